What follows belongs to an exercise in optimizing a design on an open flow for small area, a short achievable clock period and few clock cycles; a production flow would make more cautious choices. RTL that was checked went through simulation tests only; none was proved equivalent to the original. Runs are listed by start time; runs that overlapped did not see each other's results, and the first one shown may already differ from the original design. The series may have gaps, and a smaller design here may also do less where the tests do not look. Only the layout flow was run in runs 2 to 13, 16 to 22 and 28; the RTL was not checked for function there. No activity file was given, so power comes from the tool's default toggle rates.

==> design/flow/design.v <==
module nr_vadd (
    input  wire        clk,
    input  wire        rst,         
    input  wire        in_valid,
    input  wire [31:0] in_a,
    input  wire [31:0] in_b,
    output wire        in_ready,
    output reg         out_valid,
    output reg  [31:0] out_sum,
    input  wire        out_ready
);
    assign in_ready = !out_valid || out_ready;
    wire        a_s = in_a[31];
    wire [7:0]  a_e = in_a[30:23];
    wire [22:0] a_f = in_a[22:0];
    wire        b_s = in_b[31];
    wire [7:0]  b_e = in_b[30:23];
    wire [22:0] b_f = in_b[22:0];
    wire a_nan = (a_e == 8'hFF) && (a_f != 23'd0);
    wire b_nan = (b_e == 8'hFF) && (b_f != 23'd0);
    wire a_inf = (a_e == 8'hFF) && (a_f == 23'd0);
    wire b_inf = (b_e == 8'hFF) && (b_f == 23'd0);
    wire        swap = (in_b[30:0] > in_a[30:0]);
    wire        x_s  = swap ? b_s : a_s;
    wire [7:0]  x_e  = swap ? b_e : a_e;
    wire [22:0] x_f  = swap ? b_f : a_f;
    wire        y_s  = swap ? a_s : b_s;
    wire [7:0]  y_e  = swap ? a_e : b_e;
    wire [22:0] y_f  = swap ? a_f : b_f;
    wire [23:0] x_m  = {(x_e != 8'd0), x_f};
    wire [23:0] y_m  = {(y_e != 8'd0), y_f};
    wire [7:0]  x_ee = (x_e == 8'd0) ? 8'd1 : x_e;
    wire [7:0]  y_ee = (y_e == 8'd0) ? 8'd1 : y_e;
    wire [7:0]  d    = x_ee - y_ee;
    wire [26:0] y_ext  = {y_m, 3'd0};
    wire [26:0] y_shr  = (d >= 8'd27) ? 27'd0 : (y_ext >> d);
    wire [26:0] y_mask = (d >= 8'd27) ? {27{1'b1}} : ~({27{1'b1}} << d);
    wire        y_st   = |(y_ext & y_mask);
    wire [26:0] y_al   = {y_shr[26:1], y_shr[0] | y_st};
    wire        eff_sub = x_s ^ y_s;
    wire [27:0] mag     = eff_sub ? ({1'b0, x_m, 3'd0} - {1'b0, y_al})
                                  : ({1'b0, x_m, 3'd0} + {1'b0, y_al});
    reg [4:0] lz;
    integer i;
    always @(*) begin
        lz = 5'd27;
        for (i = 0; i < 27; i = i + 1)
            if (mag[i]) lz = 5'd26 - i[4:0];
    end
    wire [7:0]  lsh_max = x_ee - 8'd1;
    wire [7:0]  lsh     = ({3'd0, lz} > lsh_max) ? lsh_max : {3'd0, lz};
    reg  [26:0] nm;
    reg  [8:0]  ne;
    always @(*) begin
        if (mag[27]) begin
            nm = {mag[27:2], mag[1] | mag[0]};
            ne = {1'b0, x_ee} + 9'd1;
        end else begin
            nm = mag[26:0] << lsh;
            ne = {1'b0, x_ee} - {1'b0, lsh};
        end
    end
    wire        r_g  = nm[2];
    wire        r_rs = nm[1] | nm[0];
    wire        r_up = r_g & (r_rs | nm[3]);
    wire [30:0] pk   = {(nm[26] ? ne[7:0] : 8'd0), nm[25:3]};
    wire [31:0] rnd  = {1'b0, pk} + {31'd0, r_up};
    reg [31:0] sum;
    always @(*) begin
        if (a_nan || b_nan || (a_inf && b_inf && (a_s != b_s)))
            sum = 32'h7FC00000;
        else if (a_inf)
            sum = in_a;
        else if (b_inf)
            sum = in_b;
        else if (mag == 28'd0)
            sum = {a_s & b_s, 31'd0};
        else if (ne >= 9'd255 || rnd[31])
            sum = {x_s, 8'hFF, 23'd0};
        else
            sum = {x_s, rnd[30:0]};
    end
    always @(posedge clk) begin
        if (rst) begin
            out_valid <= 1'b0;
            out_sum   <= 32'd0;
        end else if (in_ready) begin
            out_valid <= in_valid;
            if (in_valid)
                out_sum <= sum;
        end
    end
endmodule
==> design/flow/run.sh <==
#!/bin/bash
# synth_recipe.tcl (not shown) runs the flow's synth.tcl, then flattens the netlist and writes it again
# the make line also repeats each setting of config.mk as NAME=value (left out here)
make -C /OpenROAD-flow-scripts/flow DESIGN_CONFIG=/design/flow/config.mk WORK_HOME=/design/flow/orfs CLKGATE_MAP_FILE= SYNTH_SCRIPT=/design/flow/synth_recipe.tcl finish
==> design/flow/config.mk <==
export PLATFORM = sky130hd
export DESIGN_NAME = nr_vadd
export DESIGN_NICKNAME = nr_vadd
export VERILOG_FILES = /design/flow/design.v
export SDC_FILE = /design/flow/constraint.sdc
export NUM_CORES = 4
export LEC_CHECK = 0
export CAP_MARGIN = 20
export CORE_MARGIN = 2
export CORE_UTILIZATION = 40
export PLACE_DENSITY = 0.6
export SLEW_MARGIN = 20
==> design/flow/constraint.sdc <==
create_clock -name core_clock -period 20.0 [get_ports {clk}]
set_input_delay 4.0000 -clock core_clock [delete_from_list [all_inputs] [get_ports {clk}]]
set_output_delay 4.0000 -clock core_clock [all_outputs]
set_load 0.01 [all_outputs]
==> results of run 1 <==
-- state kept, by name, indices dropped and copies added, names as in the netlist --
name,cells
out_sum,32
out_valid,1
-- per-layer routing --
layer	vias up	wire [µm]
met1	8077	26700
met4	0	1760
li1	7799	-
met5	-	0
met3	121	6390
met2	991	26300
-- layout by cell type (no fill, tap or decap), drive strengths merged, types with 21 or more instances in the layout --
| master | n |
|---|---|
| o211ai | 32 |
| o31ai | 21 |
| a31oi | 39 |
| nor3 | 72 |
| nand4 | 27 |
| inv | 114 |
| a21oi | 169 |
| xnor2 | 55 |
| nand3 | 73 |
| and3 | 21 |
| o21ai | 150 |
| ha | 105 |
| buf | 104 |
| nor2 | 221 |
| mux2i | 41 |
| nor4 | 21 |
| mux4 | 25 |
| dfxtp | 33 |
| nand2b | 25 |
| nand2 | 238 |
| a21o | 23 |
| clkdlybuf4s50 | 101 |
| a211oi | 42 |
| and2 | 28 |
-- power groups by stage --
stage	sequential [mW]	clock (mW)	combinational (mW)
5_1_grt	0.101	0.0796	1.70
3_3_place_gp	0.0992	0	1.51
2_1_floorplan	0.109	0	0.985
3_5_place_dp	0.100	0	1.50
4_1_cts	0.0991	0.0757	1.51
6_report	0.0988	0.0746	1.59
-- metrics by stage --
| step | setup slack, ps | total power, mW |
|---|---|---|
| after global placement | 445 | 1.61 |
| after global routing | 26.6 | 1.88 |
| after CTS | 446 | 1.68 |
| final | 946 | 1.76 |
| after detailed placement | 183 | 1.60 |
| after floorplan | 458 | 1.09 |
-- repair_timing --
| action | CTS | global route |
|---|---|---|
| setup buffers | 0 | 4 |
| endpoints found under the setup margin | 0 | 31 |
| resized for setup | 0 | 30 |
-- cell type report --
| type | instances | area share [%] |
|---|---|---|
| multi-input cells | 1767 | 76.9 |
| repair buffers | 205 | 11.6 |
| flip-flops and latches | 33 | 4.26 |
| clock buffers | 8 | 0.879 |
| inverters | 114 | 2.76 |
| well taps | 442 | 3.57 |
-- worst min-delay path, stage by stage (launching register included) --
cell     delay (ps)
dfxtp_1         320
nand2_1          50
o21ai_0          50
-- cells by family (layout without fill, tap and decap cells) --
| kind of cell | after synthesis | count (layout) | synth area share, % |
|---|---|---|---|
| multiplexers | 79 | 79 | 8.37 |
| AO/OA/AOI/OAI | 678 | 678 | 33.9 |
| buffers and inverters | 233 | 327 | 7.31 |
| AND/OR/NAND/NOR | 827 | 827 | 30.3 |
| XOR/XNOR | 74 | 75 | 4.85 |
| flip-flops | 33 | 33 | 4.94 |
| adder cells (fa/ha/maj) | 108 | 108 | 10.3 |
-- path summary, 6_finish.rpt --
check	endpoint	cells after the start	startpoint
min	out_sum[21]$_SDFFE_PP0P_	2	out_sum[21]$_SDFFE_PP0P_
min reg2reg	out_sum[21]$_SDFFE_PP0P_	2	out_sum[21]$_SDFFE_PP0P_
max reg2reg	out_sum[6]$_SDFFE_PP0P_	7	out_valid$_SDFFE_PP0N_
max	out_sum[30]$_SDFFE_PP0P_	62	in_a[4]
==> flow_metrics.tcl, run 1 <==
set metrics [dict create \
    synth_ff_type "dfxtp_1" \
    status "complete, no violations" \
    multi_input_area_mm2 0.0119 \
    synth_cell_types 102 \
    cts.sink_count 33 \
    dp.final_hpwl_um 49400 \
    post-route-period-util_pct 95.3 \
    cts_buffer_depth 2 \
    drive_above_1_share_pct 11.0 \
    busiest_layer "met2" \
    fin_nets 2302 \
    fmax_mhz 52.5 \
    clkPwrFrac_pct 4.2 \
    hold_path.class "flip-flop to flip-flop" \
    tritoncts "built" \
    portBuffers 101 \
    switchingPower_mw 1.05 \
    critPathSlowestCell "o41ai_1" \
    gr-usage-met3_pct 6.06 \
    die_x_um 187 \
    cp_slowest_stage_delay_ps 640 \
    grt_max_degree 69 \
    antenna_found_initial 0 \
    cts-root-buf "clkbuf_16" \
    min_period_ps 19050 \
    grt_pass1_vias 15797 \
    routed_via_density 6.61 \
    setup_viol_count_final 0 \
    routed_wl_um 61100 \
    final_util_pct 47.4 \
    overflow 0 \
    hold_viol 0 \
    maxSlewHeadroom_pct 34.2 \
    synthTopCellsByCount "nand2_1 (238), nor2_1 (219), a21oi_1 (167)" \
    tightest_slew_ps 981 \
    vias 16988 \
    required_ps 20180 \
    ioPinCount 102 \
    slew_viol_final 0 \
    syn_to_final_growth_pct 16.0 \
    wl_per_cell_um 23.8 \
    ys_warn_count 1 \
    synth.avg_cell_area_um2 6.58 \
    coreArea_mm2 0.0327 \
    power_frac_seq_pct 5.6 \
    reg2reg_slack_ps 17690 \
    seqCellArea_um2 661 \
    clk_pin_slew_ps 50 \
    grt_util_met1_pct 48.2 \
    clock_latency_ps 290 \
    crit_path_start_kind "primary input" \
    drc_errors 0 \
    fin_skew_ps 3.96 \
    crit_buf_inv 10 \
    worstSetupPathType "primary input to flip-flop" \
    syn_area_mm2 0.0134 \
    sw_frac_of_total_pct 59.5 \
    gp_congestion 0.982 \
    p_leak_nw 6.27 \
    synth_cells 2032 \
    die_area_mm2 0.0349 \
    crit_arrival_ps 19230 \
    start_util_pct 40.9 \
    dpl_cell_area_mm2 0.0152 \
    synth-async-reset-ratio_pct 0 \
    synth_seq_cells 33 \
    pwr-share-comb_pct 90.2 \
    rows 66 \
    nFillCells 3394 \
    crit_fanout 25 \
    ir_drop_mv 0.0520 \
    die_h_um 187 \
    first_pass_iters 6 \
    post-route-cell-area_mm2 0.0155 \
    grtUsageMet2_pct 51.9 \
    synth_top_area_share_pct 9.83 \
    cts.hold.buffers_added 0 \
    crit_family "compound AO/OA/AOI/OAI gates" \
    cp_common_cell "buf_4" \
    diodes 0 \
    rsz0062_at_grt "false" \
    yosysSeqAreaShare_pct 4.94 \
    ant_nets 0 \
    grt_pass1_wl_um 93800 \
    max-cap-violations 0 \
    fin_hold_ws_ps 454 \
    grtUsageTotal_pct 33.5 \
    dp_cells 2555 \
    tns_ps 0 \
    yosysMostFrequentCell "nand2_1" \
    internal-power_mw 0.714 \
    synthesis.nets 2208 \
    yosys-top-cells-area "ha_1 (9.8%), nand2_1 (6.7%), a21oi_1 (6.3%)" \
    synth-edff-count 0 \
    final_cells 2569 \
    htree_levels 2 \
    synth_top_area_cell "ha_1" \
    cts_made_buffers 5 \
    p_per_area_mw_per_mm2 114 \
    first_iter_violations 2304 \
    crit_path_end_kind "flip-flop" \
]
Testbench counts, summed over its fixed seeds: cycles 16,000.
==> inputs of run 2 (changes only) <==
==> design/flow/design.v (replaced) <==
module nr_vadd (
    input  wire        clk,
    input  wire        rst,         
    input  wire        in_valid,
    input  wire [31:0] in_a,
    input  wire [31:0] in_b,
    output wire        in_ready,
    output reg         out_valid,
    output reg  [31:0] out_sum,
    input  wire        out_ready
);
    reg         v0, v1, v2, vk;
    reg         rdy;            
    reg  [31:0] skid;
    wire        adv = rdy;      
    assign in_ready = rdy;
    reg  [31:0] ra, rb;
    always @(posedge clk) if (adv) begin ra <= in_a; rb <= in_b; end
    wire [7:0]  a_e = ra[30:23];
    wire [7:0]  b_e = rb[30:23];
    wire        a_h = |a_e;
    wire        b_h = |b_e;
    wire        a_emax = &a_e;
    wire        b_emax = &b_e;
    wire        a_fz = ~|ra[22:0];
    wire        b_fz = ~|rb[22:0];
    wire        a_nan = a_emax & ~a_fz;
    wire        b_nan = b_emax & ~b_fz;
    wire        a_inf = a_emax & a_fz;
    wire        b_inf = b_emax & b_fz;
    wire        s_nan = a_nan | b_nan | (a_inf & b_inf & (ra[31] ^ rb[31]));
    wire        s_inf = a_inf | b_inf;
    wire        sub   = ra[31] ^ rb[31];
    wire        swap = rb[30:0] > ra[30:0];
    wire        same = rb[30:0] == ra[30:0];
    wire        s_zero = (sub & same) | (~a_h & a_fz & ~b_h & b_fz);
    wire [7:0]  a_ee = {a_e[7:1], a_e[0] | ~a_h};
    wire [7:0]  b_ee = {b_e[7:1], b_e[0] | ~b_h};
    wire [8:0]  dab = {1'b0, a_ee} - {1'b0, b_ee};
    wire [7:0]  dba = b_ee - a_ee;
    wire [7:0]  d   = dab[8] ? dba : dab[7:0];
    wire [4:0]  sh  = (|d[7:5]) ? 5'd31 : d[4:0];
    wire        x_s  = swap ? rb[31] : ra[31];
    wire [7:0]  x_ee = swap ? b_ee : a_ee;
    wire [23:0] x_m  = swap ? {b_h, rb[22:0]} : {a_h, ra[22:0]};
    wire [23:0] y_m  = swap ? {a_h, ra[22:0]} : {b_h, rb[22:0]};
    wire [26:0] t0 = {y_m, 3'd0};
    wire [26:0] t1 = sh[4] ? {16'd0, t0[26:16]} : t0;
    wire        k1 = sh[4] & (|t0[15:0]);
    wire [26:0] t2 = sh[3] ? {8'd0, t1[26:8]} : t1;
    wire        k2 = sh[3] & (|t1[7:0]);
    wire [26:0] t3 = sh[2] ? {4'd0, t2[26:4]} : t2;
    wire        k3 = sh[2] & (|t2[3:0]);
    wire [26:0] t4 = sh[1] ? {2'd0, t3[26:2]} : t3;
    wire        k4 = sh[1] & (|t3[1:0]);
    wire [26:0] t5 = sh[0] ? {1'd0, t4[26:1]} : t4;
    wire        k5 = sh[0] & t4[0];
    wire [26:0] y_al = {t5[26:1], t5[0] | k1 | k2 | k3 | k4 | k5};
    reg         p_s, p_sub, p_nan, p_inf, p_zero;
    reg  [7:0]  p_e;
    reg  [23:0] p_x;
    reg  [26:0] p_y;
    always @(posedge clk) if (adv) begin
        p_s    <= x_s;
        p_sub  <= sub;
        p_nan  <= s_nan;
        p_inf  <= s_inf;
        p_zero <= s_zero;
        p_e    <= x_ee;
        p_x    <= x_m;
        p_y    <= y_al;
    end
    wire [27:0] mag = {1'b0, p_x, 3'd0} + {p_sub, p_y ^ {27{p_sub}}} + {27'd0, p_sub};
    wire [26:0] lim = (p_e > 8'd27) ? 27'd0 : (27'h4000000 >> (p_e - 8'd1));
    wire [26:0] lzin = mag[26:0] | lim;
    reg  [4:0]  lz;
    integer i;
    always @(*) begin
        lz = 5'd0;
        for (i = 0; i < 27; i = i + 1)
            if (lzin[i]) lz = 5'd26 - i[4:0];
    end
    reg         q_s, q_zs, q_nan, q_inf, q_zero;
    reg  [7:0]  q_e;
    reg  [27:0] q_m;
    reg  [4:0]  q_lz;
    always @(posedge clk) if (adv) begin
        q_s    <= p_s;
        q_zs   <= p_s & ~p_sub;
        q_nan  <= p_nan;
        q_inf  <= p_inf;
        q_zero <= p_zero;
        q_e    <= p_e;
        q_m    <= mag;
        q_lz   <= lz;
    end
    reg  [26:0] nm;
    reg  [7:0]  ne;
    always @(*) begin
        if (q_m[27]) begin
            nm = {q_m[27:2], q_m[1] | q_m[0]};
            ne = q_e + 8'd1;
        end else begin
            nm = q_m[26:0] << q_lz;
            ne = q_e - {3'd0, q_lz};
        end
    end
    wire        r_up = nm[2] & (nm[1] | nm[0] | nm[3]);
    wire [30:0] pk   = {(nm[26] ? ne : 8'd0), nm[25:3]};
    wire [30:0] rnd  = pk + {30'd0, r_up};
    wire        ovf  = q_m[27] & (q_e == 8'd254);
    reg  [31:0] res;
    always @(*) begin
        if (q_nan)
            res = 32'h7FC00000;
        else if (q_inf | ovf)
            res = {q_s, 8'hFF, 23'd0};
        else if (q_zero)
            res = {q_zs, 31'd0};
        else
            res = {q_s, rnd};
    end
    wire        push = adv & v2;
    always @(posedge clk) begin
        if (!vk) skid <= res;
        if (out_ready) out_sum <= vk ? skid : res;
        else if (!out_valid) out_sum <= res;
    end
    always @(posedge clk) begin
        if (rst) begin
            v0 <= 1'b0; v1 <= 1'b0; v2 <= 1'b0; vk <= 1'b0; rdy <= 1'b1;
            out_valid <= 1'b0;
        end else begin
            if (adv) begin
                v0 <= in_valid;
                v1 <= v0;
                v2 <= v1;
            end
            if (vk) begin
                if (out_ready) begin vk <= 1'b0; rdy <= 1'b1; end
            end else if (push & out_valid & ~out_ready) begin
                vk <= 1'b1; rdy <= 1'b0;
            end
            out_valid <= vk | push | (out_valid & ~out_ready);
        end
    end
endmodule
==> run 2 against run 1 <==
Against the previous run: utilization shrank 1.5 points; critical path depth shrank 61; largest cell class unchanged; global-route usage decreased by 13 points; clock skew rose by 13 ps; total power rose by 42%; synthesized cell count shrank 16%; clock power rose to 6.8 times the previous value; register-to-register slack got worse by 3500 ps; combinational power shrank 26%; sequential power rose to 8.3 times the previous value; worst setup slack gained 13000 ps.
==> flow_metrics.tcl, run 2 <==
set metrics [dict create \
    status "complete, no violations" \
    gp_congestion 0.999 \
    fmax_mhz 163 \
    syn_area_mm2 0.0168 \
    whs_path_depth 0 \
    p_per_area_mw_per_mm2 131 \
    required_ps 16000 \
    synthTopCellsByCount "nand2_1 (217), edfxtp_1 (206), o21ai_0 (140)" \
    portBuffers 101 \
    fin_skew_ps 16.9 \
    crit_path_end_kind "output pin" \
    grtUsageMet2_pct 34.9 \
    busiest_layer "met2" \
    dp.final_hpwl_um 34800 \
    worstSetupPathType "flip-flop to output pin" \
    final_common_cell "nand2_1" \
    pwr-share-comb_pct 47.1 \
    drc_errors 0 \
    dp_cells 2278 \
    cts-root-buf "clkbuf_16" \
    crit_family "flip-flops" \
    sw_frac_of_total_pct 38.6 \
    crit_cells 1 \
    vias 13552 \
    drive_above_1_share_pct 7.49 \
    p_leak_nw 7.60 \
    cts-resized-gates 0 \
    clkPwrFrac_pct 20.2 \
    synth.avg_cell_area_um2 9.88 \
    switchingPower_mw 0.967 \
    grt_pass1_vias 12988 \
    cts.sink_count 244 \
    post_cts_buffers 0 \
    hold_path.class "flip-flop to flip-flop" \
    final_cell_mix "nand2_1 (217), edfxtp_1 (206), o21ai_0 (140), nor2_1 (105), clkdlybuf4s50_1 (101)" \
    grt_util_met1_pct 26.8 \
    synth_cell_types 98 \
    synthesis.nets 1850 \
    synth_top_area_cell "edfxtp_1" \
    yosysSeqAreaShare_pct 41.3 \
    power_frac_seq_pct 32.6 \
    min_period_ps 6120 \
    rows 75 \
    cts.hold.buffers_added 0 \
    synth-async-reset-ratio_pct 0 \
    cts_made_buffers 27 \
    maxSlewHeadroom_pct 32.3 \
    crit_fanout 54 \
    coreArea_mm2 0.0418 \
    max-cap-violations 0 \
    start_util_pct 40.3 \
    crit_path_start_kind "flip-flop" \
    critPathSlowestCell "dfxtp_4" \
    synth_cells 1703 \
    routed_via_density 5.82 \
    path_cells "clkdlybuf4s50_1" \
    antenna_found_initial 0 \
    clk_pin_slew_ps 60 \
    cp_slowest_stage_delay_ps 850 \
    first_pass_iters 5 \
    grt_pass1_wl_um 71500 \
    die_h_um 209 \
    syn_to_final_growth_pct 13.9 \
    rsz0062_at_grt "false" \
    synth_ff_type "edfxtp_1" \
    htree_levels 1 \
    post-route-period-util_pct 30.6 \
    overflow 0 \
    routed_wl_um 45800 \
    yosysMostFrequentCell "nand2_1" \
    yosys-top-cells-area "edfxtp_1 (37%), ha_1 (5.6%), nand2_1 (4.8%)" \
    synth-edff-count 206 \
    hold_viol 0 \
    grtUsageTotal_pct 20.5 \
    die_x_um 209 \
    slew_viol_final 0 \
    first_iter_violations 1076 \
    synth_top_area_share_pct 36.8 \
    cts_buffer_depth 3 \
    fin_nets 1916 \
    tritoncts "built" \
    synth_seq_cells 244 \
    die_area_mm2 0.0437 \
    crit_arrival_ps 2120 \
    grt_max_degree 79 \
    r2r_cells 14 \
    ant_nets 0 \
    crit_buf_inv 1 \
    final_cells 2329 \
    ioPinCount 102 \
    clock_latency_ps 560 \
    gr-usage-met3_pct 2.37 \
    wl_per_cell_um 19.7 \
    tightest_slew_ps 1020 \
    ys_warn_count 1 \
    ir_drop_mv 0.0700 \
    tns_ps 0 \
    diodes 0 \
    internal-power_mw 1.54 \
    setup_viol_count_final 0 \
]
## run 2: changes by cell type after synthesis, sizes merged, moves of 22 or more
| cell | change |
|---|---|
| a21oi | -80 |
| nor3 | -24 |
| nor2 | -113 |
| mux2i | +30 |
| nand3 | -37 |
| a31oi | -22 |
| clkbuf | -24 |
| xor2 | +26 |
| inv | -42 |
| edfxtp | +206 |
| ha | -29 |
## run 2: final timing paths
path                    start               end  slack, ps
max          rdy$_SDFFE_PP1P_          in_ready      13880
min           p_nan$_DFFE_PP_   q_nan$_DFFE_PP_        420
max reg2reg  rb[30]$_DFFE_PP_  p_y[4]$_DFFE_PP_      14150
min reg2reg   p_nan$_DFFE_PP_   q_nan$_DFFE_PP_        420
## run 2: cell families after synthesis
| logic type | synth area share (%) |
|---|---|
| buf+inv | 4.04 |
| flops | 41.3 |
| compound gates | 18.4 |
| fa+ha+maj | 6.01 |
| simple gates | 15.1 |
| mux | 10.5 |
| xor+xnor | 4.74 |
## run 2: metrics by stage
step | util, % | setup slack, ps | total power [mW] | hold slack (ps) | area [µm²]
final | 45.9 | 13880 | 2.51 | 420 | 19200
after floorplan | - | 11840 | 1.65 | 400 | 16800
after global routing | 45.9 | 13740 | 2.66 | 428 | 19200
after CTS | 45.9 | 13840 | 2.51 | 422 | 19200
after global placement | 43.7 | 14190 | 1.98 | 406 | 18300
after detailed placement | 43.7 | 14130 | 2.00 | 407 | 18300
## run 2: cell type report
cell class              count  area (µm²)
clock buffers              29         683
multi-input cells        1303        9210
well taps                 539         674
clock inverters            21         221
fillers                  3880       22600
inverters                  74         278
flip-flops and latches    244        6950
repair buffers            119        1150
## run 2: metal layers
layer | wire (µm) | share of wire, %
met1 | 20000 | 44
met2 | 22100 | 48
met3 | 2030 | 4.4
met4 | 1700 | 3.7
met5 | 0 | 0
## run 2: power groups by stage
stage	logic [mW]	clock network (mW)	registers (mW)
after floorplan	0.857	0	0.794
after global placement	1.16	0	0.824
after detailed placement	1.17	0	0.827
after CTS	1.18	0.521	0.817
after global routing	1.29	0.541	0.830
final	1.18	0.508	0.819
==> inputs of run 3 (changes only) <==
--- a/design/flow/config.mk
+++ b/design/flow/config.mk
@@ -6,4 +6,5 @@
 export NUM_CORES = 4
 export LEC_CHECK = 0
+export ABC_CLOCK_PERIOD_IN_PS = 4000
 export CAP_MARGIN = 20
 export CORE_MARGIN = 2
==> run 3 against run 2 <==
Against the previous run: still clean on timing, DRC and antenna; via count stayed put; global-route usage stayed put; first-iteration DRC count stayed put; register-to-register slack hardly changed; synthesized cell count stayed put; utilization stayed put; highest routed layer unchanged.
==> flow_metrics.tcl, run 3 <==
set metrics [dict create \
    fin_skew_ps 16.9 \
    start_util_pct 40.3 \
    synthesis.nets 1850 \
    first_iter_violations 1076 \
    rows 75 \
    final_common_cell "nand2_1" \
    tritoncts "built" \
    grt_pass1_vias 12988 \
    crit_buf_inv 1 \
    drc_errors 0 \
    syn_to_final_growth_pct 13.9 \
    synth_cell_types 98 \
    p_leak_nw 7.60 \
    syn_area_mm2 0.0168 \
    cts_made_buffers 27 \
    crit_path_start_kind "flip-flop" \
    required_ps 16000 \
    overflow 0 \
    tightest_slew_ps 1020 \
    post-route-period-util_pct 30.6 \
    synthTopCellsByCount "nand2_1 (217), edfxtp_1 (206), o21ai_0 (140)" \
    gp_congestion 0.999 \
    cts-root-buf "clkbuf_16" \
    die_x_um 209 \
    final_util_pct 45.9 \
    synth-async-reset-ratio_pct 0 \
    finalWorstSetupSlack_ps 13880 \
    critPathSlowestCell "dfxtp_4" \
    crit_arrival_ps 2120 \
    ys_warn_count 1 \
    synth_top_area_share_pct 36.8 \
    drive_above_1_share_pct 7.49 \
    ioPinCount 102 \
    worstSetupPathType "flip-flop to output pin" \
    die_h_um 209 \
    yosysSeqAreaShare_pct 41.3 \
    first_pass_iters 5 \
    dpl_cell_area_mm2 0.0183 \
    cts.sink_count 244 \
    dp.final_hpwl_um 34800 \
    cts.hold.buffers_added 0 \
    rsz0062_at_grt "false" \
    synth_top_area_cell "edfxtp_1" \
    maxSlewHeadroom_pct 32.3 \
    cp_slowest_stage_delay_ps 850 \
    die_area_mm2 0.0437 \
    grt_max_degree 79 \
    path_cells "clkdlybuf4s50_1" \
    status "complete, no violations" \
    crit_fanout 54 \
    fin_nets 1916 \
    diodes 0 \
    hold_path.class "flip-flop to flip-flop" \
    crit_path_end_kind "output pin" \
    clk_pin_slew_ps 60 \
    synth_ff_type "edfxtp_1" \
    synth-edff-count 206 \
    grt_pass1_wl_um 71500 \
    post_cts_buffers 0 \
    post-route-cell-area_mm2 0.0192 \
    wl_per_cell_um 19.7 \
    hold_viol 0 \
    ant_nets 0 \
    vias 13552 \
    grtUsageTotal_pct 20.5 \
    nFillCells 3880 \
    min_period_ps 6120 \
    post-place-ws_ps 14130 \
    coreArea_mm2 0.0418 \
    yosysMostFrequentCell "nand2_1" \
    tns_ps 0 \
    cts_buffer_depth 3 \
    routed_wl_um 45800 \
    antenna_found_initial 0 \
    power_mw 2.51 \
    ir_drop_mv 0.0700 \
    slew_viol_final 0 \
    routed_via_density 5.82 \
    synth_cells 1703 \
    max-cap-violations 0 \
    portBuffers 101 \
    clock_latency_ps 560 \
    synth.avg_cell_area_um2 9.88 \
    yosys-top-cells-area "edfxtp_1 (37%), ha_1 (5.6%), nand2_1 (4.8%)" \
    crit_family "flip-flops" \
    synth_seq_cells 244 \
    setup_viol_count_final 0 \
    final_cell_mix "nand2_1 (217), edfxtp_1 (206), o21ai_0 (140), nor2_1 (105), clkdlybuf4s50_1 (101)" \
    p_per_area_mw_per_mm2 131 \
    fmax_mhz 163 \
    cts-resized-gates 0 \
    htree_levels 1 \
]
run 3: cell counts after synthesis:
No cell type changed its count.
run 3: where the power goes:
part / total (mW) / internal (mW) / switching, mW
combinational: 1.18 / 0.527 / 0.655
clock: 0.508 / 0.300 / 0.207
sequential: 0.819 / 0.714 / 0.105
total: 2.51 / 1.54 / 0.967
run 3: per-stage QoR:
stage          cells  hold slack [ps]
2_1_floorplan   1703              400
3_3_place_gp    2278              406
3_5_place_dp    2278              407
4_1_cts         2328              422
5_1_grt         2329              428
6_report        2329              420
run 3: layout make-up:
class | count | area (µm²) | area share, %
inverters | 74 | 278 | 1.45
well taps | 539 | 674 | 3.52
clock buffers | 29 | 683 | 3.56
flip-flops and latches | 244 | 6950 | 36.3
clock inverters | 21 | 221 | 1.16
repair buffers | 119 | 1150 | 5.98
multi-input cells | 1303 | 9210 | 48.1
run 3: metal layers:
metal  GRT usage (%)  routed length (µm)  vias up  share of wire (%)
li1                -                   -     6548                  -
met1            26.8               20000     6485                 44
met2            34.9               22100      422                 48
met3            2.37                2030       97                4.4
met4            7.51                1700        0                3.7
met5               0                   0        -                  0
run 3: path summary, 6_finish.rpt:
check | start | endpoint | slack, ps | cells after the start
hold reg to reg | p_nan$_DFFE_PP_ | q_nan$_DFFE_PP_ | 420 | 0
setup / recovery | rdy$_SDFFE_PP1P_ | in_ready | 13880 | 1
setup reg to reg | rb[30]$_DFFE_PP_ | p_y[4]$_DFFE_PP_ | 14150 | 14
hold / removal | p_nan$_DFFE_PP_ | q_nan$_DFFE_PP_ | 420 | 0
run 3: kinds of logic after synthesis:
kind of cell / count (synthesis) / synth area share [%]
AOI/OAI and AO/OA: 468 / 18.4
xor gates and xnor gates: 91 / 4.74
adders and majority gates: 79 / 6.01
buffers and inverters: 156 / 4.04
DFF: 244 / 41.3
muxes: 128 / 10.5
and+or+nand+nor: 537 / 15.1
==> inputs of run 4 (changes only) <==
==> design/flow/design.v (replaced) <==
module nr_vadd (
    input  wire        clk,
    input  wire        rst,         
    input  wire        in_valid,
    input  wire [31:0] in_a,
    input  wire [31:0] in_b,
    output wire        in_ready,
    output reg         out_valid,
    output reg  [31:0] out_sum,
    input  wire        out_ready
);
    reg         v1, v2, vk;
    reg         rdy;            
    reg         adv;            
    reg  [31:0] skid;
    assign in_ready = rdy;
    wire [7:0]  ia_e  = in_a[30:23];
    wire [7:0]  ib_e  = in_b[30:23];
    wire [7:0]  ia_ee = {ia_e[7:1], ia_e[0] | ~|ia_e};
    wire [7:0]  ib_ee = {ib_e[7:1], ib_e[0] | ~|ib_e};
    reg  [31:0] ra, rb;
    reg         r_swap;
    reg  [8:0]  r_dab;
    reg  [7:0]  r_dba;
    always @(posedge clk) if (adv) begin
        ra     <= in_a;
        rb     <= in_b;
        r_swap <= in_b[30:0] > in_a[30:0];
        r_dab  <= {1'b0, ia_ee} - {1'b0, ib_ee};
        r_dba  <= ib_ee - ia_ee;
    end
    wire [7:0]  a_e = ra[30:23];
    wire [7:0]  b_e = rb[30:23];
    wire        a_h = |a_e;
    wire        b_h = |b_e;
    wire        a_emax = &a_e;
    wire        b_emax = &b_e;
    wire        a_fz = ~|ra[22:0];
    wire        b_fz = ~|rb[22:0];
    wire        a_nan = a_emax & ~a_fz;
    wire        b_nan = b_emax & ~b_fz;
    wire        a_inf = a_emax & a_fz;
    wire        b_inf = b_emax & b_fz;
    wire        sub   = ra[31] ^ rb[31];
    wire        s_nan = a_nan | b_nan | (a_inf & b_inf & sub);
    wire        s_inf = a_inf | b_inf;
    wire        same  = ra[30:0] == rb[30:0];
    wire        s_zero = (sub & same) | (~a_h & a_fz & ~b_h & b_fz);
    wire [7:0]  a_ee = {a_e[7:1], a_e[0] | ~a_h};
    wire [7:0]  b_ee = {b_e[7:1], b_e[0] | ~b_h};
    wire [7:0]  d    = r_dab[8] ? r_dba : r_dab[7:0];
    wire [4:0]  sh   = (|d[7:5]) ? 5'd31 : d[4:0];
    wire        x_s  = r_swap ? rb[31] : ra[31];
    wire [7:0]  x_ee = r_swap ? b_ee : a_ee;
    wire [23:0] x_m  = r_swap ? {b_h, rb[22:0]} : {a_h, ra[22:0]};
    wire [23:0] y_m  = r_swap ? {a_h, ra[22:0]} : {b_h, rb[22:0]};
    wire [26:0] t0 = {y_m, 3'd0};
    wire [26:0] t1 = sh[4] ? {16'd0, t0[26:16]} : t0;
    wire        k1 = sh[4] & (|t0[15:0]);
    wire [26:0] t2 = sh[3] ? {8'd0, t1[26:8]} : t1;
    wire        k2 = sh[3] & (|t1[7:0]);
    wire [26:0] t3 = sh[2] ? {4'd0, t2[26:4]} : t2;
    wire        k3 = sh[2] & (|t2[3:0]);
    wire [26:0] t4 = sh[1] ? {2'd0, t3[26:2]} : t3;
    wire        k4 = sh[1] & (|t3[1:0]);
    wire [26:0] t5 = sh[0] ? {1'd0, t4[26:1]} : t4;
    wire        k5 = sh[0] & t4[0];
    wire [26:0] y_al = {t5[26:1], t5[0] | k1 | k2 | k3 | k4 | k5};
    wire [27:0] mag = {1'b0, x_m, 3'd0} + {sub, y_al ^ {27{sub}}} + {27'd0, sub};
    reg         q_s, q_zs, q_nan, q_inf, q_zero;
    reg  [7:0]  q_e;
    reg  [27:0] q_m;
    always @(posedge clk) if (adv) begin
        q_s    <= x_s;
        q_zs   <= ra[31] & rb[31];
        q_nan  <= s_nan;
        q_inf  <= s_inf;
        q_zero <= s_zero;
        q_e    <= x_ee;
        q_m    <= mag;
    end
    wire [26:0] lim  = (q_e > 8'd27) ? 27'd0 : (27'h4000000 >> (q_e - 8'd1));
    wire [26:0] lzin = q_m[26:0] | lim;
    reg  [4:0]  lz;
    integer i;
    always @(*) begin
        lz = 5'd0;
        for (i = 0; i < 27; i = i + 1)
            if (lzin[i]) lz = 5'd26 - i[4:0];
    end
    reg  [26:0] nm;
    reg  [7:0]  ne;
    always @(*) begin
        if (q_m[27]) begin
            nm = {q_m[27:2], q_m[1] | q_m[0]};
            ne = q_e + 8'd1;
        end else begin
            nm = q_m[26:0] << lz;
            ne = q_e - {3'd0, lz};
        end
    end
    wire        r_up = nm[2] & (nm[1] | nm[0] | nm[3]);
    wire [30:0] pk   = {(nm[26] ? ne : 8'd0), nm[25:3]};
    wire [30:0] rnd  = pk + {30'd0, r_up};
    wire        ovf  = q_m[27] & (q_e == 8'd254);
    reg  [31:0] res;
    always @(*) begin
        if (q_nan)
            res = 32'h7FC00000;
        else if (q_inf | ovf)
            res = {q_s, 8'hFF, 23'd0};
        else if (q_zero)
            res = {q_zs, 31'd0};
        else
            res = {q_s, rnd};
    end
    wire        push = adv & v2;
    always @(posedge clk) begin
        if (!vk) skid <= res;
        if (out_ready) out_sum <= vk ? skid : res;
        else if (!out_valid) out_sum <= res;
    end
    always @(posedge clk) begin
        if (rst) begin
            v1 <= 1'b0; v2 <= 1'b0; vk <= 1'b0; rdy <= 1'b0; adv <= 1'b1;
            out_valid <= 1'b0;
        end else begin
            if (adv) begin
                v1 <= in_valid & rdy;
                v2 <= v1;
            end
            if (vk) begin
                if (out_ready) begin vk <= 1'b0; rdy <= 1'b1; adv <= 1'b1; end
            end else if (push & out_valid & ~out_ready) begin
                vk <= 1'b1; rdy <= 1'b0; adv <= 1'b0;
            end else begin
                rdy <= 1'b1;
            end
            out_valid <= vk | push | (out_valid & ~out_ready);
        end
    end
endmodule
--- a/design/flow/config.mk
+++ b/design/flow/config.mk
@@ -6,5 +6,4 @@
 export NUM_CORES = 4
 export LEC_CHECK = 0
-export ABC_CLOCK_PERIOD_IN_PS = 4000
 export CAP_MARGIN = 20
 export CORE_MARGIN = 2
==> run 4 against run 3 <==
Against the previous run: worst setup slack worse by 1300 ps; utilization decreased by 0.45 points; sequential share of layout area is 7.2 points lower; via count grew 11%; first-iteration DRC count rose by 30%; total power increased by 3.4%; final area is 3.2% lower; largest power group unchanged.
==> flow_metrics.tcl, run 4 <==
set metrics [dict create \
    min_period_ps 7430 \
    synth.avg_cell_area_um2 8.79 \
    sw_frac_of_total_pct 47.3 \
    cts_buffer_depth 2 \
    clk_pin_slew_ps 70 \
    grt_pass1_wl_um 86000 \
    min_to "skid[5]$_DFF_P_" \
    cts_made_buffers 17 \
    final_cells 2457 \
    synth_ff_type "edfxtp_1" \
    diodes 0 \
    status "complete, no violations" \
    die_x_um 207 \
    coreArea_mm2 0.0408 \
    ir_drop_mv 0.0609 \
    final_common_cell "nand2_1" \
    crit_fanout 29 \
    reg2reg_slack_ps 12570 \
    tightest_slew_ps 1070 \
    dp_cells 2425 \
    synth-edff-count 154 \
    cts-resized-gates 0 \
    htree_levels 4 \
    maxSlewHeadroom_pct 28.6 \
    first_iter_violations 1400 \
    dpl_cell_area_mm2 0.0180 \
    final_util_pct 45.4 \
    worstSetupPathType "flip-flop to flip-flop" \
    tritoncts "built" \
    pwr-share-comb_pct 57.6 \
    fin_nets 2061 \
    drive_above_1_share_pct 8.52 \
    finalWorstSetupSlack_ps 12570 \
    dp.final_hpwl_um 43400 \
    slew_viol_final 0 \
    rows 74 \
    overflow 0 \
    p_per_area_mw_per_mm2 140 \
    post-route-cell-area_mm2 0.0186 \
    gp_congestion 0.999 \
    routed_via_density 6.14 \
    yosys-top-cells-area "edfxtp_1 (28%), ha_1 (5.9%), dfxtp_1 (4.6%)" \
    synthTopCellsByCount "nand2_1 (192), edfxtp_1 (154), a21oi_1 (120)" \
    synth_top_area_cell "edfxtp_1" \
    fmax_mhz 135 \
    required_ps 20330 \
    first_pass_iters 6 \
    grt_max_degree 69 \
    crit_arrival_ps 7760 \
    grtUsageTotal_pct 25.6 \
    internal-power_mw 1.37 \
    r2r_cells 20 \
    hold_path.class "flip-flop to flip-flop" \
    post_cts_buffers 0 \
    ant_nets 0 \
    synthesis.nets 2031 \
    routed_wl_um 55900 \
    syn_to_final_growth_pct 12.2 \
    grt_pass1_vias 14602 \
    yosysSeqAreaShare_pct 32.6 \
    die_area_mm2 0.0430 \
    post-route-period-util_pct 37.2 \
    cts.sink_count 192 \
    yosysMostFrequentCell "nand2_1" \
    vias 15098 \
    ioPinCount 102 \
    antenna_found_initial 0 \
    crit_path_end_kind "flip-flop" \
    tns_ps 0 \
    min_from "skid[5]$_DFF_P_" \
    setup_viol_count_final 0 \
    ys_warn_count 1 \
    switchingPower_mw 1.23 \
    rsz0062_at_grt "false" \
    final_cell_mix "nand2_1 (192), edfxtp_1 (154), a21oi_1 (120), nor2_1 (108), clkdlybuf4s50_1 (101)" \
    reg2reg_from "q_e[0]$_DFFE_PP_" \
    crit_path_start_kind "flip-flop" \
    cts-root-buf "clkbuf_16" \
    start_util_pct 40.5 \
    post-place-ws_ps 12270 \
    clkPwrFrac_pct 13.4 \
    timing.rr.end "out_sum[30]$_DFFE_PN_" \
    synth-async-reset-ratio_pct 0 \
    synth_seq_cells 192 \
    wl_per_cell_um 22.8 \
    clock_latency_ps 470 \
    synth_cells 1882 \
    cts.hold.buffers_added 0 \
    fin_skew_ps 16.3 \
    synth_top_area_share_pct 28.0 \
    synth_cell_types 94 \
    drc_errors 0 \
    portBuffers 101 \
    power_frac_seq_pct 29.1 \
    die_h_um 207 \
    hold_viol 0 \
    p_leak_nw 7.09 \
    max-cap-violations 0 \
    whs_path_depth 2 \
    syn_area_mm2 0.0165 \
]
==> run 4: cell count changes after synthesis, sizes merged, moves of 10 or more <==
cell / before / now
clkbuf: 52 / 90
o31ai: 6 / 36
o21ai: 146 / 95
mux2: 27 / 55
xnor2: 46 / 74
mux4: 30 / 6
nor4: 10 / 50
edfxtp: 206 / 154
nand2: 218 / 192
nand3: 36 / 76
nand4: 24 / 34
o211ai: 14 / 44
a21oi: 89 / 120
xor2: 45 / 58
==> run 4: cell type report <==
cell class	count	area, µm²
clock buffer	18	429
clock inverter	14	159
fill	3993	22300
inverter	81	304
multi-input combinational	1491	10400
sequential	192	5390
tap	532	666
timing repair buffer	129	1220
==> run 4: routing by layer <==
metal	up-vias	global-route usage, %	wire [µm]
met1	7133	30.6	22400
met2	636	44.4	27300
met5	-	0	0
met4	0	13.5	2820
li1	7184	-	-
met3	145	3.80	3380
==> run 4: worst max-delay path by stage <==
stage,start,end,slack (ps)
2_1_floorplan,in_a[1],r_swap$_DFFE_PP_,13500
3_3_place_gp,in_a[1],r_swap$_DFFE_PP_,12360
3_5_place_dp,in_a[1],r_swap$_DFFE_PP_,12270
4_1_cts,q_e[0]$_DFFE_PP_,out_sum[30]$_DFFE_PN_,12630
5_1_grt,q_e[0]$_DFFE_PP_,out_sum[30]$_DFFE_PN_,11950
6_report,q_e[0]$_DFFE_PP_,out_sum[30]$_DFFE_PN_,12570
==> run 4: kinds of logic after synthesis <==
| group | Yosys count | share of synthesized area (%) |
|---|---|---|
| compound gates | 530 | 22.0 |
| xor+xnor | 132 | 6.99 |
| fa+ha+maj | 81 | 6.26 |
| buf+inv | 199 | 4.87 |
| flops | 192 | 32.6 |
| mux | 137 | 9.18 |
| simple gates | 611 | 18.1 |
==> run 4: power by group through the flow <==
stage / registers [mW] / logic (mW) / clock network [mW]
final: 0.754 / 1.49 / 0.347
after global routing: 0.761 / 1.62 / 0.370
after CTS: 0.748 / 1.47 / 0.355
after detailed placement: 0.756 / 1.47 / 0
after global placement: 0.757 / 1.46 / 0
after floorplan: 0.661 / 1.07 / 0
==> run 4: per-stage QoR <==
stage / hold slack (ps) / total power [mW]
2_1_floorplan: 428 / 1.73
3_3_place_gp: 437 / 2.22
3_5_place_dp: 442 / 2.22
4_1_cts: 460 / 2.58
5_1_grt: 480 / 2.75
6_report: 456 / 2.59
==> run 4: critical path, stage by stage, from the launching register on <==
cell	delay (ps)
edfxtp_1	790
inv_1	250
ha_1	680
inv_1	170
nor2_1	460
and4_4	310
mux2_4	300
a2111oi_2	390
o21ai_1	210
a21o_1	190
buf_4	240
inv_1	390
buf_4	400
mux2_2	400
a22oi_1	280
o211ai_1	280
or2_2	420
nor4_4	310
nand4_1	290
or3_1	420
nand3_1	90
==> inputs of run 5 (changes only) <==
==> design/flow/flow/run.sh (new file) <==
#!/bin/bash
set -euo pipefail
export BUFFER_PORTS_ARGS="-buffer_cell sky130_fd_sc_hd__buf_2"
bash standard.sh finish > flow_make.log 2>&1
==> design/flow/standard.sh (new file) <==
#!/bin/bash
# synth_recipe.tcl (not shown) runs the flow's synth.tcl, then flattens the netlist and writes it again
# the make line also repeats each setting of config.mk as NAME=value (left out here)
make -C /OpenROAD-flow-scripts/flow DESIGN_CONFIG=/design/flow/config.mk WORK_HOME=/design/flow/orfs CLKGATE_MAP_FILE= SYNTH_SCRIPT=/design/flow/synth_recipe.tcl "${@:-finish}"
removed: design/flow/run.sh
==> run 5 against run 4 <==
Against the previous run: synthesized area is the same; clock power grew 2%; worst setup slack lost 360 ps; sequential share of layout area grew 0.79 points; utilization shrank 1.2 points; sequential cell count is the same; sequential power is essentially flat; cell count grew 0.12%; global-route usage is essentially flat; non-clock buffer count grew 3; critical path type unchanged; largest power group unchanged.
==> flow_metrics.tcl, run 5 <==
set metrics [dict create \
    dp.final_hpwl_um 42900 \
    first_iter_violations 1445 \
    cts.sink_count 192 \
    rsz0062_at_grt "false" \
    portBuffers 101 \
    die_h_um 207 \
    drive_above_1_share_pct 13.6 \
    coreArea_mm2 0.0408 \
    final_common_cell "nand2_1" \
    final_util_pct 44.2 \
    drc_errors 0 \
    yosys-top-cells-area "edfxtp_1 (28%), ha_1 (5.9%), dfxtp_1 (4.6%)" \
    ys_warn_count 1 \
    required_ps 20340 \
    start_util_pct 40.5 \
    synth-async-reset-ratio_pct 0 \
    hold_viol 0 \
    routed_via_density 6.15 \
    synth_cell_types 94 \
    crit_path_start_kind "flip-flop" \
    cts.hold.buffers_added 0 \
    reg2reg_slack_ps 12210 \
    synthesis.nets 2031 \
    synth_seq_cells 192 \
    p_per_area_mw_per_mm2 140 \
    worstSetupPathType "flip-flop to flip-flop" \
    fin_nets 2064 \
    grt_pass1_wl_um 86000 \
    fmax_mhz 128 \
    syn_area_mm2 0.0165 \
    tightest_slew_ps 1060 \
    diodes 0 \
    clk_pin_slew_ps 70 \
    antenna_found_initial 0 \
    multi_input_area_mm2 0.0104 \
    cts_made_buffers 17 \
    synth_top_area_share_pct 28.0 \
    synthTopCellsByCount "nand2_1 (192), edfxtp_1 (154), a21oi_1 (120)" \
    synth_top_area_cell "edfxtp_1" \
    synth_cells 1882 \
    die_x_um 207 \
    die_area_mm2 0.0430 \
    ir_drop_mv 0.0729 \
    clock_latency_ps 470 \
    yosysSeqAreaShare_pct 32.6 \
    post-route-period-util_pct 39.0 \
    status "complete, no violations" \
    yosysMostFrequentCell "nand2_1" \
    crit_arrival_ps 8140 \
    synth_ff_type "edfxtp_1" \
    grt_max_degree 71 \
    maxSlewHeadroom_pct 29.3 \
    crit_path_end_kind "flip-flop" \
    vias 15132 \
    fin_skew_ps 14.8 \
    p_leak_nw 7.11 \
    post_cts_buffers 0 \
    wl_per_cell_um 22.6 \
    cts_buffer_depth 2 \
    overflow 0 \
    timing.rr.end "out_sum[30]$_DFFE_PN_" \
    syn_to_final_growth_pct 9.22 \
    seqCellArea_mm2 0.00539 \
    dp_cells 2428 \
    grt_pass1_vias 14747 \
    grtUsageTotal_pct 25.6 \
    cp-startpoint "q_e[0]$_DFFE_PP_" \
    htree_levels 4 \
    nFillCells 3976 \
    final_cell_mix "nand2_1 (192), edfxtp_1 (154), a21oi_1 (120), nor2_1 (108), buf_2 (101)" \
    cts-resized-gates 0 \
    synth.avg_cell_area_um2 8.79 \
    final_cells 2460 \
    gp_congestion 0.972 \
    first_pass_iters 5 \
    tritoncts "built" \
    tns_ps 0 \
    crit_fanout 29 \
    ioPinCount 102 \
    setup_viol_count_final 0 \
    min_period_ps 7790 \
    hold_path.class "flip-flop to flip-flop" \
    cp-endpoint "out_sum[30]$_DFFE_PN_" \
    reg2reg_from "q_e[0]$_DFFE_PP_" \
    cts-root-buf "clkbuf_16" \
    rows 74 \
    r2r_cells 19 \
    ant_nets 0 \
    max-cap-violations 0 \
    slew_viol_final 0 \
    synth-edff-count 154 \
    routed_wl_um 55700 \
]
==> run 5: cell counts after synthesis <==
No cell type changed its count.
==> run 5: routing by layer <==
metal	vias to the layer above	part of all wire [%]	GRT usage (%)	wire (µm)
met4	0	5.1	13.5	2840
met5	-	0	0	0
li1	7187	-	-	-
met3	151	5.8	4.21	3230
met2	615	49	43.7	27100
met1	7179	40	30.9	22500
==> run 5: final cells by class <==
type	instances	area share, %
multi-input combinational	1491	57.4
sequential	192	29.8
timing repair buffer	132	4.09
tap	532	3.68
clock buffer	19	2.40
inverter	81	1.68
clock inverter	13	0.880
==> run 5: metrics by stage <==
stage	cell area, µm²	setup slack [ps]	hold WS [ps]	total power, mW
global placement	17500	11930	437	2.15
floorplan	16500	13500	428	1.73
global route	18100	11610	489	2.69
CTS	18100	11860	464	2.51
finish	18100	12210	462	2.53
detailed placement	17500	11880	446	2.15
==> run 5: worst min path at each step <==
stage / start / to / cells past startpoint
floorplan: skid[0]$_DFF_P_ / skid[0]$_DFF_P_ / 2
global placement: skid[5]$_DFF_P_ / skid[5]$_DFF_P_ / 2
detailed placement: skid[6]$_DFF_P_ / skid[6]$_DFF_P_ / 2
CTS: skid[12]$_DFF_P_ / skid[12]$_DFF_P_ / 2
global route: skid[2]$_DFF_P_ / skid[2]$_DFF_P_ / 2
finish: skid[7]$_DFF_P_ / skid[7]$_DFF_P_ / 2
==> run 5: cells by family (layout without fill, tap and decap cells) <==
group / count (synthesis) / after routing / synth area share [%]
XOR/XNOR: 132 / 132 / 6.99
AO/OA/AOI/OAI: 530 / 530 / 22.0
AND/OR/NAND/NOR: 611 / 611 / 18.1
adder cells (fa/ha/maj): 81 / 81 / 6.26
flip-flops: 192 / 192 / 32.6
multiplexers: 137 / 137 / 9.18
buffers and inverters: 199 / 245 / 4.87
==> run 5: critical path, cell delays in order (launching register included) <==
cell and delay [ps]:
edfxtp_1 770, inv_1 260, ha_1 650, inv_1 160, nor2_1 440, and4_4 310, mux2_4 300, a2111oi_2 380
o21ai_1 230, a21o_2 480, inv_1 660, buf_4 380, mux4_2 550, a221oi_1 350, nor4_1 160, or3b_1 440
nor4_4 400, nand4_1 230, or3_1 420, nand3_1 80
==> run 5: report_power, final <==
group | total [mW] | switching, mW | internal (mW)
clock network | 0.353 | 0.157 | 0.196
logic | 1.42 | 0.869 | 0.552
registers | 0.754 | 0.165 | 0.589
total | 2.53 | 1.19 | 1.34
==> inputs of run 6 (changes only) <==
==> design/flow/design.v (replaced) <==
module nr_vadd (
    input  wire        clk,
    input  wire        rst,         
    input  wire        in_valid,
    input  wire [31:0] in_a,
    input  wire [31:0] in_b,
    output wire        in_ready,
    output reg         out_valid,
    output reg  [31:0] out_sum,
    input  wire        out_ready
);
    reg         v0, v1, v2, vk;
    reg         rdy;            
    reg         adv;            
    reg  [31:0] skid;
    assign in_ready = rdy;
    reg  [31:0] ra, rb;
    always @(posedge clk) if (adv) begin ra <= in_a; rb <= in_b; end
    wire [7:0]  a_e = ra[30:23];
    wire [7:0]  b_e = rb[30:23];
    wire        a_h = |a_e;
    wire        b_h = |b_e;
    wire        a_emax = &a_e;
    wire        b_emax = &b_e;
    wire        a_fz = ~|ra[22:0];
    wire        b_fz = ~|rb[22:0];
    wire        a_nan = a_emax & ~a_fz;
    wire        b_nan = b_emax & ~b_fz;
    wire        a_inf = a_emax & a_fz;
    wire        b_inf = b_emax & b_fz;
    wire        sub   = ra[31] ^ rb[31];
    wire        s_nan = a_nan | b_nan | (a_inf & b_inf & sub);
    wire        s_inf = a_inf | b_inf;
    wire [7:0]  a_ee = {a_e[7:1], a_e[0] | ~a_h};
    wire [7:0]  b_ee = {b_e[7:1], b_e[0] | ~b_h};
    wire [8:0]  dab  = {1'b0, a_ee} - {1'b0, b_ee};
    wire [7:0]  dba  = b_ee - a_ee;
    wire        bige = dab[8];                  
    wire [7:0]  d    = bige ? dba : dab[7:0];
    wire [4:0]  sh   = (|d[7:5]) ? 5'd31 : d[4:0];
    wire [23:0] a_m  = {a_h, ra[22:0]};
    wire [23:0] b_m  = {b_h, rb[22:0]};
    wire [23:0] x_m  = bige ? b_m : a_m;
    wire [23:0] y_m  = bige ? a_m : b_m;
    wire [7:0]  x_ee = bige ? b_ee : a_ee;
    wire        neg  = sub & (dab[7:0] == 8'd0) & (b_m > a_m);
    wire        x_s  = (bige | neg) ? rb[31] : ra[31];
    wire [26:0] t0 = {y_m, 3'd0};
    wire [26:0] t1 = sh[4] ? {16'd0, t0[26:16]} : t0;
    wire        k1 = sh[4] & (|t0[15:0]);
    wire [26:0] t2 = sh[3] ? {8'd0, t1[26:8]} : t1;
    wire        k2 = sh[3] & (|t1[7:0]);
    wire [26:0] t3 = sh[2] ? {4'd0, t2[26:4]} : t2;
    wire        k3 = sh[2] & (|t2[3:0]);
    wire [26:0] t4 = sh[1] ? {2'd0, t3[26:2]} : t3;
    wire        k4 = sh[1] & (|t3[1:0]);
    wire [26:0] t5 = sh[0] ? {1'd0, t4[26:1]} : t4;
    wire        k5 = sh[0] & t4[0];
    wire [26:0] y_al = {t5[26:1], t5[0] | k1 | k2 | k3 | k4 | k5};
    reg         p_s, p_zs, p_sub, p_neg, p_nan, p_inf;
    reg  [7:0]  p_e;
    reg  [23:0] p_x;
    reg  [26:0] p_y;
    always @(posedge clk) if (adv) begin
        p_s   <= x_s;
        p_zs  <= ra[31] & rb[31];
        p_sub <= sub;
        p_neg <= neg;
        p_nan <= s_nan;
        p_inf <= s_inf;
        p_e   <= x_ee;
        p_x   <= x_m;
        p_y   <= y_al;
    end
    wire [27:0] ad_a = {1'b0, p_x, 3'd0} ^ {28{p_neg}};
    wire [27:0] ad_b = {1'b0, p_y} ^ {28{p_sub & ~p_neg}};
    wire [27:0] ad_p = ad_a ^ ad_b;
    reg  [27:0] cg, cp;
    integer l, j;
    always @(*) begin
        cg = ad_a & ad_b;
        cp = ad_p;
        cg[0] = cg[0] | (cp[0] & p_sub);
        for (l = 1; l < 32; l = l * 2)
            for (j = 2*l - 1; j < 28; j = j + 2*l) begin
                cg[j] = cg[j] | (cp[j] & cg[j-l]);
                cp[j] = cp[j] & cp[j-l];
            end
        for (l = 8; l >= 1; l = l / 2)
            for (j = 3*l - 1; j < 28; j = j + 2*l) begin
                cg[j] = cg[j] | (cp[j] & cg[j-l]);
                cp[j] = cp[j] & cp[j-l];
            end
    end
    wire [27:0] mag = ad_p ^ {cg[26:0], p_sub};
    wire [27:0] lim  = (p_e > 8'd27) ? 28'd0 : (28'h8000000 >> p_e);
    wire [31:0] lzin = {mag | lim, 4'b1111};
    wire [15:0] z1v; wire [15:0] z1c;
    wire [7:0]  z2v; wire [15:0] z2c;
    wire [3:0]  z3v; wire [11:0] z3c;
    wire [1:0]  z4v; wire [7:0]  z4c;
    genvar g;
    generate
        for (g = 0; g < 16; g = g + 1) begin : lz1
            assign z1v[g] = lzin[2*g+1] | lzin[2*g];
            assign z1c[g] = ~lzin[2*g+1];
        end
        for (g = 0; g < 8; g = g + 1) begin : lz2
            assign z2v[g] = z1v[2*g+1] | z1v[2*g];
            assign z2c[2*g+1:2*g] = z1v[2*g+1] ? {1'b0, z1c[2*g+1]} : {1'b1, z1c[2*g]};
        end
        for (g = 0; g < 4; g = g + 1) begin : lz3
            assign z3v[g] = z2v[2*g+1] | z2v[2*g];
            assign z3c[3*g+2:3*g] = z2v[2*g+1] ? {1'b0, z2c[4*g+3:4*g+2]} : {1'b1, z2c[4*g+1:4*g]};
        end
        for (g = 0; g < 2; g = g + 1) begin : lz4
            assign z4v[g] = z3v[2*g+1] | z3v[2*g];
            assign z4c[4*g+3:4*g] = z3v[2*g+1] ? {1'b0, z3c[6*g+5:6*g+3]} : {1'b1, z3c[6*g+2:6*g]};
        end
    endgenerate
    wire [4:0]  lz = z4v[1] ? {1'b0, z4c[7:4]} : {1'b1, z4c[3:0]};
    reg         q_s, q_zs, q_nan, q_inf;
    reg  [7:0]  q_e;
    reg  [27:0] q_m;
    reg  [4:0]  q_lz;
    always @(posedge clk) if (adv) begin
        q_s   <= p_s;
        q_zs  <= p_zs;
        q_nan <= p_nan;
        q_inf <= p_inf;
        q_e   <= p_e;
        q_m   <= mag;
        q_lz  <= lz;
    end
    wire [27:0] sl = q_m << q_lz;
    wire [26:0] nm = {sl[27:2], sl[1] | (sl[0] & ~|q_lz)};
    wire [8:0]  ne = {1'b0, q_e} + 9'd1 - {4'd0, q_lz};
    wire        r_up = nm[2] & (nm[1] | nm[0] | nm[3]);
    wire [30:0] pk   = {(nm[26] ? ne[7:0] : 8'd0), nm[25:3]};
    reg  [30:0] ones;
    integer m, n;
    always @(*) begin
        ones = pk;
        for (m = 1; m < 32; m = m * 2)
            for (n = 30; n >= m; n = n - 1)
                ones[n] = ones[n] & ones[n-m];
    end
    wire [30:0] rnd  = pk ^ ({ones[29:0], 1'b1} & {31{r_up}});
    wire        ovf  = ne[8] | (ne[7:0] == 8'hFF);
    wire        zero = ~|q_m;
    reg  [31:0] res;
    always @(*) begin
        if (q_nan)
            res = 32'h7FC00000;
        else if (q_inf | ovf)
            res = {q_s, 8'hFF, 23'd0};
        else
            res = {zero ? q_zs : q_s, rnd};
    end
    wire        push = adv & v2;
    always @(posedge clk) begin
        if (!vk) skid <= res;
        if (out_ready) out_sum <= vk ? skid : res;
        else if (!out_valid) out_sum <= res;
    end
    always @(posedge clk) begin
        if (rst) begin
            v0 <= 1'b0; v1 <= 1'b0; v2 <= 1'b0; vk <= 1'b0;
            rdy <= 1'b0; adv <= 1'b1; out_valid <= 1'b0;
        end else begin
            if (adv) begin
                v0 <= in_valid & rdy;
                v1 <= v0;
                v2 <= v1;
            end
            if (vk) begin
                if (out_ready) begin vk <= 1'b0; rdy <= 1'b1; adv <= 1'b1; end
            end else if (push & out_valid & ~out_ready) begin
                vk <= 1'b1; rdy <= 1'b0; adv <= 1'b0;
            end else begin
                rdy <= 1'b1;
            end
            out_valid <= vk | push | (out_valid & ~out_ready);
        end
    end
endmodule
==> run 6 against run 5 <==
Against the previous run: synthesized area down 1.1%; count of clock-buffer cells in the layout up 18; critical endpoint is now q_lz[0]$_DFFE_PP_; register-to-register slack better by 1300 ps; utilization up 0.63 points; clock skew down 3.8 ps; via count down 16%.
==> flow_metrics.tcl, run 6 <==
set metrics [dict create \
    status "complete, no violations" \
    fin_nets 1861 \
    post_cts_buffers 0 \
    ir_drop_mv 0.0703 \
    cts_made_buffers 26 \
    synthTopCellsByCount "edfxtp_1 (206), nand2_1 (187), o21ai_0 (146)" \
    setup_viol_count_final 0 \
    dp.final_hpwl_um 33000 \
    first_iter_violations 701 \
    synth_cells 1636 \
    crit_arrival_ps 6860 \
    diodes 0 \
    grt_pass1_wl_um 67900 \
    clk_pin_slew_ps 60 \
    start_util_pct 40.3 \
    hold_viol 0 \
    drc_errors 0 \
    antenna_found_initial 0 \
    tightest_slew_ps 1030 \
    synthesis.nets 1796 \
    gp_congestion 0.921 \
    min_period_ps 6480 \
    nFillCells 3873 \
    overflow 0 \
    drive_above_1_share_pct 12.8 \
    routed_wl_um 42800 \
    synth.avg_cell_area_um2 10.0 \
    seqCellArea_mm2 0.00697 \
    post-route-cell-area_mm2 0.0182 \
    crit_path_start_kind "flip-flop" \
    die_h_um 206 \
    synth_ff_type "edfxtp_1" \
    synth_top_area_share_pct 37.8 \
    fin_skew_ps 11.0 \
    htree_levels 1 \
    syn_area_mm2 0.0164 \
    grt_max_degree 74 \
    crit_fanout 30 \
    wl_per_cell_um 19.0 \
    p_leak_nw 7.18 \
    portBuffers 101 \
    cts-root-buf "clkbuf_16" \
    rows 74 \
    tritoncts "built" \
    cts.hold.buffers_added 0 \
    synth_seq_cells 245 \
    clock_latency_ps 550 \
    multi_input_area_mm2 0.00875 \
    cts_buffer_depth 3 \
    hold_path.class "flip-flop to flip-flop" \
    finalWorstSetupSlack_ps 13520 \
    final_cell_mix "edfxtp_1 (206), nand2_1 (187), o21ai_0 (146), nor2_1 (102), buf_2 (101)" \
    post-place-ws_ps 13440 \
    yosys-top-cells-area "edfxtp_1 (38%), ha_1 (5.7%), dfxtp_1 (4.8%)" \
    synth_cell_types 82 \
    tns_ps 0 \
    die_x_um 206 \
    coreArea_mm2 0.0406 \
    final_common_cell "edfxtp_1" \
    yosysMostFrequentCell "edfxtp_1" \
    grt_pass1_vias 12449 \
    first_pass_iters 6 \
    required_ps 20370 \
    synth-edff-count 206 \
    ys_warn_count 1 \
    max-cap-violations 0 \
    yosysSeqAreaShare_pct 42.6 \
    slew_viol_final 0 \
    grtUsageTotal_pct 20.3 \
    fmax_mhz 154 \
    p_per_area_mw_per_mm2 125 \
    vias 12736 \
    post-route-period-util_pct 32.4 \
    syn_to_final_growth_pct 11.3 \
    rsz0062_at_grt "false" \
    cts.sink_count 245 \
    worstSetupPathType "flip-flop to flip-flop" \
    synth-async-reset-ratio_pct 0 \
    synth_top_area_cell "edfxtp_1" \
    ant_nets 0 \
    dpl_cell_area_mm2 0.0173 \
    die_area_mm2 0.0425 \
    routed_via_density 5.65 \
    ioPinCount 102 \
    crit_path_end_kind "flip-flop" \
    cts-resized-gates 0 \
    maxSlewHeadroom_pct 30.7 \
]
-- run 6: cell types whose count changed after synthesis, moves of 26 or more --
| cell | previous run | this run |
|---|---|---|
| nand3_1 | 76 | 44 |
| mux2_2 | 54 | 14 |
| o21ai_0 | 89 | 146 |
| nor4_1 | 48 | 22 |
| o211ai_1 | 43 | 13 |
| o31ai_1 | 35 | 5 |
| a21oi_1 | 120 | 94 |
| edfxtp_1 | 154 | 206 |
| clkbuf_1 | 90 | 61 |
-- run 6: critical path: stages, from the launching register on --
cell and delay (ps):
edfxtp_1 330, buf_4 380, inv_1 140, nand2_1 360, xnor2_1 170, ha_1 250, or4_1 500, o22a_1 240
a41oi_1 270, o21ai_0 160, o41ai_1 580, o21ai_0 240, o41ai_1 390, o21bai_1 150, fa_1 600, a31oi_1 70
nor2b_1 190, o211ai_1 180, a21oi_1 60, a2111oi_0 510, o21bai_1 110, a21oi_1 160, a21oi_1 50, o31ai_1 190
-- run 6: final timing paths --
path	startpoint	to	slack, ps	depth (start not counted)
setup reg to reg	p_neg$_DFFE_PP_	q_lz[0]$_DFFE_PP_	13520	23
hold reg to reg	p_zs$_DFFE_PP_	q_zs$_DFFE_PP_	420	0
setup / recovery	p_neg$_DFFE_PP_	q_lz[0]$_DFFE_PP_	13520	23
hold / removal	p_zs$_DFFE_PP_	q_zs$_DFFE_PP_	420	0
-- run 6: routing by layer --
layer	vias to the layer above	part of all wire, %	global-route usage [%]	wire length [µm]
li1	6218	-	-	-
met2	347	51	36.4	21700
met5	-	0	0	0
met4	0	3.9	7.65	1660
met1	6084	42	25.1	17800
met3	87	3.6	1.99	1530
-- run 6: kinds of logic after synthesis --
group	synth area share, %
mux	9.27
flops	42.6
simple gates	14.9
buf+inv	4.05
compound gates	15.9
fa+ha+maj	7.82
xor+xnor	5.46
-- run 6: stage by stage --
step / hold slack, ps / std cells / power, mW / util, %
after floorplan: 400 / 1636 / 1.52 / -
after global placement: 405 / 2205 / 1.78 / 42.7
after detailed placement: 408 / 2205 / 1.80 / 42.7
after CTS: 423 / 2253 / 2.29 / 44.9
after global routing: 437 / 2253 / 2.43 / 44.9
final: 425 / 2253 / 2.27 / 44.9
-- run 6: where the power goes --
group	leakage [nW]	internal (mW)	total, mW	switching (mW)
Sequential	2.59	0.695	0.773	0.0779
Clock	0.434	0.286	0.481	0.195
Combinational	4.16	0.418	1.02	0.604
-- run 6: final cells by class --
class                      count  share of cell area, %
tap                          532                   3.66
multi-input combinational   1230                   48.1
sequential                   245                   38.3
clock buffer                  37                   4.32
timing repair buffer         121                   3.60
inverter                      77                   1.59
clock inverter                11                  0.447
==> inputs of run 7 (changes only) <==
==> design/flow/run.sh (new file) <==
#!/bin/bash
# synth_recipe.tcl (not shown) runs the flow's synth.tcl, then flattens the netlist and writes it again
# the make line also repeats each setting of config.mk as NAME=value (left out here)
make -C /OpenROAD-flow-scripts/flow DESIGN_CONFIG=/design/flow/config.mk WORK_HOME=/design/flow/orfs CLKGATE_MAP_FILE= SYNTH_SCRIPT=/design/flow/synth_recipe.tcl finish
removed: design/flow/flow/run.sh
removed: design/flow/standard.sh
==> run 7 against run 6 <==
Against the previous run: highest routed layer unchanged; count of clock-buffer cells in the layout is 3 higher; combinational power is 4% higher; total power is 0.59% higher; sequential share of layout area is 0.97 points lower; synthesized cell count stayed put; routed wire length is 0.78% higher; final area is 2.6% higher; synthesized area stayed put; critical path depth is 1 higher; cell count hardly changed.
==> flow_metrics.tcl, run 7 <==
set metrics [dict create \
    status "complete, no violations" \
    synth_cell_types 82 \
    dpl_cell_area_mm2 0.0179 \
    busiest_layer "met2" \
    ys_warn_count 1 \
    cp_slowest_stage_delay_ps 600 \
    timing.rr.end "q_lz[0]$_DFFE_PP_" \
    coreArea_mm2 0.0406 \
    synth_cells 1636 \
    drive_above_1_share_pct 6.73 \
    crit_fanout 30 \
    diodes 0 \
    grt_pass1_vias 12273 \
    min_to "q_zs$_DFFE_PP_" \
    synth_ff_type "edfxtp_1" \
    slew_viol_final 0 \
    antenna_found_initial 0 \
    dp.final_hpwl_um 33600 \
    synth_seq_cells 245 \
    cts_buffer_depth 3 \
    cts.hold.buffers_added 0 \
    synth_top_area_share_pct 37.8 \
    tns_ps 0 \
    tritoncts "built" \
    p_leak_nw 7.13 \
    routed_via_density 5.60 \
    path_cells "buf_4 -> inv_1 -> nand2_1 -> xnor2_1 -> ha_1 -> nor2b_1 -> o31a_1 -> o22a_1 -> a41oi_1 -> o21ai_0 -> o41ai_1 -> o21ai_0 -> o41ai_1 -> o21bai_1 -> fa_1 -> a31oi_1 -> nor2b_1 -> o211ai_1 -> a21oi_1 -> a2111oi_0 -> o21bai_1 -> a21oi_1 -> a21oi_1 -> o31ai_1" \
    cts-root-buf "clkbuf_16" \
    tightest_slew_ps 1050 \
    final_common_cell "edfxtp_1" \
    post-route-cell-area_mm2 0.0187 \
    rows 74 \
    nFillCells 3878 \
    overflow 0 \
    first_iter_violations 684 \
    die_area_mm2 0.0425 \
    setup_viol_count_final 0 \
    syn_area_mm2 0.0164 \
    synth-edff-count 206 \
    fin_skew_ps 8.81 \
    whs_path_depth 0 \
    p_per_area_mw_per_mm2 123 \
    ant_nets 0 \
    grtUsageTotal_pct 20.4 \
    cp-startpoint "p_neg$_DFFE_PP_" \
    synth-async-reset-ratio_pct 0 \
    crit_buf_inv 2 \
    cts_made_buffers 26 \
    ioPinCount 102 \
    routed_wl_um 43100 \
    reg2reg_slack_ps 13510 \
    final_util_pct 46.0 \
    cp_common_cell "a21oi_1" \
    first_pass_iters 5 \
    cts-resized-gates 0 \
    vias 12621 \
    drc_errors 0 \
    syn_to_final_growth_pct 14.2 \
    required_ps 20380 \
    critPathSlowestCell "fa_1" \
    min_period_ps 6490 \
    grt_pass1_wl_um 67600 \
    synth_top_area_cell "edfxtp_1" \
    synth.avg_cell_area_um2 10.0 \
    post-route-period-util_pct 32.5 \
    synthTopCellsByCount "edfxtp_1 (206), nand2_1 (187), o21ai_0 (146)" \
    yosysMostFrequentCell "edfxtp_1" \
    ir_drop_mv 0.0699 \
    grt_util_met1_pct 24.8 \
    htree_levels 1 \
    wl_per_cell_um 19.1 \
    portBuffers 101 \
    fin_nets 1864 \
    r2r_cells 24 \
    crit_arrival_ps 6870 \
    yosysSeqAreaShare_pct 42.6 \
    gr-usage-met3_pct 2.14 \
    rsz0062_at_grt "false" \
    hold_path.class "flip-flop to flip-flop" \
    fin_hold_ws_ps 424 \
    grt_max_degree 72 \
    hold_viol 0 \
    clock_latency_ps 550 \
    grtUsageMet2_pct 35.9 \
    max-cap-violations 0 \
    min_from "p_zs$_DFFE_PP_" \
    reg2reg_from "p_neg$_DFFE_PP_" \
    gp_congestion 0.929 \
    start_util_pct 40.3 \
    die_h_um 206 \
    clk_pin_slew_ps 70 \
    worstSetupPathType "flip-flop to flip-flop" \
    crit_path_start_kind "flip-flop" \
    crit_family "compound AO/OA/AOI/OAI gates" \
    maxSlewHeadroom_pct 29.1 \
    cts.sink_count 245 \
    yosys-top-cells-area "edfxtp_1 (38%), ha_1 (5.7%), dfxtp_1 (4.8%)" \
    final_cell_mix "edfxtp_1 (206), nand2_1 (187), o21ai_0 (146), nor2_1 (102), clkdlybuf4s50_1 (101)" \
    crit_path_end_kind "flip-flop" \
    die_x_um 206 \
    synthesis.nets 1796 \
    post_cts_buffers 0 \
    fmax_mhz 154 \
]
==> run 7: cell counts after synthesis <==
No cell type changed its count.
==> run 7: cells by family (layout without fill, tap and decap cells) <==
| group | Yosys count | in the layout | synth area share, % |
|---|---|---|---|
| muxes | 106 | 106 | 9.27 |
| and+or+nand+nor | 512 | 512 | 14.9 |
| DFF | 245 | 245 | 42.6 |
| AOI/OAI and AO/OA | 418 | 418 | 15.9 |
| xor gates and xnor gates | 102 | 102 | 5.46 |
| adders and majority gates | 92 | 92 | 7.82 |
| buffers and inverters | 161 | 248 | 4.05 |
==> run 7: stage by stage <==
| stage | power [mW] | instances | worst slack [ps] |
|---|---|---|---|
| CTS | 2.30 | 2255 | 13400 |
| floorplan | 1.52 | 1636 | 13860 |
| global placement | 1.82 | 2208 | 13630 |
| detailed placement | 1.84 | 2208 | 13430 |
| global route | 2.43 | 2255 | 12860 |
| finish | 2.29 | 2255 | 13510 |
==> run 7: worst max-delay path by stage <==
| stage | end | slack, ps | cells past startpoint |
|---|---|---|---|
| after floorplan | q_lz[0]$_DFFE_PP_ | 13860 | 25 |
| after global placement | q_lz[0]$_DFFE_PP_ | 13630 | 23 |
| after detailed placement | q_lz[0]$_DFFE_PP_ | 13430 | 22 |
| after CTS | q_lz[0]$_DFFE_PP_ | 13400 | 24 |
| after global routing | q_lz[0]$_DFFE_PP_ | 12860 | 23 |
| final | q_lz[0]$_DFFE_PP_ | 13510 | 24 |
==> run 7: worst reg2reg max path, stage by stage (launching register included) <==
cell and delay (ps):
edfxtp_1 330, buf_4 390, inv_1 170, nand2_1 340, xnor2_1 220, ha_1 280, nor2b_1 140, o31a_1 250
o22a_1 250, a41oi_1 290, o21ai_0 190, o41ai_1 560, o21ai_0 230, o41ai_1 410, o21bai_1 150, fa_1 600
a31oi_1 60, nor2b_1 180, o211ai_1 180, a21oi_1 80, a2111oi_0 500, o21bai_1 110, a21oi_1 150, a21oi_1 60
o31ai_1 210
==> run 7: power breakdown <==
| group | total [mW] | internal (mW) | leakage (nW) | switching [mW] |
|---|---|---|---|---|
| sequential | 0.771 | 0.694 | 2.59 | 0.0763 |
| combinational | 1.06 | 0.450 | 4.15 | 0.611 |
| clock | 0.457 | 0.266 | 0.397 | 0.191 |
==> run 7: final cells by class <==
class | instances | area [µm²] | area share [%]
Tap cell | 532 | 666 | 3.57
Multi-Input combinational cell | 1230 | 8740 | 46.8
Timing Repair Buffer | 124 | 1180 | 6.34
Inverter | 77 | 289 | 1.55
Sequential cell | 245 | 6970 | 37.3
Clock buffer | 40 | 776 | 4.16
Clock inverter | 7 | 40.0 | 0.214
==> run 7: layer usage <==
layer | routed length, µm | share of wire [%] | vias up
met3 | 1340 | 3.1 | 98
met4 | 2280 | 5.3 | 0
met1 | 17900 | 41 | 6017
met2 | 21600 | 50 | 287
met5 | 0 | 0 | -
li1 | - | - | 6219
==> inputs of run 8 (changes only) <==
--- a/design/flow/design.v
+++ b/design/flow/design.v
@@ -15,12 +15,17 @@
     reg  [31:0] skid;
     assign in_ready = rdy;
-    reg  [31:0] ra, rb;
-    always @(posedge clk) if (adv) begin ra <= in_a; rb <= in_b; end
-    wire [7:0]  a_e = ra[30:23];
-    wire [7:0]  b_e = rb[30:23];
-    wire        a_h = |a_e;
-    wire        b_h = |b_e;
-    wire        a_emax = &a_e;
-    wire        b_emax = &b_e;
+    wire        ia_h = |in_a[30:23];
+    wire        ib_h = |in_b[30:23];
+    reg  [32:0] ra, rb;
+    always @(posedge clk) if (adv) begin
+        ra <= {in_a[31], in_a[30:24], in_a[23] | ~ia_h, ia_h, in_a[22:0]};
+        rb <= {in_b[31], in_b[30:24], in_b[23] | ~ib_h, ib_h, in_b[22:0]};
+    end
+    wire [7:0]  a_ee = ra[31:24];
+    wire [7:0]  b_ee = rb[31:24];
+    wire        a_h  = ra[23];
+    wire        b_h  = rb[23];
+    wire        a_emax = &a_ee;
+    wire        b_emax = &b_ee;
     wire        a_fz = ~|ra[22:0];
     wire        b_fz = ~|rb[22:0];
@@ -29,14 +34,13 @@
     wire        a_inf = a_emax & a_fz;
     wire        b_inf = b_emax & b_fz;
-    wire        sub   = ra[31] ^ rb[31];
+    wire        sub   = ra[32] ^ rb[32];
     wire        s_nan = a_nan | b_nan | (a_inf & b_inf & sub);
     wire        s_inf = a_inf | b_inf;
-    wire [7:0]  a_ee = {a_e[7:1], a_e[0] | ~a_h};
-    wire [7:0]  b_ee = {b_e[7:1], b_e[0] | ~b_h};
     wire [8:0]  dab  = {1'b0, a_ee} - {1'b0, b_ee};
     wire [7:0]  dba  = b_ee - a_ee;
     wire        bige = dab[8];                  
     wire [7:0]  d    = bige ? dba : dab[7:0];
-    wire [4:0]  sh   = (|d[7:5]) ? 5'd31 : d[4:0];
+    wire [4:0]  sh   = d[4:0];
+    wire        big  = |d[7:5];                 
     wire [23:0] a_m  = {a_h, ra[22:0]};
     wire [23:0] b_m  = {b_h, rb[22:0]};
@@ -45,5 +49,5 @@
     wire [7:0]  x_ee = bige ? b_ee : a_ee;
     wire        neg  = sub & (dab[7:0] == 8'd0) & (b_m > a_m);
-    wire        x_s  = (bige | neg) ? rb[31] : ra[31];
+    wire        x_s  = (bige | neg) ? rb[32] : ra[32];
     wire [26:0] t0 = {y_m, 3'd0};
     wire [26:0] t1 = sh[4] ? {16'd0, t0[26:16]} : t0;
@@ -57,5 +61,5 @@
     wire [26:0] t5 = sh[0] ? {1'd0, t4[26:1]} : t4;
     wire        k5 = sh[0] & t4[0];
-    wire [26:0] y_al = {t5[26:1], t5[0] | k1 | k2 | k3 | k4 | k5};
+    wire [26:0] y_al = big ? {26'd0, |y_m} : {t5[26:1], t5[0] | k1 | k2 | k3 | k4 | k5};
     reg         p_s, p_zs, p_sub, p_neg, p_nan, p_inf;
     reg  [7:0]  p_e;
@@ -64,5 +68,5 @@
     always @(posedge clk) if (adv) begin
         p_s   <= x_s;
-        p_zs  <= ra[31] & rb[31];
+        p_zs  <= ra[32] & rb[32];
         p_sub <= sub;
         p_neg <= neg;
@@ -75,23 +79,5 @@
     wire [27:0] ad_a = {1'b0, p_x, 3'd0} ^ {28{p_neg}};
     wire [27:0] ad_b = {1'b0, p_y} ^ {28{p_sub & ~p_neg}};
-    wire [27:0] ad_p = ad_a ^ ad_b;
-    reg  [27:0] cg, cp;
-    integer l, j;
-    always @(*) begin
-        cg = ad_a & ad_b;
-        cp = ad_p;
-        cg[0] = cg[0] | (cp[0] & p_sub);
-        for (l = 1; l < 32; l = l * 2)
-            for (j = 2*l - 1; j < 28; j = j + 2*l) begin
-                cg[j] = cg[j] | (cp[j] & cg[j-l]);
-                cp[j] = cp[j] & cp[j-l];
-            end
-        for (l = 8; l >= 1; l = l / 2)
-            for (j = 3*l - 1; j < 28; j = j + 2*l) begin
-                cg[j] = cg[j] | (cp[j] & cg[j-l]);
-                cp[j] = cp[j] & cp[j-l];
-            end
-    end
-    wire [27:0] mag = ad_p ^ {cg[26:0], p_sub};
+    wire [27:0] mag  = ad_a + ad_b + {27'd0, p_sub};
     wire [27:0] lim  = (p_e > 8'd27) ? 28'd0 : (28'h8000000 >> p_e);
     wire [31:0] lzin = {mag | lim, 4'b1111};
==> run 8 against run 7 <==
Against the previous run: register-to-register slack improved by 1300 ps; sequential cell count is 2 higher; clock skew increased by 19 ps; routed wire length rose by 9.5%; clock power grew 18%; cell count increased by 4.7%; critical path type is now flip-flop to output pin; still clean; total power increased by 10%; global-route usage up 0.92 points; combinational power rose by 12%; first-iteration DRC count grew 40%; synthesized cell count up 6.0%; sequential share of layout area fell by 1.2 points; critical endpoint is now out_valid.
==> flow_metrics.tcl, run 8 <==
set metrics [dict create \
    vias 13500 \
    crit_family "buffers and inverters" \
    drc_errors 0 \
    tns_ps 0 \
    finalWorstSetupSlack_ps 14500 \
    synth-edff-count 208 \
    drive_above_1_share_pct 7.85 \
    hold_path.class "flip-flop to flip-flop" \
    fin_nets 1951 \
    yosysSeqAreaShare_pct 41.2 \
    p_leak_nw 7.62 \
    synth-async-reset-ratio_pct 0 \
    r2r_cells 16 \
    grt_pass1_wl_um 74400 \
    path_cells "clkdlybuf4s50_1" \
    crit_path_end_kind "output pin" \
    portBuffers 101 \
    wl_per_cell_um 20.0 \
    ioPinCount 102 \
    die_h_um 210 \
    die_x_um 210 \
    p_per_area_mw_per_mm2 129 \
    ir_drop_mv 0.0644 \
    synth_cell_types 86 \
    final_cells 2360 \
    cts-resized-gates 0 \
    crit_cells 1 \
    slew_viol_final 0 \
    post-place-ws_ps 14280 \
    ys_warn_count 1 \
    status "complete, no violations" \
    fmax_mhz 182 \
    cp_slowest_stage_delay_ps 550 \
    nFillCells 3996 \
    min_period_ps 5500 \
    synth_cells 1734 \
    diodes 0 \
    synth.avg_cell_area_um2 9.83 \
    first_iter_violations 959 \
    final_common_cell "edfxtp_1" \
    cts.sink_count 247 \
    cts.hold.buffers_added 0 \
    synth_seq_cells 247 \
    routed_wl_um 47200 \
    gp_congestion 0.933 \
    yosysMostFrequentCell "edfxtp_1" \
    synth_top_area_share_pct 36.6 \
    crit_path_start_kind "flip-flop" \
    cts_made_buffers 28 \
    clk_pin_slew_ps 60 \
    start_util_pct 40.6 \
    dpl_cell_area_mm2 0.0185 \
    synthTopCellsByCount "edfxtp_1 (208), nand2_1 (203), o21ai_0 (124)" \
    cts_buffer_depth 3 \
    syn_to_final_growth_pct 14.2 \
    cp-endpoint "out_valid" \
    max-cap-violations 0 \
    htree_levels 1 \
    yosys-top-cells-area "edfxtp_1 (37%), ha_1 (5.7%), dfxtp_1 (4.6%)" \
    tritoncts "built" \
    critPathSlowestCell "clkdlybuf4s50_1" \
    synth_ff_type "edfxtp_1" \
    worstSetupPathType "flip-flop to output pin" \
    largest_registers "ra (33), rb (33)" \
    grt_max_degree 79 \
    clock_latency_ps 580 \
    seqCellArea_mm2 0.00703 \
    syn_area_mm2 0.0171 \
    synth_top_area_cell "edfxtp_1" \
    ant_nets 0 \
    coreArea_mm2 0.0420 \
    cp-startpoint "out_valid$_SDFF_PP0_" \
    rsz0062_at_grt "false" \
    final_util_pct 46.3 \
    die_area_mm2 0.0443 \
    hold_viol 0 \
    crit_buf_inv 1 \
    reg2reg_slack_ps 14790 \
    rows 75 \
    grt_pass1_vias 13312 \
    synthesis.nets 1884 \
    dp_cells 2310 \
    crit_fanout 4 \
    maxSlewHeadroom_pct 26.4 \
    tightest_slew_ps 1090 \
    antenna_found_initial 0 \
    grtUsageTotal_pct 21.3 \
    fin_skew_ps 27.8 \
    required_ps 16000 \
    cts-root-buf "clkbuf_16" \
    crit_arrival_ps 1500 \
    setup_viol_count_final 0 \
    routed_via_density 5.72 \
    post-route-cell-area_mm2 0.0195 \
    post_cts_buffers 0 \
    reg2reg_from "ra[24]$_DFFE_PP_" \
    multi_input_area_mm2 0.00931 \
    timing.rr.end "p_y[0]$_DFFE_PP_" \
    final_cell_mix "edfxtp_1 (208), nand2_1 (203), o21ai_0 (124), nor2_1 (119), clkdlybuf4s50_1 (101)" \
    post-route-period-util_pct 27.5 \
    first_pass_iters 5 \
    dp.final_hpwl_um 36400 \
    overflow 0 \
]
==> run 8: layout make-up <==
| cell class | count | share of cell area (%) |
|---|---|---|
| multi-input combinational | 1316 | 47.8 |
| sequential | 247 | 36.1 |
| timing repair buffer | 120 | 5.92 |
| clock buffer | 42 | 4.28 |
| tap | 539 | 3.46 |
| inverter | 88 | 1.70 |
| clock inverter | 8 | 0.758 |
==> run 8: kinds of logic after synthesis <==
family / share of synthesized area [%]
AO/OA/AOI/OAI: 15.4
XOR/XNOR: 6.05
adder cells (fa/ha/maj): 6.19
buffers and inverters: 4.29
flip-flops: 41.2
multiplexers: 10.8
AND/OR/NAND/NOR: 16.1
==> run 8: routing by layer <==
metal	vias up	share of wire [%]	GRT usage (%)
li1	6591	-	-
met1	6457	41	24.9
met2	353	51	39.3
met3	99	3.5	2.46
met4	0	4.7	9.18
met5	-	0	0
==> run 8: worst min path at each step <==
stage,from,end,slack (ps),cells after the start
6_report,p_inf$_DFFE_PP_,q_inf$_DFFE_PP_,420,0
3_5_place_dp,p_inf$_DFFE_PP_,q_inf$_DFFE_PP_,400,0
5_1_grt,p_zs$_DFFE_PP_,q_zs$_DFFE_PP_,420,0
4_1_cts,p_inf$_DFFE_PP_,q_inf$_DFFE_PP_,410,0
3_3_place_gp,p_nan$_DFFE_PP_,q_nan$_DFFE_PP_,400,0
2_1_floorplan,p_inf$_DFFE_PP_,q_inf$_DFFE_PP_,400,0
==> run 8: power by group <==
group          internal [mW]  total, mW  switching (mW)
logic                  0.519       1.19           0.671
clock network          0.327      0.537           0.209
registers              0.704      0.791          0.0868
total                   1.55       2.52           0.967
==> run 8: through the flow <==
step	hold WS, ps	power (mW)
after global placement	403	1.97
after floorplan	400	1.64
after global routing	425	2.68
final	417	2.52
after detailed placement	405	1.98
after CTS	415	2.53
==> inputs of run 9 (changes only) <==
==> design/flow/flow/run.sh (new file) <==
#!/bin/bash
set -euo pipefail
export BUFFER_PORTS_ARGS="-buffer_cell sky130_fd_sc_hd__buf_2"
bash standard.sh finish > flow_make.log 2>&1
==> design/flow/standard.sh (new file) <==
#!/bin/bash
# synth_recipe.tcl (not shown) runs the flow's synth.tcl, then flattens the netlist and writes it again
# the make line also repeats each setting of config.mk as NAME=value (left out here)
make -C /OpenROAD-flow-scripts/flow DESIGN_CONFIG=/design/flow/config.mk WORK_HOME=/design/flow/orfs CLKGATE_MAP_FILE= SYNTH_SCRIPT=/design/flow/synth_recipe.tcl "${@:-finish}"
removed: design/flow/run.sh
==> run 9 against run 8 <==
Against the previous run: worst setup slack got worse by 24 ps; routed wire length decreased by 1.3%; critical path depth increased by 10; fmax decreased by 0.43%; synthesized area unchanged; critical path type is now flip-flop to flip-flop.
==> flow_metrics.tcl, run 9 <==
set metrics [dict create \
    power_frac_seq_pct 32.6 \
    start_util_pct 40.6 \
    crit_buf_inv 2 \
    crit_fanout 72 \
    gp_congestion 1.02 \
    cts.hold.buffers_added 0 \
    cts_made_buffers 28 \
    ioPinCount 102 \
    slew_viol_final 0 \
    switchingPower_mw 0.951 \
    cts_buffer_depth 3 \
    first_iter_violations 967 \
    crit_arrival_ps 5870 \
    synthTopCellsByCount "edfxtp_1 (208), nand2_1 (203), o21ai_0 (124)" \
    die_h_um 210 \
    wl_per_cell_um 19.7 \
    reg2reg_slack_ps 14470 \
    cts.sink_count 247 \
    reg2reg_from "ra[28]$_DFFE_PP_" \
    seqCellArea_mm2 0.00703 \
    dp_cells 2308 \
    antenna_found_initial 0 \
    fmax_mhz 181 \
    whs_path_depth 0 \
    synth_cell_types 86 \
    final_cells 2360 \
    cts-resized-gates 0 \
    crit_path_end_kind "flip-flop" \
    die_area_mm2 0.0443 \
    ant_nets 0 \
    rsz0062_at_grt "false" \
    multi_input_area_mm2 0.00931 \
    cts-root-buf "clkbuf_16" \
    critPathSlowestCell "xnor2_1" \
    max-cap-violations 0 \
    synth_seq_cells 247 \
    portBuffers 101 \
    synth-async-reset-ratio_pct 0 \
    maxSlewHeadroom_pct 30.0 \
    dp.final_hpwl_um 36200 \
    setup_viol_count_final 0 \
    grt_max_degree 73 \
    timing.rr.end "p_y[25]$_SDFFCE_PN0P_" \
    synth-edff-count 208 \
    min_to "q_nan$_DFFE_PP_" \
    fin_nets 1949 \
    synth_cells 1734 \
    p_per_area_mw_per_mm2 128 \
    min_period_ps 5530 \
    tritoncts "built" \
    grtUsageTotal_pct 20.9 \
    vias 13558 \
    cp_slowest_stage_delay_ps 810 \
    routed_wl_um 46600 \
    worstSetupPathType "flip-flop to flip-flop" \
    ys_warn_count 1 \
    grt_pass1_wl_um 72900 \
    grt_pass1_vias 13043 \
    post_cts_buffers 0 \
    finalWorstSetupSlack_ps 14470 \
    fin_skew_ps 24.8 \
    hold_viol 0 \
    clkPwrFrac_pct 19.8 \
    required_ps 20340 \
    clock_latency_ps 580 \
    final_cell_mix "edfxtp_1 (208), nand2_1 (203), o21ai_0 (124), nor2_1 (119), buf_2 (101)" \
    crit_path_start_kind "flip-flop" \
    internal-power_mw 1.47 \
    drc_errors 0 \
    routed_via_density 5.74 \
    status "complete, no violations" \
    post-route-period-util_pct 27.6 \
    diodes 0 \
    synth_top_area_share_pct 36.6 \
    p_leak_nw 7.57 \
    overflow 0 \
    first_pass_iters 5 \
    clk_pin_slew_ps 50 \
    crit_family "compound AO/OA/AOI/OAI gates" \
    min_from "p_nan$_DFFE_PP_" \
    tightest_slew_ps 1040 \
    sw_frac_of_total_pct 39.4 \
    synth_ff_type "edfxtp_1" \
    hold_path.class "flip-flop to flip-flop" \
    path_cells "inv_1 -> ha_1 -> and3_1 -> a221oi_2 -> o21a_2 -> buf_4 -> o21ai_1 -> xnor2_1 -> nand2_1 -> or3_1 -> a2111oi_0" \
    synth_top_area_cell "edfxtp_1" \
    syn_area_mm2 0.0171 \
    tns_ps 0 \
    coreArea_mm2 0.0420 \
    synth.avg_cell_area_um2 9.83 \
    drive_above_1_share_pct 13.0 \
    rows 75 \
    die_x_um 210 \
    largest_registers "ra (33), rb (33)" \
    yosysSeqAreaShare_pct 41.2 \
    yosys-top-cells-area "edfxtp_1 (37%), ha_1 (5.7%), dfxtp_1 (4.6%)" \
    pwr-share-comb_pct 47.6 \
    r2r_cells 11 \
    ir_drop_mv 0.0643 \
    synthesis.nets 1884 \
    nFillCells 4059 \
    yosysMostFrequentCell "edfxtp_1" \
    htree_levels 1 \
    syn_to_final_growth_pct 10.5 \
    post-place-ws_ps 14560 \
    final_common_cell "edfxtp_1" \
]
run 9: cell type report:
class	instances	area share, %
Inverter	88	1.75
Timing Repair Buffer	118	3.36
Clock inverter	11	0.332
Multi-Input combinational cell	1316	49.4
Tap cell	539	3.58
Sequential cell	247	37.3
Clock buffer	41	4.25
run 9: power groups by stage:
| stage | Clock (mW) | Combinational (mW) | Sequential [mW] |
|---|---|---|---|
| finish | 0.477 | 1.15 | 0.788 |
| floorplan | 0 | 0.866 | 0.779 |
| global route | 0.510 | 1.26 | 0.803 |
| CTS | 0.491 | 1.15 | 0.788 |
| global placement | 0 | 1.13 | 0.794 |
| detailed placement | 0 | 1.15 | 0.798 |
run 9: through the flow:
stage	cell area [µm²]	power (mW)	hold WS [ps]	utilization [%]
after CTS	18800	2.43	419	44.8
after floorplan	17100	1.64	400	-
after global placement	18000	1.93	402	42.8
after global routing	18800	2.58	425	44.8
final	18800	2.42	418	44.8
after detailed placement	18000	1.94	405	42.8
run 9: how the worst max path moves through the flow:
stage	start	endpoint	slack, ps	cells after the start
2_1_floorplan	out_ready	adv$_SDFFE_PP1P_	14720	4
3_3_place_gp	ra[24]$_DFFE_PP_	p_y[25]$_SDFFCE_PN0P_	14670	13
3_5_place_dp	ra[24]$_DFFE_PP_	p_y[25]$_SDFFCE_PN0P_	14560	13
4_1_cts	ra[28]$_DFFE_PP_	p_y[25]$_SDFFCE_PN0P_	14560	11
5_1_grt	ra[28]$_DFFE_PP_	p_y[25]$_SDFFCE_PN0P_	13930	11
6_report	ra[28]$_DFFE_PP_	p_y[25]$_SDFFCE_PN0P_	14470	11
run 9: cells by family (layout without fill, tap and decap cells):
family          count (synthesis)  count (layout)  synth area share [%]
compound gates                413             413                  15.4
xor+xnor                      117             117                  6.05
fa+ha+maj                      82              82                  6.19
buf+inv                       171             258                  4.29
flops                         247             247                  41.2
mux                           127             127                  10.8
simple gates                  577             577                  16.1
run 9: routing by layer:
layer	vias up	global-route usage (%)	wire, µm	share of wire (%)
met1	6478	24.1	18600	40
met3	117	2.35	1720	3.7
met4	0	11.0	2680	5.8
met2	381	38.2	23600	51
met5	-	0	0	0
li1	6582	-	-	-
==> inputs of run 10 (changes only) <==
--- a/design/flow/config.mk
+++ b/design/flow/config.mk
@@ -6,7 +6,7 @@
 export NUM_CORES = 4
 export LEC_CHECK = 0
-export CAP_MARGIN = 20
+export CAP_MARGIN = 60
 export CORE_MARGIN = 2
 export CORE_UTILIZATION = 40
 export PLACE_DENSITY = 0.6
-export SLEW_MARGIN = 20
+export SLEW_MARGIN = 60
==> run 10 against run 9 <==
Against the previous run: synthesized area unchanged; synthesized cell count did not move; critical endpoint is now q_lz[1]$_DFFE_PP_; fmax rose by 5.7%; sequential power about the same; largest power group unchanged; combinational power barely moved; highest routed layer unchanged; global-route usage rose by 0.20 points; clock skew is 8.3 ps higher.
==> flow_metrics.tcl, run 10 <==
set metrics [dict create \
    whs_path_depth 0 \
    largest_registers "ra (33), rb (33)" \
    die_x_um 210 \
    final_common_cell "edfxtp_1" \
    ioPinCount 102 \
    reg2reg_slack_ps 14770 \
    setup_viol_count_final 0 \
    synth_top_area_share_pct 36.6 \
    overflow 0 \
    grtUsageTotal_pct 21.1 \
    vias 13639 \
    final_cells 2366 \
    grt_max_degree 73 \
    dp_cells 2313 \
    synth-edff-count 208 \
    cts-resized-gates 0 \
    tightest_slew_ps 647 \
    first_iter_violations 944 \
    clock_latency_ps 580 \
    portBuffers 101 \
    crit_fanout 30 \
    max-cap-violations 0 \
    drc_errors 0 \
    routed_via_density 5.76 \
    min_period_ps 5230 \
    start_util_pct 40.6 \
    reg2reg_from "p_neg$_DFFE_PP_" \
    synth_cell_types 86 \
    fin_nets 1955 \
    cts.sink_count 247 \
    tns_ps 0 \
    cp-startpoint "p_neg$_DFFE_PP_" \
    grt_pass1_wl_um 73800 \
    coreArea_mm2 0.0420 \
    gp_congestion 1.02 \
    required_ps 20330 \
    synth_seq_cells 247 \
    ant_nets 0 \
    rows 75 \
    diodes 0 \
    worstSetupPathType "flip-flop to flip-flop" \
    hold_path.class "flip-flop to flip-flop" \
    timing.rr.end "q_lz[1]$_DFFE_PP_" \
    ys_warn_count 1 \
    htree_levels 1 \
    synth_ff_type "edfxtp_1" \
    cts-root-buf "clkbuf_16" \
    power_mw 2.45 \
    cts_made_buffers 28 \
    r2r_cells 16 \
    cts_buffer_depth 3 \
    drive_above_1_share_pct 14.3 \
    routed_wl_um 47000 \
    tritoncts "built" \
    dp.final_hpwl_um 36400 \
    synth.avg_cell_area_um2 9.83 \
    fmax_mhz 191 \
    hold_viol 0 \
    yosys-top-cells-area "edfxtp_1 (37%), ha_1 (5.7%), dfxtp_1 (4.6%)" \
    grt_pass1_vias 13327 \
    crit_path_start_kind "flip-flop" \
    nFillCells 4036 \
    syn_to_final_growth_pct 11.8 \
    yosysMostFrequentCell "edfxtp_1" \
    post-route-period-util_pct 26.1 \
    die_area_mm2 0.0443 \
    status "complete, no violations" \
    synthTopCellsByCount "edfxtp_1 (208), nand2_1 (203), o21ai_0 (124)" \
    maxSlewHeadroom_pct 56.5 \
    rsz0062_at_grt "false" \
    synth_top_area_cell "edfxtp_1" \
    wl_per_cell_um 19.9 \
    syn_area_mm2 0.0171 \
    clk_pin_slew_ps 60 \
    synthesis.nets 1884 \
    cp-endpoint "q_lz[1]$_DFFE_PP_" \
    yosysSeqAreaShare_pct 41.2 \
    fin_skew_ps 33.1 \
    crit_arrival_ps 5560 \
    antenna_found_initial 0 \
    slew_viol_final 0 \
    p_per_area_mw_per_mm2 128 \
    final_cell_mix "edfxtp_1 (208), nand2_1 (203), o21ai_0 (122), nor2_1 (118), buf_2 (102)" \
    die_h_um 210 \
    synth-async-reset-ratio_pct 0 \
    first_pass_iters 6 \
    ir_drop_mv 0.0662 \
    cts.hold.buffers_added 0 \
    multi_input_area_mm2 0.00938 \
    crit_path_end_kind "flip-flop" \
    synth_cells 1734 \
    seqCellArea_mm2 0.00703 \
    post_cts_buffers 0 \
    p_leak_nw 7.66 \
]
-- run 10: cell counts after synthesis --
No cell type changed its count.
-- run 10: kinds of logic after synthesis --
kind of cell             count (synthesis)  synth area share (%)
XOR/XNOR                               117                  6.05
multiplexers                           127                  10.8
AND/OR/NAND/NOR                        577                  16.1
buffers and inverters                  171                  4.29
flip-flops                             247                  41.2
AO/OA/AOI/OAI                          413                  15.4
adder cells (fa/ha/maj)                 82                  6.19
-- run 10: critical path, stage by stage, from the launching register on --
cell and delay [ps]:
edfxtp_1 320, buf_4 400, inv_1 150, nand2_1 90, buf_4 360, xnor2_1 120
ha_1 420, a21oi_1 340, o221ai_1 170, a41oi_2 300, o21ai_1 190, a211oi_1 430
o21ai_0 320, xnor2_1 290, nand4bb_1 350, nand2b_1 290, o41ai_1 440
-- run 10: area by class of cell --
| type | instances | area share (%) |
|---|---|---|
| Inverter | 88 | 1.75 |
| Timing Repair Buffer | 124 | 3.82 |
| Tap cell | 539 | 3.54 |
| Sequential cell | 247 | 36.9 |
| Multi-Input combinational cell | 1316 | 49.2 |
| Clock inverter | 14 | 0.558 |
| Clock buffer | 38 | 4.20 |
-- run 10: power by group --
group / total, mW / switching (mW) / leakage (nW) / internal, mW
logic: 1.16 / 0.669 / 4.62 / 0.489
registers: 0.788 / 0.0847 / 2.61 / 0.704
clock network: 0.502 / 0.209 / 0.442 / 0.293
total: 2.45 / 0.962 / 7.66 / 1.49
-- run 10: routing by layer --
metal / wire length [µm] / GRT usage (%) / vias up
li1: - / - / 6596
met1: 18600 / 24.3 / 6507
met2: 23700 / 38.7 / 409
met3: 1930 / 2.41 / 127
met4: 2770 / 10.9 / 0
met5: 0 / 0 / -
-- run 10: how the worst min path moves through the flow --
stage                    startpoint         endpoint  slack (ps)
finish              p_nan$_DFFE_PP_  q_nan$_DFFE_PP_         420
CTS                 p_nan$_DFFE_PP_  q_nan$_DFFE_PP_         420
global placement    p_nan$_DFFE_PP_  q_nan$_DFFE_PP_         400
floorplan           p_inf$_DFFE_PP_  q_inf$_DFFE_PP_         400
detailed placement  p_nan$_DFFE_PP_  q_nan$_DFFE_PP_         410
global route         p_zs$_DFFE_PP_   q_zs$_DFFE_PP_         430
-- run 10: per-stage QoR --
stage	setup slack, ps	cell area (µm²)	hold slack (ps)	utilization [%]
CTS	14820	19000	420	45.3
global route	14580	19100	426	45.3
finish	14770	19100	419	45.3
detailed placement	14670	18100	405	43.1
floorplan	14720	17100	400	-
global placement	14670	18000	402	42.8
==> inputs of run 11 (changes only) <==
--- a/design/flow/config.mk
+++ b/design/flow/config.mk
@@ -6,7 +6,7 @@
 export NUM_CORES = 4
 export LEC_CHECK = 0
-export CAP_MARGIN = 60
+export CAP_MARGIN = 90
 export CORE_MARGIN = 2
 export CORE_UTILIZATION = 40
 export PLACE_DENSITY = 0.6
-export SLEW_MARGIN = 60
+export SLEW_MARGIN = 90
==> run 11 against run 10 <==
Against the previous run: the flow now stops in 5_1_grt; synthesized area unchanged; synthesized cell count unchanged.
==> flow_metrics.tcl, run 11 <==
set metrics [dict create \
    yosysSeqAreaShare_pct 41.2 \
    synthesis.nets 1884 \
    portBuffers 101 \
    syn_area_mm2 0.0171 \
    synth_top_area_cell "edfxtp_1" \
    gp_congestion 1.02 \
    cts_made_buffers 29 \
    rows 75 \
    synthTopCellsByCount "edfxtp_1 (208), nand2_1 (203), o21ai_0 (124)" \
    synth_xor_area_share_pct 6.05 \
    yosysMostFrequentCell "edfxtp_1" \
    post_cts_buffers 0 \
    synth_cells 1734 \
    cts.sink_count 247 \
    htree_levels 1 \
    ioPinCount 102 \
    synth_seq_cells 247 \
    status "did not finish" \
    synth_cell_types 86 \
    grt_max_degree 17 \
    synth_comb_area_leader "simple AND/OR/NAND/NOR gates" \
    synthSimpleGateAreaFrac_pct 16.1 \
    synth_fa_ha_area_share_pct 6.19 \
    ys_warn_count 1 \
    synth_ff_type "edfxtp_1" \
    synth.avg_cell_area_um2 9.83 \
    synth.area.mux_share_pct 10.8 \
    haltStage "5_1_grt" \
    die_h_um 210 \
    synth_compound_area_share_pct 15.4 \
    cts.hold.buffers_added 0 \
    yosys-top-cells-area "edfxtp_1 (37%), ha_1 (5.7%), dfxtp_1 (4.6%)" \
    cts_buffer_depth 3 \
    dp.final_hpwl_um 71600 \
    error "[ERROR DPL-0038] Utilization greater than 100%, impossible to legalize" \
    synth-edff-count 208 \
    synth_top_area_share_pct 36.6 \
    synth-async-reset-ratio_pct 0 \
    cts-resized-gates 0 \
    cts-root-buf "clkbuf_16" \
    start_util_pct 40.6 \
    die_x_um 210 \
]
## run 11: cell counts after synthesis
Identical to the previous run, type by type.
## run 11: worst max path at each step
stage | start | to | slack (ps) | depth (start not counted)
floorplan | out_ready | adv$_SDFFE_PP1P_ | 14720 | 4
global placement | ra[24]$_DFFE_PP_ | p_y[25]$_SDFFCE_PN0P_ | 14670 | 13
detailed placement | q_lz[3]$_DFFE_PP_ | skid[0]$_DFF_P_ | 8220 | 43
CTS | q_lz[3]$_DFFE_PP_ | skid[0]$_DFF_P_ | 8120 | 43
## run 11: power groups by stage
stage / Combinational (mW) / Clock [mW] / Sequential, mW
detailed placement: 2.96 / 0 / 0.793
CTS: 3.06 / 0.541 / 0.789
floorplan: 0.866 / 0 / 0.779
global placement: 1.13 / 0 / 0.794
## run 11: cells by family after synthesis
group,count (synthesis)
xor gates and xnor gates,117
buffers and inverters,171
DFF,247
adders and majority gates,82
AOI/OAI and AO/OA,413
and+or+nand+nor,577
muxes,127
## run 11: per-stage QoR
stage                     cell area [µm²]  setup WS, ps  cells  power (mW)
after detailed placement            33100          8220   3454        3.75
after CTS                           34100          8120   3508        4.39
after global placement              18000         14670   2308        1.93
after floorplan                     17100         14720   1734        1.64
==> inputs of run 12 (changes only) <==
--- a/design/flow/design.v
+++ b/design/flow/design.v
@@ -15,10 +15,14 @@
     reg  [31:0] skid;
     assign in_ready = rdy;
-    wire        ia_h = |in_a[30:23];
-    wire        ib_h = |in_b[30:23];
+    wire        ia_h  = |in_a[30:23];
+    wire        ib_h  = |in_b[30:23];
+    wire [7:0]  ia_ee = {in_a[30:24], in_a[23] | ~ia_h};
+    wire [7:0]  ib_ee = {in_b[30:24], in_b[23] | ~ib_h};
     reg  [32:0] ra, rb;
+    reg         bige;                       
     always @(posedge clk) if (adv) begin
-        ra <= {in_a[31], in_a[30:24], in_a[23] | ~ia_h, ia_h, in_a[22:0]};
-        rb <= {in_b[31], in_b[30:24], in_b[23] | ~ib_h, ib_h, in_b[22:0]};
+        ra   <= {in_a[31], ia_ee, ia_h, in_a[22:0]};
+        rb   <= {in_b[31], ib_ee, ib_h, in_b[22:0]};
+        bige <= ib_ee > ia_ee;
     end
     wire [7:0]  a_ee = ra[31:24];
@@ -37,10 +41,4 @@
     wire        s_nan = a_nan | b_nan | (a_inf & b_inf & sub);
     wire        s_inf = a_inf | b_inf;
-    wire [8:0]  dab  = {1'b0, a_ee} - {1'b0, b_ee};
-    wire [7:0]  dba  = b_ee - a_ee;
-    wire        bige = dab[8];                  
-    wire [7:0]  d    = bige ? dba : dab[7:0];
-    wire [4:0]  sh   = d[4:0];
-    wire        big  = |d[7:5];                 
     wire [23:0] a_m  = {a_h, ra[22:0]};
     wire [23:0] b_m  = {b_h, rb[22:0]};
@@ -48,5 +46,9 @@
     wire [23:0] y_m  = bige ? a_m : b_m;
     wire [7:0]  x_ee = bige ? b_ee : a_ee;
-    wire        neg  = sub & (dab[7:0] == 8'd0) & (b_m > a_m);
+    wire [7:0]  y_ee = bige ? a_ee : b_ee;
+    wire [7:0]  d    = x_ee - y_ee;
+    wire [4:0]  sh   = d[4:0];
+    wire        big  = |d[7:5];                 
+    wire        neg  = sub & (a_ee == b_ee) & (b_m > a_m);
     wire        x_s  = (bige | neg) ? rb[32] : ra[32];
     wire [26:0] t0 = {y_m, 3'd0};
@@ -62,5 +64,5 @@
     wire        k5 = sh[0] & t4[0];
     wire [26:0] y_al = big ? {26'd0, |y_m} : {t5[26:1], t5[0] | k1 | k2 | k3 | k4 | k5};
-    reg         p_s, p_zs, p_sub, p_neg, p_nan, p_inf;
+    reg         p_s, p_zs, p_sub, p_neg, p_invb, p_nan, p_inf;
     reg  [7:0]  p_e;
     reg  [23:0] p_x;
@@ -71,12 +73,13 @@
         p_sub <= sub;
         p_neg <= neg;
+        p_invb <= sub & ~neg;
         p_nan <= s_nan;
         p_inf <= s_inf;
         p_e   <= x_ee;
-        p_x   <= x_m;
+        p_x   <= x_m ^ {24{neg}};
         p_y   <= y_al;
     end
-    wire [27:0] ad_a = {1'b0, p_x, 3'd0} ^ {28{p_neg}};
-    wire [27:0] ad_b = {1'b0, p_y} ^ {28{p_sub & ~p_neg}};
+    wire [27:0] ad_a = {p_neg, p_x, {3{p_neg}}};
+    wire [27:0] ad_b = {1'b0, p_y} ^ {28{p_invb}};
     wire [27:0] mag  = ad_a + ad_b + {27'd0, p_sub};
     wire [27:0] lim  = (p_e > 8'd27) ? 28'd0 : (28'h8000000 >> p_e);
@@ -147,6 +150,5 @@
     always @(posedge clk) begin
         if (!vk) skid <= res;
-        if (out_ready) out_sum <= vk ? skid : res;
-        else if (!out_valid) out_sum <= res;
+        if (out_ready | ~out_valid) out_sum <= vk ? skid : res;
     end
     always @(posedge clk) begin
--- a/design/flow/config.mk
+++ b/design/flow/config.mk
@@ -6,7 +6,7 @@
 export NUM_CORES = 4
 export LEC_CHECK = 0
-export CAP_MARGIN = 90
+export CAP_MARGIN = 60
 export CORE_MARGIN = 2
 export CORE_UTILIZATION = 40
 export PLACE_DENSITY = 0.6
-export SLEW_MARGIN = 90
+export SLEW_MARGIN = 60
==> run 12 against run 11 <==
Against the previous run: now clean on timing, DRC and antenna; synthesized cell count decreased by 3.7%; synthesized area increased by 0.23%.
==> flow_metrics.tcl, run 12 <==
set metrics [dict create \
    ant_nets 0 \
    maxSlewHeadroom_pct 60.3 \
    synth-edff-count 210 \
    seqCellArea_mm2 0.00709 \
    syn_to_final_growth_pct 12.6 \
    vias 13398 \
    routed_via_density 5.79 \
    cts.sink_count 249 \
    ys_warn_count 1 \
    dp.final_hpwl_um 34100 \
    whs_path_depth 0 \
    synthesis.nets 1813 \
    drive_above_1_share_pct 15.2 \
    cts-resized-gates 0 \
    syn_area_mm2 0.0171 \
    synth_cells 1670 \
    overflow 0 \
    synth-async-reset-ratio_pct 0 \
    grtUsageTotal_pct 19.6 \
    post_cts_buffers 0 \
    antenna_found_initial 0 \
    reg2reg_slack_ps 15180 \
    crit_fanout 3 \
    fin_hold_ws_ps 418 \
    synthTopCellsByCount "edfxtp_1 (210), nand2_1 (122), nor2_1 (99)" \
    gp_congestion 0.961 \
    synth_top_area_cell "edfxtp_1" \
    die_h_um 211 \
    wl_per_cell_um 18.8 \
    rows 75 \
    nFillCells 3970 \
    portBuffers 101 \
    final_cell_mix "edfxtp_1 (210), nand2_1 (121), buf_2 (103), nor2_1 (98), a21oi_1 (92)" \
    fmax_mhz 179 \
    p_per_area_mw_per_mm2 127 \
    yosys-top-cells-area "edfxtp_1 (37%), ha_1 (5.3%), mux2i_1 (5.1%)" \
    dp_cells 2258 \
    status "complete, no violations" \
    start_util_pct 40.7 \
    synth.avg_cell_area_um2 10.2 \
    ioPinCount 102 \
    routed_wl_um 43400 \
    grt_max_degree 72 \
    crit_arrival_ps 5890 \
    grt_pass1_vias 13082 \
    die_area_mm2 0.0444 \
    required_ps 20310 \
    multi_input_area_mm2 0.00949 \
    crit_path_end_kind "flip-flop" \
    synth_seq_cells 249 \
    diodes 0 \
    ir_drop_mv 0.0697 \
    htree_levels 1 \
    hold_path.class "flip-flop to flip-flop" \
    cts-root-buf "clkbuf_16" \
    cts_buffer_depth 3 \
    final_cells 2312 \
    p_leak_nw 7.62 \
    rsz0062_at_grt "false" \
    grt_pass1_wl_um 70000 \
    worstSetupPathType "primary input to flip-flop" \
    first_pass_iters 6 \
    coreArea_mm2 0.0420 \
    largest_registers "ra (33), rb (33)" \
    yosysSeqAreaShare_pct 41.5 \
    first_iter_violations 830 \
    synth_top_area_share_pct 36.9 \
    post-route-period-util_pct 27.9 \
    clk_pin_slew_ps 60 \
    setup_viol_count_final 0 \
    tightest_slew_ps 591 \
    min_period_ps 5580 \
    synth_cell_types 88 \
    synth_ff_type "edfxtp_1" \
    yosysMostFrequentCell "edfxtp_1" \
    max-cap-violations 0 \
    tns_ps 0 \
    hold_viol 0 \
    drc_errors 0 \
    die_x_um 211 \
    slew_viol_final 0 \
    fin_nets 1894 \
    fin_skew_ps 15.5 \
    r2r_cells 17 \
    tritoncts "built" \
    crit_path_start_kind "primary input" \
    clock_latency_ps 560 \
    cts_made_buffers 28 \
    cts.hold.buffers_added 0 \
    power_mw 2.45 \
    final_common_cell "edfxtp_1" \
]
-- run 12: layer usage --
layer  vias up  wire length (µm)  GRT usage, %  share of wire [%]
met4         0              1990          8.69                4.6
li1       6591                 -             -                  -
met5         -                 0             0                  0
met2       294             21400          34.1                 49
met1      6404             18600          24.6                 43
met3       109              1440          2.27                3.3
-- run 12: path summary, 6_finish.rpt --
path	endpoint	from
setup / recovery	bige$_DFFE_PP_	in_a[28]
hold / removal	q_zs$_DFFE_PP_	p_zs$_DFFE_PP_
setup reg to reg	q_lz[1]$_DFFE_PP_	p_invb$_DFFE_PP_
hold reg to reg	q_zs$_DFFE_PP_	p_zs$_DFFE_PP_
-- run 12: metrics by stage --
stage	instance area (µm²)	worst slack, ps	utilization [%]
5_1_grt	19200	14170	45.8
4_1_cts	19200	14410	45.7
3_3_place_gp	18100	13800	43.0
6_report	19200	14420	45.8
3_5_place_dp	18300	13820	43.5
2_1_floorplan	17100	14390	-
-- run 12: critical path, cell delays in order --
cell,delay (ps)
buf_2,110
nor4_1,490
nand2_1,130
nand2b_1,130
ha_1,150
nor2b_1,40
o21a_1,160
o21ai_0,140
nand2b_1,70
a21oi_1,140
nor2_1,50
a211oi_1,210
a21oi_1,60
-- run 12: kinds of logic after synthesis --
kind of cell / count (synthesis) / synth area share, %
buffers and inverters: 159 / 3.79
flip-flops: 249 / 41.5
AO/OA/AOI/OAI: 407 / 16.1
XOR/XNOR: 97 / 4.97
multiplexers: 148 / 11.7
AND/OR/NAND/NOR: 533 / 16.2
adder cells (fa/ha/maj): 77 / 5.74
-- run 12: cell type report --
type	instances	area share, %
Multi-Input combinational cell	1262	49.3
Sequential cell	249	36.8
Timing Repair Buffer	133	4.04
Clock buffer	39	3.97
Tap cell	539	3.50
Inverter	77	1.51
Clock inverter	13	0.800
-- run 12: report_power, final --
group	internal [mW]	leakage, nW	total [mW]	switching [mW]
clock	0.306	0.448	0.514	0.208
sequential	0.709	2.62	0.780	0.0708
combinational	0.492	4.56	1.16	0.664
==> inputs of run 13 (changes only) <==
--- a/design/flow/design.v
+++ b/design/flow/design.v
@@ -132,6 +132,7 @@
         ones = pk;
         for (m = 1; m < 32; m = m * 2)
-            for (n = 30; n >= m; n = n - 1)
-                ones[n] = ones[n] & ones[n-m];
+            for (n = 0; n < 31; n = n + 1)
+                if (n & m)
+                    ones[n] = ones[n] & ones[(n & ~(m - 1)) - 1];
     end
     wire [30:0] rnd  = pk ^ ({ones[29:0], 1'b1} & {31{r_up}});
==> run 13 against run 12 <==
Against the previous run: clock skew about the same; sequential share of layout area increased by 1.3 points; critical path depth unchanged; sequential power increased by 0.9%; first-iteration DRC count decreased by 9.0%; clock power about the same; die area decreased by 4.1%; routed wire length decreased by 6.9%; critical endpoint unchanged; highest routed layer unchanged; hold slack improved by 4.2 ps; final area decreased by 3.3%; non-clock buffer count decreased by 4; sequential cell count unchanged.
==> flow_metrics.tcl, run 13 <==
set metrics [dict create \
    grt_pass1_wl_um 64500 \
    min_period_ps 5370 \
    diodes 0 \
    status "complete, no violations" \
    clk_pin_slew_ps 60 \
    fin_skew_ps 15.7 \
    ir_drop_mv 0.0729 \
    synthTopCellsByCount "edfxtp_1 (210), nand2_1 (137), nor2_1 (105)" \
    overflow 0 \
    internal-power_mw 1.50 \
    crit_path_start_kind "primary input" \
    wl_per_cell_um 18.1 \
    min_from "p_zs$_DFFE_PP_" \
    pwr-share-comb_pct 45.9 \
    dp_cells 2188 \
    drive_above_1_share_pct 15.2 \
    rows 74 \
    first_iter_violations 755 \
    yosysMostFrequentCell "edfxtp_1" \
    synth_top_area_cell "edfxtp_1" \
    clock_latency_ps 550 \
    switchingPower_mw 0.913 \
    yosys-top-cells-area "edfxtp_1 (38%), ha_1 (5.5%), dfxtp_1 (4.8%)" \
    htree_levels 1 \
    post-place-ws_ps 14060 \
    crit_path_end_kind "flip-flop" \
    fin_nets 1830 \
    hold_path.class "flip-flop to flip-flop" \
    cts_buffer_depth 3 \
    grtUsageTotal_pct 19.0 \
    synth_cells 1605 \
    synth_ff_type "edfxtp_1" \
    start_util_pct 40.3 \
    drc_errors 0 \
    final_common_cell "edfxtp_1" \
    nFillCells 3807 \
    cp-startpoint "in_a[26]" \
    cts_made_buffers 28 \
    grt_pass1_vias 12179 \
    fin_hold_ws_ps 422 \
    tightest_slew_ps 572 \
    grt_max_degree 79 \
    routed_wl_um 40500 \
    tritoncts "built" \
    yosysSeqAreaShare_pct 43.3 \
    synthesis.nets 1748 \
    die_x_um 206 \
    crit_arrival_ps 5660 \
    first_pass_iters 5 \
    vias 12569 \
    max-cap-violations 0 \
    r2r_cells 14 \
    ys_warn_count 1 \
    coreArea_mm2 0.0406 \
    die_h_um 206 \
    antenna_found_initial 0 \
    syn_area_mm2 0.0164 \
    hold_viol 0 \
    portBuffers 101 \
    required_ps 20300 \
    whs_path_depth 0 \
    seqCellArea_mm2 0.00709 \
    cts-root-buf "clkbuf_16" \
    reg2reg_from "p_invb$_DFFE_PP_" \
    cts.sink_count 249 \
    p_leak_nw 7.35 \
    p_per_area_mw_per_mm2 130 \
    slew_viol_final 0 \
    ant_nets 0 \
    power_frac_seq_pct 32.6 \
    rsz0062_at_grt "false" \
    clkPwrFrac_pct 21.4 \
    final_cells 2239 \
    sw_frac_of_total_pct 37.9 \
    synth-edff-count 210 \
    fmax_mhz 186 \
    synth_seq_cells 249 \
    cts-resized-gates 0 \
    maxSlewHeadroom_pct 60.8 \
    post_cts_buffers 0 \
    finalWorstSetupSlack_ps 14630 \
    syn_to_final_growth_pct 13.6 \
    crit_fanout 3 \
    largest_registers "ra (33), rb (33)" \
    cts.hold.buffers_added 0 \
    synth_cell_types 89 \
    dp.final_hpwl_um 31700 \
    gp_congestion 0.965 \
    final_cell_mix "edfxtp_1 (210), nand2_1 (135), nor2_1 (104), buf_2 (102), a21oi_1 (90)" \
    post-route-period-util_pct 26.8 \
    setup_viol_count_final 0 \
    synth-async-reset-ratio_pct 0 \
    multi_input_area_mm2 0.00884 \
    die_area_mm2 0.0426 \
    worstSetupPathType "primary input to flip-flop" \
    ioPinCount 102 \
    synth_top_area_share_pct 38.5 \
    tns_ps 0 \
    routed_via_density 5.61 \
    synth.avg_cell_area_um2 10.2 \
]
run 13: cell count changes after synthesis, sizes merged, moves of 8 or more:
cell / delta
clkbuf: -8
xor2: -16
nor4: -9
nand2: +15
nor3: -20
a211oi: -17
a21o: +9
inv: -9
xnor2: +30
nand3: +10
mux2i: -11
nand4: -9
run 13: power by group through the flow:
| stage | clock network [mW] | logic (mW) | registers [mW] |
|---|---|---|---|
| floorplan | 0 | 0.822 | 0.784 |
| global placement | 0 | 1.08 | 0.794 |
| detailed placement | 0 | 1.10 | 0.797 |
| CTS | 0.530 | 1.11 | 0.787 |
| global route | 0.550 | 1.22 | 0.800 |
| finish | 0.516 | 1.11 | 0.787 |
run 13: per-stage QoR:
stage / total power, mW / util, % / cell area, µm²
4_1_cts: 2.43 / 45.6 / 18600
3_3_place_gp: 1.87 / 42.8 / 17400
6_report: 2.41 / 45.8 / 18600
5_1_grt: 2.57 / 45.8 / 18600
3_5_place_dp: 1.90 / 43.3 / 17600
2_1_floorplan: 1.61 / - / 16400
run 13: final cells by class:
class                           count  share of cell area (%)
Clock inverter                     12                   0.646
Inverter                           69                    1.40
Clock buffer                       38                    4.52
Tap cell                          532                    3.58
Timing Repair Buffer              129                    4.24
Sequential cell                   249                    38.1
Multi-Input combinational cell   1210                    47.5
run 13: critical path: stages:
cell and delay (ps):
buf_2 120, nor4_1 290, nand2_1 110, nand2b_1 100, ha_1 140, nor2b_1 50, o21a_1 160, o21ai_0 160
nand2b_1 80, a21oi_1 140, nor2_1 50, a211oi_1 210, a21oi_1 60
run 13: final timing paths:
check,endpoint,slack (ps)
worst min-delay path,q_zs$_DFFE_PP_,420
worst max register to register,q_lz[0]$_DFFE_PP_,15370
worst min register to register,q_zs$_DFFE_PP_,420
worst max-delay path,bige$_DFFE_PP_,14630
run 13: per-layer routing:
layer,up-vias,wire length [µm],track usage (%)
met5,-,0,0
met4,0,1370,6.48
met3,80,1420,2.05
met2,282,20300,34.2
met1,5969,17300,23.6
li1,6238,-,-
run 13: cells by family (layout without fill, tap and decap cells):
kind of cell | Yosys count | in the layout | share of synthesized area, %
AO/OA/AOI/OAI | 385 | 385 | 15.7
XOR/XNOR | 111 | 111 | 5.93
flip-flops | 249 | 249 | 43.3
adder cells (fa/ha/maj) | 77 | 77 | 5.99
buffers and inverters | 146 | 248 | 3.55
multiplexers | 123 | 123 | 9.75
AND/OR/NAND/NOR | 514 | 514 | 15.8
==> inputs of run 14 (changes only) <==
--- a/design/flow/design.v
+++ b/design/flow/design.v
@@ -24,5 +24,5 @@
         ra   <= {in_a[31], ia_ee, ia_h, in_a[22:0]};
         rb   <= {in_b[31], ib_ee, ib_h, in_b[22:0]};
-        bige <= ib_ee > ia_ee;
+        bige <= in_b[30:23] > in_a[30:23];
     end
     wire [7:0]  a_ee = ra[31:24];
@@ -50,5 +50,5 @@
     wire [4:0]  sh   = d[4:0];
     wire        big  = |d[7:5];                 
-    wire        neg  = sub & (a_ee == b_ee) & (b_m > a_m);
+    wire        neg  = sub & ~bige & (a_ee == b_ee) & (b_m > a_m);
     wire        x_s  = (bige | neg) ? rb[32] : ra[32];
     wire [26:0] t0 = {y_m, 3'd0};
--- a/design/flow/config.mk
+++ b/design/flow/config.mk
@@ -9,4 +9,6 @@
 export CORE_MARGIN = 2
 export CORE_UTILIZATION = 40
+export CTS_CLUSTER_DIAMETER = 150
+export CTS_CLUSTER_SIZE = 30
 export PLACE_DENSITY = 0.6
 export SLEW_MARGIN = 60
==> run 14 against run 13 <==
Against the previous run: utilization decreased by 1.1 points; sequential power about the same; final area decreased by 1.8%; total power decreased by 7.2%; routed wire length increased by 2.3%; worst setup slack improved by 290 ps; highest routed layer unchanged.
==> flow_metrics.tcl, run 14 <==
set metrics [dict create \
    antenna_found_initial 0 \
    final_cell_mix "edfxtp_1 (210), nand2_1 (101), buf_2 (101), a21oi_1 (97), nor2_1 (93)" \
    worstSetupPathType "flip-flop to output pin" \
    crit_fanout 1 \
    fin_nets 1804 \
    slew_viol_final 0 \
    start_util_pct 40.6 \
    first_pass_iters 8 \
    routed_via_density 5.74 \
    reg2reg_slack_ps 15410 \
    synthTopCellsByCount "edfxtp_1 (210), nand2_1 (103), a21oi_1 (97)" \
    synth_ff_type "edfxtp_1" \
    pwr-share-comb_pct 52.3 \
    maxSlewHeadroom_pct 61.0 \
    critPathSlowestCell "edfxtp_1" \
    crit_family "flip-flops" \
    crit_path_start_kind "flip-flop" \
    grt_max_degree 63 \
    fin_hold_ws_ps 435 \
    largest_registers "ra (33), rb (33)" \
    required_ps 16000 \
    portBuffers 101 \
    clk_pin_slew_ps 110 \
    grt_pass1_vias 12265 \
    fin_skew_ps 35.8 \
    first_iter_violations 737 \
    synth_top_area_share_pct 38.0 \
    final_cells 2198 \
    die_area_mm2 0.0432 \
    drc_errors 0 \
    cts.sink_count 249 \
    die_h_um 208 \
    die_x_um 208 \
    max-cap-violations 0 \
    grt_pass1_wl_um 66400 \
    wl_per_cell_um 18.8 \
    post-route-period-util_pct 25.4 \
    synth-edff-count 210 \
    synth_seq_cells 249 \
    grtUsageTotal_pct 18.8 \
    clock_latency_ps 520 \
    cts_buffer_depth 3 \
    path_cells "buf_2" \
    power_frac_seq_pct 35.1 \
    overflow 0 \
    synth_cells 1597 \
    fmax_mhz 197 \
    cts-resized-gates 0 \
    hold_viol 0 \
    synth-async-reset-ratio_pct 0 \
    post_cts_buffers 0 \
    synth_cell_types 78 \
    power_mw 2.24 \
    vias 12608 \
    switchingPower_mw 0.893 \
    yosysMostFrequentCell "edfxtp_1" \
    yosysSeqAreaShare_pct 42.7 \
    drive_above_1_share_pct 15.1 \
    tns_ps 0 \
    cts.hold.buffers_added 0 \
    ant_nets 0 \
    coreArea_mm2 0.0409 \
    synth_top_area_cell "edfxtp_1" \
    hold_path.class "flip-flop to flip-flop" \
    yosys-top-cells-area "edfxtp_1 (38%), ha_1 (5.4%), dfxtp_1 (4.7%)" \
    p_leak_nw 7.07 \
    rsz0062_at_grt "false" \
    dp.final_hpwl_um 32600 \
    syn_area_mm2 0.0166 \
    min_period_ps 5070 \
    setup_viol_count_final 0 \
    ir_drop_mv 0.0740 \
    diodes 0 \
    rows 74 \
    tritoncts "built" \
    synth.avg_cell_area_um2 10.4 \
    sw_frac_of_total_pct 40.0 \
    status "complete, no violations" \
    routed_wl_um 41400 \
    synthesis.nets 1740 \
    syn_to_final_growth_pct 10.1 \
    dp_cells 2176 \
    final_common_cell "edfxtp_1" \
    cp_slowest_stage_delay_ps 430 \
    ioPinCount 102 \
    crit_path_end_kind "output pin" \
    htree_levels 1 \
    crit_buf_inv 1 \
    clkPwrFrac_pct 12.6 \
    final_util_pct 44.7 \
    gp_congestion 0.903 \
    cts_made_buffers 12 \
    p_per_area_mw_per_mm2 122 \
    tightest_slew_ps 579 \
    crit_arrival_ps 1070 \
    cts-root-buf "clkbuf_16" \
    ys_warn_count 1 \
    internal-power_mw 1.34 \
]
==> run 14: cell type report <==
| type | count | area [µm²] |
|---|---|---|
| Clock buffer | 17 | 340 |
| Clock inverter | 2 | 23.8 |
| Fill cell | 3898 | 22600 |
| Inverter | 63 | 236 |
| Multi-Input combinational cell | 1203 | 9140 |
| Sequential cell | 249 | 7090 |
| Tap cell | 532 | 666 |
| Timing Repair Buffer | 132 | 785 |
==> run 14: worst paths after layout <==
kind,end,start,cells past startpoint
setup / recovery,out_sum[23],out_sum[23]$_DFFE_PN_,1
hold / removal,q_s$_DFFE_PP_,p_s$_DFFE_PP_,0
setup reg to reg,q_lz[0]$_DFFE_PP_,p_invb$_DFFE_PP_,13
hold reg to reg,q_s$_DFFE_PP_,p_s$_DFFE_PP_,0
==> run 14: per-stage QoR <==
stage	worst slack [ps]	instance area [µm²]
final	14930	18300
after global routing	14870	18300
after CTS	14900	18200
after detailed placement	14640	17800
after global placement	14660	17600
after floorplan	14870	16600
==> run 14: power groups by stage <==
stage / Clock [mW] / Combinational [mW] / Sequential (mW)
after floorplan: 0 / 0.862 / 0.782
after detailed placement: 0 / 1.16 / 0.797
final: 0.282 / 1.17 / 0.784
after CTS: 0.292 / 1.16 / 0.786
after global placement: 0 / 1.14 / 0.800
after global routing: 0.310 / 1.29 / 0.798
==> run 14: cells by family after synthesis <==
kind of cell               Yosys count  synth area share [%]
xor gates and xnor gates           117                  6.17
DFF                                249                  42.7
muxes                              130                  10.6
buffers and inverters              145                  3.44
adders and majority gates           75                  5.79
AOI/OAI and AO/OA                  397                  16.1
and+or+nand+nor                    484                  15.1
==> run 14: routing by layer <==
metal	share of wire [%]	wire, µm	up-vias	track usage [%]
met1	43	17900	6041	24.1
li1	-	-	6232	-
met2	50	20700	260	33.2
met4	4.0	1650	0	7.14
met5	0	0	-	0
met3	2.7	1130	75	1.63
Testbench counts for the RTL of run 14, summed over its fixed seeds: cycles 16,024.
==> inputs of run 15 (changes only) <==
--- a/design/flow/config.mk
+++ b/design/flow/config.mk
@@ -9,6 +9,4 @@
 export CORE_MARGIN = 2
 export CORE_UTILIZATION = 40
-export CTS_CLUSTER_DIAMETER = 150
-export CTS_CLUSTER_SIZE = 30
 export PLACE_DENSITY = 0.6
 export SLEW_MARGIN = 60
==> run 15 against run 14 <==
Against the previous run: still clean; combinational power hardly changed; non-clock buffer count stayed put; count of clock-buffer cells in the layout is 17 higher.
==> flow_metrics.tcl, run 15 <==
set metrics [dict create \
    clk_pin_slew_ps 60 \
    post_cts_buffers 0 \
    grt_pass1_wl_um 67100 \
    clock_latency_ps 550 \
    crit_cells 1 \
    synthesis.nets 1740 \
    tritoncts "built" \
    critPathSlowestCell "edfxtp_1" \
    cp_slowest_stage_delay_ps 410 \
    rsz0062_at_grt "false" \
    cts_buffer_depth 3 \
    yosysSeqAreaShare_pct 42.7 \
    synth_seq_cells 249 \
    tns_ps 0 \
    final_cell_mix "edfxtp_1 (210), nand2_1 (101), buf_2 (101), a21oi_1 (97), nor2_1 (93)" \
    synth_comb_area_leader "compound AO/OA/AOI/OAI gates" \
    crit_arrival_ps 1120 \
    cts_made_buffers 27 \
    die_area_mm2 0.0432 \
    syn_to_final_growth_pct 13.1 \
    crit_family "flip-flops" \
    grtUsageTotal_pct 19.0 \
    start_util_pct 40.6 \
    diodes 0 \
    grt_pass1_vias 12484 \
    synth_ff_type "edfxtp_1" \
    synth.area.mux_share_pct 10.6 \
    finalWorstSetupSlack_ps 14880 \
    cts.hold.buffers_added 0 \
    synth_xor_area_share_pct 6.17 \
    reg2reg_slack_ps 15460 \
    p_leak_nw 7.32 \
    synth_top_area_share_pct 38.0 \
    power_mw 2.43 \
    overflow 0 \
    cp-startpoint "out_sum[23]$_DFFE_PN_" \
    drive_above_1_share_pct 16.4 \
    dp.final_hpwl_um 32600 \
    cts-resized-gates 0 \
    synth_top_area_cell "edfxtp_1" \
    nFillCells 3854 \
    synth_fa_ha_area_share_pct 5.79 \
    first_iter_violations 739 \
    max-cap-violations 0 \
    cts.sink_count 249 \
    cts-root-buf "clkbuf_16" \
    routed_wl_um 41600 \
    die_x_um 208 \
    ioPinCount 102 \
    rows 74 \
    fin_nets 1819 \
    crit_fanout 1 \
    vias 12759 \
    cp-endpoint "out_sum[23]" \
    largest_registers "ra (33), rb (33)" \
    synthSimpleGateAreaFrac_pct 15.1 \
    syn_area_mm2 0.0166 \
    slew_viol_final 0 \
    min_period_ps 5120 \
    synth_cell_types 78 \
    die_h_um 208 \
    final_util_pct 45.9 \
    tightest_slew_ps 573 \
    post-route-period-util_pct 25.6 \
    synth_cells 1597 \
    maxSlewHeadroom_pct 61.4 \
    yosys-top-cells-area "edfxtp_1 (38%), ha_1 (5.4%), dfxtp_1 (4.7%)" \
    first_pass_iters 5 \
    wl_per_cell_um 18.7 \
    fmax_mhz 195 \
    yosysMostFrequentCell "edfxtp_1" \
    grt_max_degree 63 \
    antenna_found_initial 0 \
    crit_buf_inv 1 \
    synth-async-reset-ratio_pct 0 \
    final_cells 2227 \
    synthTopCellsByCount "edfxtp_1 (210), nand2_1 (103), a21oi_1 (97)" \
    setup_viol_count_final 0 \
    htree_levels 1 \
    required_ps 16000 \
    synth.avg_cell_area_um2 10.4 \
    crit_path_start_kind "flip-flop" \
    post-place-ws_ps 14640 \
    worstSetupPathType "flip-flop to output pin" \
    ys_warn_count 1 \
    crit_path_end_kind "output pin" \
    routed_via_density 5.73 \
    final_common_cell "edfxtp_1" \
    portBuffers 101 \
    synth_compound_area_share_pct 16.1 \
    p_per_area_mw_per_mm2 130 \
    synth-edff-count 210 \
    coreArea_mm2 0.0409 \
    hold_path.class "flip-flop to flip-flop" \
    dp_cells 2176 \
    dpl_cell_area_mm2 0.0178 \
    fin_hold_ws_ps 422 \
    post-route-cell-area_mm2 0.0188 \
    status "complete, no violations" \
    timing.rr.end "q_lz[0]$_DFFE_PP_" \
    reg2reg_from "p_invb$_DFFE_PP_" \
    drc_errors 0 \
    hold_viol 0 \
    fin_skew_ps 14.1 \
    ir_drop_mv 0.0665 \
    gp_congestion 0.903 \
    ant_nets 0 \
    path_cells "buf_2" \
    r2r_cells 13 \
]
run 15: worst min-delay path by stage:
| stage | start | to | slack, ps | cells past startpoint |
|---|---|---|---|---|
| 3_3_place_gp | p_zs$_DFFE_PP_ | q_zs$_DFFE_PP_ | 400 | 0 |
| 3_5_place_dp | p_s$_DFFE_PP_ | q_s$_DFFE_PP_ | 410 | 0 |
| 2_1_floorplan | p_inf$_DFFE_PP_ | q_inf$_DFFE_PP_ | 400 | 0 |
| 6_report | p_s$_DFFE_PP_ | q_s$_DFFE_PP_ | 420 | 0 |
| 5_1_grt | p_s$_DFFE_PP_ | q_s$_DFFE_PP_ | 440 | 0 |
| 4_1_cts | p_s$_DFFE_PP_ | q_s$_DFFE_PP_ | 430 | 0 |
run 15: layer usage:
metal  part of all wire (%)  routed length, µm  global-route usage, %
met1                     43              17900                   24.0
met2                     50              20800                   33.3
met3                    2.9               1230                   1.89
met4                    4.1               1720                   7.87
met5                      0                  0                      0
run 15: layout make-up:
| type | instances | area [µm²] | share of cell area [%] |
|---|---|---|---|
| Clock buffer | 34 | 723 | 3.85 |
| Clock inverter | 14 | 140 | 0.746 |
| Inverter | 63 | 236 | 1.26 |
| Multi-Input combinational cell | 1203 | 9140 | 48.7 |
| Sequential cell | 249 | 7090 | 37.8 |
| Tap cell | 532 | 666 | 3.55 |
| Timing Repair Buffer | 132 | 785 | 4.18 |
run 15: cells by family (layout without fill, tap and decap cells):
logic type / after synthesis / in the layout
and+or+nand+nor: 484 / 484
AOI/OAI and AO/OA: 397 / 397
DFF: 249 / 249
buffers and inverters: 145 / 243
muxes: 130 / 130
xor gates and xnor gates: 117 / 117
adders and majority gates: 75 / 75
run 15: power breakdown:
part / internal, mW / switching, mW
combinational: 0.508 / 0.661
clock: 0.283 / 0.198
sequential: 0.712 / 0.0736
total: 1.50 / 0.932
==> inputs of run 16 (changes only) <==
--- a/design/flow/design.v
+++ b/design/flow/design.v
@@ -64,5 +64,5 @@
     wire        k5 = sh[0] & t4[0];
     wire [26:0] y_al = big ? {26'd0, |y_m} : {t5[26:1], t5[0] | k1 | k2 | k3 | k4 | k5};
-    reg         p_s, p_zs, p_sub, p_neg, p_invb, p_nan, p_inf;
+    reg         p_s, p_zs, p_sub, p_neg, p_invb, p_nan, p_inf;    
     reg  [7:0]  p_e;
     reg  [23:0] p_x;
@@ -78,9 +78,27 @@
         p_e   <= x_ee;
         p_x   <= x_m ^ {24{neg}};
-        p_y   <= y_al;
+        p_y   <= y_al ^ {27{sub & ~neg}};
     end
     wire [27:0] ad_a = {p_neg, p_x, {3{p_neg}}};
-    wire [27:0] ad_b = {1'b0, p_y} ^ {28{p_invb}};
-    wire [27:0] mag  = ad_a + ad_b + {27'd0, p_sub};
+    wire [27:0] ad_b = {p_invb, p_y};
+    wire [27:0] ad_p = ad_a ^ ad_b;
+    reg  [27:0] cg, cp;
+    integer l, j;
+    always @(*) begin
+        cg = ad_a & ad_b;
+        cp = ad_p;
+        cg[0] = cg[0] | (cp[0] & p_sub);
+        for (l = 1; l < 32; l = l * 2)
+            for (j = 2*l - 1; j < 28; j = j + 2*l) begin
+                cg[j] = cg[j] | (cp[j] & cg[j-l]);
+                cp[j] = cp[j] & cp[j-l];
+            end
+        for (l = 8; l >= 1; l = l / 2)
+            for (j = 3*l - 1; j < 28; j = j + 2*l) begin
+                cg[j] = cg[j] | (cp[j] & cg[j-l]);
+                cp[j] = cp[j] & cp[j-l];
+            end
+    end
+    wire [27:0] mag = ad_p ^ {cg[26:0], p_sub};
     wire [27:0] lim  = (p_e > 8'd27) ? 28'd0 : (28'h8000000 >> p_e);
     wire [31:0] lzin = {mag | lim, 4'b1111};
--- a/design/flow/config.mk
+++ b/design/flow/config.mk
@@ -9,4 +9,6 @@
 export CORE_MARGIN = 2
 export CORE_UTILIZATION = 40
+export CTS_CLUSTER_DIAMETER = 120
+export CTS_CLUSTER_SIZE = 24
 export PLACE_DENSITY = 0.6
 export SLEW_MARGIN = 60
==> run 16 against run 15 <==
Against the previous run: still clean on timing, DRC and antenna; routed wire length down 1.9%; cell count is 3.4% lower; combinational power is 9% lower; register-to-register slack worse by 670 ps; sequential cell count unchanged; total power shrank 10%; critical endpoint is now q_lz[0]$_DFFE_PP_; largest power group unchanged.
==> flow_metrics.tcl, run 16 <==
set metrics [dict create \
    gr-usage-met3_pct 2.05 \
    p_leak_nw 7.07 \
    crit_fanout 4 \
    synth_top_area_cell "edfxtp_1" \
    cts_made_buffers 14 \
    status "complete, no violations" \
    synth_cells 1548 \
    die_x_um 206 \
    ys_warn_count 1 \
    synthTopCellsByCount "edfxtp_1 (210), nand2_1 (120), nor2_1 (111)" \
    post_cts_buffers 0 \
    dp.final_hpwl_um 31500 \
    synthesis.nets 1702 \
    cts-root-buf "clkbuf_16" \
    setup_viol_count_final 0 \
    yosysSeqAreaShare_pct 43.4 \
    busiest_layer "met2" \
    fmax_mhz 192 \
    slew_viol_final 0 \
    clk_pin_slew_ps 90 \
    crit_path_start_kind "flip-flop" \
    ioPinCount 102 \
    gp_congestion 0.925 \
    synth_top_area_share_pct 38.7 \
    crit_path_end_kind "flip-flop" \
    post-route-cell-area_mm2 0.0181 \
    path_cells "inv_1 -> fa_1 -> inv_1 -> fa_1 -> a21o_1 -> a21o_1 -> a21o_1 -> nand2_1 -> o21ai_0 -> o31ai_1 -> o21bai_1 -> fa_1 -> xor2_1 -> nor4_1 -> o21a_1 -> o31a_1 -> o41ai_1 -> a31oi_1 -> o21ai_0 -> o21ai_0 -> a211oi_1" \
    vias 12245 \
    routed_wl_um 40800 \
    tns_ps 0 \
    die_area_mm2 0.0424 \
    ant_nets 0 \
    rows 73 \
    die_h_um 206 \
    crit_family "compound AO/OA/AOI/OAI gates" \
    tritoncts "built" \
    required_ps 20330 \
    first_iter_violations 820 \
    drc_errors 0 \
    power_mw 2.18 \
    cts.sink_count 249 \
    routed_via_density 5.69 \
    dpl_cell_area_mm2 0.0175 \
    grt_util_met1_pct 25.7 \
    cts_buffer_depth 3 \
    rsz0062_at_grt "false" \
    drive_above_1_share_pct 15.1 \
    hold_viol 0 \
    yosysMostFrequentCell "edfxtp_1" \
    largest_registers "ra (33), rb (33)" \
    syn_to_final_growth_pct 10.8 \
    fin_skew_ps 17.9 \
    cts.hold.buffers_added 0 \
    wl_per_cell_um 19.0 \
    tightest_slew_ps 553 \
    final_util_pct 45.2 \
    portBuffers 101 \
    first_pass_iters 7 \
    grt_pass1_vias 11901 \
    synth_cell_types 86 \
    synth_ff_type "edfxtp_1" \
    maxSlewHeadroom_pct 62.4 \
    clock_latency_ps 520 \
    post-route-period-util_pct 26.0 \
    start_util_pct 40.8 \
    final_common_cell "edfxtp_1" \
    worstSetupPathType "flip-flop to flip-flop" \
    grtUsageMet2_pct 33.7 \
    synth-async-reset-ratio_pct 0 \
    grt_pass1_wl_um 65600 \
    yosys-top-cells-area "edfxtp_1 (39%), ha_1 (5.4%), mux2i_1 (5.3%)" \
    final_cell_mix "edfxtp_1 (210), nand2_1 (120), nor2_1 (108), buf_2 (103), mux2i_1 (84)" \
    grtUsageTotal_pct 19.4 \
    crit_buf_inv 2 \
    diodes 0 \
    crit_arrival_ps 5540 \
    antenna_found_initial 0 \
    fin_hold_ws_ps 427 \
    synth-edff-count 210 \
    htree_levels 1 \
    coreArea_mm2 0.0400 \
    critPathSlowestCell "edfxtp_1" \
    synth_seq_cells 249 \
    ir_drop_mv 0.0762 \
    hold_path.class "flip-flop to flip-flop" \
    cts-resized-gates 0 \
    fin_nets 1774 \
    overflow 0 \
    p_per_area_mw_per_mm2 121 \
    cp_slowest_stage_delay_ps 480 \
    synth.avg_cell_area_um2 10.5 \
    syn_area_mm2 0.0163 \
    min_period_ps 5210 \
    grt_max_degree 83 \
    max-cap-violations 0 \
]
run 16: changes by cell type in the layout (fill, tap and decap cells not counted), sizes merged, moves of 17 or more:
cell / delta
a211oi: -19
a21oi: -38
mux2i: +20
nand2: +17
nor2: +18
xnor2: -35
run 16: cells by family after synthesis:
logic type | after synthesis | share of synthesized area [%]
adders and majority gates | 88 | 7.46
buffers and inverters | 157 | 3.89
muxes | 136 | 10.7
DFF | 249 | 43.4
AOI/OAI and AO/OA | 335 | 14.2
and+or+nand+nor | 490 | 15.3
xor gates and xnor gates | 93 | 4.99
run 16: layout make-up:
class	instances	area [µm²]
clock buffers	20	404
clock inverters	3	41.3
fillers	3815	21900
inverters	79	297
multi-input cells	1142	8760
flip-flops and latches	249	7090
well taps	525	657
repair buffers	134	822
run 16: metal layers:
layer  part of all wire (%)  vias up
li1                       -     6018
met1                     44     5901
met2                     50      266
met3                    3.5       60
met4                    2.5        0
met5                      0        -
run 16: worst paths after layout:
check                                      from                end  slack (ps)  cells after the start
worst max register to register  p_neg$_DFFE_PP_  q_lz[0]$_DFFE_PP_       14790                     21
worst max-delay path            p_neg$_DFFE_PP_  q_lz[0]$_DFFE_PP_       14790                     21
worst min-delay path              p_s$_DFFE_PP_      q_s$_DFFE_PP_         430                      0
worst min register to register    p_s$_DFFE_PP_      q_s$_DFFE_PP_         430                      0
run 16: where the power goes:
group / internal (mW) / switching (mW)
clock: 0.156 / 0.169
combinational: 0.444 / 0.624
sequential: 0.714 / 0.0745
total: 1.31 / 0.867
run 16: through the flow:
step,setup WS (ps),std cells
after CTS,14810,2145
after global routing,14410,2152
after detailed placement,14680,2122
after floorplan,14800,1548
final,14790,2152
after global placement,14700,2118
==> inputs of run 17 (changes only) <==
--- a/design/flow/design.v
+++ b/design/flow/design.v
@@ -40,5 +40,4 @@
     wire        sub   = ra[32] ^ rb[32];
     wire        s_nan = a_nan | b_nan | (a_inf & b_inf & sub);
-    wire        s_inf = a_inf | b_inf;
     wire [23:0] a_m  = {a_h, ra[22:0]};
     wire [23:0] b_m  = {b_h, rb[22:0]};
@@ -64,5 +63,5 @@
     wire        k5 = sh[0] & t4[0];
     wire [26:0] y_al = big ? {26'd0, |y_m} : {t5[26:1], t5[0] | k1 | k2 | k3 | k4 | k5};
-    reg         p_s, p_zs, p_sub, p_neg, p_invb, p_nan, p_inf;    
+    reg         p_s, p_sub, p_neg, p_nan;    
     reg  [7:0]  p_e;
     reg  [23:0] p_x;
@@ -70,10 +69,7 @@
     always @(posedge clk) if (adv) begin
         p_s   <= x_s;
-        p_zs  <= ra[32] & rb[32];
         p_sub <= sub;
         p_neg <= neg;
-        p_invb <= sub & ~neg;
         p_nan <= s_nan;
-        p_inf <= s_inf;
         p_e   <= x_ee;
         p_x   <= x_m ^ {24{neg}};
@@ -81,5 +77,5 @@
     end
     wire [27:0] ad_a = {p_neg, p_x, {3{p_neg}}};
-    wire [27:0] ad_b = {p_invb, p_y};
+    wire [27:0] ad_b = {p_sub & ~p_neg, p_y};
     wire [27:0] ad_p = ad_a ^ ad_b;
     reg  [27:0] cg, cp;
@@ -127,5 +123,5 @@
     endgenerate
     wire [4:0]  lz = z4v[1] ? {1'b0, z4c[7:4]} : {1'b1, z4c[3:0]};
-    reg         q_s, q_zs, q_nan, q_inf;
+    reg         q_s, q_zs, q_nan;
     reg  [7:0]  q_e;
     reg  [27:0] q_m;
@@ -133,7 +129,6 @@
     always @(posedge clk) if (adv) begin
         q_s   <= p_s;
-        q_zs  <= p_zs;
+        q_zs  <= p_s & ~p_sub;
         q_nan <= p_nan;
-        q_inf <= p_inf;
         q_e   <= p_e;
         q_m   <= mag;
@@ -161,5 +156,5 @@
         if (q_nan)
             res = 32'h7FC00000;
-        else if (q_inf | ovf)
+        else if ((&q_e) | ovf)           
             res = {q_s, 8'hFF, 23'd0};
         else
--- a/design/flow/config.mk
+++ b/design/flow/config.mk
@@ -8,7 +8,7 @@
 export CAP_MARGIN = 60
 export CORE_MARGIN = 2
-export CORE_UTILIZATION = 40
+export CORE_UTILIZATION = 60
 export CTS_CLUSTER_DIAMETER = 120
 export CTS_CLUSTER_SIZE = 24
-export PLACE_DENSITY = 0.6
+export PLACE_DENSITY = 0.75
 export SLEW_MARGIN = 60
==> run 17 against run 16 <==
Against the previous run: still clean; total power is 3.9% lower; final area is 3.0% lower; clock power is 5% lower; combinational power is 7% lower; register-to-register slack worse by 140 ps; synthesized area is 0.71% lower; first-iteration DRC count is 18% higher; worst setup slack worse by 140 ps; sequential share of layout area is 0.54 points higher; largest cell class unchanged.
==> flow_metrics.tcl, run 17 <==
set metrics [dict create \
    ys_warn_count 1 \
    crit_path_end_kind "flip-flop" \
    slew_viol_final 0 \
    cts-resized-gates 0 \
    post-route-period-util_pct 26.7 \
    first_iter_violations 964 \
    min_period_ps 5340 \
    first_pass_iters 6 \
    status "complete, no violations" \
    yosys-top-cells-area "edfxtp_1 (38%), ha_1 (5.4%), dfxtp_1 (4.8%)" \
    cts_made_buffers 14 \
    dpl_cell_area_mm2 0.0170 \
    htree_levels 1 \
    max-cap-violations 0 \
    clock_latency_ps 500 \
    cts.hold.buffers_added 0 \
    die_area_mm2 0.0283 \
    synth_cells 1496 \
    rsz0062_at_grt "false" \
    tritoncts "built" \
    grtUsageTotal_pct 25.9 \
    worstSetupPathType "flip-flop to flip-flop" \
    grtUsageMet2_pct 46.2 \
    synthTopCellsByCount "edfxtp_1 (206), nand2_1 (135), nor2_1 (93)" \
    synth_top_area_share_pct 38.2 \
    crit_path_start_kind "flip-flop" \
    start_util_pct 60.6 \
    cts.sink_count 245 \
    final_common_cell "edfxtp_1" \
    clk_pin_slew_ps 100 \
    crit_arrival_ps 5670 \
    synth_seq_cells 245 \
    synthesis.nets 1650 \
    cp_slowest_stage_delay_ps 480 \
    diodes 0 \
    portBuffers 101 \
    final_cell_mix "edfxtp_1 (206), nand2_1 (133), buf_2 (102), nor2_1 (93), inv_1 (87)" \
    crit_family "compound AO/OA/AOI/OAI gates" \
    crit_buf_inv 2 \
    overflow 0 \
    busiest_layer "met2" \
    die_h_um 168 \
    yosysMostFrequentCell "edfxtp_1" \
    wl_per_cell_um 19.1 \
    critPathSlowestCell "edfxtp_1" \
    hold_viol 0 \
    fmax_mhz 187 \
    cts_buffer_depth 3 \
    routed_via_density 6.22 \
    p_per_area_mw_per_mm2 120 \
    post-route-cell-area_mm2 0.0175 \
    vias 11907 \
    coreArea_mm2 0.0267 \
    gp_congestion 0.947 \
    dp.final_hpwl_um 28200 \
    power_mw 2.10 \
    syn_area_mm2 0.0162 \
    synth_cell_types 91 \
    synth_top_area_cell "edfxtp_1" \
    ir_drop_mv 0.0702 \
    yosysSeqAreaShare_pct 43.0 \
    die_x_um 168 \
    synth_ff_type "edfxtp_1" \
    rows 60 \
    grt_max_degree 75 \
    maxSlewHeadroom_pct 61.8 \
    gr-usage-met3_pct 2.80 \
    post_cts_buffers 0 \
    routed_wl_um 36600 \
    syn_to_final_growth_pct 8.22 \
    synth-edff-count 206 \
    largest_registers "ra (33), rb (33)" \
    hold_path.class "flip-flop to flip-flop" \
    fin_hold_ws_ps 469 \
    fin_nets 1718 \
    synth.avg_cell_area_um2 10.8 \
    p_leak_nw 6.96 \
    required_ps 20330 \
    grt_pass1_vias 11455 \
    grt_pass1_wl_um 59100 \
    ant_nets 0 \
    fin_skew_ps 23.2 \
    ioPinCount 102 \
    setup_viol_count_final 0 \
    synth-async-reset-ratio_pct 0 \
    tns_ps 0 \
    final_util_pct 65.6 \
    cts-root-buf "clkbuf_16" \
    tightest_slew_ps 558 \
    drc_errors 0 \
    antenna_found_initial 0 \
    grt_util_met1_pct 32.1 \
    path_cells "inv_1 -> fa_1 -> inv_1 -> fa_1 -> a21o_1 -> a21o_1 -> a21oi_1 -> o41ai_1 -> a311oi_2 -> o211ai_1 -> a31o_2 -> a21o_1 -> nand2_1 -> nand2b_1 -> fa_1 -> xor2_1 -> nor3_1 -> nand2_1 -> or2_2 -> nor3_1 -> o221ai_1 -> o31ai_1" \
    crit_fanout 6 \
    drive_above_1_share_pct 16.0 \
]
==> run 17: changes by cell type in the layout (fill, tap and decap cells not counted), moves of 9 or more <==
cell     previous run  this run
o21ai_0            71        55
xnor2_1            31        50
nand2_1           120       133
mux4_1             12        21
nor2_1            108        93
mux2i_1            84        72
xor2_1             61        51
and2_1             12         3
a21oi_1            58        79
inv_1              74        87
==> run 17: path summary, 6_finish.rpt <==
check / startpoint / cells past startpoint / slack (ps) / end
worst max-delay path: p_neg$_DFFE_PP_ / 22 / 14660 / q_lz[0]$_DFFE_PP_
worst min-delay path: p_s$_DFFE_PP_ / 0 / 470 / q_s$_DFFE_PP_
worst max register to register: p_neg$_DFFE_PP_ / 22 / 14660 / q_lz[0]$_DFFE_PP_
worst min register to register: p_s$_DFFE_PP_ / 0 / 470 / q_s$_DFFE_PP_
==> run 17: final cells by class <==
| type | instances | area [µm²] |
|---|---|---|
| clock buffer | 23 | 415 |
| fill | 2100 | 9200 |
| timing repair buffer | 125 | 747 |
| multi-input combinational | 1088 | 8610 |
| tap | 341 | 427 |
| clock inverter | 1 | 20.0 |
| sequential | 245 | 6970 |
| inverter | 90 | 339 |
==> run 17: cell families after synthesis <==
family,Yosys count,share of synthesized area (%)
AND/OR/NAND/NOR,460,14.2
AO/OA/AOI/OAI,291,11.9
flip-flops,245,43.0
buffers and inverters,163,4.69
multiplexers,148,13.2
XOR/XNOR,103,5.57
adder cells (fa/ha/maj),86,7.39
==> run 17: metrics by stage <==
stage / std cells / worst slack [ps]
finish: 1913 / 14660
global placement: 1880 / 14360
floorplan: 1496 / 14550
CTS: 1909 / 14620
detailed placement: 1885 / 14240
global route: 1913 / 14250
==> run 17: power breakdown <==
part | leakage [nW] | total [mW] | switching [mW] | internal, mW
combinational | 4.21 | 1.00 | 0.554 | 0.451
sequential | 2.53 | 0.783 | 0.0772 | 0.706
clock | 0.210 | 0.309 | 0.163 | 0.147
==> run 17: metal layers <==
layer	wire length, µm	vias to the layer above
li1	-	5741
met1	14900	5652
met2	18400	416
met3	1610	98
met4	1730	0
met5	0	-
==> inputs of run 18 (changes only) <==
--- a/design/flow/design.v
+++ b/design/flow/design.v
@@ -78,23 +78,5 @@
     wire [27:0] ad_a = {p_neg, p_x, {3{p_neg}}};
     wire [27:0] ad_b = {p_sub & ~p_neg, p_y};
-    wire [27:0] ad_p = ad_a ^ ad_b;
-    reg  [27:0] cg, cp;
-    integer l, j;
-    always @(*) begin
-        cg = ad_a & ad_b;
-        cp = ad_p;
-        cg[0] = cg[0] | (cp[0] & p_sub);
-        for (l = 1; l < 32; l = l * 2)
-            for (j = 2*l - 1; j < 28; j = j + 2*l) begin
-                cg[j] = cg[j] | (cp[j] & cg[j-l]);
-                cp[j] = cp[j] & cp[j-l];
-            end
-        for (l = 8; l >= 1; l = l / 2)
-            for (j = 3*l - 1; j < 28; j = j + 2*l) begin
-                cg[j] = cg[j] | (cp[j] & cg[j-l]);
-                cp[j] = cp[j] & cp[j-l];
-            end
-    end
-    wire [27:0] mag = ad_p ^ {cg[26:0], p_sub};
+    wire [27:0] mag  = ad_a + ad_b + {27'd0, p_sub};
     wire [27:0] lim  = (p_e > 8'd27) ? 28'd0 : (28'h8000000 >> p_e);
     wire [31:0] lzin = {mag | lim, 4'b1111};
--- a/design/flow/config.mk
+++ b/design/flow/config.mk
@@ -8,7 +8,7 @@
 export CAP_MARGIN = 60
 export CORE_MARGIN = 2
-export CORE_UTILIZATION = 60
+export CORE_UTILIZATION = 40
 export CTS_CLUSTER_DIAMETER = 120
 export CTS_CLUSTER_SIZE = 24
-export PLACE_DENSITY = 0.75
+export PLACE_DENSITY = 0.6
 export SLEW_MARGIN = 60
==> run 18 against run 17 <==
Against the previous run: utilization is 21 points lower; total power is 5.7% higher; register-to-register slack better by 410 ps; highest routed layer unchanged; fmax is 3.7% higher; non-clock buffer count is 3 higher; global-route usage is 7.6 points lower; synthesized area is 2.1% higher; clock power is 2% lower; via count is 6.1% higher; sequential cell count stayed put; synthesized cell count is 9.0% higher; still clean on timing, DRC and antenna.
==> flow_metrics.tcl, run 18 <==
set metrics [dict create \
    ir_drop_mv 0.0785 \
    crit_family "compound AO/OA/AOI/OAI gates" \
    dp_cells 2206 \
    grt_pass1_vias 12077 \
    ys_warn_count 1 \
    p_leak_nw 7.12 \
    max-cap-violations 0 \
    internal-power_mw 1.33 \
    synth.avg_cell_area_um2 10.1 \
    coreArea_mm2 0.0408 \
    synth-async-reset-ratio_pct 0 \
    yosys-top-cells-area "edfxtp_1 (37%), ha_1 (5.4%), mux2i_1 (5.2%)" \
    critPathSlowestCell "ha_1" \
    tns_ps 0 \
    setup_viol_count_final 0 \
    clock_latency_ps 510 \
    tritoncts "built" \
    die_x_um 207 \
    cts.sink_count 245 \
    routed_via_density 5.67 \
    synth_cells 1631 \
    overflow 0 \
    post-route-period-util_pct 25.8 \
    cts_buffer_depth 3 \
    synth_seq_cells 245 \
    die_area_mm2 0.0430 \
    first_iter_violations 693 \
    grt_max_degree 81 \
    first_pass_iters 5 \
    required_ps 20270 \
    status "complete, no violations" \
    cts.hold.buffers_added 0 \
    clkPwrFrac_pct 13.7 \
    wl_per_cell_um 18.2 \
    die_h_um 207 \
    syn_area_mm2 0.0165 \
    maxSlewHeadroom_pct 57.2 \
    synth-edff-count 206 \
    cts_made_buffers 14 \
    cts-root-buf "clkbuf_16" \
    yosysSeqAreaShare_pct 42.1 \
    vias 12633 \
    final_common_cell "edfxtp_1" \
    crit_buf_inv 2 \
    synth_top_area_share_pct 37.4 \
    yosysMostFrequentCell "edfxtp_1" \
    synth_top_area_cell "edfxtp_1" \
    htree_levels 1 \
    cts-resized-gates 0 \
    synth_ff_type "edfxtp_1" \
    power_frac_seq_pct 35.5 \
    worstSetupPathType "primary input to flip-flop" \
    post_cts_buffers 0 \
    crit_path_start_kind "primary input" \
    crit_path_end_kind "flip-flop" \
    antenna_found_initial 0 \
    rsz0062_at_grt "false" \
    portBuffers 101 \
    routed_wl_um 40500 \
    min_period_ps 5150 \
    fin_skew_ps 20.6 \
    path_cells "buf_2 -> inv_1 -> ha_1 -> nor2b_1 -> o21a_1 -> o21ai_0 -> nand2b_1 -> a21oi_1 -> nor2_1 -> a211oi_1 -> a21oi_1" \
    synthesis.nets 1774 \
    start_util_pct 40.5 \
    hold_path.class "flip-flop to flip-flop" \
    crit_fanout 3 \
    largest_registers "ra (33), rb (33)" \
    gp_congestion 0.967 \
    synth_cell_types 83 \
    final_cells 2228 \
    clk_pin_slew_ps 100 \
    nFillCells 3845 \
    cp_slowest_stage_delay_ps 290 \
    pwr-share-comb_pct 50.8 \
    crit_arrival_ps 5430 \
    fin_nets 1834 \
    switchingPower_mw 0.886 \
    syn_to_final_growth_pct 9.86 \
    cp_common_cell "a21oi_1" \
    sw_frac_of_total_pct 40.0 \
    tightest_slew_ps 623 \
    p_per_area_mw_per_mm2 122 \
    synthTopCellsByCount "edfxtp_1 (206), nand2_1 (126), nor2_1 (108)" \
    final_cell_mix "edfxtp_1 (206), nand2_1 (125), nor2_1 (107), buf_2 (101), a21oi_1 (97)" \
    fmax_mhz 194 \
    ant_nets 0 \
    grt_pass1_wl_um 64600 \
    slew_viol_final 0 \
    ioPinCount 102 \
    diodes 0 \
    dp.final_hpwl_um 31900 \
    rows 74 \
    drc_errors 0 \
    drive_above_1_share_pct 13.9 \
    grtUsageTotal_pct 18.3 \
    hold_viol 0 \
]
## run 18: metrics by stage
| stage | setup WS (ps) | total power [mW] | hold WS (ps) | cell area (µm²) | util [%] |
|---|---|---|---|---|---|
| floorplan | 14550 | 1.63 | 400 | 16500 | - |
| global route | 14610 | 2.37 | 452 | 18200 | 44.5 |
| global placement | 14310 | 1.89 | 414 | 17500 | 42.9 |
| CTS | 14850 | 2.22 | 439 | 18100 | 44.3 |
| finish | 14850 | 2.22 | 434 | 18200 | 44.5 |
| detailed placement | 14330 | 1.91 | 415 | 17700 | 43.3 |
## run 18: cell families (layout without fill, tap and decap cells)
| group | after synthesis | after routing | share of synthesized area [%] |
|---|---|---|---|
| DFF | 245 | 245 | 42.1 |
| muxes | 140 | 140 | 10.9 |
| buffers and inverters | 156 | 221 | 3.72 |
| and+or+nand+nor | 517 | 517 | 16.0 |
| xor gates and xnor gates | 120 | 120 | 6.36 |
| adders and majority gates | 81 | 81 | 6.18 |
| AOI/OAI and AO/OA | 372 | 372 | 14.7 |
## run 18: final timing paths
check,from,end,depth (start not counted),slack (ps)
setup / recovery,in_a[24],bige$_DFFE_PP_,11,14850
hold / removal,p_nan$_DFFE_PP_,q_nan$_DFFE_PP_,0,430
setup reg to reg,p_neg$_DFFE_PP_,q_lz[0]$_DFFE_PP_,15,15070
hold reg to reg,p_nan$_DFFE_PP_,q_nan$_DFFE_PP_,0,430
## run 18: area by class of cell
class	instances	area (µm²)	area share, %
Clock buffer	19	390	2.15
Multi-Input combinational cell	1230	9080	50.0
Clock inverter	2	22.5	0.124
Sequential cell	245	6970	38.4
Tap cell	532	666	3.66
Timing Repair Buffer	128	764	4.21
Inverter	72	270	1.49
## run 18: routing by layer
metal / GRT usage (%) / part of all wire [%]
met1: 22.6 / 43
met2: 32.0 / 49
met3: 2.09 / 3.4
met4: 8.57 / 5.1
met5: 0 / 0
## run 18: power groups by stage
stage	clock (mW)	combinational (mW)	sequential [mW]
2_1_floorplan	0	0.841	0.784
3_3_place_gp	0	1.09	0.798
3_5_place_dp	0	1.11	0.799
4_1_cts	0.314	1.12	0.787
5_1_grt	0.331	1.23	0.802
6_report	0.304	1.13	0.786
==> inputs of run 19 (changes only) <==
--- a/design/flow/design.v
+++ b/design/flow/design.v
@@ -19,4 +19,15 @@
     wire [7:0]  ia_ee = {in_a[30:24], in_a[23] | ~ia_h};
     wire [7:0]  ib_ee = {in_b[30:24], in_b[23] | ~ib_h};
+    reg  [7:0]  bgt, beq;
+    integer t, u;
+    always @(*) begin
+        bgt = in_b[30:23] & ~in_a[30:23];
+        beq = ~(in_b[30:23] ^ in_a[30:23]);
+        for (t = 1; t < 8; t = t * 2)
+            for (u = 2*t - 1; u < 8; u = u + 2*t) begin
+                bgt[u] = bgt[u] | (beq[u] & bgt[u-t]);
+                beq[u] = beq[u] & beq[u-t];
+            end
+    end
     reg  [32:0] ra, rb;
     reg         bige;                       
@@ -24,5 +35,5 @@
         ra   <= {in_a[31], ia_ee, ia_h, in_a[22:0]};
         rb   <= {in_b[31], ib_ee, ib_h, in_b[22:0]};
-        bige <= in_b[30:23] > in_a[30:23];
+        bige <= bgt[7];
     end
     wire [7:0]  a_ee = ra[31:24];
--- a/design/flow/config.mk
+++ b/design/flow/config.mk
@@ -8,7 +8,7 @@
 export CAP_MARGIN = 60
 export CORE_MARGIN = 2
-export CORE_UTILIZATION = 40
+export CORE_UTILIZATION = 60
 export CTS_CLUSTER_DIAMETER = 120
 export CTS_CLUSTER_SIZE = 24
-export PLACE_DENSITY = 0.6
+export PLACE_DENSITY = 0.75
 export SLEW_MARGIN = 60
==> run 19 against run 18 <==
Against the previous run: sequential cell count is the same; critical path type unchanged; register-to-register slack gained 350 ps; via count grew 1.2%; synthesized cell count shrank 2.0%; non-clock buffer count shrank 3; largest cell class unchanged; final area shrank 0.78%; clock power is essentially flat; global-route usage grew 9.2 points; hold slack lost 7.5 ps; cell count shrank 9.8%; fmax shrank 0.47%.
==> flow_metrics.tcl, run 19 <==
set metrics [dict create \
    status "complete, no violations" \
    gp_congestion 0.985 \
    synth_cell_types 81 \
    fin_nets 1802 \
    grt_max_degree 73 \
    synthesis.nets 1740 \
    tritoncts "built" \
    tightest_slew_ps 660 \
    ioPinCount 102 \
    cts-resized-gates 0 \
    dp_cells 1984 \
    min_period_ps 5180 \
    p_leak_nw 7.06 \
    cts_buffer_depth 3 \
    vias 12779 \
    crit_path_start_kind "primary input" \
    htree_levels 1 \
    synth_top_area_share_pct 37.3 \
    synthTopCellsByCount "edfxtp_1 (206), nand2_1 (141), a21oi_1 (93), nor2_1 (93), mux2i_1 (78)" \
    grt_pass1_wl_um 63500 \
    maxSlewHeadroom_pct 55.6 \
    antenna_found_initial 0 \
    coreArea_mm2 0.0270 \
    start_util_pct 61.4 \
    yosys-top-cells-area "edfxtp_1 (37%), mux4_2 (6.1%), ha_1 (5.4%)" \
    grt_pass1_vias 12278 \
    ys_warn_count 1 \
    diodes 0 \
    tns_ps 0 \
    synth_cells 1598 \
    syn_to_final_growth_pct 8.59 \
    routed_via_density 6.36 \
    worstSetupPathType "primary input to flip-flop" \
    p_per_area_mw_per_mm2 117 \
    die_area_mm2 0.0290 \
    die_h_um 170 \
    dpl_cell_area_mm2 0.0175 \
    post-route-cell-area_mm2 0.0180 \
    crit_fanout 3 \
    routed_wl_um 39500 \
    final_cells 2009 \
    syn_area_mm2 0.0166 \
    portBuffers 101 \
    synth_top_area_cell "edfxtp_1" \
    cts_made_buffers 14 \
    cts.hold.buffers_added 0 \
    rows 60 \
    yosysSeqAreaShare_pct 42.0 \
    setup_viol_count_final 0 \
    multi_input_area_mm2 0.00914 \
    die_x_um 170 \
    post_cts_buffers 0 \
    required_ps 20260 \
    synth_seq_cells 245 \
    cts-root-buf "clkbuf_16" \
    dp.final_hpwl_um 30700 \
    slew_viol_final 0 \
    seqCellArea_mm2 0.00697 \
    drc_errors 0 \
    synth_ff_type "edfxtp_1" \
    crit_arrival_ps 5440 \
    final_cell_mix "edfxtp_1 (206), nand2_1 (140), buf_2 (101), nor2_1 (93), a21oi_1 (93)" \
    final_common_cell "edfxtp_1" \
    max-cap-violations 0 \
    grtUsageTotal_pct 27.5 \
    post-route-period-util_pct 25.9 \
    fin_hold_ws_ps 427 \
    hold_path.class "flip-flop to flip-flop" \
    fmax_mhz 193 \
    first_pass_iters 5 \
    clk_pin_slew_ps 90 \
    ir_drop_mv 0.0767 \
    crit_path_end_kind "flip-flop" \
    largest_registers "ra (33), rb (33)" \
    synth.avg_cell_area_um2 10.4 \
    yosysMostFrequentCell "edfxtp_1" \
    wl_per_cell_um 19.6 \
    cts.sink_count 245 \
    ant_nets 0 \
    clock_latency_ps 510 \
    rsz0062_at_grt "false" \
    synth-edff-count 206 \
    first_iter_violations 1230 \
    synth-async-reset-ratio_pct 0 \
    hold_viol 0 \
    fin_skew_ps 28.5 \
    nFillCells 2093 \
    overflow 0 \
    drive_above_1_share_pct 15.5 \
]
run 19: layer usage:
| metal | wire length [µm] | vias up | track usage (%) |
|---|---|---|---|
| li1 | - | 6161 | - |
| met1 | 16400 | 6095 | 34.6 |
| met2 | 19900 | 424 | 49.2 |
| met3 | 1630 | 99 | 2.49 |
| met4 | 1530 | 0 | 10.7 |
| met5 | 0 | - | 0 |
run 19: power by group:
group	internal, mW	total [mW]	switching (mW)
Clock	0.143	0.304	0.161
Sequential	0.699	0.773	0.0738
Combinational	0.441	1.03	0.594
Total	1.28	2.11	0.828
run 19: worst paths after layout:
path / startpoint / to / slack (ps) / cells past startpoint
worst max-delay path: in_a[24] / bige$_DFFE_PP_ / 14820 / 13
worst min-delay path: p_nan$_DFFE_PP_ / q_nan$_DFFE_PP_ / 430 / 0
worst max register to register: q_lz[2]$_DFFE_PP_ / out_sum[16]$_DFFE_PN_ / 15420 / 15
worst min register to register: p_nan$_DFFE_PP_ / q_nan$_DFFE_PP_ / 430 / 0
run 19: final cells by class:
type	count	area share [%]
Inverter	79	1.67
Tap cell	341	2.37
Multi-Input combinational cell	1195	50.7
Timing Repair Buffer	125	4.21
Clock buffer	23	2.25
Clock inverter	1	0.111
Sequential cell	245	38.7
run 19: metrics by stage:
stage	power (mW)	util, %	setup slack, ps
after floorplan	1.53	-	14610
after global placement	1.77	64.1	14350
after detailed placement	1.80	64.8	14300
after CTS	2.10	66.4	14840
after global routing	2.24	66.7	14620
final	2.11	66.7	14820
run 19: cell families after synthesis:
| kind of cell | count (synthesis) | share of synthesized area (%) |
|---|---|---|
| and+or+nand+nor | 486 | 14.8 |
| buffers and inverters | 158 | 3.91 |
| AOI/OAI and AO/OA | 372 | 15.0 |
| DFF | 245 | 42.0 |
| adders and majority gates | 76 | 5.83 |
| xor gates and xnor gates | 112 | 5.91 |
| muxes | 149 | 12.6 |
run 19: critical path: stages:
cell and delay (ps):
buf_2 100, inv_1 40, ha_1 280, nand2_1 70, o21bai_1 60, a21oi_1 160, nor2b_1 60, o21ai_0 160
nand2b_1 80, a21oi_1 140, nor2b_1 60, o21ai_0 140, nand2b_1 70
==> inputs of run 20 (changes only) <==
--- a/design/flow/config.mk
+++ b/design/flow/config.mk
@@ -8,7 +8,7 @@
 export CAP_MARGIN = 60
 export CORE_MARGIN = 2
-export CORE_UTILIZATION = 60
+export CORE_UTILIZATION = 70
 export CTS_CLUSTER_DIAMETER = 120
 export CTS_CLUSTER_SIZE = 24
-export PLACE_DENSITY = 0.75
+export PLACE_DENSITY = 0.82
 export SLEW_MARGIN = 60
==> run 20 against run 19 <==
Against the previous run: sequential share of layout area is 0.14 points higher; highest routed layer unchanged; synthesized area unchanged; clock skew increased by 5.6 ps; worst setup slack got worse by 56 ps; non-clock buffer count shrank 2; cell count down 1.2%; sequential cell count is the same; total power increased by 1.5%; register-to-register slack gained 70 ps; still clean.
==> flow_metrics.tcl, run 20 <==
set metrics [dict create \
    clock_latency_ps 500 \
    crit_arrival_ps 5490 \
    drc_errors 0 \
    clk_pin_slew_ps 90 \
    ys_warn_count 1 \
    gp_congestion 1.01 \
    final_util_pct 76.7 \
    wl_per_cell_um 21.2 \
    maxSlewHeadroom_pct 59.3 \
    min_period_ps 5230 \
    coreArea_mm2 0.0234 \
    dp.final_hpwl_um 32200 \
    start_util_pct 70.9 \
    nFillCells 1573 \
    first_pass_iters 5 \
    largest_registers "ra (33), rb (33)" \
    fin_skew_ps 34.1 \
    post-route-period-util_pct 26.2 \
    ant_nets 0 \
    final_common_cell "edfxtp_1" \
    cts_buffer_depth 3 \
    crit_fanout 3 \
    synth.avg_cell_area_um2 10.4 \
    critPathSlowestCell "ha_1" \
    path_cells "buf_2 -> inv_1 -> ha_1 -> nand2_1 -> o21bai_1 -> a21oi_1 -> nor2b_1 -> o21ai_0 -> nand2b_1 -> a21oi_1 -> nor2b_1 -> o21ai_0 -> nand2b_1" \
    hold_path.class "flip-flop to flip-flop" \
    ioPinCount 102 \
    ir_drop_mv 0.0987 \
    grt_pass1_vias 12464 \
    rsz0062_at_grt "false" \
    setup_viol_count_final 0 \
    syn_area_mm2 0.0166 \
    synth-edff-count 206 \
    slew_viol_final 0 \
    synth_seq_cells 245 \
    synth_top_area_share_pct 37.3 \
    multi_input_area_mm2 0.00913 \
    p_per_area_mw_per_mm2 119 \
    hold_viol 0 \
    cts_made_buffers 14 \
    die_h_um 158 \
    grt_pass1_wl_um 65200 \
    grt_max_degree 75 \
    cts-root-buf "clkbuf_16" \
    drive_above_1_share_pct 15.5 \
    vias 13254 \
    fmax_mhz 191 \
    seqCellArea_mm2 0.00697 \
    tns_ps 0 \
    final_cell_mix "edfxtp_1 (206), nand2_1 (140), buf_2 (102), nor2_1 (93), a21oi_1 (93)" \
    synth_cell_types 81 \
    synth_cells 1598 \
    die_area_mm2 0.0250 \
    synthTopCellsByCount "edfxtp_1 (206), nand2_1 (141), a21oi_1 (93), nor2_1 (93), mux2i_1 (78)" \
    cts.hold.buffers_added 0 \
    antenna_found_initial 0 \
    post_cts_buffers 0 \
    portBuffers 101 \
    rows 56 \
    htree_levels 1 \
    tightest_slew_ps 604 \
    die_x_um 158 \
    crit_path_end_kind "flip-flop" \
    synth_ff_type "edfxtp_1" \
    diodes 0 \
    crit_path_start_kind "primary input" \
    synthesis.nets 1740 \
    status "complete, no violations" \
    syn_to_final_growth_pct 8.19 \
    cp_slowest_stage_delay_ps 280 \
    cts-resized-gates 0 \
    first_iter_violations 1297 \
    yosysMostFrequentCell "edfxtp_1" \
    cts.sink_count 245 \
    synth-async-reset-ratio_pct 0 \
    max-cap-violations 0 \
    yosysSeqAreaShare_pct 42.0 \
    worstSetupPathType "primary input to flip-flop" \
    required_ps 20250 \
    routed_wl_um 42000 \
    synth_top_area_cell "edfxtp_1" \
    overflow 0 \
    fin_nets 1800 \
    routed_via_density 6.68 \
    yosys-top-cells-area "edfxtp_1 (37%), mux4_2 (6.1%), ha_1 (5.4%)" \
    tritoncts "built" \
    grtUsageTotal_pct 33.4 \
    p_leak_nw 7.05 \
]
==> run 20: final timing paths <==
| check | startpoint | to | slack, ps | cells past startpoint |
|---|---|---|---|---|
| worst max-delay path | in_a[24] | bige$_DFFE_PP_ | 14770 | 13 |
| worst min-delay path | p_nan$_DFFE_PP_ | q_nan$_DFFE_PP_ | 430 | 0 |
| worst max register to register | q_lz[2]$_DFFE_PP_ | out_sum[5]$_DFFE_PN_ | 15490 | 15 |
| worst min register to register | p_nan$_DFFE_PP_ | q_nan$_DFFE_PP_ | 430 | 0 |
==> run 20: kinds of logic after synthesis <==
family	synth area share [%]
AOI/OAI and AO/OA	15.0
xor gates and xnor gates	5.91
adders and majority gates	5.83
buffers and inverters	3.91
DFF	42.0
muxes	12.6
and+or+nand+nor	14.8
==> run 20: cell type report <==
cell class / count / area share [%]
multi-input combinational: 1195 / 50.8
sequential: 245 / 38.8
timing repair buffer: 123 / 4.09
clock buffer: 23 / 2.26
tap: 319 / 2.22
inverter: 79 / 1.67
clock inverter: 1 / 0.111
==> run 20: layer usage <==
metal	global-route usage, %	vias to the layer above	routed length, µm
li1	-	6160	-
met1	41.2	6359	16800
met2	59.5	605	20900
met3	3.83	130	2310
met4	14.2	0	2020
met5	0	-	0
==> run 20: power breakdown <==
part	total (mW)	switching (mW)	leakage (nW)	internal (mW)
Clock	0.304	0.161	0.204	0.143
Sequential	0.780	0.0803	2.53	0.699
Combinational	1.06	0.617	4.31	0.441
Total	2.14	0.859	7.05	1.28
==> run 20: per-stage QoR <==
stage	area, µm²	std cells	power, mW	hold slack [ps]	setup slack [ps]
finish	18000	1985	2.14	431	14770
global route	18000	1985	2.25	446	14600
CTS	17900	1984	2.12	434	14760
detailed placement	17500	1960	1.81	408	14250
floorplan	16600	1598	1.53	400	14610
global placement	17300	1954	1.77	404	14390
==> run 20: critical path, delay by kind of cell <==
kind,cells,cell delay [ps]
compound gates,5,720
buf+inv,2,140
fa+ha+maj,1,280
simple gates,5,350
==> inputs of run 21 (changes only) <==
--- a/design/flow/design.v
+++ b/design/flow/design.v
@@ -19,21 +19,14 @@
     wire [7:0]  ia_ee = {in_a[30:24], in_a[23] | ~ia_h};
     wire [7:0]  ib_ee = {in_b[30:24], in_b[23] | ~ib_h};
-    reg  [7:0]  bgt, beq;
-    integer t, u;
-    always @(*) begin
-        bgt = in_b[30:23] & ~in_a[30:23];
-        beq = ~(in_b[30:23] ^ in_a[30:23]);
-        for (t = 1; t < 8; t = t * 2)
-            for (u = 2*t - 1; u < 8; u = u + 2*t) begin
-                bgt[u] = bgt[u] | (beq[u] & bgt[u-t]);
-                beq[u] = beq[u] & beq[u-t];
-            end
-    end
+    wire [3:0]  ia_eh = in_a[30:27], ib_eh = in_b[30:27];
+    wire [3:0]  ia_el = in_a[26:23], ib_el = in_b[26:23];
     reg  [32:0] ra, rb;
-    reg         bige;                       
+    reg         bgt_h, beq_h, bgt_l;
     always @(posedge clk) if (adv) begin
         ra   <= {in_a[31], ia_ee, ia_h, in_a[22:0]};
         rb   <= {in_b[31], ib_ee, ib_h, in_b[22:0]};
-        bige <= bgt[7];
+        bgt_h <= ib_eh > ia_eh;
+        beq_h <= ib_eh == ia_eh;
+        bgt_l <= ib_el > ia_el;
     end
     wire [7:0]  a_ee = ra[31:24];
@@ -51,4 +44,5 @@
     wire        sub   = ra[32] ^ rb[32];
     wire        s_nan = a_nan | b_nan | (a_inf & b_inf & sub);
+    wire        bige = bgt_h | (beq_h & bgt_l);    
     wire [23:0] a_m  = {a_h, ra[22:0]};
     wire [23:0] b_m  = {b_h, rb[22:0]};
@@ -89,5 +83,26 @@
     wire [27:0] ad_a = {p_neg, p_x, {3{p_neg}}};
     wire [27:0] ad_b = {p_sub & ~p_neg, p_y};
-    wire [27:0] mag  = ad_a + ad_b + {27'd0, p_sub};
+    wire [27:0] ad_p = ad_a ^ ad_b;
+    reg  [27:0] cg, cp;
+    integer l, j;
+    always @(*) begin
+        cg = ad_a & ad_b;
+        cp = ad_p;
+        cg[0] = cg[0] | (cp[0] & p_sub);
+        for (j = 1; j < 28; j = j + 2) begin
+            cg[j] = cg[j] | (cp[j] & cg[j-1]);
+            cp[j] = cp[j] & cp[j-1];
+        end
+        for (l = 2; l < 28; l = l * 2)
+            for (j = 27; j > l; j = j - 2) begin
+                cg[j] = cg[j] | (cp[j] & cg[j-l]);
+                cp[j] = cp[j] & cp[j-l];
+            end
+        for (j = 2; j < 28; j = j + 2) begin
+            cg[j] = cg[j] | (cp[j] & cg[j-1]);
+            cp[j] = cp[j] & cp[j-1];
+        end
+    end
+    wire [27:0] mag = ad_p ^ {cg[26:0], p_sub};
     wire [27:0] lim  = (p_e > 8'd27) ? 28'd0 : (28'h8000000 >> p_e);
     wire [31:0] lzin = {mag | lim, 4'b1111};
--- a/design/flow/config.mk
+++ b/design/flow/config.mk
@@ -8,7 +8,7 @@
 export CAP_MARGIN = 60
 export CORE_MARGIN = 2
-export CORE_UTILIZATION = 70
+export CORE_UTILIZATION = 60
 export CTS_CLUSTER_DIAMETER = 120
 export CTS_CLUSTER_SIZE = 24
-export PLACE_DENSITY = 0.82
+export PLACE_DENSITY = 0.75
 export SLEW_MARGIN = 60
==> run 21 against run 20 <==
Against the previous run: clock skew shrank 13 ps; fmax shrank 4.8%; synthesized area shrank 2.9%; synthesized cell count shrank 1.6%; sequential cell count grew 2; final area shrank 2.2%; clock power is essentially flat; highest routed layer unchanged; via count shrank 5.3%; total power grew 6.1%; critical path depth grew 11; hold slack gained 9.6 ps.
==> flow_metrics.tcl, run 21 <==
set metrics [dict create \
    status "complete, no violations" \
    cts.sink_count 247 \
    rows 59 \
    hold_path.class "flip-flop to flip-flop" \
    synth_xor_area_share_pct 5.81 \
    tritoncts "built" \
    min_from "p_nan$_DFFE_PP_" \
    cts-root-buf "clkbuf_16" \
    drc_errors 0 \
    wl_per_cell_um 19.9 \
    synth_ff_type "edfxtp_1" \
    worstSetupPathType "flip-flop to flip-flop" \
    crit_path_start_kind "flip-flop" \
    synthesis.nets 1726 \
    post_cts_buffers 0 \
    grt_max_degree 81 \
    tns_ps 0 \
    p_leak_nw 6.93 \
    routed_via_density 6.34 \
    crit_fanout 5 \
    die_area_mm2 0.0282 \
    crit_path_end_kind "flip-flop" \
    post-route-period-util_pct 27.5 \
    yosysMostFrequentCell "edfxtp_1" \
    overflow 0 \
    slew_viol_final 0 \
    synthTopCellsByCount "edfxtp_1 (208), nor2_1 (139), nand2_1 (136)" \
    grt_pass1_vias 12155 \
    synth_cells 1572 \
    clock_latency_ps 500 \
    synth_seq_cells 247 \
    synthSimpleGateAreaFrac_pct 14.7 \
    first_pass_iters 5 \
    yosysSeqAreaShare_pct 43.6 \
    maxSlewHeadroom_pct 61.5 \
    cts-resized-gates 0 \
    start_util_pct 61.5 \
    ir_drop_mv 0.0765 \
    fin_nets 1790 \
    p_per_area_mw_per_mm2 129 \
    synth-edff-count 208 \
    largest_registers "ra (33), rb (33)" \
    reg2reg_from "p_neg$_DFFE_PP_" \
    synth_comb_area_leader "compound AO/OA/AOI/OAI gates" \
    final_cell_mix "edfxtp_1 (208), nor2_1 (136), nand2_1 (134), buf_2 (102), a21oi_1 (94)" \
    synth_compound_area_share_pct 15.9 \
    drive_above_1_share_pct 15.1 \
    hold_viol 0 \
    synth_top_area_share_pct 38.8 \
    synth.avg_cell_area_um2 10.3 \
    fin_hold_ws_ps 441 \
    cts_made_buffers 14 \
    syn_to_final_growth_pct 8.99 \
    fmax_mhz 182 \
    synth-async-reset-ratio_pct 0 \
    grt_pass1_wl_um 63100 \
    ys_warn_count 1 \
    fin_skew_ps 20.7 \
    synth.area.mux_share_pct 8.21 \
    ant_nets 0 \
    final_common_cell "edfxtp_1" \
    synth_cell_types 82 \
    cp-startpoint "p_neg$_DFFE_PP_" \
    ioPinCount 102 \
    rsz0062_at_grt "false" \
    gp_congestion 0.971 \
    min_period_ps 5490 \
    portBuffers 101 \
    dp.final_hpwl_um 30100 \
    die_h_um 168 \
    setup_viol_count_final 0 \
    yosys-top-cells-area "edfxtp_1 (39%), ha_1 (5.4%), mux4_2 (4.9%)" \
    grtUsageTotal_pct 27.9 \
    first_iter_violations 1312 \
    antenna_found_initial 0 \
    clk_pin_slew_ps 100 \
    required_ps 20240 \
    synth_fa_ha_area_share_pct 7.55 \
    coreArea_mm2 0.0262 \
    syn_area_mm2 0.0161 \
    vias 12555 \
    max-cap-violations 0 \
    crit_arrival_ps 5730 \
    tightest_slew_ps 577 \
    htree_levels 1 \
    die_x_um 168 \
    routed_wl_um 39400 \
    synth_top_area_cell "edfxtp_1" \
    cts_buffer_depth 3 \
    cts.hold.buffers_added 0 \
    dp_cells 1953 \
    final_cells 1979 \
    diodes 0 \
]
-- run 21: final cells by class --
| class | count | area (µm²) |
|---|---|---|
| clock buffer | 23 | 405 |
| multi-input combinational | 1153 | 8620 |
| timing repair buffer | 125 | 711 |
| clock inverter | 1 | 20.0 |
| tap | 335 | 419 |
| inverter | 95 | 359 |
| sequential | 247 | 7030 |
| fill | 2075 | 8640 |
-- run 21: cells by family (layout without fill, tap and decap cells) --
family / Yosys count / count (layout)
adder cells (fa/ha/maj): 88 / 88
buffers and inverters: 172 / 244
AO/OA/AOI/OAI: 383 / 383
multiplexers: 85 / 85
XOR/XNOR: 107 / 107
flip-flops: 247 / 247
AND/OR/NAND/NOR: 490 / 490
-- run 21: per-layer routing --
metal,GRT usage (%),up-vias,share of wire [%]
li1,-,6031,-
met1,35.6,5915,41
met2,49.0,504,50
met3,2.26,105,4.8
met4,11.9,0,4.5
met5,0,-,0
-- run 21: power by group --
part	internal, mW	switching, mW
Combinational	0.488	0.670
Sequential	0.722	0.0858
Clock	0.143	0.164
Total	1.35	0.919
-- run 21: critical path, stage by stage (launching register included) --
cell       delay [ps]
edfxtp_1          510
inv_1             120
fa_1              170
inv_1              50
fa_1              400
a21o_1            180
a21o_1            220
a21o_1            190
a21oi_1           200
nand2b_1          160
a21oi_1           100
a21oi_1           180
o21bai_1          110
a21o_1            200
a21o_1            190
fa_1              370
xor2_1            320
nor3_1             90
o21ai_0           140
inv_1              70
o311ai_0          450
a2111oi_0         170
or3_1             330
a221oi_1          240
a2111oi_0         100
-- run 21: worst paths after layout --
path	endpoint	slack (ps)	depth (start not counted)
setup / recovery	q_lz[0]$_DFFE_PP_	14510	24
hold / removal	q_nan$_DFFE_PP_	440	0
setup reg to reg	q_lz[0]$_DFFE_PP_	14510	24
hold reg to reg	q_nan$_DFFE_PP_	440	0
-- run 21: metrics by stage --
step | power (mW) | instance area [µm²] | setup WS (ps) | utilization (%)
after global placement | 1.92 | 16900 | 14700 | 64.5
final | 2.27 | 17600 | 14510 | 67.0
after detailed placement | 1.96 | 17100 | 14590 | 65.1
after global routing | 2.41 | 17600 | 14010 | 67.0
after CTS | 2.27 | 17500 | 14550 | 66.8
after floorplan | 1.64 | 16100 | 14850 | -
==> inputs of run 22 (changes only) <==
--- a/design/flow/config.mk
+++ b/design/flow/config.mk
@@ -6,4 +6,5 @@
 export NUM_CORES = 4
 export LEC_CHECK = 0
+export ABC_AREA = 1
 export CAP_MARGIN = 60
 export CORE_MARGIN = 2
==> run 22 against run 21 <==
Against the previous run: still clean on timing, DRC and antenna; worst setup slack better by 81 ps; final area is 1.7% higher; synthesized cell count is 30% higher; sequential power is 0.5% lower; fmax is 1.5% higher; register-to-register slack better by 80 ps; via count is 12% higher; combinational power is 17% higher; critical path type unchanged; highest routed layer is now met5.
==> flow_metrics.tcl, run 22 <==
set metrics [dict create \
    yosysSeqAreaShare_pct 42.2 \
    pwr-share-comb_pct 55.1 \
    status "complete, no violations" \
    clkPwrFrac_pct 12.2 \
    ioPinCount 102 \
    clk_pin_slew_ps 90 \
    whs_path_depth 2 \
    grtUsageTotal_pct 28.7 \
    synth_top_area_share_pct 37.5 \
    overflow 0 \
    cts.hold.buffers_added 0 \
    first_pass_iters 6 \
    crit_family "compound AO/OA/AOI/OAI gates" \
    reg2reg_from "p_neg$_DFFE_PP_" \
    ys_warn_count 1 \
    die_x_um 171 \
    die_area_mm2 0.0291 \
    post-route-period-util_pct 27.1 \
    synth_top_area_cell "edfxtp_1" \
    p_leak_nw 8.05 \
    synthTopCellsByCount "nand2_1 (513), nand3_1 (250), inv_1 (220)" \
    gp_congestion 0.967 \
    synth_cell_types 61 \
    post_cts_buffers 0 \
    critPathSlowestCell "edfxtp_1" \
    switchingPower_mw 1.17 \
    min_to "skid[24]$_DFF_P_" \
    first_iter_violations 1038 \
    synth-edff-count 208 \
    reg2reg_slack_ps 14590 \
    r2r_cells 26 \
    hold_viol 0 \
    fin_nets 2260 \
    drc_errors 0 \
    cp-startpoint "p_neg$_DFFE_PP_" \
    min_period_ps 5410 \
    required_ps 20250 \
    cp_slowest_stage_delay_ps 510 \
    synth.avg_cell_area_um2 8.14 \
    dp.final_hpwl_um 33100 \
    fmax_mhz 185 \
    crit_fanout 5 \
    synth_ff_type "edfxtp_1" \
    internal-power_mw 1.30 \
    crit_buf_inv 5 \
    coreArea_mm2 0.0271 \
    crit_path_end_kind "flip-flop" \
    slew_viol_final 0 \
    vias 14123 \
    synthesis.nets 2198 \
    ir_drop_mv 0.0760 \
    grt_pass1_wl_um 65300 \
    grt_pass1_vias 13121 \
    rsz0062_at_grt "false" \
    ant_nets 0 \
    synth_seq_cells 247 \
    synth-async-reset-ratio_pct 0 \
    tns_ps 0 \
    max-cap-violations 0 \
    wl_per_cell_um 16.6 \
    diodes 0 \
    syn_to_final_growth_pct 7.30 \
    maxSlewHeadroom_pct 62.1 \
    setup_viol_count_final 0 \
    fin_skew_ps 10.2 \
    rows 60 \
    crit_arrival_ps 5660 \
    drive_above_1_share_pct 12.6 \
    routed_via_density 5.69 \
    start_util_pct 61.4 \
    antenna_found_initial 1 \
    die_h_um 171 \
    cts_buffer_depth 3 \
    clock_latency_ps 490 \
    final_common_cell "nand2_1" \
    largest_registers "ra (33), rb (33)" \
    worstSetupPathType "flip-flop to flip-flop" \
    cts.sink_count 247 \
    sw_frac_of_total_pct 47.3 \
    routed_wl_um 41200 \
    power_frac_seq_pct 32.7 \
    power_mw 2.46 \
    tightest_slew_ps 563 \
    yosys-top-cells-area "edfxtp_1 (38%), nand2_1 (12%), nand3_1 (7.5%)" \
    crit_path_start_kind "flip-flop" \
    final_cell_mix "nand2_1 (513), nand3_1 (250), inv_1 (219), edfxtp_1 (208), o21ai_0 (114)" \
    min_from "skid[24]$_DFF_P_" \
    syn_area_mm2 0.0166 \
    timing.rr.end "q_lz[0]$_DFFE_PP_" \
    portBuffers 101 \
    hold_path.class "flip-flop to flip-flop" \
    cts-resized-gates 0 \
    cts_made_buffers 14 \
    yosysMostFrequentCell "nand2_1" \
    grt_max_degree 116 \
    synth_cells 2044 \
    p_per_area_mw_per_mm2 138 \
    cts-root-buf "clkbuf_16" \
    htree_levels 1 \
    tritoncts "built" \
]
-- run 22: cell count changes after synthesis, sizes merged, moves of 35 or more --
cell   change
nand2    +401
nand3    +225
inv      +147
o21ai     +97
xnor2     -69
nand4     +38
a21oi     -36
mux4      -36
mux2i     -35
-- run 22: cells by family (layout without fill, tap and decap cells) --
group | Yosys count | in the layout | synth area share (%)
and+or+nand+nor | 1049 | 1049 | 29.4
buffers and inverters | 323 | 390 | 8.07
AOI/OAI and AO/OA | 275 | 275 | 9.79
DFF | 247 | 247 | 42.2
adders and majority gates | 86 | 86 | 7.19
xor gates and xnor gates | 64 | 64 | 3.37
-- run 22: power groups by stage --
stage / registers [mW] / logic, mW / clock network [mW]
2_1_floorplan: 0.804 / 0.979 / 0
5_1_grt: 0.818 / 1.50 / 0.321
3_3_place_gp: 0.815 / 1.31 / 0
6_report: 0.804 / 1.36 / 0.300
3_5_place_dp: 0.816 / 1.33 / 0
4_1_cts: 0.804 / 1.34 / 0.306
-- run 22: worst max-delay path by stage --
| stage | end | slack (ps) | cells past startpoint |
|---|---|---|---|
| global route | q_lz[0]$_DFFE_PP_ | 14140 | 26 |
| detailed placement | q_lz[0]$_DFFE_PP_ | 14680 | 26 |
| global placement | out_sum[12]$_DFFE_PN_ | 14800 | 4 |
| finish | q_lz[0]$_DFFE_PP_ | 14590 | 26 |
| CTS | q_lz[0]$_DFFE_PP_ | 14660 | 26 |
| floorplan | adv$_SDFFE_PP1P_ | 14680 | 3 |
-- run 22: stage by stage --
stage                     worst slack (ps)  instances  util, %  hold WS (ps)  area [µm²]
final                                14590       2483     65.9           451       17900
after global routing                 14140       2483     65.9           474       17900
after CTS                            14660       2480     65.7           453       17800
after detailed placement             14680       2459     64.2           431       17400
after global placement               14800       2454     63.8           428       17300
after floorplan                      14680       2044        -           400       16600
-- run 22: worst reg2reg max path: cells and delay by family (launching register included) --
kind	cells	cell delay [ps]
adder cells (fa/ha/maj)	3	980
AO/OA/AOI/OAI	9	2140
XOR/XNOR	1	160
buffers and inverters	5	390
AND/OR/NAND/NOR	8	990
flip-flops	1	510
-- run 22: metal layers --
layer,routed length (µm),GRT usage (%),vias up
met5,8,0,-
met4,2360,15.3,2
met3,1840,3.47,130
met2,21000,52.8,452
met1,16000,32.5,6498
li1,-,-,7041
-- run 22: final cells by class --
type	count	area, µm²
Fill cell	2342	9240
Multi-Input combinational cell	1474	8310
Sequential cell	247	7030
Inverter	248	936
Timing Repair Buffer	121	704
Tap cell	372	465
Clock buffer	19	390
Clock inverter	2	20.0
==> inputs of run 23 (changes only) <==
--- a/design/flow/design.v
+++ b/design/flow/design.v
@@ -83,26 +83,5 @@
     wire [27:0] ad_a = {p_neg, p_x, {3{p_neg}}};
     wire [27:0] ad_b = {p_sub & ~p_neg, p_y};
-    wire [27:0] ad_p = ad_a ^ ad_b;
-    reg  [27:0] cg, cp;
-    integer l, j;
-    always @(*) begin
-        cg = ad_a & ad_b;
-        cp = ad_p;
-        cg[0] = cg[0] | (cp[0] & p_sub);
-        for (j = 1; j < 28; j = j + 2) begin
-            cg[j] = cg[j] | (cp[j] & cg[j-1]);
-            cp[j] = cp[j] & cp[j-1];
-        end
-        for (l = 2; l < 28; l = l * 2)
-            for (j = 27; j > l; j = j - 2) begin
-                cg[j] = cg[j] | (cp[j] & cg[j-l]);
-                cp[j] = cp[j] & cp[j-l];
-            end
-        for (j = 2; j < 28; j = j + 2) begin
-            cg[j] = cg[j] | (cp[j] & cg[j-1]);
-            cp[j] = cp[j] & cp[j-1];
-        end
-    end
-    wire [27:0] mag = ad_p ^ {cg[26:0], p_sub};
+    wire [27:0] mag  = ad_a + ad_b + {27'd0, p_sub};
     wire [27:0] lim  = (p_e > 8'd27) ? 28'd0 : (28'h8000000 >> p_e);
     wire [31:0] lzin = {mag | lim, 4'b1111};
--- a/design/flow/config.mk
+++ b/design/flow/config.mk
@@ -6,5 +6,4 @@
 export NUM_CORES = 4
 export LEC_CHECK = 0
-export ABC_AREA = 1
 export CAP_MARGIN = 60
 export CORE_MARGIN = 2
==> run 23 against run 22 <==
Against the previous run: still clean on timing, DRC and antenna; critical path depth decreased by 25; sequential power about the same; combinational power decreased by about 10%; utilization increased by 0.92 points; synthesized area about the same; hold slack improved by 5.8 ps; via count decreased by 5.3%; final area increased by 1.4%.
==> flow_metrics.tcl, run 23 <==
set metrics [dict create \
    drive_above_1_share_pct 13.0 \
    crit_path_start_kind "flip-flop" \
    cts_made_buffers 14 \
    synth-edff-count 208 \
    wl_per_cell_um 19.6 \
    die_h_um 171 \
    synth_seq_cells 247 \
    ant_nets 0 \
    gr-usage-met3_pct 2.71 \
    synth_cell_types 91 \
    cts.sink_count 247 \
    crit_path_end_kind "output pin" \
    fmax_mhz 197 \
    final_cell_mix "edfxtp_1 (208), nand2_1 (145), nor2_1 (142), a21oi_1 (125), buf_2 (102)" \
    rows 60 \
    ir_drop_mv 0.0804 \
    post-route-period-util_pct 25.4 \
    clk_pin_slew_ps 90 \
    crit_family "flip-flops" \
    worstSetupPathType "flip-flop to output pin" \
    largest_registers "ra (33), rb (33)" \
    overflow 0 \
    coreArea_mm2 0.0271 \
    synth_top_area_share_pct 37.5 \
    start_util_pct 61.5 \
    synth_cells 1674 \
    setup_viol_count_final 0 \
    yosys-top-cells-area "edfxtp_1 (37%), ha_1 (5.4%), dfxtp_1 (4.7%)" \
    busiest_layer "met2" \
    crit_cells 1 \
    cts.hold.buffers_added 0 \
    p_per_area_mw_per_mm2 129 \
    rsz0062_at_grt "false" \
    tritoncts "built" \
    hold_viol 0 \
    syn_area_mm2 0.0167 \
    final_util_pct 66.8 \
    cp_slowest_stage_delay_ps 410 \
    r2r_cells 13 \
    synth_top_area_cell "edfxtp_1" \
    fin_nets 1877 \
    crit_arrival_ps 1080 \
    max-cap-violations 0 \
    yosysMostFrequentCell "edfxtp_1" \
    die_x_um 171 \
    grt_util_met1_pct 39.4 \
    whs_path_depth 2 \
    drc_errors 0 \
    grt_pass1_wl_um 66000 \
    syn_to_final_growth_pct 8.71 \
    yosysSeqAreaShare_pct 42.2 \
    tns_ps 0 \
    cts-root-buf "clkbuf_16" \
    grt_max_degree 82 \
    htree_levels 1 \
    portBuffers 101 \
    routed_wl_um 41400 \
    min_period_ps 5080 \
    finalWorstSetupSlack_ps 14920 \
    fin_skew_ps 38.8 \
    p_leak_nw 7.11 \
    gp_congestion 1.00 \
    grtUsageTotal_pct 28.4 \
    dp.final_hpwl_um 32000 \
    synth-async-reset-ratio_pct 0 \
    diodes 0 \
    ioPinCount 102 \
    first_pass_iters 8 \
    post-place-ws_ps 14730 \
    grt_pass1_vias 12473 \
    fin_hold_ws_ps 457 \
    antenna_found_initial 0 \
    die_area_mm2 0.0291 \
    vias 13377 \
    path_cells "buf_2" \
    synthTopCellsByCount "edfxtp_1 (208), nand2_1 (145), nor2_1 (144)" \
    cts-resized-gates 0 \
    grtUsageMet2_pct 47.4 \
    required_ps 16000 \
    synth_ff_type "edfxtp_1" \
    maxSlewHeadroom_pct 57.9 \
    critPathSlowestCell "dfxtp_1" \
    tightest_slew_ps 628 \
    final_common_cell "edfxtp_1" \
    synth.avg_cell_area_um2 9.95 \
    cts_buffer_depth 3 \
    clock_latency_ps 510 \
    ys_warn_count 1 \
    status "complete, no violations" \
    first_iter_violations 1309 \
    routed_via_density 6.33 \
    hold_path.class "flip-flop to flip-flop" \
    crit_fanout 5 \
    synthesis.nets 1817 \
    crit_buf_inv 1 \
    slew_viol_final 0 \
    post_cts_buffers 0 \
    nFillCells 2146 \
]
-- run 23: cell count changes in the layout (fill, tap and decap cells not counted), moves of 39 or more --
cell	change
a21oi_1	+63
inv_1	-134
mux2i_1	+39
nand2_1	-368
nand3_1	-204
nor2_1	+48
o21ai_0	-63
xnor2_1	+45
-- run 23: worst paths after layout --
| check | from | to | slack, ps |
|---|---|---|---|
| max | out_valid$_SDFF_PP0_ | out_valid | 14920 |
| min | skid[26]$_DFF_P_ | skid[26]$_DFF_P_ | 460 |
| max reg2reg | q_lz[2]$_DFFE_PP_ | out_sum[31]$_DFFE_PN_ | 15380 |
| min reg2reg | skid[26]$_DFF_P_ | skid[26]$_DFF_P_ | 460 |
-- run 23: stage by stage --
stage / instance area [µm²] / total power, mW / cells
finish: 18100 / 2.33 / 2113
global route: 18100 / 2.48 / 2113
CTS: 18000 / 2.32 / 2110
detailed placement: 17600 / 2.01 / 2087
global placement: 17400 / 1.98 / 2084
floorplan: 16700 / 1.70 / 1674
-- run 23: metal layers --
metal	routed length, µm	vias up
met3	2340	90
li1	-	6462
met2	19900	486
met1	17900	6339
met5	0	-
met4	1300	0
-- run 23: logic make-up (layout without fill, tap and decap cells) --
| logic type | count (synthesis) | in the layout | share of synthesized area (%) |
|---|---|---|---|
| multiplexers | 82 | 82 | 7.74 |
| adder cells (fa/ha/maj) | 77 | 77 | 5.89 |
| buffers and inverters | 168 | 235 | 4.09 |
| flip-flops | 247 | 247 | 42.2 |
| AND/OR/NAND/NOR | 552 | 552 | 16.5 |
| AO/OA/AOI/OAI | 437 | 437 | 17.7 |
| XOR/XNOR | 111 | 111 | 5.84 |
-- run 23: layout make-up --
type                            instances  area [µm²]  area share, %
Tap cell                              372         465           2.57
Timing Repair Buffer                  124         731           4.03
Inverter                               88         332           1.83
Multi-Input combinational cell       1259        9120           50.4
Clock buffer                           20         394           2.18
Clock inverter                          3        32.5          0.180
Sequential cell                       247        7030           38.8
-- run 23: power by group --
| part | leakage (nW) | switching, mW | internal, mW |
|---|---|---|---|
| Sequential | 2.56 | 0.0844 | 0.722 |
| Clock | 0.202 | 0.161 | 0.141 |
| Combinational | 4.34 | 0.719 | 0.504 |
Testbench counts for the RTL of run 23, summed over its fixed seeds: cycles 16,024.
==> inputs of run 24 (changes only) <==
--- a/design/flow/design.v
+++ b/design/flow/design.v
@@ -54,6 +54,5 @@
     wire [4:0]  sh   = d[4:0];
     wire        big  = |d[7:5];                 
-    wire        neg  = sub & ~bige & (a_ee == b_ee) & (b_m > a_m);
-    wire        x_s  = (bige | neg) ? rb[32] : ra[32];
+    wire        x_s  = bige ? rb[32] : ra[32];
     wire [26:0] t0 = {y_m, 3'd0};
     wire [26:0] t1 = sh[4] ? {16'd0, t0[26:16]} : t0;
@@ -68,5 +67,5 @@
     wire        k5 = sh[0] & t4[0];
     wire [26:0] y_al = big ? {26'd0, |y_m} : {t5[26:1], t5[0] | k1 | k2 | k3 | k4 | k5};
-    reg         p_s, p_sub, p_neg, p_nan;    
+    reg         p_s, p_sub, p_nan;           
     reg  [7:0]  p_e;
     reg  [23:0] p_x;
@@ -75,13 +74,26 @@
         p_s   <= x_s;
         p_sub <= sub;
-        p_neg <= neg;
         p_nan <= s_nan;
         p_e   <= x_ee;
-        p_x   <= x_m ^ {24{neg}};
-        p_y   <= y_al ^ {27{sub & ~neg}};
+        p_x   <= x_m;
+        p_y   <= y_al ^ {27{sub}};
     end
-    wire [27:0] ad_a = {p_neg, p_x, {3{p_neg}}};
-    wire [27:0] ad_b = {p_sub & ~p_neg, p_y};
-    wire [27:0] mag  = ad_a + ad_b + {27'd0, p_sub};
+    wire [27:0] ad_a = {1'b0, p_x, 3'd0};
+    wire [27:0] ad_b = {p_sub, p_y};
+    wire [27:0] ad_p = ad_a ^ ad_b;
+    reg  [27:0] cg, cp;
+    integer l, j;
+    always @(*) begin
+        cg = ad_a & ad_b;
+        cp = ad_p;
+        for (l = 1; l < 28; l = l * 2)
+            for (j = 27; j >= l; j = j - 1) begin
+                cg[j] = cg[j] | (cp[j] & cg[j-l]);
+                cp[j] = cp[j] & cp[j-l];
+            end
+    end
+    wire        eac  = p_sub & cg[27];          
+    wire        flip = p_sub & ~cg[27];         
+    wire [27:0] mag  = ad_p ^ {cg[26:0] | (cp[26:0] & {27{eac}}), eac} ^ {28{flip}};
     wire [27:0] lim  = (p_e > 8'd27) ? 28'd0 : (28'h8000000 >> p_e);
     wire [31:0] lzin = {mag | lim, 4'b1111};
@@ -115,5 +127,5 @@
     reg  [4:0]  q_lz;
     always @(posedge clk) if (adv) begin
-        q_s   <= p_s;
+        q_s   <= p_s ^ flip;
         q_zs  <= p_s & ~p_sub;
         q_nan <= p_nan;
==> run 24 against run 23 <==
Against the previous run: sequential cell count shrank 1; fmax increased by 0.55%; sequential power is essentially flat; register-to-register slack worse by 160 ps; clock skew down 15 ps; total power grew 1.4%; utilization down 0.68 points; final area decreased by 4.6%; critical path depth unchanged; synthesized cell count shrank 1.6%; largest power group unchanged.
==> flow_metrics.tcl, run 24 <==
set metrics [dict create \
    setup_viol_count_final 0 \
    hold_viol 0 \
    die_h_um 167 \
    crit_family "flip-flops" \
    synth-async-reset-ratio_pct 0 \
    tns_ps 0 \
    dpl_cell_area_mm2 0.0168 \
    synth_seq_cells 246 \
    antenna_found_initial 0 \
    diodes 0 \
    first_iter_violations 1440 \
    die_x_um 167 \
    syn_area_mm2 0.0160 \
    crit_buf_inv 1 \
    crit_fanout 5 \
    clk_pin_slew_ps 90 \
    synth_ff_type "edfxtp_1" \
    fin_hold_ws_ps 434 \
    synthTopCellsByCount "nand2_1 (254), edfxtp_1 (207), nor2_1 (106)" \
    tightest_slew_ps 596 \
    status "complete, no violations" \
    slew_viol_final 0 \
    max-cap-violations 0 \
    htree_levels 1 \
    cts-root-buf "clkbuf_16" \
    cts-resized-gates 0 \
    fmax_mhz 198 \
    critPathSlowestCell "dfxtp_1" \
    fin_nets 1805 \
    synth.avg_cell_area_um2 9.72 \
    grt_pass1_wl_um 63100 \
    largest_registers "ra (33), rb (33)" \
    drive_above_1_share_pct 13.3 \
    vias 12933 \
    overflow 0 \
    required_ps 16000 \
    ioPinCount 102 \
    final_cell_mix "nand2_1 (252), edfxtp_1 (207), nor2_1 (104), buf_2 (101), a21oi_1 (91)" \
    coreArea_mm2 0.0261 \
    crit_path_end_kind "output pin" \
    worstSetupPathType "flip-flop to output pin" \
    finalWorstSetupSlack_ps 14950 \
    yosys-top-cells-area "edfxtp_1 (39%), nand2_1 (6.0%), xnor2_1 (4.9%)" \
    yosysMostFrequentCell "nand2_1" \
    yosysSeqAreaShare_pct 43.7 \
    die_area_mm2 0.0280 \
    post-route-cell-area_mm2 0.0173 \
    rsz0062_at_grt "false" \
    grt_pass1_vias 12046 \
    cp_slowest_stage_delay_ps 400 \
    fin_skew_ps 24.0 \
    grtUsageTotal_pct 27.9 \
    cts.hold.buffers_added 0 \
    cts.sink_count 246 \
    nFillCells 2084 \
    drc_errors 0 \
    final_cells 2029 \
    dp.final_hpwl_um 30400 \
    maxSlewHeadroom_pct 59.9 \
    p_per_area_mw_per_mm2 137 \
    path_cells "buf_2" \
    rows 59 \
    synth_cells 1647 \
    p_leak_nw 6.76 \
    syn_to_final_growth_pct 8.01 \
    clock_latency_ps 500 \
    tritoncts "built" \
    ys_warn_count 1 \
    post-route-period-util_pct 25.2 \
    first_pass_iters 18 \
    hold_path.class "flip-flop to flip-flop" \
    start_util_pct 61.2 \
    routed_wl_um 39500 \
    synthesis.nets 1762 \
    wl_per_cell_um 19.5 \
    grt_max_degree 73 \
    ant_nets 0 \
    dp_cells 2008 \
    synth_top_area_cell "edfxtp_1" \
    portBuffers 101 \
    final_common_cell "nand2_1" \
    routed_via_density 6.37 \
    synth-edff-count 207 \
    cts_made_buffers 14 \
    power_mw 2.37 \
    crit_path_start_kind "flip-flop" \
    crit_arrival_ps 1050 \
    synth_cell_types 84 \
    synth_top_area_share_pct 38.8 \
    min_period_ps 5050 \
    cts_buffer_depth 3 \
    ir_drop_mv 0.0865 \
    post_cts_buffers 0 \
    post-place-ws_ps 14740 \
    final_util_pct 66.1 \
    gp_congestion 0.948 \
]
run 24: final timing paths:
check / cells past startpoint / to / start / slack, ps
hold reg to reg: 0 / q_nan$_DFFE_PP_ / p_nan$_DFFE_PP_ / 430
hold / removal: 0 / q_nan$_DFFE_PP_ / p_nan$_DFFE_PP_ / 430
setup reg to reg: 15 / p_y[6]$_DFFE_PP_ / beq_h$_DFFE_PP_ / 15220
setup / recovery: 1 / out_valid / out_valid$_SDFF_PP0_ / 14950
run 24: per-layer routing:
metal  track usage, %  share of wire (%)  routed length (µm)  vias up
met2             45.0                 47               18400      500
met5                0                  0                   0        -
met4             7.07                2.0                 779        0
met3             2.98                6.8                2690       51
li1                 -                  -                   -     6214
met1             40.7                 45               17600     6168
run 24: logic make-up (layout without fill, tap and decap cells):
group,Yosys count,in the layout,share of synthesized area (%)
AO/OA/AOI/OAI,372,372,15.5
multiplexers,94,94,8.29
AND/OR/NAND/NOR,620,620,18.5
adder cells (fa/ha/maj),49,49,3.85
XOR/XNOR,117,117,6.40
flip-flops,246,246,43.7
buffers and inverters,149,196,3.78
run 24: report_power, final:
part           leakage (nW)  switching, mW  internal (mW)
Combinational          4.01          0.735          0.525
Sequential             2.55         0.0829          0.723
Clock                 0.199          0.159          0.140
run 24: cell type report:
| type | count | area (µm²) | area share, % |
|---|---|---|---|
| clock buffer | 19 | 390 | 2.26 |
| timing repair buffer | 124 | 708 | 4.10 |
| sequential | 246 | 7000 | 40.5 |
| inverter | 52 | 196 | 1.14 |
| tap | 335 | 419 | 2.43 |
| clock inverter | 1 | 20.0 | 0.116 |
| multi-input combinational | 1252 | 8550 | 49.4 |
Testbench counts for the RTL of run 24, summed over its fixed seeds: cycles 16,024.
==> inputs of run 25 (changes only) <==
--- a/design/flow/config.mk
+++ b/design/flow/config.mk
@@ -6,5 +6,5 @@
 export NUM_CORES = 4
 export LEC_CHECK = 0
-export CAP_MARGIN = 60
+export CAP_MARGIN = 40
 export CORE_MARGIN = 2
 export CORE_UTILIZATION = 60
@@ -12,3 +12,3 @@
 export CTS_CLUSTER_SIZE = 24
 export PLACE_DENSITY = 0.75
-export SLEW_MARGIN = 60
+export SLEW_MARGIN = 40
==> run 25 against run 24 <==
Against the previous run: combinational power about the same; critical endpoint is now p_y[6]$_DFFE_PP_; final area down 0.96%; via count down 0.94%; still clean on timing, DRC and antenna; non-clock buffer count down 9; count of clock-buffer cells in the layout unchanged; die area unchanged; fmax down 4.2%; first-iteration DRC count down 7.2%; worst setup slack worse by 220 ps; utilization down 0.63 points.
==> flow_metrics.tcl, run 25 <==
set metrics [dict create \
    synth.avg_cell_area_um2 9.72 \
    worstSetupPathType "flip-flop to flip-flop" \
    path_cells "a21oi_4 -> buf_4 -> mux2i_1 -> ha_1 -> a21oi_1 -> nand2_1 -> a221o_1 -> nor3_1 -> o311ai_0 -> a21oi_1 -> xnor2_1 -> and3_1 -> inv_1 -> a2111oi_0 -> xor2_1" \
    p_per_area_mw_per_mm2 138 \
    p_leak_nw 6.71 \
    diodes 0 \
    synth_ff_type "edfxtp_1" \
    seqCellArea_mm2 0.00700 \
    synth-async-reset-ratio_pct 0 \
    clk_pin_slew_ps 100 \
    cp-startpoint "bgt_l$_DFFE_PP_" \
    cts_buffer_depth 3 \
    overflow 0 \
    cts.sink_count 246 \
    hold_path.class "flip-flop to flip-flop" \
    post-place-ws_ps 14730 \
    ioPinCount 102 \
    die_h_um 167 \
    yosys-top-cells-area "edfxtp_1 (39%), nand2_1 (6.0%), xnor2_1 (4.9%)" \
    r2r_cells 15 \
    vias 12811 \
    grtUsageTotal_pct 27.9 \
    rows 59 \
    synth_seq_cells 246 \
    max-cap-violations 0 \
    cts-resized-gates 0 \
    portBuffers 101 \
    yosysMostFrequentCell "nand2_1" \
    crit_path_start_kind "flip-flop" \
    crit_arrival_ps 5490 \
    tritoncts "built" \
    largest_registers "ra (33), rb (33)" \
    synth_top_area_share_pct 38.8 \
    fin_skew_ps 31.2 \
    crit_path_end_kind "flip-flop" \
    cts-root-buf "clkbuf_16" \
    min_period_ps 5270 \
    start_util_pct 61.2 \
    htree_levels 1 \
    final_cell_mix "nand2_1 (253), edfxtp_1 (207), nor2_1 (104), buf_2 (101), a21oi_1 (91)" \
    first_pass_iters 17 \
    setup_viol_count_final 0 \
    final_common_cell "nand2_1" \
    fin_nets 1796 \
    synth-edff-count 207 \
    synth_top_area_cell "edfxtp_1" \
    syn_to_final_growth_pct 6.97 \
    reg2reg_from "bgt_l$_DFFE_PP_" \
    tns_ps 0 \
    drc_errors 0 \
    wl_per_cell_um 19.5 \
    gp_congestion 0.948 \
    grt_pass1_wl_um 62700 \
    ys_warn_count 1 \
    hold_viol 0 \
    critPathSlowestCell "and3_1" \
    slew_viol_final 0 \
    dp.final_hpwl_um 30300 \
    grt_pass1_vias 11996 \
    yosysSeqAreaShare_pct 43.7 \
    cts.hold.buffers_added 0 \
    post_cts_buffers 0 \
    post-route-period-util_pct 26.3 \
    antenna_found_initial 0 \
    status "complete, no violations" \
    timing.rr.end "p_y[6]$_DFFE_PP_" \
    nFillCells 2115 \
    grt_max_degree 73 \
    required_ps 20230 \
    cp_common_cell "a21oi_1" \
    tightest_slew_ps 835 \
    die_x_um 167 \
    maxSlewHeadroom_pct 44.3 \
    synth_cells 1647 \
    reg2reg_slack_ps 14730 \
    rsz0062_at_grt "false" \
    first_iter_violations 1336 \
    ir_drop_mv 0.0778 \
    crit_fanout 72 \
    cp_slowest_stage_delay_ps 630 \
    routed_wl_um 39500 \
    synthTopCellsByCount "nand2_1 (254), edfxtp_1 (207), nor2_1 (106)" \
    clock_latency_ps 500 \
    cts_made_buffers 14 \
    synth_cell_types 84 \
    drive_above_1_share_pct 12.0 \
    cp-endpoint "p_y[6]$_DFFE_PP_" \
    synthesis.nets 1762 \
    multi_input_area_mm2 0.00846 \
    ant_nets 0 \
    finalWorstSetupSlack_ps 14730 \
    syn_area_mm2 0.0160 \
    fmax_mhz 190 \
    coreArea_mm2 0.0261 \
    routed_via_density 6.34 \
    die_area_mm2 0.0280 \
    power_mw 2.36 \
]
[run 25: changes by cell type in the layout (fill, tap and decap cells not counted), sizes merged]
cell	delta
buf	-8
inv	+1
clkinv	-1
clkbuf	-1
[run 25: kinds of logic after synthesis]
kind of cell    after synthesis  share of synthesized area [%]
simple gates                620                           18.5
mux                          94                           8.29
buf+inv                     149                           3.78
flops                       246                           43.7
fa+ha+maj                    49                           3.85
xor+xnor                    117                           6.40
compound gates              372                           15.5
[run 25: critical path: cells and delay by family, from the launching register on]
family,cells,cell delay (ps)
mux,1,200
flops,1,450
xor+xnor,2,270
compound gates,6,1750
fa+ha+maj,1,240
buf+inv,2,910
simple gates,3,1150
[run 25: through the flow]
stage / area [µm²] / hold slack [ps] / util, % / instances
6_report: 17100 / 431 / 65.5 / 2020
3_5_place_dp: 16700 / 406 / 63.9 / 2000
3_3_place_gp: 16700 / 400 / 63.7 / 1998
4_1_cts: 17100 / 428 / 65.4 / 2020
2_1_floorplan: 16000 / 400 / - / 1647
5_1_grt: 17100 / 434 / 65.5 / 2020
[run 25: area by class of cell]
| type | instances | area share (%) |
|---|---|---|
| Clock buffer | 19 | 2.28 |
| Sequential cell | 246 | 40.9 |
| Multi-Input combinational cell | 1252 | 49.4 |
| Timing Repair Buffer | 115 | 3.68 |
| Tap cell | 335 | 2.45 |
| Inverter | 52 | 1.14 |
| Clock inverter | 1 | 0.117 |
[run 25: per-layer routing]
| metal | global-route usage [%] | wire, µm | up-vias |
|---|---|---|---|
| met2 | 45.2 | 18300 | 503 |
| met1 | 39.4 | 17500 | 6051 |
| met5 | 0 | 0 | - |
| met4 | 8.02 | 1010 | 0 |
| met3 | 4.04 | 2660 | 71 |
| li1 | - | - | 6186 |
[run 25: report_power, final]
part	switching [mW]	total [mW]	internal (mW)	leakage (nW)
registers	0.0867	0.810	0.723	2.55
logic	0.728	1.25	0.518	3.96
clock network	0.159	0.299	0.140	0.199
total	0.974	2.36	1.38	6.71
[run 25: worst min-delay path by stage]
stage | slack (ps) | depth (start not counted) | start | end
final | 430 | 0 | p_nan$_DFFE_PP_ | q_nan$_DFFE_PP_
after global placement | 400 | 0 | p_nan$_DFFE_PP_ | q_nan$_DFFE_PP_
after floorplan | 400 | 0 | p_nan$_DFFE_PP_ | q_nan$_DFFE_PP_
after CTS | 430 | 0 | p_nan$_DFFE_PP_ | q_nan$_DFFE_PP_
after global routing | 430 | 0 | p_nan$_DFFE_PP_ | q_nan$_DFFE_PP_
after detailed placement | 410 | 0 | p_nan$_DFFE_PP_ | q_nan$_DFFE_PP_
==> inputs of run 26 (changes only) <==
==> design/flow/config.mk (replaced) <==
export PLATFORM = sky130hd
export DESIGN_NAME = nr_vadd
export DESIGN_NICKNAME = nr_vadd
export VERILOG_FILES = /design/flow/design.v
export SDC_FILE = /design/flow/constraint.sdc
export NUM_CORES = 4
export LEC_CHECK = 0
export CAP_MARGIN = 60
export CORE_MARGIN = 2
export CORE_UTILIZATION = 65
export CTS_CLUSTER_DIAMETER = 120
export CTS_CLUSTER_SIZE = 24
export PLACE_DENSITY = 0.85
export SLEW_MARGIN = 60
==> run 26 against run 25 <==
Against the previous run: final area is 1.1% higher; sequential share of layout area decreased by 0.44 points; utilization rose by 5.8 points; non-clock buffer count rose by 10; total power is 1.6% higher; register-to-register slack improved by 440 ps; sequential power fell by 0.6%; highest routed layer unchanged.
==> flow_metrics.tcl, run 26 <==
set metrics [dict create \
    tns_ps 0 \
    p_leak_nw 6.78 \
    yosysMostFrequentCell "nand2_1" \
    synth_comb_area_leader "simple AND/OR/NAND/NOR gates" \
    clk_pin_slew_ps 90 \
    synth.area.mux_share_pct 8.29 \
    fin_nets 1806 \
    diodes 0 \
    fin_skew_ps 33.7 \
    first_pass_iters 6 \
    tightest_slew_ps 580 \
    crit_cells 1 \
    post-route-period-util_pct 25.3 \
    nFillCells 1784 \
    routed_via_density 6.51 \
    path_cells "buf_2" \
    crit_path_end_kind "output pin" \
    synth_cells 1647 \
    synthTopCellsByCount "nand2_1 (254), edfxtp_1 (207), nor2_1 (106)" \
    routed_wl_um 40100 \
    synthSimpleGateAreaFrac_pct 18.5 \
    clock_latency_ps 520 \
    whs_path_depth 0 \
    synth.avg_cell_area_um2 9.72 \
    antenna_found_initial 0 \
    cts_made_buffers 14 \
    required_ps 16000 \
    drive_above_1_share_pct 13.3 \
    largest_registers "ra (33), rb (33)" \
    rows 57 \
    synth_top_area_share_pct 38.8 \
    gp_congestion 0.950 \
    min_period_ps 5070 \
    synth_fa_ha_area_share_pct 3.85 \
    cts-root-buf "clkbuf_16" \
    start_util_pct 66.0 \
    crit_arrival_ps 1070 \
    tritoncts "built" \
    coreArea_mm2 0.0242 \
    grt_pass1_vias 12183 \
    status "complete, no violations" \
    synth_xor_area_share_pct 6.40 \
    htree_levels 1 \
    setup_viol_count_final 0 \
    p_per_area_mw_per_mm2 138 \
    die_h_um 161 \
    syn_to_final_growth_pct 8.12 \
    overflow 0 \
    fmax_mhz 197 \
    cts.hold.buffers_added 0 \
    cp_slowest_stage_delay_ps 400 \
    rsz0062_at_grt "false" \
    multi_input_area_mm2 0.00855 \
    synth_top_area_cell "edfxtp_1" \
    r2r_cells 13 \
    synthesis.nets 1762 \
    hold_path.class "flip-flop to flip-flop" \
    die_area_mm2 0.0259 \
    final_cell_mix "nand2_1 (252), edfxtp_1 (207), nor2_1 (104), buf_2 (101), a21oi_1 (91)" \
    vias 13156 \
    crit_buf_inv 1 \
    ioPinCount 102 \
    hold_viol 0 \
    yosysSeqAreaShare_pct 43.7 \
    portBuffers 101 \
    ir_drop_mv 0.0867 \
    post_cts_buffers 0 \
    cts.sink_count 246 \
    yosys-top-cells-area "edfxtp_1 (39%), nand2_1 (6.0%), xnor2_1 (4.9%)" \
    max-cap-violations 0 \
    power_mw 2.39 \
    post-route-cell-area_mm2 0.0173 \
    synth_cell_types 84 \
    dpl_cell_area_mm2 0.0168 \
    crit_family "flip-flops" \
    first_iter_violations 1434 \
    syn_area_mm2 0.0160 \
    worstSetupPathType "flip-flop to output pin" \
    grt_pass1_wl_um 63600 \
    drc_errors 0 \
    synth_compound_area_share_pct 15.5 \
    crit_path_start_kind "flip-flop" \
    synth_ff_type "edfxtp_1" \
    cts-resized-gates 0 \
    synth-edff-count 207 \
    crit_fanout 5 \
    grtUsageTotal_pct 30.5 \
    ant_nets 0 \
    synth-async-reset-ratio_pct 0 \
    critPathSlowestCell "dfxtp_1" \
    ys_warn_count 1 \
    final_common_cell "nand2_1" \
    seqCellArea_mm2 0.00700 \
    synth_seq_cells 246 \
    dp.final_hpwl_um 30300 \
    maxSlewHeadroom_pct 61.2 \
    grt_max_degree 81 \
    slew_viol_final 0 \
    cts_buffer_depth 3 \
    wl_per_cell_um 19.9 \
    die_x_um 161 \
]
[run 26: cell counts after synthesis]
Identical to the previous run, type by type.
[run 26: cell type report]
type,instances,share of cell area (%)
clock buffer,19,2.13
clock inverter,2,0.210
inverter,52,1.14
multi-input combinational,1252,49.4
sequential,246,40.5
tap,324,2.34
timing repair buffer,125,4.30
[run 26: worst paths after layout]
kind | startpoint | to | slack, ps
hold reg to reg | p_nan$_DFFE_PP_ | q_nan$_DFFE_PP_ | 430
hold / removal | p_nan$_DFFE_PP_ | q_nan$_DFFE_PP_ | 430
setup / recovery | out_valid$_SDFF_PP0_ | out_valid | 14930
setup reg to reg | p_x[14]$_DFFE_PP_ | q_lz[2]$_DFFE_PP_ | 15170
[run 26: cell families after synthesis]
| logic type | Yosys count |
|---|---|
| AO/OA/AOI/OAI | 372 |
| multiplexers | 94 |
| flip-flops | 246 |
| XOR/XNOR | 117 |
| adder cells (fa/ha/maj) | 49 |
| buffers and inverters | 149 |
| AND/OR/NAND/NOR | 620 |
[run 26: per-layer routing]
layer / wire length [µm] / GRT usage, % / vias to the layer above
met1: 16600 / 43.3 / 6233
met2: 19300 / 49.8 / 634
li1: - / - / 6207
met5: 0 / 0 / -
met4: 1070 / 9.21 / 0
met3: 3110 / 3.36 / 82
[run 26: through the flow]
stage               hold WS [ps]  utilization (%)  instances  worst slack (ps)
finish                       426             71.4       2020             14930
global route                 448             71.4       2020             14880
CTS                          428             70.9       2017             14920
detailed placement           406             69.2       1996             14690
global placement             401             68.7       1990             14760
floorplan                    400                -       1647             14850
[run 26: where the power goes]
part | switching [mW] | total [mW] | internal [mW]
Sequential | 0.0817 | 0.805 | 0.723
Clock | 0.168 | 0.302 | 0.134
Combinational | 0.759 | 1.29 | 0.528
==> inputs of run 27 (changes only) <==
==> design/flow/config.mk (replaced) <==
export PLATFORM = sky130hd
export DESIGN_NAME = nr_vadd
export DESIGN_NICKNAME = nr_vadd
export VERILOG_FILES = /design/flow/design.v
export SDC_FILE = /design/flow/constraint.sdc
export NUM_CORES = 4
export LEC_CHECK = 0
export CAP_MARGIN = 75
export CORE_MARGIN = 2
export CORE_UTILIZATION = 60
export CTS_CLUSTER_DIAMETER = 120
export CTS_CLUSTER_SIZE = 24
export PLACE_DENSITY = 0.75
export SLEW_MARGIN = 75
==> run 27 against run 26 <==
Against the previous run: clock power about the same; via count down 0.91%; still clean; non-clock buffer count is 38 higher; largest cell class unchanged; synthesized cell count unchanged; combinational power is 6% higher.
==> flow_metrics.tcl, run 27 <==
set metrics [dict create \
    status "complete, no violations" \
    power_mw 2.47 \
    portBuffers 101 \
    first_iter_violations 1465 \
    ant_nets 0 \
    ys_warn_count 1 \
    drc_errors 0 \
    grt_max_degree 52 \
    post-route-period-util_pct 25.3 \
    path_cells "buf_2" \
    start_util_pct 61.2 \
    synth_top_area_share_pct 38.8 \
    rsz0062_at_grt "false" \
    synth_cell_types 84 \
    die_h_um 167 \
    final_cells 2068 \
    clock_latency_ps 500 \
    min_period_ps 5060 \
    p_leak_nw 7.12 \
    finalWorstSetupSlack_ps 14940 \
    tns_ps 0 \
    cts-resized-gates 0 \
    cts-root-buf "clkbuf_16" \
    slew_viol_final 0 \
    syn_to_final_growth_pct 13.9 \
    crit_buf_inv 1 \
    die_area_mm2 0.0280 \
    dpl_cell_area_mm2 0.0175 \
    routed_via_density 6.30 \
    first_pass_iters 17 \
    max-cap-violations 0 \
    die_x_um 167 \
    vias 13036 \
    cts.hold.buffers_added 0 \
    hold_viol 0 \
    synth_ff_type "edfxtp_1" \
    largest_registers "ra (33), rb (33)" \
    crit_family "flip-flops" \
    wl_per_cell_um 19.5 \
    tritoncts "built" \
    fmax_mhz 198 \
    final_common_cell "nand2_1" \
    synth.avg_cell_area_um2 9.72 \
    crit_arrival_ps 1060 \
    clk_pin_slew_ps 90 \
    hold_path.class "flip-flop to flip-flop" \
    crit_path_start_kind "flip-flop" \
    required_ps 16000 \
    overflow 0 \
    setup_viol_count_final 0 \
    crit_fanout 5 \
    synthTopCellsByCount "nand2_1 (254), edfxtp_1 (207), nor2_1 (106)" \
    yosysMostFrequentCell "nand2_1" \
    grt_pass1_wl_um 63200 \
    crit_path_end_kind "output pin" \
    synth-edff-count 207 \
    rows 59 \
    fin_nets 1844 \
    cts_made_buffers 14 \
    ioPinCount 102 \
    dp_cells 2037 \
    cp_slowest_stage_delay_ps 410 \
    dp.final_hpwl_um 31100 \
    drive_above_1_share_pct 19.0 \
    htree_levels 1 \
    synthesis.nets 1762 \
    synth_seq_cells 246 \
    coreArea_mm2 0.0261 \
    cts_buffer_depth 3 \
    grt_pass1_vias 12044 \
    post-place-ws_ps 14740 \
    synth_top_area_cell "edfxtp_1" \
    maxSlewHeadroom_pct 72.1 \
    final_util_pct 69.7 \
    nFillCells 2009 \
    ir_drop_mv 0.0791 \
    tightest_slew_ps 416 \
    worstSetupPathType "flip-flop to output pin" \
    post_cts_buffers 0 \
    yosysSeqAreaShare_pct 43.7 \
    fin_hold_ws_ps 424 \
    critPathSlowestCell "dfxtp_1" \
    cts.sink_count 246 \
    gp_congestion 0.948 \
    grtUsageTotal_pct 28.1 \
    post-route-cell-area_mm2 0.0182 \
    synth-async-reset-ratio_pct 0 \
    routed_wl_um 40200 \
    synth_cells 1647 \
    p_per_area_mw_per_mm2 136 \
    reg2reg_slack_ps 15390 \
    final_cell_mix "nand2_1 (251), edfxtp_1 (207), buf_2 (124), nor2_1 (100), a21oi_1 (83)" \
    yosys-top-cells-area "edfxtp_1 (39%), nand2_1 (6.0%), xnor2_1 (4.9%)" \
    fin_skew_ps 27.4 \
    antenna_found_initial 0 \
    syn_area_mm2 0.0160 \
    diodes 0 \
]
==> run 27: area by class of cell <==
cell class / count / area (µm²) / area share [%]
Multi-Input combinational cell: 1252 / 9160 / 50.2
Sequential cell: 246 / 7000 / 38.4
Timing Repair Buffer: 163 / 1030 / 5.66
Tap cell: 335 / 419 / 2.30
Clock buffer: 19 / 390 / 2.14
Inverter: 52 / 203 / 1.11
Clock inverter: 1 / 20.0 / 0.110
==> run 27: cell families (layout without fill, tap and decap cells) <==
kind of cell               count (synthesis)  count (layout)  share of synthesized area, %
AOI/OAI and AO/OA                        372             372                          15.5
xor gates and xnor gates                 117             117                          6.40
adders and majority gates                 49              49                          3.85
buffers and inverters                    149             235                          3.78
DFF                                      246             246                          43.7
muxes                                     94              94                          8.29
and+or+nand+nor                          620             620                          18.5
==> run 27: power by group <==
part           total, mW  switching (mW)  internal, mW  leakage (nW)
Sequential         0.802          0.0789         0.723          2.55
Clock              0.302           0.161         0.140         0.199
Combinational       1.37           0.794         0.575          4.36
==> run 27: final timing paths <==
kind                        start                     to  cells past startpoint
max          out_valid$_SDFF_PP0_              out_valid                      1
max reg2reg     q_lz[4]$_DFFE_PP_  out_sum[28]$_DFFE_PN_                     16
min reg2reg       p_nan$_DFFE_PP_        q_nan$_DFFE_PP_                      0
min               p_nan$_DFFE_PP_        q_nan$_DFFE_PP_                      0
==> run 27: per-layer routing <==
metal | vias up | part of all wire, % | GRT usage (%)
li1 | 6308 | - | -
met1 | 6199 | 43 | 39.6
met2 | 466 | 47 | 45.1
met3 | 63 | 7.3 | 4.75
met4 | 0 | 2.6 | 8.17
met5 | - | 0 | 0
==> run 27: worst reg2reg max path: cells and delay by family (launching register included) <==
kind	cells	cell delay (ps)
buffers and inverters	4	730
AOI/OAI and AO/OA	1	170
and+or+nand+nor	10	3050
DFF	1	370
xor gates and xnor gates	1	150
==> inputs of run 28 (changes only) <==
--- a/design/flow/design.v
+++ b/design/flow/design.v
@@ -50,6 +50,7 @@
     wire [23:0] y_m  = bige ? a_m : b_m;
     wire [7:0]  x_ee = bige ? b_ee : a_ee;
-    wire [7:0]  y_ee = bige ? a_ee : b_ee;
-    wire [7:0]  d    = x_ee - y_ee;
+    wire [7:0]  dab  = a_ee - b_ee;
+    wire [7:0]  dba  = b_ee - a_ee;
+    wire [7:0]  d    = bige ? dba : dab;
     wire [4:0]  sh   = d[4:0];
     wire        big  = |d[7:5];                 
--- a/design/flow/config.mk
+++ b/design/flow/config.mk
@@ -6,5 +6,5 @@
 export NUM_CORES = 4
 export LEC_CHECK = 0
-export CAP_MARGIN = 75
+export CAP_MARGIN = 60
 export CORE_MARGIN = 2
 export CORE_UTILIZATION = 60
@@ -12,3 +12,3 @@
 export CTS_CLUSTER_SIZE = 24
 export PLACE_DENSITY = 0.75
-export SLEW_MARGIN = 75
+export SLEW_MARGIN = 60
==> run 28 against run 27 <==
Against the previous run: still clean; sequential share of layout area increased by 1.9 points; global-route usage shrank 0.87 points; sequential power rose by 0.9%; synthesized cell count fell by 6.0%; routed wire length is 3.0% lower; combinational power shrank 5%; clock power about the same; via count decreased by 4.1%; total power down 2.4%; first-iteration DRC count fell by 29%; final area shrank 4.8%; critical path type unchanged.
==> flow_metrics.tcl, run 28 <==
set metrics [dict create \
    synth_cell_types 87 \
    cts.hold.buffers_added 0 \
    wl_per_cell_um 20.0 \
    yosys-top-cells-area "edfxtp_1 (39%), dfxtp_1 (4.9%), mux4_2 (4.7%)" \
    yosysSeqAreaShare_pct 43.8 \
    synth_top_area_share_pct 38.9 \
    overflow 0 \
    switchingPower_mw 1.01 \
    gp_congestion 0.924 \
    max-cap-violations 0 \
    worstSetupPathType "flip-flop to output pin" \
    grt_pass1_vias 11581 \
    post-route-cell-area_mm2 0.0174 \
    largest_registers "ra (33), rb (33)" \
    synthesis.nets 1679 \
    coreArea_mm2 0.0261 \
    internal-power_mw 1.40 \
    synth_top_area_cell "edfxtp_1" \
    portBuffers 101 \
    setup_viol_count_final 0 \
    cts_made_buffers 14 \
    clk_pin_slew_ps 110 \
    whs_path_depth 0 \
    path_cells "buf_2" \
    hold_viol 0 \
    cp_slowest_stage_delay_ps 390 \
    cts-resized-gates 0 \
    multi_input_area_mm2 0.00849 \
    seqCellArea_mm2 0.00700 \
    cts-root-buf "clkbuf_16" \
    r2r_cells 13 \
    rsz0062_at_grt "false" \
    crit_cells 1 \
    fin_nets 1741 \
    grtUsageTotal_pct 27.2 \
    crit_path_start_kind "flip-flop" \
    crit_fanout 1 \
    synth-async-reset-ratio_pct 0 \
    start_util_pct 61.3 \
    die_x_um 167 \
    grt_pass1_wl_um 61800 \
    routed_via_density 6.40 \
    synth.avg_cell_area_um2 10.3 \
    final_cells 1953 \
    cts_buffer_depth 3 \
    ys_warn_count 1 \
    post_cts_buffers 0 \
    dp.final_hpwl_um 29800 \
    crit_arrival_ps 1040 \
    grt_max_degree 85 \
    min_period_ps 5040 \
    hold_path.class "flip-flop to flip-flop" \
    routed_wl_um 39000 \
    vias 12499 \
    p_per_area_mw_per_mm2 139 \
    htree_levels 1 \
    fin_hold_ws_ps 435 \
    p_leak_nw 6.74 \
    final_common_cell "edfxtp_1" \
    final_cell_mix "edfxtp_1 (207), nand2_1 (160), a21oi_1 (113), buf_2 (101), nor2_1 (94)" \
    crit_buf_inv 1 \
    crit_family "flip-flops" \
    fmax_mhz 198 \
    synth_ff_type "edfxtp_1" \
    first_pass_iters 7 \
    first_iter_violations 1036 \
    critPathSlowestCell "edfxtp_1" \
    clkPwrFrac_pct 12.6 \
    die_area_mm2 0.0279 \
    fin_skew_ps 21.0 \
    dpl_cell_area_mm2 0.0168 \
    cts.sink_count 246 \
    tightest_slew_ps 549 \
    die_h_um 167 \
    pwr-share-comb_pct 53.9 \
    nFillCells 2101 \
    tritoncts "built" \
    power_frac_seq_pct 33.5 \
    synthTopCellsByCount "edfxtp_1 (207), nand2_1 (160), a21oi_1 (115)" \
    maxSlewHeadroom_pct 62.4 \
    slew_viol_final 0 \
    dp_cells 1929 \
    rows 59 \
    synth_cells 1549 \
    synth-edff-count 207 \
    diodes 0 \
    power_mw 2.41 \
    crit_path_end_kind "output pin" \
    post-route-period-util_pct 25.2 \
    tns_ps 0 \
    ioPinCount 102 \
    drive_above_1_share_pct 16.1 \
    synth_seq_cells 246 \
    antenna_found_initial 0 \
    syn_to_final_growth_pct 8.71 \
    syn_area_mm2 0.0160 \
    yosysMostFrequentCell "edfxtp_1" \
    required_ps 16000 \
    clock_latency_ps 500 \
    sw_frac_of_total_pct 41.9 \
    drc_errors 0 \
    ir_drop_mv 0.109 \
    status "complete, no violations" \
    ant_nets 0 \
]
[run 28: worst paths after layout]
path                         start                end  slack (ps)
min                p_nan$_DFFE_PP_    q_nan$_DFFE_PP_         440
max          out_sum[19]$_DFFE_PN_        out_sum[19]       14960
min reg2reg        p_nan$_DFFE_PP_    q_nan$_DFFE_PP_         440
max reg2reg       p_x[5]$_DFFE_PP_  q_lz[0]$_DFFE_PP_       15410
[run 28: cell type report]
| class | instances | area share [%] |
|---|---|---|
| clock inverter | 1 | 0.115 |
| timing repair buffer | 128 | 4.51 |
| sequential | 246 | 40.3 |
| clock buffer | 22 | 2.31 |
| multi-input combinational | 1159 | 48.9 |
| tap | 335 | 2.42 |
| inverter | 62 | 1.36 |
[run 28: cell families after synthesis]
| kind of cell | Yosys count | synth area share (%) |
|---|---|---|
| AND/OR/NAND/NOR | 477 | 14.9 |
| adder cells (fa/ha/maj) | 62 | 5.00 |
| multiplexers | 138 | 11.5 |
| XOR/XNOR | 105 | 5.76 |
| AO/OA/AOI/OAI | 377 | 15.2 |
| flip-flops | 246 | 43.8 |
| buffers and inverters | 144 | 3.75 |
[run 28: power groups by stage]
stage | logic [mW] | registers (mW) | clock network, mW
after floorplan | 0.961 | 0.795 | 0
after global placement | 1.24 | 0.816 | 0
after detailed placement | 1.27 | 0.818 | 0
after CTS | 1.28 | 0.807 | 0.313
after global routing | 1.41 | 0.820 | 0.326
final | 1.30 | 0.809 | 0.304
[run 28: metrics by stage]
step / setup slack, ps / util [%]
after CTS: 14940 / 66.3
after detailed placement: 14680 / 64.7
after global placement: 14590 / 64.1
after floorplan: 14930 / -
final: 14960 / 66.6
after global routing: 14930 / 66.6
[run 28: layer usage]
layer  up-vias  share of wire [%]  GRT usage (%)
met5         -                  0              0
met4         0                1.8           5.70
met3        46                4.1           2.36
met2       383                 51           48.9
met1      6082                 43           36.3
li1       5988                  -              -

## static timing again, ports no longer ideal
Ports are ideal in the flow. The routed layouts listed here were re-timed in OpenROAD. Step 1 sets driving cells, clkbuf_16 on the clock port and buf_2 on the other inputs (assumed; they add their load-dependent delay and slew). Step 2, shift: input delay + t, output delay - t, t = (earliest + latest rising clock arrival at the registers) / 2. This alone moves slack from input paths to output paths. Three values: ideal ports, drivers, drivers and shift; two values: the first two.
run	t, ns	slack for setup (ns)	latest minus earliest clock arrival (ns)
run 1	0.319	0.946 / 0.951 / 0.632	0.004 / 0.004
run 2	0.603	13.880 / 13.825 / 14.130	0.017 / 0.017
run 3	0.603	13.880 / 13.825 / 14.130	0.017 / 0.017
run 4	0.515	12.569 / 12.569 / 12.249	0.016 / 0.016
run 5	0.516	12.206 / 12.206 / 12.206	0.015 / 0.015
run 6	0.593	13.519 / 13.519 / 13.519	0.013 / 0.013
run 7	0.589	13.507 / 13.507 / 13.507	0.009 / 0.008
run 8	0.617	14.498 / 14.442 / 14.261	0.028 / 0.029
run 9	0.620	14.474 / 14.474 / 14.474	0.028 / 0.028
run 10	0.617	14.771 / 14.771 / 14.626	0.034 / 0.034
run 12	0.607	14.417 / 14.450 / 13.843	0.016 / 0.016
run 13	0.598	14.634 / 14.666 / 14.068	0.015 / 0.016
run 14	0.553	14.926 / 14.870 / 14.692	0.039 / 0.039
run 15	0.596	14.877 / 14.821 / 14.660	0.015 / 0.016
run 16	0.566	14.794 / 14.794 / 14.644	0.019 / 0.019
run 17	0.534	14.656 / 14.656 / 14.184	0.025 / 0.025
run 18	0.557	14.848 / 14.878 / 14.323	0.021 / 0.021
run 19	0.540	14.824 / 14.853 / 14.312	0.031 / 0.031
run 20	0.537	14.767 / 14.794 / 14.257	0.034 / 0.034
run 21	0.542	14.506 / 14.506 / 14.506	0.023 / 0.023
run 22	0.540	14.587 / 14.587 / 14.587	0.010 / 0.011
run 23	0.542	14.925 / 14.873 / 14.733	0.040 / 0.039
run 24	0.536	14.953 / 14.901 / 14.738	0.025 / 0.025
run 25	0.532	14.732 / 14.732 / 14.732	0.031 / 0.031
run 26	0.550	14.933 / 14.882 / 14.628	0.034 / 0.034
run 27	0.534	14.939 / 14.891 / 14.730	0.028 / 0.028
run 28	0.542	14.958 / 14.905 / 14.682	0.023 / 0.023
After both steps setup and hold are still met in every run listed. The setup slack of run 12, which loses most, moves by +0.033 ns with the drivers and by -0.574 ns with both steps.
